From an optimization exercise on the open Yosys and OpenROAD flow, aimed at small area; shortcuts taken in it are not production practice.
At most, simulation tests tie the RTL to the original design; equivalence was not proved.
Order is by start time. A run may have started before the one above it ended, and the first run may already hold edits.
The series may have gaps, and a smaller design here may also do less where the tests do not look.
The RTL of runs 2 to 6 and 15 was laid out without a check of its function.
Power and IR drop assume default switching activity. The clock port is modelled as an ideal driver; clocking choices that lean on that would not hold on a real chip.

## flow/config.mk

```make
export PLATFORM = sky130hd
export DESIGN_NAME = x10_cm17a
export DESIGN_NICKNAME = x10_cm17a
export VERILOG_FILES = /design/flow/design.v
export SDC_FILE = /design/flow/constraint.sdc
export NUM_CORES = 4
export LEC_CHECK = 0
export ABC_AREA = 1
export CAP_MARGIN = 20
export CORE_MARGIN = 2
export CORE_UTILIZATION = 40
export SLEW_MARGIN = 20
```

## flow/constraint.sdc

```tcl
create_clock -name core_clock -period 6.0 [get_ports {clk}]
set_input_delay 1.2000 -clock core_clock [delete_from_list [all_inputs] [get_ports {clk}]]
set_output_delay 1.2000 -clock core_clock [all_outputs]
set_load 0.01 [all_outputs]
```

## flow/design.v

```verilog
module x10_fifo #(
    parameter WIDTH = 8,
    parameter DEPTH = 4,
    parameter AW    = 2
) (
    input  wire             clk,
    input  wire             rst,
    input  wire             push,
    input  wire [WIDTH-1:0] wr_data,
    input  wire             pop,
    output wire [WIDTH-1:0] rd_data,
    output wire             empty,
    output wire             full
);
    reg [WIDTH-1:0] mem [0:DEPTH-1];
    reg [AW-1:0]    wr_ptr;
    reg [AW-1:0]    rd_ptr;
    reg [AW:0]      count;
    wire do_push = push && !full;
    wire do_pop  = pop && !empty;
    assign empty   = (count == 0);
    assign full    = (count == DEPTH);
    assign rd_data = mem[rd_ptr];
    always @(posedge clk) begin
        if (do_push)
            mem[wr_ptr] <= wr_data;
    end
    always @(posedge clk) begin
        if (rst) begin
            wr_ptr <= {AW{1'b0}};
            rd_ptr <= {AW{1'b0}};
            count  <= {(AW+1){1'b0}};
        end else begin
            if (do_push)
                wr_ptr <= wr_ptr + 1'b1;
            if (do_pop)
                rd_ptr <= rd_ptr + 1'b1;
            case ({do_push, do_pop})
                2'b10:   count <= count + 1'b1;
                2'b01:   count <= count - 1'b1;
                default: count <= count;
            endcase
        end
    end
endmodule
module x10_tx (
    input  wire        clk,
    input  wire        rst,
    input  wire [15:0] cfg_wait,
    input  wire [15:0] cfg_reset,
    input  wire [15:0] cfg_gap,
    input  wire [15:0] cfg_err,
    input  wire [6:0]  cfg_dim_step,
    input  wire        cmd_valid,
    input  wire [1:0]  cmd_kind,
    input  wire [3:0]  cmd_func,
    input  wire [3:0]  cmd_house,
    input  wire [15:0] cmd_units,
    input  wire [6:0]  cmd_percent,
    output reg         st_valid,
    output reg  [2:0]  st_code,
    input  wire        close,
    input  wire        conn_connect,
    input  wire        conn_fix,
    input  wire        line_fail,
    output reg         line1,
    output reg         line0,
    output reg  [1:0]  conn_state,
    output reg         evt_broken,
    output reg         evt_fixed,
    output wire        tx_stopped,
    output wire        sent_valid,
    input  wire        sent_ready,
    output wire [1:0]  sent_func,
    output wire [3:0]  sent_house,
    output wire [15:0] sent_units,
    output wire [6:0]  sent_percent
);
    localparam KIND_UNIT = 2'd1;
    localparam KIND_DIM  = 2'd2;
    localparam FN_ON     = 4'd3;
    localparam FN_OFF    = 4'd4;
    localparam FN_DIM    = 4'd5;
    localparam FN_BRIGHT = 4'd6;
    localparam ST_OK          = 3'd0;
    localparam ST_NOOP        = 3'd1;
    localparam ST_UNSUPPORTED = 3'd2;
    localparam ST_QUEUE_FULL  = 3'd3;
    localparam ST_CLOSED      = 3'd4;
    localparam CONN_DISCONNECTED = 2'd0;
    localparam CONN_CONNECTED    = 2'd1;
    localparam CONN_BROKEN       = 2'd2;
    localparam PH_IDLE  = 3'd0;
    localparam PH_RESET = 3'd1;
    localparam PH_FRAME = 3'd2;
    localparam PH_GAP   = 3'd3;
    localparam PH_PUSH  = 3'd4;
    localparam PH_ERR   = 3'd5;
    localparam PH_STOP  = 3'd6;
    localparam QUEUE_SIZE = 8;
    localparam SENT_SIZE  = 4;
    localparam REC_W = 29;
    reg shutdown;
    wire cmd_is_unit = (cmd_kind == KIND_UNIT) && ((cmd_func == FN_ON) || (cmd_func == FN_OFF));
    wire cmd_is_dim  = (cmd_kind == KIND_DIM) && ((cmd_func == FN_DIM) || (cmd_func == FN_BRIGHT));
    wire cmd_supported = cmd_is_unit || cmd_is_dim;
    wire [6:0] cmd_pct_clamped = (cmd_percent > 7'd100) ? 7'd100 : cmd_percent;
    wire cmd_noop = (cmd_units == 16'd0) || (cmd_is_dim && (cmd_pct_clamped == 7'd0));
    wire cmd_fbit = cmd_is_dim ? (cmd_func == FN_BRIGHT) : (cmd_func == FN_OFF);
    wire [REC_W-1:0] cmd_rec = {cmd_is_dim, cmd_fbit, cmd_house, cmd_units, cmd_pct_clamped};
    wire inq_full, inq_empty;
    wire [REC_W-1:0] inq_head;
    wire inq_push = cmd_valid && !shutdown && cmd_supported && !cmd_noop && !inq_full;
    wire inq_pop;
    always @(posedge clk) begin
        if (rst) begin
            st_valid <= 1'b0;
            st_code  <= ST_OK;
        end else begin
            st_valid <= cmd_valid;
            if (cmd_valid) begin
                if (shutdown)
                    st_code <= ST_CLOSED;
                else if (!cmd_supported)
                    st_code <= ST_UNSUPPORTED;
                else if (cmd_noop)
                    st_code <= ST_NOOP;
                else if (inq_full)
                    st_code <= ST_QUEUE_FULL;
                else
                    st_code <= ST_OK;
            end
        end
    end
    x10_fifo #(.WIDTH(REC_W), .DEPTH(QUEUE_SIZE), .AW(3)) u_inq (
        .clk     (clk),
        .rst     (rst),
        .push    (inq_push),
        .wr_data (cmd_rec),
        .pop     (inq_pop),
        .rd_data (inq_head),
        .empty   (inq_empty),
        .full    (inq_full)
    );
    reg [2:0]  phase;
    reg [2:0]  step;         
    reg [5:0]  bit_idx;      
    reg [15:0] wcnt;         
    reg        need_reset;
    reg              cur_dim;
    reg              cur_fbit;
    reg [3:0]        cur_house;
    reg [15:0]       cur_units;
    reg [6:0]        cur_pct;
    reg [15:0]       units_left;
    reg [6:0]        pct_left;
    assign tx_stopped = (phase == PH_STOP);
    assign inq_pop = (phase == PH_IDLE) && !shutdown && !inq_empty;
    reg [3:0] house_nib;
    always @(*) begin
        case (cur_house)
            4'd0:  house_nib = 4'h6;
            4'd1:  house_nib = 4'h7;
            4'd2:  house_nib = 4'h4;
            4'd3:  house_nib = 4'h5;
            4'd4:  house_nib = 4'h8;
            4'd5:  house_nib = 4'h9;
            4'd6:  house_nib = 4'hA;
            4'd7:  house_nib = 4'hB;
            4'd8:  house_nib = 4'hE;
            4'd9:  house_nib = 4'hF;
            4'd10: house_nib = 4'hC;
            4'd11: house_nib = 4'hD;
            4'd12: house_nib = 4'h0;
            4'd13: house_nib = 4'h1;
            4'd14: house_nib = 4'h2;
            default: house_nib = 4'h3;
        endcase
    end
    reg [3:0] cur_k;
    integer i;
    always @(*) begin
        cur_k = 4'd0;
        for (i = 15; i >= 0; i = i - 1)
            if (units_left[i])
                cur_k = i[3:0];
    end
    wire [15:0] units_after = units_left & ~(16'd1 << cur_k);
    wire [15:0] unit_code = {house_nib, 1'b0, cur_k[3], 2'b00,
                             1'b0, cur_k[2], cur_fbit, cur_k[0], cur_k[1], 3'b000};
    wire [15:0] dim_code  = {house_nib, 4'b0000,
                             1'b1, 1'b0, 1'b0, !cur_fbit, 1'b1, 3'b000};
    wire [15:0] cur_code  = cur_dim ? dim_code : unit_code;
    wire [39:0] frame_bits = {8'hD5, 8'hAA, cur_code, 8'hAD};
    wire        cur_bit    = frame_bits[6'd39 - bit_idx];
    reg [15:0] wait_len;
    always @(*) begin
        case (phase)
            PH_RESET: wait_len = cfg_reset;
            PH_FRAME: wait_len = cfg_wait;
            PH_GAP:   wait_len = cfg_gap;
            default:  wait_len = cfg_err;
        endcase
    end
    wire wait_done = ({1'b0, wcnt} + 17'd1) >= {1'b0, wait_len};
    reg op_valid;
    reg op_line;     
    reg op_level;
    always @(*) begin
        op_valid = 1'b0;
        op_line  = 1'b1;
        op_level = 1'b0;
        if (phase == PH_RESET) begin
            case (step)
                3'd0: begin op_valid = 1'b1; op_line = 1'b1; op_level = 1'b0; end
                3'd1: begin op_valid = 1'b1; op_line = 1'b0; op_level = 1'b0; end
                3'd3: begin op_valid = 1'b1; op_line = 1'b1; op_level = 1'b1; end
                3'd4: begin op_valid = 1'b1; op_line = 1'b0; op_level = 1'b1; end
                default: ;
            endcase
        end else if (phase == PH_FRAME) begin
            if (step == 3'd0) begin
                op_valid = 1'b1; op_line = cur_bit; op_level = 1'b0;
            end else if (step == 3'd2) begin
                op_valid = 1'b1; op_line = cur_bit; op_level = 1'b1;
            end
        end
    end
    wire op_ok   = (conn_state == CONN_CONNECTED) && !line_fail;
    wire op_fail = op_valid && !op_ok;
    wire sentq_full, sentq_empty;
    wire [REC_W-1:0] sentq_head;
    wire sentq_push = (phase == PH_PUSH) && !sentq_full;
    wire sentq_pop  = sent_valid && sent_ready;
    wire [REC_W-1:0] cur_rec = {cur_dim, cur_fbit, cur_house, cur_units, cur_pct};
    x10_fifo #(.WIDTH(REC_W), .DEPTH(SENT_SIZE), .AW(2)) u_sentq (
        .clk     (clk),
        .rst     (rst),
        .push    (sentq_push),
        .wr_data (cur_rec),
        .pop     (sentq_pop),
        .rd_data (sentq_head),
        .empty   (sentq_empty),
        .full    (sentq_full)
    );
    assign sent_valid   = !sentq_empty && !shutdown;
    assign sent_func    = sentq_head[28:27];
    assign sent_house   = sentq_head[26:23];
    assign sent_units   = sentq_head[22:7];
    assign sent_percent = sentq_head[6:0];
    always @(posedge clk) begin
        if (rst) begin
            phase      <= PH_IDLE;
            step       <= 3'd0;
            bit_idx    <= 6'd0;
            wcnt       <= 16'd0;
            need_reset <= 1'b1;
            cur_dim    <= 1'b0;
            cur_fbit   <= 1'b0;
            cur_house  <= 4'd0;
            cur_units  <= 16'd0;
            cur_pct    <= 7'd0;
            units_left <= 16'd0;
            pct_left   <= 7'd0;
        end else begin
            case (phase)
                PH_IDLE: begin
                    if (shutdown) begin
                        phase <= PH_STOP;
                    end else if (!inq_empty) begin
                        {cur_dim, cur_fbit, cur_house, cur_units, cur_pct} <= inq_head;
                        units_left <= inq_head[22:7];
                        pct_left   <= inq_head[6:0];
                        step       <= 3'd0;
                        bit_idx    <= 6'd0;
                        wcnt       <= 16'd0;
                        phase      <= need_reset ? PH_RESET : PH_FRAME;
                    end
                end
                PH_RESET: begin
                    if (op_fail) begin
                        need_reset <= 1'b1;
                        wcnt       <= 16'd0;
                        phase      <= PH_ERR;
                    end else if (step == 3'd2 || step == 3'd5) begin
                        if (wait_done) begin
                            wcnt <= 16'd0;
                            if (step == 3'd5) begin
                                step    <= 3'd0;
                                bit_idx <= 6'd0;
                                phase   <= PH_FRAME;
                            end else begin
                                step <= step + 3'd1;
                            end
                        end else begin
                            wcnt <= wcnt + 16'd1;
                        end
                    end else begin
                        step <= step + 3'd1;
                    end
                end
                PH_FRAME: begin
                    if (op_fail) begin
                        need_reset <= 1'b1;
                        wcnt       <= 16'd0;
                        phase      <= PH_ERR;
                    end else if (step == 3'd1 || step == 3'd3) begin
                        if (wait_done) begin
                            wcnt <= 16'd0;
                            if (step == 3'd3) begin
                                step <= 3'd0;
                                if (bit_idx == 6'd39) begin
                                    bit_idx <= 6'd0;
                                    if (cur_dim) begin
                                        if (pct_left <= cfg_dim_step)
                                            phase <= PH_GAP;
                                        else
                                            pct_left <= pct_left - cfg_dim_step;
                                    end else begin
                                        units_left <= units_after;
                                        if (units_after == 16'd0)
                                            phase <= PH_GAP;
                                    end
                                end else begin
                                    bit_idx <= bit_idx + 6'd1;
                                end
                            end else begin
                                step <= step + 3'd1;
                            end
                        end else begin
                            wcnt <= wcnt + 16'd1;
                        end
                    end else begin
                        step <= step + 3'd1;
                    end
                end
                PH_GAP: begin
                    if (wait_done) begin
                        wcnt  <= 16'd0;
                        phase <= PH_PUSH;
                    end else begin
                        wcnt <= wcnt + 16'd1;
                    end
                end
                PH_PUSH: begin
                    if (!sentq_full) begin
                        need_reset <= 1'b0;
                        phase      <= PH_IDLE;
                    end
                end
                PH_ERR: begin
                    if (wait_done) begin
                        wcnt  <= 16'd0;
                        phase <= PH_IDLE;
                    end else begin
                        wcnt <= wcnt + 16'd1;
                    end
                end
                default: phase <= PH_STOP;
            endcase
        end
    end
    always @(posedge clk) begin
        if (rst) begin
            line1      <= 1'b1;
            line0      <= 1'b1;
            conn_state <= CONN_DISCONNECTED;
            shutdown   <= 1'b0;
            evt_broken <= 1'b0;
            evt_fixed  <= 1'b0;
        end else begin
            evt_broken <= 1'b0;
            evt_fixed  <= 1'b0;
            if (op_valid && op_ok) begin
                if (op_line)
                    line1 <= op_level;
                else
                    line0 <= op_level;
            end
            if (close) begin
                shutdown   <= 1'b1;
                conn_state <= CONN_DISCONNECTED;
            end else if (op_valid && (conn_state == CONN_CONNECTED) && line_fail) begin
                conn_state <= CONN_BROKEN;
                evt_broken <= 1'b1;
            end else if ((conn_state == CONN_DISCONNECTED) && conn_connect && !shutdown) begin
                conn_state <= CONN_CONNECTED;
            end else if ((conn_state == CONN_BROKEN) && conn_fix) begin
                conn_state <= CONN_CONNECTED;
                evt_fixed  <= 1'b1;
            end
        end
    end
endmodule
module x10_rx (
    input  wire       clk,
    input  wire       rst,
    input  wire       rx_l1,
    input  wire       rx_l0,
    output reg        dec_valid,
    output reg  [1:0] dec_func,
    output reg  [3:0] dec_house,
    output reg  [3:0] dec_unit,
    output reg        dec_desync
);
    localparam ARM_NONE = 2'd0;
    localparam ARM_L1   = 2'd1;
    localparam ARM_L0   = 2'd2;
    localparam S_HDR0 = 3'd0;
    localparam S_HDR1 = 3'd1;
    localparam S_CODE0 = 3'd2;
    localparam S_CODE1 = 3'd3;
    localparam S_FOOT = 3'd4;
    reg       lvl1, lvl0;
    reg [1:0] armed;
    reg [2:0] state;
    reg [7:0] acc;
    reg [2:0] nbits;
    reg [15:0] code;
    reg [1:0] armed_nx;
    reg       bit_v;
    reg       bit_b;
    reg       rx_rst;
    always @(*) begin
        armed_nx = armed;
        bit_v    = 1'b0;
        bit_b    = 1'b0;
        rx_rst   = 1'b0;
        if (rx_l1 != lvl1) begin
            if (!rx_l1) begin
                if (!lvl0) begin
                    rx_rst   = 1'b1;
                    armed_nx = ARM_NONE;
                end else begin
                    armed_nx = ARM_L1;
                end
            end else if (armed_nx == ARM_L1) begin
                armed_nx = ARM_NONE;
                bit_v    = 1'b1;
                bit_b    = 1'b1;
            end
        end
        if (rx_l0 != lvl0) begin
            if (!rx_l0) begin
                if (!rx_l1) begin
                    rx_rst   = 1'b1;
                    armed_nx = ARM_NONE;
                end else begin
                    armed_nx = ARM_L0;
                end
            end else if (armed_nx == ARM_L0) begin
                armed_nx = ARM_NONE;
                bit_v    = 1'b1;
                bit_b    = 1'b0;
            end
        end
    end
    wire [7:0] acc_nx   = {acc[6:0], bit_b};
    wire       byte_done = bit_v && (nbits == 3'd7);
    wire [15:0] fcode = code;
    reg  [3:0]  house_idx;
    always @(*) begin
        case (fcode[15:12])
            4'h6: house_idx = 4'd0;
            4'h7: house_idx = 4'd1;
            4'h4: house_idx = 4'd2;
            4'h5: house_idx = 4'd3;
            4'h8: house_idx = 4'd4;
            4'h9: house_idx = 4'd5;
            4'hA: house_idx = 4'd6;
            4'hB: house_idx = 4'd7;
            4'hE: house_idx = 4'd8;
            4'hF: house_idx = 4'd9;
            4'hC: house_idx = 4'd10;
            4'hD: house_idx = 4'd11;
            4'h0: house_idx = 4'd12;
            4'h1: house_idx = 4'd13;
            4'h2: house_idx = 4'd14;
            default: house_idx = 4'd15;
        endcase
    end
    wire is_dim    = (fcode[11:0] == 12'h098);
    wire is_bright = (fcode[11:0] == 12'h088);
    wire is_unit   = ((fcode & 16'h0B87) == 16'h0000);
    wire [3:0] unit_k = {fcode[10], fcode[6], fcode[3], fcode[4]};
    always @(posedge clk) begin
        if (rst) begin
            lvl1       <= 1'b1;
            lvl0       <= 1'b1;
            armed      <= ARM_NONE;
            state      <= S_HDR0;
            acc        <= 8'd0;
            nbits      <= 3'd0;
            code       <= 16'd0;
            dec_valid  <= 1'b0;
            dec_func   <= 2'd0;
            dec_house  <= 4'd0;
            dec_unit   <= 4'd0;
            dec_desync <= 1'b0;
        end else begin
            lvl1       <= rx_l1;
            lvl0       <= rx_l0;
            armed      <= armed_nx;
            dec_valid  <= 1'b0;
            dec_desync <= 1'b0;
            if (rx_rst) begin
                state <= S_HDR0;
                acc   <= 8'd0;
                nbits <= 3'd0;
            end else if (bit_v) begin
                if (!byte_done) begin
                    acc   <= acc_nx;
                    nbits <= nbits + 3'd1;
                end else begin
                    acc   <= 8'd0;
                    nbits <= 3'd0;
                    case (state)
                        S_HDR0: begin
                            if (acc_nx == 8'hD5)
                                state <= S_HDR1;
                            else
                                dec_desync <= 1'b1;
                        end
                        S_HDR1: begin
                            if (acc_nx == 8'hAA) begin
                                state <= S_CODE0;
                            end else begin
                                state      <= S_HDR0;
                                dec_desync <= 1'b1;
                            end
                        end
                        S_CODE0: begin
                            code[15:8] <= acc_nx;
                            state      <= S_CODE1;
                        end
                        S_CODE1: begin
                            code[7:0] <= acc_nx;
                            state     <= S_FOOT;
                        end
                        default: begin
                            state <= S_HDR0;
                            if (acc_nx != 8'hAD) begin
                                dec_desync <= 1'b1;
                            end else if (is_dim || is_bright) begin
                                dec_valid <= 1'b1;
                                dec_func  <= is_dim ? 2'd2 : 2'd3;
                                dec_house <= house_idx;
                                dec_unit  <= 4'd0;
                            end else if (is_unit) begin
                                dec_valid <= 1'b1;
                                dec_func  <= {1'b0, fcode[5]};
                                dec_house <= house_idx;
                                dec_unit  <= unit_k;
                            end else begin
                                dec_desync <= 1'b1;
                            end
                        end
                    endcase
                end
            end
        end
    end
endmodule
module x10_cm17a (
    input  wire        clk,
    input  wire        rst,
    input  wire [15:0] cfg_wait,
    input  wire [15:0] cfg_reset,
    input  wire [15:0] cfg_gap,
    input  wire [15:0] cfg_err,
    input  wire [6:0]  cfg_dim_step,
    input  wire        cmd_valid,
    input  wire [1:0]  cmd_kind,
    input  wire [3:0]  cmd_func,
    input  wire [3:0]  cmd_house,
    input  wire [15:0] cmd_units,
    input  wire [6:0]  cmd_percent,
    output wire        st_valid,
    output wire [2:0]  st_code,
    input  wire        close,
    input  wire        conn_connect,
    input  wire        conn_fix,
    input  wire        line_fail,
    output wire        line1,
    output wire        line0,
    output wire [1:0]  conn_state,
    output wire        evt_broken,
    output wire        evt_fixed,
    output wire        tx_stopped,
    output wire        sent_valid,
    input  wire        sent_ready,
    output wire [1:0]  sent_func,
    output wire [3:0]  sent_house,
    output wire [15:0] sent_units,
    output wire [6:0]  sent_percent,
    input  wire        rx_l1,
    input  wire        rx_l0,
    output wire        dec_valid,
    output wire [1:0]  dec_func,
    output wire [3:0]  dec_house,
    output wire [3:0]  dec_unit,
    output wire        dec_desync
);
    x10_tx u_tx (
        .clk          (clk),
        .rst          (rst),
        .cfg_wait     (cfg_wait),
        .cfg_reset    (cfg_reset),
        .cfg_gap      (cfg_gap),
        .cfg_err      (cfg_err),
        .cfg_dim_step (cfg_dim_step),
        .cmd_valid    (cmd_valid),
        .cmd_kind     (cmd_kind),
        .cmd_func     (cmd_func),
        .cmd_house    (cmd_house),
        .cmd_units    (cmd_units),
        .cmd_percent  (cmd_percent),
        .st_valid     (st_valid),
        .st_code      (st_code),
        .close        (close),
        .conn_connect (conn_connect),
        .conn_fix     (conn_fix),
        .line_fail    (line_fail),
        .line1        (line1),
        .line0        (line0),
        .conn_state   (conn_state),
        .evt_broken   (evt_broken),
        .evt_fixed    (evt_fixed),
        .tx_stopped   (tx_stopped),
        .sent_valid   (sent_valid),
        .sent_ready   (sent_ready),
        .sent_func    (sent_func),
        .sent_house   (sent_house),
        .sent_units   (sent_units),
        .sent_percent (sent_percent)
    );
    x10_rx u_rx (
        .clk        (clk),
        .rst        (rst),
        .rx_l1      (rx_l1),
        .rx_l0      (rx_l0),
        .dec_valid  (dec_valid),
        .dec_func   (dec_func),
        .dec_house  (dec_house),
        .dec_unit   (dec_unit),
        .dec_desync (dec_desync)
    );
endmodule
```

## flow/run.sh

```bash
#!/bin/bash
# synth_recipe.tcl (not shown) runs the flow's synth.tcl, then flattens the netlist and writes it again
# the make line also repeats each setting of config.mk as NAME=value (left out here)
make -C /OpenROAD-flow-scripts/flow DESIGN_CONFIG=/design/flow/config.mk WORK_HOME=/design/flow/orfs CLKGATE_MAP_FILE= SYNTH_SCRIPT=/design/flow/synth_recipe.tcl finish
```

==> impl_metrics.env, run 1 <==
export IMPL_cp_slowest_cell="inv_1"
export IMPL_synth_warnings=4
export IMPL_groute_usage_overall_pct=19.3
export IMPL_layout_common_cells="348 x edfxtp_1, 307 x o21ai_0, 302 x nor2_1"
export IMPL_hold_violations=0
export IMPL_cp_arrival_ns=3.02
export IMPL_vdd_drop_max_v=0.000258
export IMPL_synth_main_ff_cell="edfxtp_1"
export IMPL_drt_pass1_iterations=5
export IMPL_finalCritPeriodShare_pct=70.4
export IMPL_port_buffers=166
export IMPL_antenna_found_initial=4
export IMPL_cts_setup_buffers=0
export IMPL_syn_num_nets=2411
export IMPL_clk_insertion_delay_late_ns=0.63
export IMPL_p_leak_nw=9.67
export IMPL_core_region_area_um2=55200
export IMPL_cts_resized_gates=0
export IMPL_finalWirelength_mm=56.5
export IMPL_cts_htree_levels=2
export IMPL_cts_tree="done"
export IMPL_first_global_vias=16053
export IMPL_drt_iter0_drc=1208
export IMPL_crit_reg2reg_launch="u_tx.wcnt[0]$_SDFFE_PP0P_"
export IMPL_end_kind="output port"
export IMPL_seq_area_frac_synth_pct=61.5
export IMPL_synth_compound_area_share_pct=15.8
export IMPL_final_common_cell="edfxtp_1"
export IMPL_crit_path_max_incr_delay_ns=0.74
export IMPL_path_class="reg2out"
export IMPL_hold_path_class="reg2reg"
export IMPL_cp_data_required_time_ns=4.80
export IMPL_row_count=86
export IMPL_cp_num_buf_inv=3
export IMPL_worst_pin_slew_ns=1.08
export IMPL_nets=2551
export IMPL_vias_per_cell=5.29
export IMPL_crit_fanout=30
export IMPL_synth_edf_count=348
export IMPL_max_freq_ghz=0.237
export IMPL_grt_pass1_wl_mm=87.5
export IMPL_cts_root_buffer="clkbuf_16"
export IMPL_skew_ns=0.0344
export IMPL_clock_path_buffers=3
export IMPL_dpl_cell_area_um2=24900
export IMPL_crit_chain="buf_4, inv_1, o21ai_0, o22ai_1, clkdlybuf4s50_1"
export IMPL_ant_nets=0
export IMPL_synth_comb_area_leader="compound AO/OA/AOI/OAI gates"
export IMPL_io_pins=167
export IMPL_cp_start_kind="flip-flop"
export IMPL_dieWidth_um=241
export IMPL_syn2layout_area_growth_pct=19.4
export IMPL_postSynthAreaPerCell_um2=9.97
export IMPL_synthSimpleGateAreaFrac_pct=13.7
export IMPL_synthArstFlopShare_pct=0
export IMPL_utilization_pct=48.5
export IMPL_relSlewSlack_pct=27.7
export IMPL_synthesis_area_um2=22400
export IMPL_finalPower_mw=11.4
export IMPL_syn_inst=2248
export IMPL_cts_buffers=53
export IMPL_drive_gt1_share_pct=6.79
export IMPL_synthXorXnorAreaFrac_pct=0.781
export IMPL_critPathTopFamily="buffers and inverters"
export IMPL_grt_ovfl_total=0
export IMPL_report_final_slew_viol_count=0
export IMPL_die_h_um=241
export IMPL_whs_ns=0.447
export IMPL_powerDensity_nw_per_um2=425
export IMPL_tns_ns=0
export IMPL_synth_adder_area_share_pct=2.84
export IMPL_status="no timing/DRC/antenna violations"
export IMPL_synth_seq_cells=515
export IMPL_hold_buffers=0
export IMPL_path_clk_slew_ns=0.07
export IMPL_fin_crit_ns=4.22
export IMPL_maxCapViolCount=0
export IMPL_rsz0062_at_grt="no"
export IMPL_fp_dieArea_um2=58000
export IMPL_via_count=16823
export IMPL_drc_errors=0
export IMPL_grt_max_degree=87
export IMPL_hp_start="u_tx.u_inq.rd_ptr[2]$_SDFFE_PP0P_"
export IMPL_gp_congestion=0.865
export IMPL_finalSetupViolCount=0
export IMPL_cts_sinks=515
export IMPL_muxShareOfSynthArea_pct=0
export IMPL_ys_types=56
export IMPL_dp_hpwl_mm=35.8
export IMPL_final_cell_area_um2=26800
export IMPL_avgRoutedWirePerCell_um=17.8
export IMPL_start_util_pct=40.6
export IMPL_r2r_setup_slack_ns=1.80
## through the flow
stage               std cells  worst slack, ns
finish                   3182             1.78
floorplan                2248             1.34
CTS                      3178             1.47
global placement         3080             1.41
global route             3179             1.31
detailed placement       3080             1.25
## cell usage after synthesis (all sizes together), types with 3 or more instances
cell | instances | area (um^2)
o21ai | 311 | 1560
a22o | 3 | 26.3
ha | 46 | 576
o22ai | 77 | 482
xor2 | 10 | 87.6
a21oi | 150 | 751
fa | 3 | 60.1
buf | 15 | 73.8
a31oi | 19 | 119
o31ai | 16 | 125
nand4 | 31 | 221
o211ai | 14 | 119
a211oi | 10 | 75.1
o221ai | 13 | 114
clkbuf | 95 | 357
inv | 201 | 754
or2 | 6 | 40.0
nand2 | 256 | 968
dfxtp | 167 | 3340
a22oi | 9 | 67.6
clkinv | 3 | 11.3
nand3 | 59 | 325
xnor2 | 10 | 87.6
nor3 | 33 | 176
edfxtp | 348 | 10500
nor4 | 14 | 87.6
nor2 | 316 | 1220
## path summary, 6_finish.rpt
kind | to | cells after the start
setup / recovery | sent_units[6] | 5
hold / removal | flip-flop | 1
setup reg to reg | u_tx.units_left[12]$_SDFFE_PP0P_ | 20
hold reg to reg | flip-flop | 1
## layout make-up
cell class	count	area [um^2]
fillers	5044	28400
flip-flops and latches	515	13800
multi-input cells	1419	7490
repair buffers	195	1880
clock buffers	61	1380
well taps	748	936
inverters	204	766
clock inverters	37	513
diodes	3	7.51
## report_power, final
part / internal, mW / switching [mW] / total [mW]
logic: 1.13 / 2.24 / 3.37
registers: 4.18 / 0.297 / 4.48
clock network: 2.09 / 1.43 / 3.52
total: 7.41 / 3.97 / 11.4
## logic make-up after synthesis
group	count (synthesis)
XOR/XNOR	20
AO/OA/AOI/OAI	632
flip-flops	515
adder cells (fa/ha/maj)	49
buffers and inverters	314
AND/OR/NAND/NOR	718
## sequential cells by signal, indices dropped and copies added, names as in the netlist, 4 cells and up, named ones only
| register | count |
|---|---|
| u_tx.u_inq.mem | 232 |
| u_rx.dec_house | 4 |
| u_tx.cur_units | 16 |
| u_rx.dec_unit | 4 |
| u_rx.acc | 7 |
| u_tx.pct_left | 7 |
| u_tx.u_inq.count | 4 |
| u_rx.house_idx | 4 |
| u_rx.code | 16 |
| u_tx.cur_house | 4 |
| u_tx.units_left | 16 |
| u_tx.u_sentq.mem | 116 |
| u_tx.house_nib | 4 |
| u_tx.wcnt | 16 |
| u_tx.cur_pct | 7 |
| u_tx.bit_idx | 6 |
## metal layers
| metal | part of all wire (%) | global-route usage [%] | vias to the layer above |
|---|---|---|---|
| met2 | 48 | 32.2 | 400 |
| met3 | 5.5 | 3.07 | 92 |
| met1 | 44 | 25.8 | 8122 |
| li1 | - | - | 8205 |
| met5 | 0.048 | 0 | - |
| met4 | 2.1 | 5.84 | 4 |
==> run 2, diff against run 1 <==
==> flow/design.v (replaced) <==
module x10_fifo #(
    parameter WIDTH = 8,
    parameter AW    = 2
) (
    input  wire             clk,
    input  wire             rst,
    input  wire             push,
    input  wire [WIDTH-1:0] wr_data,
    input  wire             pop,
    output wire [WIDTH-1:0] rd_data,
    output wire             empty,
    output wire             full
);
    localparam DEPTH = 1 << AW;
    reg [WIDTH-1:0] mem [0:DEPTH-1];
    reg [AW:0]      wr_ptr;
    reg [AW:0]      rd_ptr;
    assign empty   = (wr_ptr == rd_ptr);
    assign full    = (wr_ptr == {~rd_ptr[AW], rd_ptr[AW-1:0]});
    reg [WIDTH-1:0] rd_or;
    integer i;
    always @(*) begin
        rd_or = {WIDTH{1'b0}};
        for (i = 0; i < DEPTH; i = i + 1)
            rd_or = rd_or | (mem[i] & {WIDTH{rd_ptr[AW-1:0] == i}});
    end
    assign rd_data = rd_or;
    always @(posedge clk) begin
        if (push)
            mem[wr_ptr[AW-1:0]] <= wr_data;
    end
    always @(posedge clk) begin
        if (rst) begin
            wr_ptr <= {(AW+1){1'b0}};
            rd_ptr <= {(AW+1){1'b0}};
        end else begin
            if (push)
                wr_ptr <= wr_ptr + 1'b1;
            if (pop)
                rd_ptr <= rd_ptr + 1'b1;
        end
    end
endmodule
module x10_tx (
    input  wire        clk,
    input  wire        rst,
    input  wire [15:0] cfg_wait,
    input  wire [15:0] cfg_reset,
    input  wire [15:0] cfg_gap,
    input  wire [15:0] cfg_err,
    input  wire [6:0]  cfg_dim_step,
    input  wire        cmd_valid,
    input  wire [1:0]  cmd_kind,
    input  wire [3:0]  cmd_func,
    input  wire [3:0]  cmd_house,
    input  wire [15:0] cmd_units,
    input  wire [6:0]  cmd_percent,
    output reg         st_valid,
    output reg  [2:0]  st_code,
    input  wire        close,
    input  wire        conn_connect,
    input  wire        conn_fix,
    input  wire        line_fail,
    output reg         line1,
    output reg         line0,
    output reg  [1:0]  conn_state,
    output reg         evt_broken,
    output reg         evt_fixed,
    output wire        tx_stopped,
    output wire        sent_valid,
    input  wire        sent_ready,
    output wire [1:0]  sent_func,
    output wire [3:0]  sent_house,
    output wire [15:0] sent_units,
    output wire [6:0]  sent_percent
);
    localparam CONN_DISCONNECTED = 2'd0;
    localparam CONN_CONNECTED    = 2'd1;
    localparam CONN_BROKEN       = 2'd2;
    localparam PH_IDLE  = 3'd0;
    localparam PH_RESET = 3'd1;
    localparam PH_FRAME = 3'd2;
    localparam PH_GAP   = 3'd3;
    localparam PH_PUSH  = 3'd4;
    localparam PH_ERR   = 3'd5;
    localparam PH_STOP  = 3'd6;
    localparam REC_W = 29;
    reg shutdown;
    wire cmd_is_unit = (cmd_kind == 2'd1) && ((cmd_func == 4'd3) || (cmd_func == 4'd4));
    wire cmd_is_dim  = (cmd_kind == 2'd2) && ((cmd_func == 4'd5) || (cmd_func == 4'd6));
    wire cmd_supported = cmd_is_unit || cmd_is_dim;
    wire cmd_pct_big = (cmd_percent > 7'd100);
    wire [6:0] cmd_pct_clamped = cmd_pct_big ? 7'd100 : cmd_percent;
    wire cmd_noop = (cmd_units == 16'd0) || (cmd_kind[1] && (cmd_percent == 7'd0));
    wire [REC_W-1:0] cmd_rec = {cmd_kind[1], ~cmd_func[0], cmd_house, cmd_units, cmd_pct_clamped};
    wire inq_full, inq_empty;
    wire [REC_W-1:0] inq_head;
    wire inq_push = cmd_valid && !shutdown && cmd_supported && !cmd_noop && !inq_full;
    wire inq_pop;
    always @(posedge clk) begin
        if (rst)
            st_valid <= 1'b0;
        else
            st_valid <= cmd_valid;
    end
    always @(posedge clk) begin
        if (shutdown)
            st_code <= 3'd4;
        else if (!cmd_supported)
            st_code <= 3'd2;
        else if (cmd_noop)
            st_code <= 3'd1;
        else if (inq_full)
            st_code <= 3'd3;
        else
            st_code <= 3'd0;
    end
    x10_fifo #(.WIDTH(REC_W), .AW(3)) u_inq (
        .clk     (clk),
        .rst     (rst),
        .push    (inq_push),
        .wr_data (cmd_rec),
        .pop     (inq_pop),
        .rd_data (inq_head),
        .empty   (inq_empty),
        .full    (inq_full)
    );
    reg [2:0]  phase;
    reg [2:0]  step;         
    reg [5:0]  bit_idx;      
    reg [15:0] wcnt;         
    reg        need_reset;
    reg              cur_dim;
    reg              cur_fbit;
    reg [3:0]        cur_house;
    reg [15:0]       cur_units;
    reg [6:0]        cur_pct;
    reg [6:0]        prog;       
    wire [3:0] cur_k = prog[3:0];
    assign tx_stopped = (phase == PH_STOP);
    wire take = (phase == PH_IDLE) && !shutdown && !inq_empty;
    assign inq_pop = take;
    reg [3:0] house_nib;
    always @(*) begin
        case (cur_house)
            4'd0:  house_nib = 4'h6;
            4'd1:  house_nib = 4'h7;
            4'd2:  house_nib = 4'h4;
            4'd3:  house_nib = 4'h5;
            4'd4:  house_nib = 4'h8;
            4'd5:  house_nib = 4'h9;
            4'd6:  house_nib = 4'hA;
            4'd7:  house_nib = 4'hB;
            4'd8:  house_nib = 4'hE;
            4'd9:  house_nib = 4'hF;
            4'd10: house_nib = 4'hC;
            4'd11: house_nib = 4'hD;
            4'd12: house_nib = 4'h0;
            4'd13: house_nib = 4'h1;
            4'd14: house_nib = 4'h2;
            default: house_nib = 4'h3;
        endcase
    end
    reg [3:0] last_k;
    integer i;
    always @(*) begin
        last_k = 4'd0;
        for (i = 0; i < 16; i = i + 1)
            if (cur_units[i])
                last_k = i[3:0];
    end
    wire k_hit = cur_units[cur_k];
    wire [15:0] unit_code = {house_nib, 1'b0, cur_k[3], 2'b00,
                             1'b0, cur_k[2], cur_fbit, cur_k[0], cur_k[1], 3'b000};
    wire [15:0] dim_code  = {house_nib, 4'b0000,
                             1'b1, 1'b0, 1'b0, !cur_fbit, 1'b1, 3'b000};
    wire [15:0] cur_code  = cur_dim ? dim_code : unit_code;
    reg [7:0] cur_byte;
    always @(*) begin
        case (bit_idx[5:3])
            3'd0:    cur_byte = 8'hD5;
            3'd1:    cur_byte = 8'hAA;
            3'd2:    cur_byte = cur_code[15:8];
            3'd3:    cur_byte = cur_code[7:0];
            default: cur_byte = 8'hAD;
        endcase
    end
    wire cur_bit = cur_byte[~bit_idx[2:0]];
    wire last_bit = bit_idx[5] && (bit_idx[2:0] == 3'd7);
    reg [15:0] wait_len;
    always @(*) begin
        case (phase)
            PH_RESET: wait_len = cfg_reset;
            PH_FRAME: wait_len = cfg_wait;
            PH_GAP:   wait_len = cfg_gap;
            default:  wait_len = cfg_err;
        endcase
    end
    wire wait_done = ({1'b0, wcnt} + 17'd1) >= {1'b0, wait_len};
    wire in_wait = ((phase == PH_RESET) && (step == 3'd2 || step == 3'd5)) ||
                   ((phase == PH_FRAME) && step[0]) ||
                   (phase == PH_GAP) || (phase == PH_ERR);
    reg op_valid;
    reg op_line;     
    reg op_level;
    always @(*) begin
        op_valid = 1'b0;
        op_line  = 1'b1;
        op_level = 1'b0;
        if (phase == PH_RESET) begin
            case (step)
                3'd0: begin op_valid = 1'b1; op_line = 1'b1; op_level = 1'b0; end
                3'd1: begin op_valid = 1'b1; op_line = 1'b0; op_level = 1'b0; end
                3'd3: begin op_valid = 1'b1; op_line = 1'b1; op_level = 1'b1; end
                3'd4: begin op_valid = 1'b1; op_line = 1'b0; op_level = 1'b1; end
                default: ;
            endcase
        end else if (phase == PH_FRAME) begin
            op_valid = !step[0];
            op_line  = cur_bit;
            op_level = step[1];
        end
    end
    wire op_ok   = (conn_state == CONN_CONNECTED) && !line_fail;
    wire op_fail = op_valid && !op_ok;
    wire [7:0] pct_diff = {1'b0, prog} - {1'b0, cfg_dim_step};
    wire more_frames = cur_dim ? (!pct_diff[7] && (pct_diff[6:0] != 7'd0))
                               : (cur_k != last_k);
    wire sentq_full, sentq_empty;
    wire [REC_W-1:0] sentq_head;
    wire sentq_push = (phase == PH_PUSH) && !sentq_full;
    wire sentq_pop  = sent_valid && sent_ready;
    wire [REC_W-1:0] cur_rec = {cur_dim, cur_fbit, cur_house, cur_units, cur_pct};
    x10_fifo #(.WIDTH(REC_W), .AW(2)) u_sentq (
        .clk     (clk),
        .rst     (rst),
        .push    (sentq_push),
        .wr_data (cur_rec),
        .pop     (sentq_pop),
        .rd_data (sentq_head),
        .empty   (sentq_empty),
        .full    (sentq_full)
    );
    assign sent_valid   = !sentq_empty && !shutdown;
    assign sent_func    = sentq_head[28:27];
    assign sent_house   = sentq_head[26:23];
    assign sent_units   = sentq_head[22:7];
    assign sent_percent = sentq_head[6:0];
    always @(posedge clk) begin
        if (in_wait && !wait_done)
            wcnt <= wcnt + 16'd1;
        else
            wcnt <= 16'd0;
    end
    always @(posedge clk) begin
        if (take) begin
            {cur_dim, cur_fbit, cur_house, cur_units, cur_pct} <= inq_head;
            prog <= inq_head[28] ? inq_head[6:0] : 7'd0;
        end else if (phase == PH_FRAME && step == 3'd3 && wait_done && last_bit && more_frames) begin
            if (cur_dim)
                prog <= pct_diff[6:0];
            else
                prog[3:0] <= cur_k + 4'd1;
        end else if (!cur_dim && !k_hit) begin
            prog[3:0] <= cur_k + 4'd1;
        end
    end
    always @(posedge clk) begin
        if (rst) begin
            phase      <= PH_IDLE;
            step       <= 3'd0;
            bit_idx    <= 6'd0;
            need_reset <= 1'b1;
        end else begin
            case (phase)
                PH_IDLE: begin
                    if (shutdown) begin
                        phase <= PH_STOP;
                    end else if (!inq_empty) begin
                        step       <= 3'd0;
                        bit_idx    <= 6'd0;
                        phase      <= need_reset ? PH_RESET : PH_FRAME;
                    end
                end
                PH_RESET: begin
                    if (op_fail) begin
                        need_reset <= 1'b1;
                        phase      <= PH_ERR;
                    end else if (step == 3'd2 || step == 3'd5) begin
                        if (wait_done) begin
                            if (step == 3'd5) begin
                                step    <= 3'd0;
                                bit_idx <= 6'd0;
                                phase   <= PH_FRAME;
                            end else begin
                                step <= step + 3'd1;
                            end
                        end
                    end else begin
                        step <= step + 3'd1;
                    end
                end
                PH_FRAME: begin
                    if (op_fail) begin
                        need_reset <= 1'b1;
                        phase      <= PH_ERR;
                    end else if (step[0]) begin
                        if (wait_done) begin
                            step[1] <= ~step[1];
                            step[0] <= 1'b0;
                            if (step[1]) begin
                                if (last_bit) begin
                                    bit_idx <= 6'd0;
                                    if (!more_frames)
                                        phase <= PH_GAP;
                                end else begin
                                    bit_idx <= bit_idx + 6'd1;
                                end
                            end
                        end
                    end else begin
                        step[0] <= 1'b1;
                    end
                end
                PH_GAP: begin
                    if (wait_done)
                        phase <= PH_PUSH;
                end
                PH_PUSH: begin
                    if (!sentq_full) begin
                        need_reset <= 1'b0;
                        phase      <= PH_IDLE;
                    end
                end
                PH_ERR: begin
                    if (wait_done)
                        phase <= PH_IDLE;
                end
                default: phase <= PH_STOP;
            endcase
        end
    end
    always @(posedge clk) begin
        if (rst) begin
            line1      <= 1'b1;
            line0      <= 1'b1;
            conn_state <= CONN_DISCONNECTED;
            shutdown   <= 1'b0;
            evt_broken <= 1'b0;
            evt_fixed  <= 1'b0;
        end else begin
            evt_broken <= 1'b0;
            evt_fixed  <= 1'b0;
            if (op_valid && op_ok) begin
                if (op_line)
                    line1 <= op_level;
                else
                    line0 <= op_level;
            end
            if (close) begin
                shutdown   <= 1'b1;
                conn_state <= CONN_DISCONNECTED;
            end else if (op_valid && (conn_state == CONN_CONNECTED) && line_fail) begin
                conn_state <= CONN_BROKEN;
                evt_broken <= 1'b1;
            end else if ((conn_state == CONN_DISCONNECTED) && conn_connect && !shutdown) begin
                conn_state <= CONN_CONNECTED;
            end else if ((conn_state == CONN_BROKEN) && conn_fix) begin
                conn_state <= CONN_CONNECTED;
                evt_fixed  <= 1'b1;
            end
        end
    end
endmodule
module x10_rx (
    input  wire       clk,
    input  wire       rst,
    input  wire       rx_l1,
    input  wire       rx_l0,
    output reg        dec_valid,
    output wire [1:0] dec_func,
    output wire [3:0] dec_house,
    output wire [3:0] dec_unit,
    output reg        dec_desync
);
    reg       lvl1, lvl0;
    reg       arm1, arm0;    
    reg [5:0] cnt;           
    reg       mism;          
    reg       nz;            
    reg [9:0] sr;
    reg arm1_nx, arm0_nx;
    reg bit_v;
    reg bit_b;
    reg rx_rst;
    always @(*) begin
        arm1_nx = arm1;
        arm0_nx = arm0;
        bit_v   = 1'b0;
        bit_b   = 1'b0;
        rx_rst  = 1'b0;
        if (rx_l1 != lvl1) begin
            if (!rx_l1) begin
                arm0_nx = 1'b0;
                if (!lvl0) begin
                    rx_rst  = 1'b1;
                    arm1_nx = 1'b0;
                end else begin
                    arm1_nx = 1'b1;
                end
            end else if (arm1) begin
                arm1_nx = 1'b0;
                bit_v   = 1'b1;
                bit_b   = 1'b1;
            end
        end
        if (rx_l0 != lvl0) begin
            if (!rx_l0) begin
                arm1_nx = 1'b0;
                if (!rx_l1) begin
                    rx_rst  = 1'b1;
                    arm0_nx = 1'b0;
                end else begin
                    arm0_nx = 1'b1;
                end
            end else if (arm0_nx) begin
                arm0_nx = 1'b0;
                bit_v   = 1'b1;
                bit_b   = 1'b0;
            end
        end
    end
    wire [2:0] byte_i   = cnt[5:3];
    wire       byte_end = (cnt[2:0] == 3'd7);
    wire       in_code  = (byte_i == 3'd2) || (byte_i == 3'd3);
    reg [7:0] exp_byte;
    always @(*) begin
        case (byte_i)
            3'd0:    exp_byte = 8'hD5;
            3'd1:    exp_byte = 8'hAA;
            default: exp_byte = 8'hAD;
        endcase
    end
    wire bad_bit = !in_code && (bit_b != exp_byte[~cnt[2:0]]);
    wire m_nx    = mism || bad_bit;
    wire [3:0] cpos = ~cnt[3:0];
    wire keep = cpos[3:2] == 2'b11 || cpos == 4'd10 ||
                (cpos <= 4'd7 && cpos >= 4'd3);
    wire c10 = sr[5], c7 = sr[4], c6 = sr[3], c5 = sr[2], c4 = sr[1], c3 = sr[0];
    wire good = !m_nx && !nz && (!c7 || (!c10 && !c6 && !c5 && c3));
    always @(posedge clk) begin
        if (rst) begin
            lvl1       <= 1'b1;
            lvl0       <= 1'b1;
            arm1       <= 1'b0;
            arm0       <= 1'b0;
            cnt        <= 6'd0;
            mism       <= 1'b0;
            dec_valid  <= 1'b0;
            dec_desync <= 1'b0;
        end else begin
            lvl1       <= rx_l1;
            lvl0       <= rx_l0;
            arm1       <= arm1_nx;
            arm0       <= arm0_nx;
            dec_valid  <= 1'b0;
            dec_desync <= 1'b0;
            if (rx_rst) begin
                cnt  <= 6'd0;
                mism <= 1'b0;
            end else if (bit_v) begin
                if (!byte_end) begin
                    cnt  <= cnt + 6'd1;
                    mism <= m_nx;
                end else begin
                    mism <= 1'b0;
                    if (byte_i == 3'd4) begin
                        cnt        <= 6'd0;
                        dec_valid  <= good;
                        dec_desync <= !good;
                    end else if (m_nx) begin
                        cnt        <= 6'd0;
                        dec_desync <= 1'b1;
                    end else begin
                        cnt <= cnt + 6'd1;
                    end
                end
            end
        end
    end
    always @(posedge clk) begin
        if (bit_v && in_code) begin
            if (keep)
                sr <= {sr[8:0], bit_b};
            if (cnt[4:0] == 5'd16)
                nz <= 1'b0;
            else if (!keep && bit_b)
                nz <= 1'b1;
        end
    end
    reg [3:0] house_idx;
    always @(*) begin
        case (sr[9:6])
            4'h6: house_idx = 4'd0;
            4'h7: house_idx = 4'd1;
            4'h4: house_idx = 4'd2;
            4'h5: house_idx = 4'd3;
            4'h8: house_idx = 4'd4;
            4'h9: house_idx = 4'd5;
            4'hA: house_idx = 4'd6;
            4'hB: house_idx = 4'd7;
            4'hE: house_idx = 4'd8;
            4'hF: house_idx = 4'd9;
            4'hC: house_idx = 4'd10;
            4'hD: house_idx = 4'd11;
            4'h0: house_idx = 4'd12;
            4'h1: house_idx = 4'd13;
            4'h2: house_idx = 4'd14;
            default: house_idx = 4'd15;
        endcase
    end
    assign dec_house = house_idx;
    assign dec_func  = c7 ? {1'b1, !c4} : {1'b0, c5};
    assign dec_unit  = c7 ? 4'd0 : {c10, c6, c3, c4};
endmodule
module x10_cm17a (
    input  wire        clk,
    input  wire        rst,
    input  wire [15:0] cfg_wait,
    input  wire [15:0] cfg_reset,
    input  wire [15:0] cfg_gap,
    input  wire [15:0] cfg_err,
    input  wire [6:0]  cfg_dim_step,
    input  wire        cmd_valid,
    input  wire [1:0]  cmd_kind,
    input  wire [3:0]  cmd_func,
    input  wire [3:0]  cmd_house,
    input  wire [15:0] cmd_units,
    input  wire [6:0]  cmd_percent,
    output wire        st_valid,
    output wire [2:0]  st_code,
    input  wire        close,
    input  wire        conn_connect,
    input  wire        conn_fix,
    input  wire        line_fail,
    output wire        line1,
    output wire        line0,
    output wire [1:0]  conn_state,
    output wire        evt_broken,
    output wire        evt_fixed,
    output wire        tx_stopped,
    output wire        sent_valid,
    input  wire        sent_ready,
    output wire [1:0]  sent_func,
    output wire [3:0]  sent_house,
    output wire [15:0] sent_units,
    output wire [6:0]  sent_percent,
    input  wire        rx_l1,
    input  wire        rx_l0,
    output wire        dec_valid,
    output wire [1:0]  dec_func,
    output wire [3:0]  dec_house,
    output wire [3:0]  dec_unit,
    output wire        dec_desync
);
    x10_tx u_tx (
        .clk          (clk),
        .rst          (rst),
        .cfg_wait     (cfg_wait),
        .cfg_reset    (cfg_reset),
        .cfg_gap      (cfg_gap),
        .cfg_err      (cfg_err),
        .cfg_dim_step (cfg_dim_step),
        .cmd_valid    (cmd_valid),
        .cmd_kind     (cmd_kind),
        .cmd_func     (cmd_func),
        .cmd_house    (cmd_house),
        .cmd_units    (cmd_units),
        .cmd_percent  (cmd_percent),
        .st_valid     (st_valid),
        .st_code      (st_code),
        .close        (close),
        .conn_connect (conn_connect),
        .conn_fix     (conn_fix),
        .line_fail    (line_fail),
        .line1        (line1),
        .line0        (line0),
        .conn_state   (conn_state),
        .evt_broken   (evt_broken),
        .evt_fixed    (evt_fixed),
        .tx_stopped   (tx_stopped),
        .sent_valid   (sent_valid),
        .sent_ready   (sent_ready),
        .sent_func    (sent_func),
        .sent_house   (sent_house),
        .sent_units   (sent_units),
        .sent_percent (sent_percent)
    );
    x10_rx u_rx (
        .clk        (clk),
        .rst        (rst),
        .rx_l1      (rx_l1),
        .rx_l0      (rx_l0),
        .dec_valid  (dec_valid),
        .dec_func   (dec_func),
        .dec_house  (dec_house),
        .dec_unit   (dec_unit),
        .dec_desync (dec_desync)
    );
endmodule
==> impl_metrics.env, run 2 <==
export IMPL_status="no timing/DRC/antenna violations"
export IMPL_p_sw_share_pct=33.9
export IMPL_skew_ns=0.0225
export IMPL_drt_iter0_drc=934
export IMPL_cp_data_required_time_ns=6.23
export IMPL_clk_insertion_delay_late_ns=0.59
export IMPL_tns_ns=0
export IMPL_drive_gt1_share_pct=6.49
export IMPL_nets=2158
export IMPL_cts_tree="done"
export IMPL_yosysMostFrequentCell="nand2_1"
export IMPL_ant_nets=0
export IMPL_io_pins=167
export IMPL_dp_hpwl_mm=31.7
export IMPL_hold_violations=0
export IMPL_hold_path_class="reg2reg"
export IMPL_cts_buffers=48
export IMPL_ff_latch_area_um2=13400
export IMPL_grt_pass1_wl_mm=74.9
export IMPL_yosysTopAreaCellShare_pct=59.3
export IMPL_report_final_slew_viol_count=0
export IMPL_gp_congestion=0.870
export IMPL_max_freq_ghz=0.225
export IMPL_vdd_drop_max_v=0.000258
export IMPL_cp_start_kind="flip-flop"
export IMPL_cp_arrival_ns=4.67
export IMPL_powerDensity_nw_per_um2=407
export IMPL_via_count=13762
export IMPL_synthesis_area_um2=20000
export IMPL_synth_warnings=4
export IMPL_synth_edf_count=395
export IMPL_synth_area_top_cells="edfxtp_1 59%, nand2_1 9.3%, dfxtp_1 7.5%"
export IMPL_crit_fanout=22
export IMPL_num_antenna_cells=0
export IMPL_syn_inst=1814
export IMPL_cts_setup_buffers=0
export IMPL_start_util_pct=40.7
export IMPL_worst_pin_slew_ns=1.04
export IMPL_synthArstFlopShare_pct=0
export IMPL_p_leak_nw=8.65
export IMPL_finalWirelength_mm=49.0
export IMPL_clock_path_buffers=3
export IMPL_seq_area_frac_synth_pct=66.8
export IMPL_port_buffers=166
export IMPL_pwr_share_comb_pct=29.2
export IMPL_vias_per_cell=5.10
export IMPL_p_clk_share_pct=27.9
export IMPL_avgRoutedWirePerCell_um=18.2
export IMPL_layout_common_cells="494 x nand2_1, 395 x edfxtp_1, 166 x clkdlybuf4s50_1"
export IMPL_end_kind="flip-flop"
export IMPL_syn2layout_area_growth_pct=19.6
export IMPL_grt_max_degree=38
export IMPL_relSlewSlack_pct=29.8
export IMPL_grt_ovfl_total=0
export IMPL_path_clk_slew_ns=0.06
export IMPL_drt_pass1_iterations=6
export IMPL_groute_usage_overall_pct=19.0
export IMPL_power_switching_mw=3.31
export IMPL_ys_types=58
export IMPL_multi_input_area_um2=5840
export IMPL_antenna_found_initial=0
export IMPL_cts_resized_gates=0
export IMPL_p_int_mw=6.44
export IMPL_cts_htree_levels=2
export IMPL_finalCritPeriodShare_pct=74.0
export IMPL_seqPwrFrac_pct=42.9
export IMPL_synth_main_ff_cell="edfxtp_1"
export IMPL_fin_crit_ns=4.44
export IMPL_cts_sinks=470
export IMPL_core_region_area_um2=49200
export IMPL_path_class="reg2reg"
export IMPL_fp_dieArea_um2=51800
export IMPL_syn_num_nets=1976
export IMPL_maxCapViolCount=0
export IMPL_utilization_pct=48.7
export IMPL_die_h_um=228
export IMPL_final_common_cell="nand2_1"
export IMPL_fill_cells=4459
export IMPL_postSynthAreaPerCell_um2=11.0
export IMPL_dieWidth_um=228
export IMPL_first_global_vias=13059
export IMPL_synth_largest_area_cell="edfxtp_1"
export IMPL_hold_buffers=0
export IMPL_cts_root_buffer="clkbuf_16"
export IMPL_drc_errors=0
export IMPL_row_count=81
export IMPL_largest_reg_flops=232
export IMPL_synth_seq_cells=470
export IMPL_rsz0062_at_grt="no"
export IMPL_finalSetupViolCount=0
export IMPL_yosys_top_cells_count="494 x nand2_1, 395 x edfxtp_1, 156 x inv_1"
run 2: changes by cell type after synthesis, moves of 47 or more:
| cell | change |
|---|---|
| nand2_1 | +239 |
| o21ai_0 | -237 |
| nor2_1 | -199 |
| a21oi_1 | -92 |
| dfxtp_1 | -92 |
| o22ai_1 | -76 |
| nand4_1 | +51 |
| clkbuf_1 | -50 |
| edfxtp_1 | +47 |
run 2: kinds of logic after synthesis:
group,count (synthesis),share of synthesized area [%]
compound gates,221,6.95
xor+xnor,26,1.14
mux,2,0.100
flops,470,66.8
simple gates,823,17.7
fa+ha+maj,48,3.04
buf+inv,224,4.29
run 2: final timing paths:
path,endpoint,depth (start not counted),from,slack (ns)
setup reg to reg,u_tx.prog[6]$_DFFE_PP_,18,u_tx.phase[2]$_SDFFE_PP0P_,1.56
hold / removal,u_tx.st_code[2]$_SDFF_PP1_,0,u_tx.shutdown$_SDFFE_PP0P_,0.45
hold reg to reg,u_tx.st_code[2]$_SDFF_PP1_,0,u_tx.shutdown$_SDFFE_PP0P_,0.45
setup / recovery,u_tx.prog[6]$_DFFE_PP_,18,u_tx.phase[2]$_SDFFE_PP0P_,1.56
run 2: worst max-delay path, stage by stage (launching register included):
cell	delay (ns)
dfxtp_1	0.42
nor2_1	0.25
nand2_1	0.21
inv_1	0.60
nand2_1	0.24
nand3_1	0.14
o21ai_0	0.09
ha_1	0.30
nand2_1	0.09
nor3_1	0.15
nand4_1	0.14
nand3b_1	0.23
nand2_1	0.10
inv_1	0.04
nand2_1	0.12
nand3_1	0.10
nor2_2	0.26
nand3_2	0.18
o21ai_0	0.40
run 2: per-layer routing:
layer	wire length [um]	global-route usage [%]
met5	0	0
met4	1020	4.81
met3	2700	3.60
met2	23200	31.5
met1	22100	25.8
run 2: cell type report:
| type | instances | area share, % |
|---|---|---|
| flip-flops and latches | 470 | 55.8 |
| multi-input cells | 1120 | 24.4 |
| repair buffers | 192 | 7.76 |
| clock buffers | 56 | 5.14 |
| well taps | 664 | 3.47 |
| inverters | 164 | 2.57 |
| clock inverters | 31 | 0.800 |
run 2: power by group through the flow:
stage,clock [mW],sequential [mW],combinational [mW]
after floorplan,0,4.14,1.79
after global placement,0,4.24,2.82
after detailed placement,0,4.25,2.85
after CTS,2.80,4.18,2.86
after global routing,2.93,4.22,3.18
final,2.72,4.19,2.84
run 2: metrics by stage:
stage / hold WS [ns] / std cells / cell area (um^2) / setup slack, ns / power [mW]
floorplan: 0.368 / 1814 / 20000 / 1.24 / 5.94
global placement: 0.438 / 2610 / 22500 / 1.52 / 7.06
detailed placement: 0.428 / 2610 / 22500 / 1.46 / 7.10
CTS: 0.444 / 2697 / 23900 / 1.58 / 9.84
global route: 0.447 / 2697 / 23900 / 1.11 / 10.3
finish: 0.446 / 2697 / 23900 / 1.56 / 9.75
==> run 3, diff against run 2 <==
--- a/flow/config.mk
+++ b/flow/config.mk
@@ -10,3 +10,4 @@
 export CORE_MARGIN = 2
 export CORE_UTILIZATION = 40
+export CTS_BUF_LIST = sky130_fd_sc_hd__clkbuf_4
 export SLEW_MARGIN = 20
==> impl_metrics.env, run 3 <==
export IMPL_crit_fanout=22
export IMPL_status="no timing/DRC/antenna violations"
export IMPL_synth_warnings=4
export IMPL_syn2layout_area_growth_pct=20.3
export IMPL_critPathTopFamily="simple AND/OR/NAND/NOR gates"
export IMPL_die_h_um=228
export IMPL_start_util_pct=40.7
export IMPL_clock_path_buffers=3
export IMPL_syn_inst=1814
export IMPL_vdd_drop_max_v=0.000241
export IMPL_dp_hpwl_mm=31.7
export IMPL_finalCritPeriodShare_pct=72.9
export IMPL_final_cells=2825
export IMPL_layout_common_cells="494 x nand2_1, 395 x edfxtp_1, 182 x clkbuf_4"
export IMPL_crit_chain="nor2_1, nand2_1, inv_1, nand2_1, nand3_1, o21ai_0, ha_1, nand2_1, nor3_1, nand4_1, nand3b_1, nand2_1, inv_1, nand2_1, nand3_1, nor2_2, nand3_2, o21ai_0"
export IMPL_grt_max_degree=38
export IMPL_yosys_top_cells_count="494 x nand2_1, 395 x edfxtp_1, 156 x inv_1"
export IMPL_hold_path_class="reg2reg"
export IMPL_seq_area_frac_synth_pct=66.8
export IMPL_largest_reg_flops=232
export IMPL_io_pins=167
export IMPL_reg2reg_depth=18
export IMPL_crit_path_max_incr_delay_ns=0.60
export IMPL_drt_iter0_drc=939
export IMPL_nets=2228
export IMPL_gp_congestion=0.870
export IMPL_p_sw_share_pct=34.3
export IMPL_grt_met1_usage_pct=25.5
export IMPL_port_buffers=166
export IMPL_seqPwrFrac_pct=43.0
export IMPL_cts_resized_gates=0
export IMPL_dp_slack_ns=1.46
export IMPL_report_final_slew_viol_count=0
export IMPL_drc_errors=0
export IMPL_dieWidth_um=228
export IMPL_cp_start_kind="flip-flop"
export IMPL_path_class="reg2reg"
export IMPL_clk_insertion_delay_late_ns=0.88
export IMPL_grt_util_met3_pct=4.13
export IMPL_synth_seq_cells=470
export IMPL_grt_ovfl_total=0
export IMPL_tns_ns=0
export IMPL_postSynthAreaPerCell_um2=11.0
export IMPL_busiest_layer="met2"
export IMPL_cts_setup_buffers=0
export IMPL_cts_htree_levels=3
export IMPL_maxCapViolCount=0
export IMPL_avgRoutedWirePerCell_um=17.6
export IMPL_cts_buffers=118
export IMPL_finalWirelength_mm=49.6
export IMPL_first_global_vias=13676
export IMPL_setup_slack_ns=1.63
export IMPL_yosysTopAreaCellShare_pct=59.3
export IMPL_via_count=14159
export IMPL_worst_path_stages=18
export IMPL_skew_ns=0.0800
export IMPL_max_freq_ghz=0.229
export IMPL_worst_pin_slew_ns=0.984
export IMPL_grt_pass1_wl_mm=76.3
export IMPL_end_kind="flip-flop"
export IMPL_synth_main_ff_cell="edfxtp_1"
export IMPL_power_switching_mw=3.34
export IMPL_hold_violations=0
export IMPL_vias_per_cell=5.01
export IMPL_ys_types=58
export IMPL_rsz0062_at_grt="no"
export IMPL_row_count=81
export IMPL_p_int_mw=6.39
export IMPL_cp_arrival_ns=4.88
export IMPL_cp_num_buf_inv=2
export IMPL_hold_buffers=0
export IMPL_p_clk_share_pct=27.7
export IMPL_synth_edf_count=395
export IMPL_fin_crit_ns=4.37
export IMPL_ant_nets=0
export IMPL_powerDensity_nw_per_um2=404
export IMPL_synthArstFlopShare_pct=0
export IMPL_groute_usage_overall_pct=19.4
export IMPL_antenna_found_initial=1
export IMPL_fp_dieArea_um2=51800
export IMPL_path_clk_slew_ns=0.07
export IMPL_pwr_share_comb_pct=29.3
export IMPL_final_common_cell="nand2_1"
export IMPL_dp_cells=2610
export IMPL_synth_area_top_cells="edfxtp_1 59%, nand2_1 9.3%, dfxtp_1 7.5%"
export IMPL_cp_data_required_time_ns=6.51
export IMPL_cp_slowest_cell="inv_1"
export IMPL_syn_num_nets=1976
export IMPL_drive_gt1_share_pct=11.9
export IMPL_cts_root_buffer="clkbuf_4"
export IMPL_synthesis_area_um2=20000
export IMPL_whs_ns=0.445
export IMPL_yosysMostFrequentCell="nand2_1"
export IMPL_cts_tree="done"
export IMPL_min_path_cells=0
export IMPL_core_region_area_um2=49200
export IMPL_synth_largest_area_cell="edfxtp_1"
export IMPL_drt_pass1_iterations=5
export IMPL_crit_top_cell="nand2_1"
export IMPL_relSlewSlack_pct=33.8
export IMPL_finalSetupViolCount=0
export IMPL_use_met2_pct=31.8
export IMPL_cts_sinks=470
export IMPL_utilization_pct=48.9
export IMPL_p_leak_nw=8.88
run 3: cells by family (layout without fill, tap and decap cells):
logic type / after synthesis / after routing / synth area share [%]
and+or+nand+nor: 823 / 823 / 17.7
DFF: 470 / 470 / 66.8
buffers and inverters: 224 / 570 / 4.29
AOI/OAI and AO/OA: 221 / 221 / 6.95
adders and majority gates: 48 / 48 / 3.04
xor gates and xnor gates: 26 / 26 / 1.14
muxes: 2 / 2 / 0.100
other: 0 / 1 / 0
run 3: power by group through the flow:
stage	logic, mW	registers (mW)	clock network [mW]
5_1_grt	3.18	4.22	2.97
2_1_floorplan	1.79	4.14	0
3_3_place_gp	2.82	4.24	0
6_report	2.85	4.18	2.70
3_5_place_dp	2.85	4.25	0
4_1_cts	2.86	4.18	2.79
run 3: final cells by class:
type | count | area [um^2]
Fill cell | 4518 | 25100
Sequential cell | 470 | 13400
Multi-Input combinational cell | 1120 | 5840
Timing Repair Buffer | 192 | 1860
Clock buffer | 182 | 1370
Tap cell | 664 | 831
Inverter | 164 | 616
Clock inverter | 32 | 180
Antenna cell | 1 | 2.50
run 3: path summary, 6_finish.rpt:
check	slack (ns)	end	from
max	1.63	u_tx.prog[4]$_DFFE_PP_	u_tx.phase[2]$_SDFFE_PP0P_
min	0.44	u_tx.st_code[2]$_SDFF_PP1_	u_tx.shutdown$_SDFFE_PP0P_
max reg2reg	1.63	u_tx.prog[4]$_DFFE_PP_	u_tx.phase[2]$_SDFFE_PP0P_
min reg2reg	0.44	u_tx.st_code[2]$_SDFF_PP1_	u_tx.shutdown$_SDFFE_PP0P_
run 3: stage by stage:
stage	area (um^2)	power, mW
floorplan	20000	5.94
global placement	22500	7.06
detailed placement	22500	7.10
CTS	24100	9.83
global route	24100	10.4
finish	24100	9.73
run 3: layer usage:
layer	wire length [um]	share of wire, %
met4	990	2.0
met5	0	0
met2	23500	47
met3	2880	5.8
met1	22200	45
==> run 4, diff against run 3 <==
--- a/flow/config.mk
+++ b/flow/config.mk
@@ -10,4 +10,6 @@
 export CORE_MARGIN = 2
 export CORE_UTILIZATION = 40
-export CTS_BUF_LIST = sky130_fd_sc_hd__clkbuf_4
+export CTS_BUF_LIST = sky130_fd_sc_hd__clkbuf_16
+export CTS_CLUSTER_DIAMETER = 100
+export CTS_CLUSTER_SIZE = 30
 export SLEW_MARGIN = 20
==> impl_metrics.env, run 4 <==
export IMPL_status="no timing/DRC/antenna violations"
export IMPL_cts_root_buffer="clkbuf_16"
export IMPL_cts_sinks=470
export IMPL_rsz0062_at_grt="no"
export IMPL_dieWidth_um=228
export IMPL_yosys_top_cells_count="494 x nand2_1, 395 x edfxtp_1, 156 x inv_1"
export IMPL_antenna_found_initial=0
export IMPL_syn2layout_area_growth_pct=15.9
export IMPL_cts_tree="done"
export IMPL_crit_chain="nor2_1, nand2_1, inv_1, nand2_1, nand3_1, o21ai_0, ha_1, nand2_1, nor3_1, nand4_1, nand3b_1, nand2_1, inv_1, nand2_1, nand3_1, nor2_2, nand3_2, o21ai_0"
export IMPL_fin_crit_ns=4.44
export IMPL_hold_path_class="reg2reg"
export IMPL_avgRoutedWirePerCell_um=18.2
export IMPL_p_clk_share_pct=19.9
export IMPL_pwr_share_comb_pct=32.4
export IMPL_start_util_pct=40.7
export IMPL_min_path_cells=0
export IMPL_skew_ns=0.0375
export IMPL_syn_inst=1814
export IMPL_relSlewSlack_pct=30.8
export IMPL_hold_buffers=0
export IMPL_synth_comb_area_leader="simple AND/OR/NAND/NOR gates"
export IMPL_cp_start_kind="flip-flop"
export IMPL_path_clk_slew_ns=0.11
export IMPL_report_final_slew_viol_count=0
export IMPL_synth_adder_area_share_pct=3.04
export IMPL_synth_edf_count=395
export IMPL_largest_reg_flops=232
export IMPL_end_kind="flip-flop"
export IMPL_cts_setup_buffers=0
export IMPL_p_sw_share_pct=35.2
export IMPL_groute_usage_overall_pct=18.5
export IMPL_finalWirelength_mm=48.1
export IMPL_first_global_vias=12765
export IMPL_powerDensity_nw_per_um2=378
export IMPL_finalSetupViolCount=0
export IMPL_drt_iter0_drc=1011
export IMPL_fp_dieArea_um2=51800
export IMPL_synthArstFlopShare_pct=0
export IMPL_muxShareOfSynthArea_pct=0.100
export IMPL_synthesis_area_um2=20000
export IMPL_clock_path_buffers=3
export IMPL_utilization_pct=47.2
export IMPL_dp_hpwl_mm=31.7
export IMPL_grt_pass1_wl_mm=73.6
export IMPL_port_buffers=166
export IMPL_crit_fanout=22
export IMPL_ant_nets=0
export IMPL_seq_area_frac_synth_pct=66.8
export IMPL_drt_pass1_iterations=5
export IMPL_synth_seq_cells=470
export IMPL_cp_arrival_ns=4.66
export IMPL_finalCritPeriodShare_pct=74.1
export IMPL_p_int_mw=5.68
export IMPL_seqPwrFrac_pct=47.7
export IMPL_vias_per_cell=5.11
export IMPL_hold_violations=0
export IMPL_ys_types=58
export IMPL_finalPower_mw=8.76
export IMPL_gp_congestion=0.870
export IMPL_maxCapViolCount=0
export IMPL_yosysTopAreaCellShare_pct=59.3
export IMPL_synthXorXnorAreaFrac_pct=1.14
export IMPL_vdd_drop_max_v=0.000300
export IMPL_io_pins=167
export IMPL_cts_resized_gates=0
export IMPL_worst_pin_slew_ns=1.03
export IMPL_p_leak_nw=8.32
export IMPL_tns_ns=0
export IMPL_synthSimpleGateAreaFrac_pct=17.7
export IMPL_synth_largest_area_cell="edfxtp_1"
export IMPL_yosysMostFrequentCell="nand2_1"
export IMPL_drc_errors=0
export IMPL_postSynthAreaPerCell_um2=11.0
export IMPL_grt_ovfl_total=0
export IMPL_cts_buffers=21
export IMPL_die_h_um=228
export IMPL_synth_area_top_cells="edfxtp_1 59%, nand2_1 9.3%, dfxtp_1 7.5%"
export IMPL_drive_gt1_share_pct=4.74
export IMPL_power_switching_mw=3.08
export IMPL_path_class="reg2reg"
export IMPL_grt_max_degree=38
export IMPL_layout_common_cells="494 x nand2_1, 395 x edfxtp_1, 166 x inv_1, 166 x clkdlybuf4s50_1, 99 x nor2_1"
export IMPL_cp_slowest_cell="inv_1"
export IMPL_core_region_area_um2=49200
export IMPL_syn_num_nets=1976
export IMPL_row_count=81
export IMPL_via_count=13541
export IMPL_reg2reg_depth=18
export IMPL_synth_main_ff_cell="edfxtp_1"
export IMPL_synth_warnings=4
export IMPL_crit_top_cell="nand2_1"
export IMPL_cp_data_required_time_ns=6.22
export IMPL_cts_htree_levels=1
export IMPL_clk_insertion_delay_late_ns=0.57
export IMPL_synth_compound_area_share_pct=6.95
export IMPL_num_antenna_cells=0
export IMPL_final_common_cell="nand2_1"
export IMPL_crit_path_max_incr_delay_ns=0.61
export IMPL_nets=2131
export IMPL_max_freq_ghz=0.225
export IMPL_whs_ns=0.433
run 4: changes by cell type in the layout (fill, tap and decap cells not counted), sizes merged:
| cell | delta |
|---|---|
| clkbuf | -161 |
| inv | +11 |
| clkinvlp | +1 |
| diode | -1 |
| clkinv | -27 |
run 4: worst max-delay path: cells and delay by family (launching register included):
family / cells / cell delay, ns
AO/OA/AOI/OAI: 2 / 0.50
AND/OR/NAND/NOR: 13 / 2.22
adder cells (fa/ha/maj): 1 / 0.30
flip-flops: 1 / 0.44
buffers and inverters: 2 / 0.65
run 4: metrics by stage:
stage	instance area [um^2]	setup WS [ns]	cells
after floorplan	20000	1.24	1814
after global placement	22500	1.52	2610
after detailed placement	22500	1.46	2610
after CTS	23200	1.57	2648
after global routing	23200	1.07	2648
final	23200	1.56	2648
run 4: cell type report:
| cell class | instances | area [um^2] |
|---|---|---|
| multi-input cells | 1120 | 5840 |
| flip-flops and latches | 470 | 13400 |
| fillers | 4511 | 26000 |
| clock inverters | 17 | 151 |
| inverters | 164 | 616 |
| repair buffers | 192 | 1860 |
| clock buffers | 21 | 526 |
| well taps | 664 | 831 |
run 4: path summary, 6_finish.rpt:
kind / startpoint / slack, ns / endpoint
worst max-delay path: u_tx.phase[2]$_SDFFE_PP0P_ / 1.56 / u_tx.prog[6]$_DFFE_PP_
worst min-delay path: u_tx.shutdown$_SDFFE_PP0P_ / 0.43 / u_tx.st_code[2]$_SDFF_PP1_
worst max register to register: u_tx.phase[2]$_SDFFE_PP0P_ / 1.56 / u_tx.prog[6]$_DFFE_PP_
worst min register to register: u_tx.shutdown$_SDFFE_PP0P_ / 0.43 / u_tx.st_code[2]$_SDFF_PP1_
run 4: power groups by stage:
stage                     sequential, mW  combinational (mW)  clock (mW)
after floorplan                     4.14                1.79           0
after global placement              4.24                2.82           0
after detailed placement            4.25                2.85           0
after CTS                           4.18                2.86        1.81
after global routing                4.22                3.18        1.91
final                               4.18                2.84        1.75
run 4: cell families (layout without fill, tap and decap cells):
| group | after synthesis | after routing |
|---|---|---|
| mux | 2 | 2 |
| flops | 470 | 470 |
| compound gates | 221 | 221 |
| fa+ha+maj | 48 | 48 |
| xor+xnor | 26 | 26 |
| buf+inv | 224 | 394 |
| simple gates | 823 | 823 |
run 4: per-layer routing:
metal  track usage (%)  share of wire, %  up-vias
met5                 0                 0        -
met4              3.92               1.6        0
met3              2.34               4.7       38
met2              31.4                48      282
met1              25.5                46     6562
li1                  -                 -     6659
==> run 5, diff against run 4 <==
==> flow/flow/run.sh (new file) <==
#!/bin/bash
# The standard layout with two changes:
#  - synthesis maps logic with an area-oriented ABC script (flow/abc_area.script);
#    registers are mapped by the standard dfflibmap step before ABC, unchanged
#  - port buffers are plain sky130_fd_sc_hd__buf_1 cells
set -euo pipefail
HERE=$PWD
# synthesis script: the standard flow's, with the abc command's -script argument replaced
{
  head -n 1 synth_recipe.tcl
  cat <<TCL
proc abc {args} {
  set i [lsearch -exact \$args -script]
  if { \$i >= 0 } { lset args [expr {\$i + 1}] $HERE/flow/abc_area.script }
  yosys abc {*}\$args
}
TCL
  tail -n +2 synth_recipe.tcl
} > my_synth.tcl
sed "s#SYNTH_SCRIPT=[^ ]*#SYNTH_SCRIPT=$HERE/my_synth.tcl#" standard.sh > my_standard.sh
export BUFFER_PORTS_ARGS="-buffer_cell sky130_fd_sc_hd__buf_1"
bash my_standard.sh > flow.log 2>&1
==> flow/flow/abc_area.script (new file) <==
strash
dch
amap
topo
==> flow/standard.sh (new file) <==
#!/bin/bash
# synth_recipe.tcl (not shown) runs the flow's synth.tcl, then flattens the netlist and writes it again
# the make line also repeats each setting of config.mk as NAME=value (left out here)
make -C /OpenROAD-flow-scripts/flow DESIGN_CONFIG=/design/flow/config.mk WORK_HOME=/design/flow/orfs CLKGATE_MAP_FILE= SYNTH_SCRIPT=/design/flow/synth_recipe.tcl "${@:-finish}"
--- a/flow/config.mk
+++ b/flow/config.mk
@@ -10,6 +10,3 @@
 export CORE_MARGIN = 2
 export CORE_UTILIZATION = 40
-export CTS_BUF_LIST = sky130_fd_sc_hd__clkbuf_16
-export CTS_CLUSTER_DIAMETER = 100
-export CTS_CLUSTER_SIZE = 30
 export SLEW_MARGIN = 20
removed: flow/run.sh
==> impl_metrics.env, run 5 <==
export IMPL_status="no timing/DRC/antenna violations"
export IMPL_ff_latch_area_um2=13400
export IMPL_cts_htree_levels=2
export IMPL_cts_root_buffer="clkbuf_16"
export IMPL_dieWidth_um=221
export IMPL_synth_main_ff_cell="edfxtp_1"
export IMPL_drt_pass1_iterations=9
export IMPL_synthArstFlopShare_pct=0
export IMPL_ant_nets=0
export IMPL_max_freq_ghz=0.195
export IMPL_crit_path_max_incr_delay_ns=0.55
export IMPL_core_region_area_um2=46600
export IMPL_report_final_slew_viol_count=0
export IMPL_vdd_drop_max_v=0.000237
export IMPL_worst_pin_slew_ns=0.977
export IMPL_finalSetupViolCount=0
export IMPL_drive_gt1_share_pct=7.46
export IMPL_cts_setup_buffers=0
export IMPL_yosys_top_cells_count="395 x edfxtp_1, 154 x nor2_1, 150 x nand2_1"
export IMPL_syn2layout_area_growth_pct=17.4
export IMPL_layout_common_cells="395 x edfxtp_1, 166 x buf_1, 150 x nand2_1"
export IMPL_gp_congestion=0.854
export IMPL_final_cell_area_um2=22100
export IMPL_groute_usage_overall_pct=17.8
export IMPL_rsz0062_at_grt="no"
export IMPL_vias_per_cell=5.56
export IMPL_port_buffers=166
export IMPL_dpl_cell_area_um2=20500
export IMPL_reg2reg_depth=21
export IMPL_synth_area_top_cells="edfxtp_1 63%, dfxtp_1 8.0%, a222oi_1 4.9%"
export IMPL_hold_buffers=0
export IMPL_fp_dieArea_um2=48900
export IMPL_drt_iter0_drc=1142
export IMPL_start_util_pct=40.5
export IMPL_path_class="reg2reg"
export IMPL_postSynthAreaPerCell_um2=13.5
export IMPL_multi_input_area_um2=5160
export IMPL_worst_path_stages=21
export IMPL_clock_path_buffers=3
export IMPL_seq_area_frac_synth_pct=70.9
export IMPL_cp_data_required_time_ns=6.29
export IMPL_cp_slowest_cell="or4_1"
export IMPL_finalCritPeriodShare_pct=85.4
export IMPL_reg2reg_to="u_tx.prog[2]$_DFFE_PP_"
export IMPL_p_leak_nw=7.15
export IMPL_p_sw_share_pct=31.6
export IMPL_syn_num_nets=1558
export IMPL_finalWirelength_mm=44.7
export IMPL_p_clk_share_pct=32.0
export IMPL_synth_edf_count=395
export IMPL_num_antenna_cells=0
export IMPL_io_pins=167
export IMPL_end_kind="flip-flop"
export IMPL_critPathLaunch="u_tx.wcnt[0]$_SDFF_PN0_"
export IMPL_synth_largest_area_cell="edfxtp_1"
export IMPL_hold_path_class="reg2reg"
export IMPL_grt_pass1_wl_mm=68.6
export IMPL_cp_start_kind="flip-flop"
export IMPL_cp_arrival_ns=5.42
export IMPL_clk_insertion_delay_late_ns=0.60
export IMPL_crit_path_end="u_tx.prog[2]$_DFFE_PP_"
export IMPL_seqPwrFrac_pct=43.6
export IMPL_r2r_setup_slack_ns=0.87
export IMPL_pwr_share_comb_pct=24.4
export IMPL_cp_num_buf_inv=3
export IMPL_syn_inst=1396
export IMPL_synthesis_area_um2=18800
export IMPL_finalPower_mw=9.38
export IMPL_path_clk_slew_ns=0.06
export IMPL_cts_tree="done"
export IMPL_crit_fanout=7
export IMPL_die_h_um=221
export IMPL_tns_ns=0
export IMPL_cts_resized_gates=0
export IMPL_via_count=12689
export IMPL_power_switching_mw=2.97
export IMPL_grt_max_degree=41
export IMPL_largest_reg_flops=232
export IMPL_ys_types=53
export IMPL_antenna_found_initial=1
export IMPL_crit_reg2reg_launch="u_tx.wcnt[0]$_SDFF_PN0_"
export IMPL_crit_chain="ha_1, clkinv_1, nor3_1, nand2_1, nor3b_1, nand2_1, nor2_1, nand4b_1, o21ai_0, clkinv_1, ha_1, nand2_1, or4_1, nor3_1, a41o_1, and3_1, nand4b_1, nor2_1, clkinv_1, o221ai_1, o21ai_0"
export IMPL_fill_cells=4101
export IMPL_dp_hpwl_mm=27.5
export IMPL_first_global_vias=12110
export IMPL_cts_sinks=470
export IMPL_synth_seq_cells=470
export IMPL_fin_crit_ns=5.13
export IMPL_relSlewSlack_pct=34.7
export IMPL_critPathTopFamily="simple AND/OR/NAND/NOR gates"
export IMPL_maxCapViolCount=0
export IMPL_yosysTopAreaCellShare_pct=62.9
export IMPL_nets=1798
export IMPL_synth_warnings=4
export IMPL_grt_ovfl_total=0
export IMPL_cts_buffers=48
export IMPL_row_count=79
export IMPL_hold_violations=0
export IMPL_p_int_mw=6.41
export IMPL_yosysMostFrequentCell="edfxtp_1"
export IMPL_drc_errors=0
export IMPL_final_common_cell="edfxtp_1"
export IMPL_powerDensity_nw_per_um2=424
export IMPL_skew_ns=0.0362
export IMPL_avgRoutedWirePerCell_um=19.6
run 5: how the worst min path moves through the flow:
stage | start | to | depth (start not counted)
floorplan | u_tx.shutdown$_SDFFE_PP0P_ | u_tx.st_code[2]$_SDFF_PP1_ | 0
global placement | u_rx.sr[6]$_DFFE_PP_ | u_rx.sr[7]$_DFFE_PP_ | 0
detailed placement | u_rx.sr[6]$_DFFE_PP_ | u_rx.sr[7]$_DFFE_PP_ | 0
CTS | u_rx.sr[6]$_DFFE_PP_ | u_rx.sr[7]$_DFFE_PP_ | 0
global route | u_rx.sr[6]$_DFFE_PP_ | u_rx.sr[7]$_DFFE_PP_ | 0
finish | u_rx.sr[6]$_DFFE_PP_ | u_rx.sr[7]$_DFFE_PP_ | 0
run 5: through the flow:
step                      setup WS, ns  hold WS, ns  utilization (%)  instances
after CTS                        0.816        0.470             47.5       2281
final                            0.874        0.463             47.5       2282
after floorplan                  0.369        0.428                -       1396
after global placement           0.623        0.439             44.0       2192
after detailed placement         0.494        0.455             44.0       2192
after global routing             0.163        0.468             47.5       2282
run 5: layer usage:
| metal | wire length, um | track usage [%] | share of wire (%) |
|---|---|---|---|
| met5 | 16 | 0 | 0.036 |
| met4 | 950 | 5.50 | 2.1 |
| met3 | 2870 | 2.83 | 6.4 |
| met2 | 21100 | 29.3 | 47 |
| met1 | 19700 | 24.3 | 44 |
run 5: cells by family after synthesis:
logic type	after synthesis	synth area share, %
xor gates and xnor gates	1	0.0465
and+or+nand+nor	442	10.3
DFF	470	70.9
buffers and inverters	108	2.17
AOI/OAI and AO/OA	327	13.4
adders and majority gates	48	3.23
run 5: power by group through the flow:
stage,clock (mW),combinational [mW],sequential (mW)
2_1_floorplan,0,1.47,4.09
3_3_place_gp,0,2.26,4.15
3_5_place_dp,0,2.29,4.16
4_1_cts,3.06,2.29,4.09
5_1_grt,3.18,2.56,4.12
6_report,3.00,2.29,4.09
run 5: layout make-up:
cell class | count | area share [%]
clock buffer | 55 | 5.55
clock inverter | 34 | 1.74
inverter | 105 | 1.78
multi-input combinational | 818 | 23.3
sequential | 470 | 60.4
tap | 607 | 3.43
timing repair buffer | 193 | 3.75
run 5: worst register-to-register path: cells and delay by family (launching register included):
| family | cells | cell delay [ns] |
|---|---|---|
| fa+ha+maj | 2 | 0.50 |
| simple gates | 12 | 2.62 |
| flops | 1 | 0.38 |
| compound gates | 4 | 0.88 |
| buf+inv | 3 | 0.45 |
==> run 6, diff against run 5 <==
==> flow/run.sh (new file) <==
#!/bin/bash
# synth_recipe.tcl (not shown) runs the flow's synth.tcl, then flattens the netlist and writes it again
# the make line also repeats each setting of config.mk as NAME=value (left out here)
make -C /OpenROAD-flow-scripts/flow DESIGN_CONFIG=/design/flow/config.mk WORK_HOME=/design/flow/orfs CLKGATE_MAP_FILE= SYNTH_SCRIPT=/design/flow/synth_recipe.tcl finish
--- a/flow/config.mk
+++ b/flow/config.mk
@@ -10,3 +10,6 @@
 export CORE_MARGIN = 2
 export CORE_UTILIZATION = 40
+export CTS_BUF_LIST = sky130_fd_sc_hd__clkbuf_8
+export CTS_CLUSTER_DIAMETER = 60
+export CTS_CLUSTER_SIZE = 16
 export SLEW_MARGIN = 20
removed: flow/flow/run.sh
removed: flow/flow/abc_area.script
removed: flow/standard.sh
==> impl_metrics.env, run 6 <==
export IMPL_drt_iter0_drc=1010
export IMPL_ant_nets=0
export IMPL_drt_pass1_iterations=5
export IMPL_p_leak_nw=8.37
export IMPL_finalWirelength_mm=48.8
export IMPL_clk_insertion_delay_late_ns=0.65
export IMPL_crit_fanout=22
export IMPL_path_class="reg2reg"
export IMPL_num_antenna_cells=0
export IMPL_grt_util_met3_pct=3.47
export IMPL_fp_dieArea_um2=51800
export IMPL_reg2reg_to="u_tx.prog[6]$_DFFE_PP_"
export IMPL_crit_reg2reg_launch="u_tx.phase[2]$_SDFFE_PP0P_"
export IMPL_dpl_cell_area_um2=22500
export IMPL_layout_common_cells="494 x nand2_1, 395 x edfxtp_1, 166 x clkdlybuf4s50_1"
export IMPL_critPathTopFamily="simple AND/OR/NAND/NOR gates"
export IMPL_avgRoutedWirePerCell_um=18.3
export IMPL_crit_top_cell="nand2_1"
export IMPL_relSlewSlack_pct=32.8
export IMPL_synth_edf_count=395
export IMPL_drc_errors=0
export IMPL_finalSetupViolCount=0
export IMPL_vias_per_cell=5.12
export IMPL_status="no timing/DRC/antenna violations"
export IMPL_vdd_drop_max_v=0.000264
export IMPL_end_kind="flip-flop"
export IMPL_crit_path_max_incr_delay_ns=0.61
export IMPL_cp_start_kind="flip-flop"
export IMPL_hold_buffers=0
export IMPL_syn2layout_area_growth_pct=16.6
export IMPL_yosysTopAreaCellShare_pct=59.3
export IMPL_groute_usage_overall_pct=18.9
export IMPL_fin_crit_ns=4.42
export IMPL_synth_seq_cells=470
export IMPL_dp_hpwl_mm=31.7
export IMPL_cts_sinks=470
export IMPL_worst_pin_slew_ns=0.999
export IMPL_cts_resized_gates=0
export IMPL_powerDensity_nw_per_um2=381
export IMPL_row_count=81
export IMPL_clock_path_buffers=3
export IMPL_max_freq_ghz=0.226
export IMPL_synthArstFlopShare_pct=0
export IMPL_cts_htree_levels=2
export IMPL_gp_congestion=0.870
export IMPL_use_met2_pct=31.3
export IMPL_cp_data_required_time_ns=6.29
export IMPL_report_final_slew_viol_count=0
export IMPL_grt_pass1_wl_mm=74.7
export IMPL_reg2reg_depth=18
export IMPL_antenna_found_initial=0
export IMPL_hold_path_class="reg2reg"
export IMPL_worst_path_stages=18
export IMPL_grt_met1_usage_pct=25.8
export IMPL_busiest_layer="met2"
export IMPL_crit_path_end="u_tx.prog[6]$_DFFE_PP_"
export IMPL_ys_types=58
export IMPL_utilization_pct=47.4
export IMPL_synth_area_top_cells="edfxtp_1 59%, nand2_1 9.3%, dfxtp_1 7.5%"
export IMPL_die_h_um=228
export IMPL_path_clk_slew_ns=0.09
export IMPL_cp_num_buf_inv=2
export IMPL_start_util_pct=40.7
export IMPL_syn_num_nets=1976
export IMPL_finalCritPeriodShare_pct=73.7
export IMPL_port_buffers=166
export IMPL_via_count=13680
export IMPL_seq_area_frac_synth_pct=66.8
export IMPL_first_global_vias=12969
export IMPL_synth_largest_area_cell="edfxtp_1"
export IMPL_critPathLaunch="u_tx.phase[2]$_SDFFE_PP0P_"
export IMPL_cp_slowest_cell="inv_1"
export IMPL_syn_inst=1814
export IMPL_final_common_cell="nand2_1"
export IMPL_crit_chain="nor2_1, nand2_1, inv_1, nand2_1, nand3_1, o21ai_0, ha_1, nand2_1, nor3_1, nand4_1, nand3b_1, nand2_1, inv_1, nand2_1, nand3_1, nor2_2, nand3_2, o21ai_0"
export IMPL_cp_arrival_ns=4.71
export IMPL_cts_tree="done"
export IMPL_cts_buffers=41
export IMPL_synthesis_area_um2=20000
export IMPL_cts_root_buffer="clkbuf_8"
export IMPL_maxCapViolCount=0
export IMPL_rsz0062_at_grt="no"
export IMPL_synth_warnings=4
export IMPL_io_pins=167
export IMPL_postSynthAreaPerCell_um2=11.0
export IMPL_core_region_area_um2=49200
export IMPL_largest_reg_flops=232
export IMPL_r2r_setup_slack_ns=1.58
export IMPL_hold_violations=0
export IMPL_yosys_top_cells_count="494 x nand2_1, 395 x edfxtp_1, 156 x inv_1"
export IMPL_tns_ns=0
export IMPL_grt_ovfl_total=0
export IMPL_cts_setup_buffers=0
export IMPL_dieWidth_um=228
export IMPL_nets=2151
export IMPL_grt_max_degree=38
export IMPL_drive_gt1_share_pct=6.22
export IMPL_synth_main_ff_cell="edfxtp_1"
export IMPL_final_cell_area_um2=23300
export IMPL_finalPower_mw=8.89
export IMPL_skew_ns=0.0444
export IMPL_yosysMostFrequentCell="nand2_1"
## run 6: cell count changes after synthesis, sizes merged, moves of 46 or more
cell	previous run	this run
clkinv	105	2
a222oi	92	0
clkbuf	0	46
nand4	6	79
nand3	35	82
inv	0	162
nand2	150	495
## run 6: cell type report
class,count,area (um^2)
clock buffer,43,592
clock inverter,21,214
fill,4537,25800
inverter,164,616
multi-input combinational,1120,5840
sequential,470,13400
tap,664,831
timing repair buffer,192,1860
## run 6: how the worst min path moves through the flow
stage / startpoint / endpoint / slack [ns] / depth (start not counted)
2_1_floorplan: u_tx.shutdown$_SDFFE_PP0P_ / u_tx.st_code[2]$_SDFF_PP1_ / 0.37 / 0
3_3_place_gp: u_tx.shutdown$_SDFFE_PP0P_ / u_tx.st_code[2]$_SDFF_PP1_ / 0.44 / 0
3_5_place_dp: u_tx.shutdown$_SDFFE_PP0P_ / u_tx.st_code[2]$_SDFF_PP1_ / 0.43 / 0
4_1_cts: u_tx.shutdown$_SDFFE_PP0P_ / u_tx.st_code[2]$_SDFF_PP1_ / 0.45 / 0
5_1_grt: u_tx.shutdown$_SDFFE_PP0P_ / u_tx.st_code[2]$_SDFF_PP1_ / 0.45 / 0
6_report: u_tx.shutdown$_SDFFE_PP0P_ / u_tx.st_code[2]$_SDFF_PP1_ / 0.44 / 0
## run 6: cell families after synthesis
group | synth area share (%)
adder cells (fa/ha/maj) | 3.04
buffers and inverters | 4.29
multiplexers | 0.100
AND/OR/NAND/NOR | 17.7
flip-flops | 66.8
XOR/XNOR | 1.14
AO/OA/AOI/OAI | 6.95
## run 6: metrics by stage
step / hold slack (ns) / worst slack (ns) / std cells
6_report: 0.442 / 1.58 / 2674
5_1_grt: 0.452 / 1.13 / 2674
4_1_cts: 0.448 / 1.59 / 2674
3_5_place_dp: 0.428 / 1.46 / 2610
3_3_place_gp: 0.438 / 1.52 / 2610
2_1_floorplan: 0.368 / 1.24 / 1814
## run 6: routing by layer
metal	vias to the layer above	share of wire [%]
met5	-	0
li1	6697	-
met1	6594	46
met2	321	47
met3	68	5.3
met4	0	2.1
## run 6: report_power, final
part / switching, mW / internal (mW)
Clock: 1.13 / 0.746
Sequential: 0.236 / 3.94
Combinational: 1.82 / 1.02
Total: 3.19 / 5.71
==> run 7, diff against run 6 <==
--- a/flow/design.v
+++ b/flow/design.v
@@ -188,14 +188,4 @@
     wire cur_bit = cur_byte[~bit_idx[2:0]];
     wire last_bit = bit_idx[5] && (bit_idx[2:0] == 3'd7);
-    reg [15:0] wait_len;
-    always @(*) begin
-        case (phase)
-            PH_RESET: wait_len = cfg_reset;
-            PH_FRAME: wait_len = cfg_wait;
-            PH_GAP:   wait_len = cfg_gap;
-            default:  wait_len = cfg_err;
-        endcase
-    end
-    wire wait_done = ({1'b0, wcnt} + 17'd1) >= {1'b0, wait_len};
     wire in_wait = ((phase == PH_RESET) && (step == 3'd2 || step == 3'd5)) ||
                    ((phase == PH_FRAME) && step[0]) ||
@@ -247,9 +237,22 @@
     assign sent_units   = sentq_head[22:7];
     assign sent_percent = sentq_head[6:0];
+    wire wait_done = (wcnt[15:1] == 15'd0);
+    wire frame_end = (phase == PH_FRAME) && (step == 3'd3) && last_bit;
+    reg [15:0] wait_len;
+    always @(*) begin
+        if (op_fail)
+            wait_len = cfg_err;
+        else if (phase == PH_RESET)
+            wait_len = cfg_reset;
+        else if (frame_end && !more_frames)
+            wait_len = cfg_gap;
+        else
+            wait_len = cfg_wait;
+    end
     always @(posedge clk) begin
         if (in_wait && !wait_done)
-            wcnt <= wcnt + 16'd1;
+            wcnt <= wcnt - 16'd1;
         else
-            wcnt <= 16'd0;
+            wcnt <= wait_len;
     end
     always @(posedge clk) begin
@@ -257,5 +260,5 @@
             {cur_dim, cur_fbit, cur_house, cur_units, cur_pct} <= inq_head;
             prog <= inq_head[28] ? inq_head[6:0] : 7'd0;
-        end else if (phase == PH_FRAME && step == 3'd3 && wait_done && last_bit && more_frames) begin
+        end else if (frame_end && wait_done && more_frames) begin
             if (cur_dim)
                 prog <= pct_diff[6:0];
==> flow/flow/run.sh (new file) <==
#!/bin/bash
# The standard layout (standard.sh) with these changes:
#  - synthesis maps logic with an area-oriented ABC script (flow/abc_area.script);
#    registers are mapped by the standard dfflibmap step before ABC, unchanged
#  - port buffers are plain sky130_fd_sc_hd__buf_1 cells
#  - clock tree synthesis inserts no dummy loads
# Each tool's output goes to flow.log here and to the ORFS logs under orfs/logs.
set -euo pipefail
HERE=$PWD
{
  head -n 1 synth_recipe.tcl
  cat <<TCL
proc abc {args} {
  set i [lsearch -exact \$args -script]
  if { \$i >= 0 } { lset args [expr {\$i + 1}] $HERE/flow/abc_area.script }
  yosys abc {*}\$args
}
TCL
  tail -n +2 synth_recipe.tcl
} > my_synth.tcl
sed "s#SYNTH_SCRIPT=[^ ]*#SYNTH_SCRIPT=$HERE/my_synth.tcl#" standard.sh > my_standard.sh
export BUFFER_PORTS_ARGS="-buffer_cell sky130_fd_sc_hd__buf_1"
export CTS_ARGS="-sink_clustering_enable -repair_clock_nets -dont_use_dummy_load -buf_list sky130_fd_sc_hd__clkbuf_16 -sink_clustering_size 30 -sink_clustering_max_diameter 100"
bash my_standard.sh > flow.log 2>&1
==> flow/flow/abc_area.script (new file) <==
strash
&get -n
&st
&if -K 4 -a
&mfs
&st
&syn2
&dch
&put
amap
topo
==> flow/standard.sh (new file) <==
#!/bin/bash
# synth_recipe.tcl (not shown) runs the flow's synth.tcl, then flattens the netlist and writes it again
# the make line also repeats each setting of config.mk as NAME=value (left out here)
make -C /OpenROAD-flow-scripts/flow DESIGN_CONFIG=/design/flow/config.mk WORK_HOME=/design/flow/orfs CLKGATE_MAP_FILE= SYNTH_SCRIPT=/design/flow/synth_recipe.tcl "${@:-finish}"
==> flow/config.mk (replaced) <==
export PLATFORM = sky130hd
export DESIGN_NAME = x10_cm17a
export DESIGN_NICKNAME = x10_cm17a
export VERILOG_FILES = /design/flow/design.v
export SDC_FILE = /design/flow/constraint.sdc
export NUM_CORES = 4
export LEC_CHECK = 0
export ABC_AREA = 1
export CAP_MARGIN = 0
export CORE_MARGIN = 2
export CORE_UTILIZATION = 40
export GPL_TIMING_DRIVEN = 0
export SLEW_MARGIN = 0
removed: flow/run.sh
==> impl_metrics.env, run 7 <==
export IMPL_status="no timing/DRC/antenna violations"
export IMPL_syn_num_nets=1486
export IMPL_worst_pin_slew_ns=1.35
export IMPL_r2r_setup_slack_ns=0.56
export IMPL_synth_seq_cells=470
export IMPL_reg2reg_depth=15
export IMPL_fin_crit_ns=5.44
export IMPL_nets=1709
export IMPL_vdd_drop_max_v=0.000202
export IMPL_finalSetupViolCount=0
export IMPL_rsz0062_at_grt="no"
export IMPL_crit_path_max_incr_delay_ns=0.68
export IMPL_drt_iter0_drc=1296
export IMPL_cp_start_kind="flip-flop"
export IMPL_routed_wl_met2_mm=21.9
export IMPL_grt_ovfl_total=0
export IMPL_synth_edf_count=395
export IMPL_skew_ns=0.0722
export IMPL_whs_ns=0.479
export IMPL_clock_path_buffers=3
export IMPL_pwr_share_comb_pct=31.9
export IMPL_avgRoutedWirePerCell_um=20.6
export IMPL_vias_per_cell=5.70
export IMPL_synth_area_top_cells="edfxtp_1 63%, dfxtp_1 8.0%, nor2_1 2.5%"
export IMPL_drt_pass1_iterations=8
export IMPL_die_h_um=220
export IMPL_drc_errors=0
export IMPL_drive_gt1_share_pct=5.19
export IMPL_antenna_found_initial=0
export IMPL_yosysTopAreaCellShare_pct=63.4
export IMPL_postSynthAreaPerCell_um2=14.0
export IMPL_ant_nets=0
export IMPL_max_freq_ghz=0.184
export IMPL_groute_usage_overall_pct=18.0
export IMPL_p_int_mw=5.63
export IMPL_seq_area_frac_synth_pct=71.5
export IMPL_syn_inst=1340
export IMPL_hold_path_class="reg2reg"
export IMPL_met3WireLength_mm=2.74
export IMPL_synthArstFlopShare_pct=0
export IMPL_synth_main_ff_cell="edfxtp_1"
export IMPL_core_region_area_um2=46400
export IMPL_row_count=79
export IMPL_powerDensity_nw_per_um2=406
export IMPL_cts_buffers=20
export IMPL_whs_endpoint="u_rx.sr[2]$_DFFE_PP_"
export IMPL_critPathTopFamily="simple AND/OR/NAND/NOR gates"
export IMPL_cp_slowest_cell="nand4_1"
export IMPL_dp_hpwl_mm=30.2
export IMPL_grt_pass1_wl_mm=67.2
export IMPL_hold_violations=0
export IMPL_critPathLaunch="u_tx.prog[0]$_DFFE_PP_"
export IMPL_hold_buffers=0
export IMPL_yosys_top_cells_count="395 x edfxtp_1, 127 x nor2_1, 117 x clkinv_1"
export IMPL_wl_met1_mm=19.2
export IMPL_path_clk_slew_ns=0.11
export IMPL_p_leak_nw=6.60
export IMPL_io_pins=167
export IMPL_hp_start="u_rx.sr[1]$_DFFE_PP_"
export IMPL_cts_sinks=470
export IMPL_cts_tree="done"
export IMPL_power_switching_mw=2.97
export IMPL_cp_arrival_ns=5.86
export IMPL_cts_htree_levels=1
export IMPL_final_common_cell="edfxtp_1"
export IMPL_p_sw_share_pct=34.5
export IMPL_path_class="reg2reg"
export IMPL_crit_chain="clkinv_1, ha_1, fa_1, nor2_1, a221o_1, nand2_1, o21ai_0, nor4bb_1, a31oi_1, o21ai_0, nand4_1, clkinv_1, a221oi_1, or3_1, a32oi_1"
export IMPL_dieWidth_um=220
export IMPL_finalPower_mw=8.60
export IMPL_grt_max_degree=32
export IMPL_syn2layout_area_growth_pct=13.3
export IMPL_seqPwrFrac_pct=50.4
export IMPL_finalWirelength_mm=44.7
export IMPL_p_clk_share_pct=17.8
export IMPL_relSlewSlack_pct=9.76
export IMPL_cts_setup_buffers=0
export IMPL_synth_warnings=4
export IMPL_via_count=12351
export IMPL_fp_dieArea_um2=48500
export IMPL_cts_resized_gates=0
export IMPL_top_layer_used="met4"
export IMPL_finalCritPeriodShare_pct=90.6
export IMPL_start_util_pct=40.3
export IMPL_report_final_slew_viol_count=0
export IMPL_gp_congestion=0.865
export IMPL_end_kind="flip-flop"
export IMPL_cp_data_required_time_ns=6.42
export IMPL_layout_common_cells="395 x edfxtp_1, 167 x buf_1, 127 x nor2_1"
export IMPL_cp_num_buf_inv=2
export IMPL_largest_reg_flops=232
export IMPL_min_path_cells=0
export IMPL_num_antenna_cells=0
export IMPL_cts_root_buffer="clkbuf_16"
export IMPL_clk_insertion_delay_late_ns=0.57
export IMPL_maxCapViolCount=0
export IMPL_crit_fanout=17
export IMPL_synth_largest_area_cell="edfxtp_1"
export IMPL_reg2reg_to="u_tx.wcnt[3]$_DFF_P_"
export IMPL_first_global_vias=11590
export IMPL_ys_types=52
export IMPL_synthesis_area_um2=18700
export IMPL_yosysMostFrequentCell="edfxtp_1"
export IMPL_crit_reg2reg_launch="u_tx.prog[0]$_DFFE_PP_"
export IMPL_port_buffers=166
==> run 7: worst max path at each step <==
stage                                      endpoint  slack, ns  depth (start not counted)
floorplan                 u_tx.house_nib[1]$_DFF_P_       0.12                          7
global placement          u_tx.house_nib[1]$_DFF_P_      -3.34                          7
detailed placement  u_tx.u_inq.mem[7][10]$_DFFE_PP_       0.38                         13
CTS                      u_tx.phase[0]$_SDFFE_PP0P_       0.61                         14
global route             u_tx.phase[0]$_SDFFE_PP0P_       0.08                         14
finish                         u_tx.wcnt[3]$_DFF_P_       0.56                         15
==> run 7: logic make-up (layout without fill, tap and decap cells) <==
| family | count (synthesis) | after routing | share of synthesized area (%) |
|---|---|---|---|
| DFF | 470 | 470 | 71.5 |
| AOI/OAI and AO/OA | 361 | 361 | 15.1 |
| and+or+nand+nor | 356 | 356 | 8.75 |
| buffers and inverters | 120 | 341 | 2.43 |
| adders and majority gates | 32 | 32 | 2.18 |
| xor gates and xnor gates | 1 | 1 | 0.0469 |
==> run 7: layout make-up <==
class	instances	area (um^2)
Sequential cell	470	13400
Multi-Input combinational cell	750	5010
Buffer	3	15.0
Inverter	117	443
Fill cell	4046	25200
Timing Repair Buffer	201	1090
Tap cell	607	759
Clock buffer	20	500
==> run 7: per-layer routing <==
| layer | track usage [%] | up-vias |
|---|---|---|
| li1 | - | 5815 |
| met1 | 25.0 | 6090 |
| met2 | 29.9 | 393 |
| met3 | 2.57 | 53 |
| met4 | 4.65 | 0 |
| met5 | 0 | - |
==> run 7: worst reg2reg max path: cells and delay by family (launching register included) <==
family	cells	cell delay (ns)
buf+inv	2	0.95
fa+ha+maj	2	0.75
compound gates	6	1.30
flops	1	0.62
simple gates	5	1.72
==> run 7: through the flow <==
step | util, % | cells | TNS (ns) | worst slack, ns | area, um^2
after global routing | 45.7 | 2168 | 0 | 0.0797 | 21200
final | 45.7 | 2168 | 0 | 0.563 | 21200
after global placement | 43.3 | 2113 | -606.00 | -3.34 | 20100
after floorplan | - | 1340 | 0 | 0.121 | 18700
after CTS | 45.7 | 2168 | 0 | 0.613 | 21200
after detailed placement | 44.6 | 2148 | 0 | 0.378 | 20700
==> run 7: power groups by stage <==
stage	clock, mW	combinational (mW)	sequential, mW
finish	1.53	2.74	4.33
global route	1.68	3.02	4.38
CTS	1.58	2.76	4.33
detailed placement	0	2.75	4.40
global placement	0	2.61	4.40
floorplan	0	1.76	4.30
==> run 8, diff against run 7 <==
--- a/flow/config.mk
+++ b/flow/config.mk
@@ -7,7 +7,6 @@
 export LEC_CHECK = 0
 export ABC_AREA = 1
-export CAP_MARGIN = 0
+export CAP_MARGIN = 20
 export CORE_MARGIN = 2
 export CORE_UTILIZATION = 40
-export GPL_TIMING_DRIVEN = 0
-export SLEW_MARGIN = 0
+export SLEW_MARGIN = 20
==> impl_metrics.env, run 8 <==
export IMPL_finalCritPeriodShare_pct=76.3
export IMPL_dp_hpwl_mm=28.5
export IMPL_synth_area_top_cells="edfxtp_1 63%, dfxtp_1 8.0%, nor2_1 2.5%"
export IMPL_postSynthAreaPerCell_um2=14.0
export IMPL_path_class="reg2reg"
export IMPL_report_final_slew_viol_count=0
export IMPL_p_clk_share_pct=17.6
export IMPL_worst_pin_slew_ns=0.994
export IMPL_crit_reg2reg_launch="u_tx.phase[2]$_SDFFE_PP0P_"
export IMPL_clock_path_buffers=3
export IMPL_skew_ns=0.0395
export IMPL_cts_htree_levels=1
export IMPL_via_count=12347
export IMPL_hold_buffers=0
export IMPL_multi_input_area_um2=4970
export IMPL_pwr_share_comb_pct=32.0
export IMPL_whs_endpoint="u_rx.sr[1]$_DFFE_PP_"
export IMPL_dieWidth_um=220
export IMPL_start_util_pct=40.3
export IMPL_ff_latch_area_um2=13400
export IMPL_avgRoutedWirePerCell_um=20.8
export IMPL_reg2reg_to="u_tx.phase[0]$_SDFFE_PP0P_"
export IMPL_first_global_vias=11766
export IMPL_power_switching_mw=3.00
export IMPL_final_cell_area_um2=20900
export IMPL_p_sw_share_pct=34.8
export IMPL_yosys_top_cells_count="395 x edfxtp_1, 127 x nor2_1, 117 x clkinv_1"
export IMPL_gp_congestion=0.882
export IMPL_vias_per_cell=5.71
export IMPL_nets=1704
export IMPL_port_buffers=166
export IMPL_row_count=79
export IMPL_finalSetupViolCount=0
export IMPL_groute_usage_overall_pct=18.1
export IMPL_drive_gt1_share_pct=4.69
export IMPL_syn_num_nets=1486
export IMPL_core_region_area_um2=46400
export IMPL_path_clk_slew_ns=0.12
export IMPL_tns_ns=0
export IMPL_finalPower_mw=8.62
export IMPL_io_pins=167
export IMPL_layout_common_cells="395 x edfxtp_1, 166 x buf_1, 127 x nor2_1"
export IMPL_synthesis_area_um2=18700
export IMPL_synth_edf_count=395
export IMPL_grt_ovfl_total=0
export IMPL_die_h_um=220
export IMPL_cts_setup_buffers=0
export IMPL_fp_dieArea_um2=48500
export IMPL_synth_main_ff_cell="edfxtp_1"
export IMPL_end_kind="flip-flop"
export IMPL_r2r_setup_slack_ns=1.42
export IMPL_hp_start="u_rx.sr[0]$_DFFE_PP_"
export IMPL_status="no timing/DRC/antenna violations"
export IMPL_cp_arrival_ns=4.97
export IMPL_cts_sinks=470
export IMPL_synth_seq_cells=470
export IMPL_p_int_mw=5.62
export IMPL_rsz0062_at_grt="no"
export IMPL_utilization_pct=45.1
export IMPL_cp_start_kind="flip-flop"
export IMPL_seq_area_frac_synth_pct=71.5
export IMPL_cts_resized_gates=0
export IMPL_yosysTopAreaCellShare_pct=63.4
export IMPL_drc_errors=0
export IMPL_synth_largest_area_cell="edfxtp_1"
export IMPL_seqPwrFrac_pct=50.3
export IMPL_final_common_cell="edfxtp_1"
export IMPL_syn_inst=1340
export IMPL_syn2layout_area_growth_pct=11.8
export IMPL_cts_tree="done"
export IMPL_hold_path_class="reg2reg"
export IMPL_drt_iter0_drc=1235
export IMPL_dpl_cell_area_um2=20400
export IMPL_powerDensity_nw_per_um2=412
export IMPL_grt_max_degree=44
export IMPL_crit_fanout=31
export IMPL_hold_violations=0
export IMPL_cp_data_required_time_ns=6.39
export IMPL_reg2reg_depth=16
export IMPL_yosysMostFrequentCell="edfxtp_1"
export IMPL_clk_insertion_delay_late_ns=0.56
export IMPL_synthArstFlopShare_pct=0
export IMPL_cts_root_buffer="clkbuf_16"
export IMPL_vdd_drop_max_v=0.000192
export IMPL_relSlewSlack_pct=33.6
export IMPL_p_leak_nw=6.52
export IMPL_antenna_found_initial=1
export IMPL_maxCapViolCount=0
export IMPL_min_path_cells=0
export IMPL_fin_crit_ns=4.58
export IMPL_fill_cells=4147
export IMPL_largest_reg_flops=232
export IMPL_dp_cells=2143
export IMPL_synth_warnings=4
export IMPL_ant_nets=0
export IMPL_max_freq_ghz=0.219
export IMPL_finalWirelength_mm=45.1
export IMPL_ys_types=52
export IMPL_final_cells=2164
export IMPL_cts_buffers=20
export IMPL_grt_pass1_wl_mm=67.7
export IMPL_drt_pass1_iterations=8
## run 8: how the worst max path moves through the flow
stage	start	endpoint	cells past startpoint
floorplan	u_tx.u_inq.rd_ptr[2]$_SDFFE_PP0P_	u_tx.house_nib[1]$_DFF_P_	7
detailed placement	cfg_dim_step[0]	u_tx.wcnt[1]$_DFF_P_	20
global route	u_tx.prog[0]$_DFFE_PP_	u_tx.wcnt[9]$_DFF_P_	20
finish	u_tx.phase[2]$_SDFFE_PP0P_	u_tx.phase[0]$_SDFFE_PP0P_	16
global placement	cfg_dim_step[2]	u_tx.wcnt[15]$_DFF_P_	20
CTS	u_tx.prog[0]$_DFFE_PP_	u_tx.wcnt[9]$_DFF_P_	20
## run 8: cell type report
| class | count | share of cell area (%) |
|---|---|---|
| sequential | 470 | 63.9 |
| timing repair buffer | 199 | 4.16 |
| clock buffer | 20 | 2.39 |
| inverter | 117 | 2.10 |
| antenna | 1 | 0.0120 |
| tap | 607 | 3.63 |
| multi-input combinational | 750 | 23.8 |
## run 8: kinds of logic after synthesis
family	synth area share [%]
AND/OR/NAND/NOR	8.75
flip-flops	71.5
AO/OA/AOI/OAI	15.1
buffers and inverters	2.43
XOR/XNOR	0.0469
adder cells (fa/ha/maj)	2.18
## run 8: metal layers
metal / global-route usage (%) / up-vias / wire length [um]
met2: 30.6 / 350 / 22200
met4: 3.91 / 0 / 778
met5: 0 / - / 0
met1: 24.9 / 6157 / 19500
met3: 2.72 / 44 / 2630
li1: - / 5796 / -
## run 8: critical path: stages, from the launching register on
cell and delay, ns:
dfxtp_1 0.37, nor2_1 0.34, clkinv_1 0.24, nor2_1 0.14, buf_4 0.24, clkinv_1 0.54
nor2_1 0.32, clkinv_1 0.13, nand2_1 0.07, o21ai_0 0.17, a31oi_2 0.19, buf_4 0.32
clkinv_1 0.41, nand3_1 0.21, o2111ai_1 0.26, a2111oi_0 0.39, a211oi_1 0.08
## run 8: metrics by stage
| stage | hold slack, ns | worst slack, ns |
|---|---|---|
| global route | 0.499 | 0.975 |
| detailed placement | 0.457 | 1.27 |
| CTS | 0.484 | 1.48 |
| finish | 0.481 | 1.42 |
| floorplan | 0.435 | 0.121 |
| global placement | 0.447 | 1.34 |
## run 8: power groups by stage
| stage | sequential, mW | clock [mW] | combinational [mW] |
|---|---|---|---|
| 2_1_floorplan | 4.30 | 0 | 1.76 |
| 3_3_place_gp | 4.39 | 0 | 2.71 |
| 3_5_place_dp | 4.41 | 0 | 2.75 |
| 4_1_cts | 4.34 | 1.57 | 2.76 |
| 5_1_grt | 4.39 | 1.67 | 3.04 |
| 6_report | 4.34 | 1.52 | 2.76 |
==> run 9, diff against run 8 <==
==> flow/flow/abc_area.script (replaced) <==
strash
&get -n
&st
&if -K 4 -a
&mfs
&st
&deepsyn -T 30
&dch
&put
amap
topo
--- a/flow/config.mk
+++ b/flow/config.mk
@@ -7,6 +7,6 @@
 export LEC_CHECK = 0
 export ABC_AREA = 1
-export CAP_MARGIN = 20
+export CAP_MARGIN = 0
 export CORE_MARGIN = 2
 export CORE_UTILIZATION = 40
-export SLEW_MARGIN = 20
+export SLEW_MARGIN = 0
==> impl_metrics.env, run 9 <==
export IMPL_syn_num_nets=1421
export IMPL_cp_data_required_time_ns=6.33
export IMPL_utilization_pct=45.2
export IMPL_yosys_top_cells_count="395 x edfxtp_1, 113 x nor2_1, 107 x clkinv_1"
export IMPL_synth_seq_cells=470
export IMPL_cts_buffers=20
export IMPL_p_clk_share_pct=18.4
export IMPL_vdd_drop_max_v=0.000210
export IMPL_p_int_mw=5.48
export IMPL_synth_largest_area_cell="edfxtp_1"
export IMPL_cts_sinks=470
export IMPL_crit_fanout=11
export IMPL_gp_congestion=0.871
export IMPL_via_count=11844
export IMPL_synth_warnings=4
export IMPL_cp_start_kind="flip-flop"
export IMPL_synth_edf_count=395
export IMPL_drc_errors=0
export IMPL_path_class="reg2reg"
export IMPL_ys_types=49
export IMPL_fin_crit_ns=4.29
export IMPL_synthArstFlopShare_pct=0
export IMPL_finalWirelength_mm=43.5
export IMPL_synthesis_area_um2=18400
export IMPL_seqPwrFrac_pct=51.1
export IMPL_core_region_area_um2=45400
export IMPL_dp_hpwl_mm=27.0
export IMPL_grt_pass1_wl_mm=66.5
export IMPL_path_clk_slew_ns=0.12
export IMPL_avgRoutedWirePerCell_um=20.9
export IMPL_synth_main_ff_cell="edfxtp_1"
export IMPL_cts_setup_buffers=0
export IMPL_cp_arrival_ns=4.62
export IMPL_fill_cells=4042
export IMPL_finalSetupViolCount=0
export IMPL_powerDensity_nw_per_um2=405
export IMPL_final_common_cell="edfxtp_1"
export IMPL_io_pins=167
export IMPL_report_final_slew_viol_count=0
export IMPL_synth_area_top_cells="edfxtp_1 65%, dfxtp_1 8.2%, a222oi_1 3.2%"
export IMPL_start_util_pct=40.5
export IMPL_hold_violations=0
export IMPL_fp_dieArea_um2=47600
export IMPL_port_buffers=166
export IMPL_layout_common_cells="395 x edfxtp_1, 166 x buf_1, 112 x nor2_1"
export IMPL_drt_pass1_iterations=6
export IMPL_tns_ns=0
export IMPL_antenna_found_initial=1
export IMPL_crit_chain="clkinv_1, ha_1, fa_1, clkinv_1, a21oi_1, o21ai_0, o21ai_0, nand3_1, o32a_1, nor2_1, nor2_1, clkinv_1, or3_1, or2_0, nand2_1, o221ai_1"
export IMPL_seq_area_frac_synth_pct=72.8
export IMPL_worst_pin_slew_ns=1.19
export IMPL_drt_iter0_drc=1313
export IMPL_cts_htree_levels=1
export IMPL_rsz0062_at_grt="no"
export IMPL_nets=1632
export IMPL_largest_reg_flops=232
export IMPL_dieWidth_um=218
export IMPL_yosysMostFrequentCell="edfxtp_1"
export IMPL_syn2layout_area_growth_pct=11.7
export IMPL_groute_usage_overall_pct=18.0
export IMPL_clk_insertion_delay_late_ns=0.59
export IMPL_ant_nets=0
export IMPL_hold_path_class="reg2reg"
export IMPL_pwr_share_comb_pct=30.5
export IMPL_die_h_um=218
export IMPL_p_leak_nw=6.40
export IMPL_drive_gt1_share_pct=4.38
export IMPL_row_count=78
export IMPL_first_global_vias=11491
export IMPL_crit_top_cell="clkinv_1"
export IMPL_cts_resized_gates=0
export IMPL_end_kind="flip-flop"
export IMPL_max_freq_ghz=0.233
export IMPL_vias_per_cell=5.68
export IMPL_relSlewSlack_pct=20.4
export IMPL_cts_tree="done"
export IMPL_crit_path_max_incr_delay_ns=0.57
export IMPL_num_antenna_cells=0
export IMPL_hold_buffers=0
export IMPL_power_switching_mw=2.82
export IMPL_finalCritPeriodShare_pct=71.6
export IMPL_postSynthAreaPerCell_um2=14.4
export IMPL_yosysTopAreaCellShare_pct=64.6
export IMPL_maxCapViolCount=0
export IMPL_skew_ns=0.0890
export IMPL_syn_inst=1275
export IMPL_clock_path_buffers=3
export IMPL_cp_slowest_cell="edfxtp_1"
export IMPL_grt_max_degree=47
export IMPL_cts_root_buffer="clkbuf_16"
export IMPL_status="no timing/DRC/antenna violations"
export IMPL_grt_ovfl_total=0
export IMPL_p_sw_share_pct=34.0
## run 9: cell types whose count changed after synthesis, moves of 11 or more
cell      delta
nand3_1     +13
a32oi_1     -16
a21oi_1     -16
a22oi_1     +11
nor2_1      -14
a222oi_1    +12
a221oi_1    -31
## run 9: final timing paths
kind	from	end	slack, ns	cells after the start
worst min register to register	u_rx.mism$_SDFFE_PP0N_	u_rx.mism$_SDFFE_PP0N_	0.47	2
worst min-delay path	u_rx.mism$_SDFFE_PP0N_	u_rx.mism$_SDFFE_PP0N_	0.47	2
worst max register to register	u_tx.prog[0]$_DFFE_PP_	u_tx.prog[3]$_DFFE_PP_	1.71	16
worst max-delay path	u_tx.prog[0]$_DFFE_PP_	u_tx.prog[3]$_DFFE_PP_	1.71	16
## run 9: worst max-delay path: cells and delay by family (launching register included)
family / cells / cell delay, ns
and+or+nand+nor: 6 / 1.39
DFF: 1 / 0.57
buffers and inverters: 3 / 0.59
adders and majority gates: 2 / 0.73
AOI/OAI and AO/OA: 5 / 0.73
## run 9: kinds of logic after synthesis
group	share of synthesized area, %
simple gates	8.16
buf+inv	2.27
fa+ha+maj	2.22
flops	72.8
compound gates	14.5
xor+xnor	0.0954
## run 9: area by class of cell
type	instances	area, um^2	area share (%)
sequential	470	13400	65.1
multi-input combinational	695	4680	22.8
timing repair buffer	192	818	3.99
tap	600	751	3.66
clock buffer	20	500	2.44
inverter	107	402	1.96
## run 9: metal layers
metal / track usage, % / up-vias / wire, um
li1: - / 5548 / -
met1: 25.3 / 5936 / 19600
met2: 30.2 / 313 / 21000
met3: 2.02 / 45 / 2240
met4: 3.81 / 2 / 652
met5: 0 / - / 14
## run 9: power groups by stage
stage | combinational [mW] | clock (mW) | sequential (mW)
4_1_cts | 2.53 | 1.57 | 4.25
3_5_place_dp | 2.52 | 0 | 4.32
2_1_floorplan | 1.64 | 0 | 4.22
3_3_place_gp | 2.48 | 0 | 4.31
6_report | 2.53 | 1.53 | 4.25
5_1_grt | 2.79 | 1.67 | 4.28
## run 9: stage by stage
step	total power, mW	hold slack [ns]	area (um^2)	setup WS [ns]	std cells
after CTS	8.34	0.475	20500	1.74	2084
after global placement	6.79	0.453	20000	1.51	2064
after detailed placement	6.84	0.458	20000	1.40	2064
after floorplan	5.87	0.410	18400	1.12	1275
after global routing	8.75	0.496	20500	1.22	2084
final	8.30	0.470	20500	1.71	2084
==> run 10, diff against run 9 <==
--- a/flow/config.mk
+++ b/flow/config.mk
@@ -7,6 +7,6 @@
 export LEC_CHECK = 0
 export ABC_AREA = 1
-export CAP_MARGIN = 0
+export CAP_MARGIN = 20
 export CORE_MARGIN = 2
-export CORE_UTILIZATION = 40
-export SLEW_MARGIN = 0
+export CORE_UTILIZATION = 70
+export SLEW_MARGIN = 20
==> impl_metrics.env, run 10 <==
export IMPL_status="no timing/DRC/antenna violations"
export IMPL_relSlewSlack_pct=32.8
export IMPL_largest_reg_flops=232
export IMPL_synth_warnings=4
export IMPL_groute_usage_overall_pct=28.1
export IMPL_ant_nets=0
export IMPL_core_region_area_um2=25900
export IMPL_dp_hpwl_mm=24.5
export IMPL_worst_pin_slew_ns=1.01
export IMPL_syn_num_nets=1429
export IMPL_p_leak_nw=6.39
export IMPL_synthesis_area_um2=18400
export IMPL_whs_ns=0.476
export IMPL_drt_pass1_iterations=6
export IMPL_finalSetupViolCount=0
export IMPL_synth_area_top_cells="edfxtp_1 65%, dfxtp_1 8.2%, a222oi_1 3.2%"
export IMPL_antenna_found_initial=0
export IMPL_grt_ovfl_total=0
export IMPL_grt_pass1_wl_mm=61.3
export IMPL_skew_ns=0.0445
export IMPL_yosysTopAreaCellShare_pct=64.6
export IMPL_critPathTopFamily="compound AO/OA/AOI/OAI gates"
export IMPL_cts_buffers=19
export IMPL_cts_setup_buffers=0
export IMPL_syn_inst=1283
export IMPL_final_common_cell="edfxtp_1"
export IMPL_synthArstFlopShare_pct=0
export IMPL_powerDensity_nw_per_um2=385
export IMPL_cts_htree_levels=1
export IMPL_synth_largest_area_cell="edfxtp_1"
export IMPL_row_count=59
export IMPL_max_freq_ghz=0.229
export IMPL_die_h_um=166
export IMPL_yosysMostFrequentCell="edfxtp_1"
export IMPL_vias_per_cell=6.55
export IMPL_cts_root_buffer="clkbuf_16"
export IMPL_clk_insertion_delay_late_ns=0.55
export IMPL_via_count=11956
export IMPL_report_final_slew_viol_count=0
export IMPL_vdd_drop_max_v=0.000310
export IMPL_r2r_setup_slack_ns=1.63
export IMPL_met3WireLength_mm=3.44
export IMPL_rsz0062_at_grt="no"
export IMPL_grt_max_degree=45
export IMPL_dieWidth_um=166
export IMPL_utilization_pct=77.7
export IMPL_maxCapViolCount=0
export IMPL_finalWirelength_mm=39.3
export IMPL_cp_start_kind="flip-flop"
export IMPL_finalCritPeriodShare_pct=72.8
export IMPL_first_global_vias=11424
export IMPL_hold_violations=0
export IMPL_yosys_top_cells_count="395 x edfxtp_1, 119 x nor2_1, 105 x clkinv_1"
export IMPL_postSynthAreaPerCell_um2=14.3
export IMPL_drive_gt1_share_pct=4.03
export IMPL_hold_buffers=0
export IMPL_hold_path_class="reg2reg"
export IMPL_ys_types=54
export IMPL_fp_dieArea_um2=27500
export IMPL_num_antenna_cells=0
export IMPL_cts_tree="done"
export IMPL_final_cells=1824
export IMPL_crit_fanout=11
export IMPL_cp_slowest_cell="edfxtp_1"
export IMPL_routed_wl_met2_mm=19.3
export IMPL_dp_cells=1805
export IMPL_synth_main_ff_cell="edfxtp_1"
export IMPL_crit_chain="clkinv_1, ha_1, fa_1, clkinv_1, a21oi_1, o21ai_0, nand2_1, o21a_1, a2111oi_0, a31oi_1, nor2_1, nor2_1, nor2_1, nor3_1, nand2_1, clkinv_1, a221o_1"
export IMPL_avgRoutedWirePerCell_um=21.5
export IMPL_io_pins=167
export IMPL_layout_common_cells="395 x edfxtp_1, 166 x buf_1, 119 x nor2_1"
export IMPL_path_class="reg2reg"
export IMPL_syn2layout_area_growth_pct=9.64
export IMPL_nets=1637
export IMPL_tns_ns=0
export IMPL_clock_path_buffers=3
export IMPL_end_kind="flip-flop"
export IMPL_seq_area_frac_synth_pct=72.8
export IMPL_port_buffers=166
export IMPL_wl_met1_mm=15.8
export IMPL_crit_path_max_incr_delay_ns=0.58
export IMPL_synth_seq_cells=470
export IMPL_cts_sinks=470
export IMPL_drt_iter0_drc=1432
export IMPL_cts_resized_gates=0
export IMPL_cp_num_buf_inv=3
export IMPL_start_util_pct=70.9
export IMPL_path_clk_slew_ns=0.11
export IMPL_top_layer_used="met4"
export IMPL_fin_crit_ns=4.37
export IMPL_gp_congestion=0.872
export IMPL_synth_edf_count=395
export IMPL_cp_arrival_ns=4.76
export IMPL_drc_errors=0
export IMPL_setup_slack_ns=1.63
export IMPL_dp_slack_ns=1.52
export IMPL_cp_data_required_time_ns=6.40
## run 10: layout make-up
cell class                 count  area (um^2)
tap                          335          419
multi-input combinational    705         4680
inverter                     105          394
clock buffer                  19          475
sequential                   470        13400
timing repair buffer         190          803
fill                        1587         5770
## run 10: path summary, 6_finish.rpt
path / to / from / cells past startpoint
setup / recovery: u_tx.wcnt[10]$_DFF_P_ / u_tx.prog[0]$_DFFE_PP_ / 17
hold / removal: u_rx.sr[1]$_DFFE_PP_ / u_rx.sr[0]$_DFFE_PP_ / 0
setup reg to reg: u_tx.wcnt[10]$_DFF_P_ / u_tx.prog[0]$_DFFE_PP_ / 17
hold reg to reg: u_rx.sr[1]$_DFFE_PP_ / u_rx.sr[0]$_DFFE_PP_ / 0
## run 10: logic make-up (layout without fill, tap and decap cells)
kind of cell	Yosys count	after routing	synth area share (%)
DFF	470	470	72.8
xor gates and xnor gates	1	1	0.0477
and+or+nand+nor	336	336	8.32
AOI/OAI and AO/OA	336	336	14.4
adders and majority gates	32	32	2.22
buffers and inverters	108	314	2.23
## run 10: worst register-to-register path, cell delays in order, from the launching register on
cell	delay, ns
edfxtp_1	0.58
clkinv_1	0.33
ha_1	0.31
fa_1	0.39
clkinv_1	0.08
a21oi_1	0.08
o21ai_0	0.28
nand2_1	0.16
o21a_1	0.15
a2111oi_0	0.32
a31oi_1	0.14
nor2_1	0.12
nor2_1	0.13
nor2_1	0.14
nor3_1	0.10
nand2_1	0.20
clkinv_1	0.31
a221o_1	0.44
## run 10: power breakdown
| group | leakage [nW] | switching (mW) | total (mW) | internal, mW |
|---|---|---|---|---|
| combinational | 1.98 | 1.26 | 2.01 | 0.747 |
| sequential | 4.18 | 0.291 | 4.28 | 3.99 |
| clock | 0.234 | 0.882 | 1.46 | 0.574 |
| total | 6.39 | 2.44 | 7.75 | 5.31 |
## run 10: metal layers
layer,vias to the layer above,global-route usage (%)
met5,-,0
met4,0,7.26
met3,45,3.22
met2,563,46.8
met1,5793,40.6
li1,5555,-
## run 10: stage by stage
stage               cell area (um^2)  power, mW
finish                         20100       7.75
global route                   20100       8.11
CTS                            20100       7.75
detailed placement             19700       6.33
global placement               19700       6.27
floorplan                      18400       5.60
==> run 11, diff against run 10 <==
--- a/flow/config.mk
+++ b/flow/config.mk
@@ -7,6 +7,6 @@
 export LEC_CHECK = 0
 export ABC_AREA = 1
-export CAP_MARGIN = 20
+export CAP_MARGIN = 0
 export CORE_MARGIN = 2
 export CORE_UTILIZATION = 70
-export SLEW_MARGIN = 20
+export SLEW_MARGIN = 0
==> impl_metrics.env, run 11 <==
export IMPL_status="no timing/DRC/antenna violations"
export IMPL_crit_chain="clkinv_1, ha_1, fa_1, clkinv_1, a21oi_1, o21ai_0, nand2_1, o21a_1, a2111oi_0, a31oi_1, nor2_1, nor2_1, nor2_1, nor3_1, nand2_1, clkinv_1, a221o_1"
export IMPL_gp_congestion=0.872
export IMPL_grt_ovfl_total=0
export IMPL_dp_cells=1805
export IMPL_dieWidth_um=166
export IMPL_final_common_cell="edfxtp_1"
export IMPL_cp_data_required_time_ns=6.40
export IMPL_drive_gt1_share_pct=4.03
export IMPL_cts_sinks=470
export IMPL_synth_edf_count=395
export IMPL_drt_iter0_drc=1432
export IMPL_ant_nets=0
export IMPL_multi_input_area_um2=4680
export IMPL_skew_ns=0.0445
export IMPL_first_global_vias=11424
export IMPL_start_util_pct=70.9
export IMPL_synth_area_top_cells="edfxtp_1 65%, dfxtp_1 8.2%, a222oi_1 3.2%"
export IMPL_powerDensity_nw_per_um2=385
export IMPL_ys_types=54
export IMPL_avgRoutedWirePerCell_um=21.5
export IMPL_relSlewSlack_pct=32.8
export IMPL_final_cell_area_um2=20100
export IMPL_port_buffers=166
export IMPL_cp_arrival_ns=4.76
export IMPL_cts_root_buffer="clkbuf_16"
export IMPL_clock_path_buffers=3
export IMPL_final_cells=1824
export IMPL_core_region_area_um2=25900
export IMPL_drt_pass1_iterations=6
export IMPL_layout_common_cells="395 x edfxtp_1, 166 x buf_1, 119 x nor2_1"
export IMPL_yosysTopAreaCellShare_pct=64.6
export IMPL_crit_fanout=11
export IMPL_clk_insertion_delay_late_ns=0.55
export IMPL_syn2layout_area_growth_pct=9.64
export IMPL_drc_errors=0
export IMPL_hold_path_class="reg2reg"
export IMPL_hold_buffers=0
export IMPL_report_final_slew_viol_count=0
export IMPL_cp_start_kind="flip-flop"
export IMPL_dp_hpwl_mm=24.5
export IMPL_finalCritPeriodShare_pct=72.8
export IMPL_dp_slack_ns=1.52
export IMPL_row_count=59
export IMPL_cp_slowest_cell="edfxtp_1"
export IMPL_max_freq_ghz=0.229
export IMPL_synthArstFlopShare_pct=0
export IMPL_fp_dieArea_um2=27500
export IMPL_groute_usage_overall_pct=28.1
export IMPL_whs_endpoint="u_rx.sr[1]$_DFFE_PP_"
export IMPL_vdd_drop_max_v=0.000310
export IMPL_syn_inst=1283
export IMPL_r2r_setup_slack_ns=1.63
export IMPL_path_clk_slew_ns=0.11
export IMPL_crit_reg2reg_launch="u_tx.prog[0]$_DFFE_PP_"
export IMPL_finalSetupViolCount=0
export IMPL_maxCapViolCount=0
export IMPL_utilization_pct=77.7
export IMPL_synth_largest_area_cell="edfxtp_1"
export IMPL_io_pins=167
export IMPL_synth_main_ff_cell="edfxtp_1"
export IMPL_syn_num_nets=1429
export IMPL_grt_max_degree=45
export IMPL_rsz0062_at_grt="no"
export IMPL_largest_reg_flops=232
export IMPL_min_path_cells=0
export IMPL_tns_ns=0
export IMPL_synth_warnings=4
export IMPL_seq_area_frac_synth_pct=72.8
export IMPL_yosysMostFrequentCell="edfxtp_1"
export IMPL_die_h_um=166
export IMPL_finalWirelength_mm=39.3
export IMPL_ff_latch_area_um2=13400
export IMPL_num_antenna_cells=0
export IMPL_end_kind="flip-flop"
export IMPL_postSynthAreaPerCell_um2=14.3
export IMPL_cts_tree="done"
export IMPL_cts_setup_buffers=0
export IMPL_fin_crit_ns=4.37
export IMPL_vias_per_cell=6.55
export IMPL_hp_start="u_rx.sr[0]$_DFFE_PP_"
export IMPL_worst_pin_slew_ns=1.01
export IMPL_p_leak_nw=6.39
export IMPL_crit_path_max_incr_delay_ns=0.58
export IMPL_synth_seq_cells=470
export IMPL_cts_resized_gates=0
export IMPL_hold_violations=0
export IMPL_cp_num_buf_inv=3
export IMPL_antenna_found_initial=0
export IMPL_yosys_top_cells_count="395 x edfxtp_1, 119 x nor2_1, 105 x clkinv_1"
export IMPL_path_class="reg2reg"
export IMPL_reg2reg_to="u_tx.wcnt[10]$_DFF_P_"
export IMPL_nets=1637
export IMPL_dpl_cell_area_um2=19700
export IMPL_critPathTopFamily="compound AO/OA/AOI/OAI gates"
export IMPL_synthesis_area_um2=18400
export IMPL_via_count=11956
export IMPL_setup_slack_ns=1.63
export IMPL_fill_cells=1587
export IMPL_cts_htree_levels=1
export IMPL_grt_pass1_wl_mm=61.3
export IMPL_reg2reg_depth=17
export IMPL_cts_buffers=19
[run 11: metal layers]
layer  global-route usage (%)  share of wire [%]
met1                     40.6                 40
met2                     46.8                 49
met4                     7.26                1.8
met5                        0                  0
met3                     3.22                8.8
[run 11: worst reg2reg max path: cells and delay by family (launching register included)]
kind	cells	cell delay [ns]
AOI/OAI and AO/OA	6	1.41
adders and majority gates	2	0.70
buffers and inverters	3	0.72
DFF	1	0.58
and+or+nand+nor	6	0.85
[run 11: worst max-delay path by stage]
stage                                 from  depth (start not counted)  slack (ns)                             end
finish              u_tx.prog[0]$_DFFE_PP_                         17        1.63           u_tx.wcnt[10]$_DFF_P_
global route        u_tx.prog[0]$_DFFE_PP_                         17        1.29            u_tx.wcnt[9]$_DFF_P_
CTS                 u_tx.prog[0]$_DFFE_PP_                         17        1.76           u_tx.wcnt[10]$_DFF_P_
detailed placement         cfg_dim_step[0]                         17        1.52           u_tx.wcnt[10]$_DFF_P_
global placement           cfg_dim_step[0]                         17        1.67            u_tx.wcnt[8]$_DFF_P_
floorplan                      cmd_func[0]                          9        1.12  u_tx.u_inq.mem[7][0]$_DFFE_PP_
[run 11: through the flow]
stage | hold slack (ns) | total power, mW
global route | 0.483 | 8.11
CTS | 0.477 | 7.75
detailed placement | 0.455 | 6.33
global placement | 0.443 | 6.27
floorplan | 0.423 | 5.60
finish | 0.476 | 7.75
[run 11: kinds of logic (layout without fill, tap and decap cells)]
family                   after synthesis  after routing  share of synthesized area [%]
flip-flops                           470            470                           72.8
XOR/XNOR                               1              1                         0.0477
AND/OR/NAND/NOR                      336            336                           8.32
AO/OA/AOI/OAI                        336            336                           14.4
buffers and inverters                108            314                           2.23
adder cells (fa/ha/maj)               32             32                           2.22
[run 11: area by class of cell]
cell class	instances	area share (%)
clock buffer	19	2.36
multi-input combinational	705	23.3
sequential	470	66.4
tap	335	2.08
timing repair buffer	190	3.99
inverter	105	1.96
[run 11: report_power, final]
group / switching [mW] / internal, mW
registers: 0.291 / 3.99
logic: 1.26 / 0.747
clock network: 0.882 / 0.574
==> run 12, diff against run 11 <==
--- a/flow/flow/run.sh
+++ b/flow/flow/run.sh
@@ -21,4 +21,4 @@
 sed "s#SYNTH_SCRIPT=[^ ]*#SYNTH_SCRIPT=$HERE/my_synth.tcl#" standard.sh > my_standard.sh
 export BUFFER_PORTS_ARGS="-buffer_cell sky130_fd_sc_hd__buf_1"
-export CTS_ARGS="-sink_clustering_enable -repair_clock_nets -dont_use_dummy_load -buf_list sky130_fd_sc_hd__clkbuf_16 -sink_clustering_size 30 -sink_clustering_max_diameter 100"
+export CTS_ARGS="-sink_clustering_enable -repair_clock_nets -dont_use_dummy_load -buf_list sky130_fd_sc_hd__clkbuf_8 -sink_clustering_size 16 -sink_clustering_max_diameter 60"
 bash my_standard.sh > flow.log 2>&1
--- a/flow/config.mk
+++ b/flow/config.mk
@@ -7,6 +7,6 @@
 export LEC_CHECK = 0
 export ABC_AREA = 1
-export CAP_MARGIN = 0
+export CAP_MARGIN = 20
 export CORE_MARGIN = 2
 export CORE_UTILIZATION = 70
-export SLEW_MARGIN = 0
+export SLEW_MARGIN = 20
==> impl_metrics.env, run 12 <==
export IMPL_cts_setup_buffers=0
export IMPL_cts_tree="done"
export IMPL_start_util_pct=70.9
export IMPL_whs_endpoint="u_rx.mism$_SDFFE_PP0N_"
export IMPL_max_freq_ghz=0.236
export IMPL_min_path_cells=2
export IMPL_postSynthAreaPerCell_um2=14.4
export IMPL_worst_pin_slew_ns=0.973
export IMPL_vias_per_cell=6.59
export IMPL_p_leak_nw=6.40
export IMPL_seq_area_frac_synth_pct=72.8
export IMPL_skew_ns=0.0495
export IMPL_synthArstFlopShare_pct=0
export IMPL_ys_types=49
export IMPL_finalSetupViolCount=0
export IMPL_vdd_drop_max_v=0.000326
export IMPL_cts_root_buffer="clkbuf_8"
export IMPL_reg2reg_to="u_tx.prog[3]$_DFFE_PP_"
export IMPL_powerDensity_nw_per_um2=405
export IMPL_crit_chain="clkinv_1, ha_1, fa_1, clkinv_1, a21oi_1, o21ai_0, o21ai_0, nand3_1, o32a_1, nor2_1, nor2_1, clkinv_1, or3_1, or2_0, nand2_1, o221ai_1"
export IMPL_drc_errors=0
export IMPL_synth_warnings=4
export IMPL_cp_data_required_time_ns=6.30
export IMPL_path_class="reg2reg"
export IMPL_maxCapViolCount=0
export IMPL_yosysTopAreaCellShare_pct=64.6
export IMPL_synth_main_ff_cell="edfxtp_1"
export IMPL_yosys_top_cells_count="395 x edfxtp_1, 113 x nor2_1, 107 x clkinv_1"
export IMPL_nets=1645
export IMPL_drive_gt1_share_pct=5.21
export IMPL_fp_dieArea_um2=27500
export IMPL_report_final_slew_viol_count=0
export IMPL_largest_reg_flops=232
export IMPL_groute_usage_overall_pct=28.3
export IMPL_cts_htree_levels=2
export IMPL_dieWidth_um=166
export IMPL_fin_crit_ns=4.24
export IMPL_syn_inst=1275
export IMPL_synth_largest_area_cell="edfxtp_1"
export IMPL_antenna_found_initial=0
export IMPL_finalCritPeriodShare_pct=70.6
export IMPL_fill_cells=1609
export IMPL_crit_fanout=11
export IMPL_cp_start_kind="flip-flop"
export IMPL_ant_nets=0
export IMPL_tns_ns=0
export IMPL_syn2layout_area_growth_pct=9.83
export IMPL_critPathLaunch="u_tx.prog[0]$_DFFE_PP_"
export IMPL_crit_top_cell="clkinv_1"
export IMPL_grt_max_degree=46
export IMPL_finalWirelength_mm=39.4
export IMPL_r2r_setup_slack_ns=1.76
export IMPL_whs_ns=0.481
export IMPL_crit_reg2reg_launch="u_tx.prog[0]$_DFFE_PP_"
export IMPL_syn_num_nets=1421
export IMPL_via_count=12078
export IMPL_cts_sinks=470
export IMPL_layout_common_cells="395 x edfxtp_1, 166 x buf_1, 112 x nor2_1"
export IMPL_final_common_cell="edfxtp_1"
export IMPL_hold_path_class="reg2reg"
export IMPL_first_global_vias=11627
export IMPL_cts_resized_gates=0
export IMPL_die_h_um=166
export IMPL_port_buffers=166
export IMPL_io_pins=167
export IMPL_relSlewSlack_pct=35.0
export IMPL_dp_hpwl_mm=24.3
export IMPL_cts_buffers=38
export IMPL_synth_area_top_cells="edfxtp_1 65%, dfxtp_1 8.2%, a222oi_1 3.2%"
export IMPL_status="no timing/DRC/antenna violations"
export IMPL_synthesis_area_um2=18400
export IMPL_hold_violations=0
export IMPL_crit_path_max_incr_delay_ns=0.57
export IMPL_drt_pass1_iterations=9
export IMPL_yosysMostFrequentCell="edfxtp_1"
export IMPL_row_count=59
export IMPL_hold_buffers=0
export IMPL_path_clk_slew_ns=0.10
export IMPL_grt_pass1_wl_mm=61.1
export IMPL_synth_edf_count=395
export IMPL_avgRoutedWirePerCell_um=21.5
export IMPL_num_antenna_cells=0
export IMPL_synth_seq_cells=470
export IMPL_utilization_pct=77.9
export IMPL_clk_insertion_delay_late_ns=0.57
export IMPL_hp_start="u_rx.mism$_SDFFE_PP0N_"
export IMPL_rsz0062_at_grt="no"
export IMPL_end_kind="flip-flop"
export IMPL_clock_path_buffers=3
export IMPL_core_region_area_um2=25900
export IMPL_drt_iter0_drc=1432
export IMPL_cp_slowest_cell="edfxtp_1"
export IMPL_cp_arrival_ns=4.54
export IMPL_grt_ovfl_total=0
export IMPL_gp_congestion=0.891
export IMPL_reg2reg_depth=16
==> run 12: changes by cell type after synthesis, sizes merged, moves of 3 or more <==
cell,delta
a221o,+3
a22oi,-5
nand2,-8
nand3,+7
nor2,-6
nor3,+7
o211ai,+3
o21ai,-9
o221a,+3
or2,-3
==> run 12: cell families after synthesis <==
group	count (synthesis)	synth area share, %
DFF	470	72.8
AOI/OAI and AO/OA	332	14.5
and+or+nand+nor	329	8.16
buffers and inverters	110	2.27
adders and majority gates	32	2.22
xor gates and xnor gates	2	0.0954
==> run 12: area by class of cell <==
type | count | area, um^2 | share of cell area (%)
sequential | 470 | 13400 | 66.2
multi-input combinational | 695 | 4680 | 23.2
timing repair buffer | 187 | 781 | 3.87
clock buffer | 38 | 523 | 2.59
tap | 335 | 419 | 2.08
inverter | 107 | 402 | 1.99
==> run 12: per-stage QoR <==
| stage | instance area (um^2) | worst slack (ns) | power (mW) | instances |
|---|---|---|---|---|
| floorplan | 18400 | 1.12 | 5.87 | 1275 |
| global placement | 19600 | 1.56 | 6.66 | 1794 |
| detailed placement | 19600 | 1.47 | 6.73 | 1794 |
| CTS | 20200 | 1.75 | 8.17 | 1832 |
| global route | 20200 | 1.44 | 8.58 | 1832 |
| finish | 20200 | 1.76 | 8.17 | 1832 |
==> run 12: worst max-delay path by stage <==
stage          cells after the start  slack, ns                              to
2_1_floorplan                      9       1.12  u_tx.u_inq.mem[7][0]$_DFFE_PP_
3_3_place_gp                      19       1.56          u_tx.prog[2]$_DFFE_PP_
3_5_place_dp                      16       1.47          u_tx.prog[3]$_DFFE_PP_
4_1_cts                           16       1.75          u_tx.prog[3]$_DFFE_PP_
5_1_grt                           16       1.44          u_tx.prog[3]$_DFFE_PP_
6_report                          16       1.76          u_tx.prog[3]$_DFFE_PP_
==> run 12: routing by layer <==
metal	wire length, um	vias to the layer above	global-route usage, %	part of all wire (%)
met5	0	-	0	0
met4	964	0	9.07	2.4
met3	3520	81	4.58	8.9
met2	18700	596	46.1	47
met1	16300	5851	40.0	41
li1	-	5550	-	-
==> run 12: critical path: cells and delay by family (launching register included) <==
kind,cells,cell delay (ns)
adder cells (fa/ha/maj),2,0.72
AND/OR/NAND/NOR,6,1.39
flip-flops,1,0.57
AO/OA/AOI/OAI,5,0.73
buffers and inverters,3,0.58
==> run 12: report_power, final <==
| part | leakage [nW] | internal [mW] | switching (mW) |
|---|---|---|---|
| sequential | 4.18 | 3.99 | 0.251 |
| combinational | 1.94 | 0.881 | 1.55 |
| clock | 0.273 | 0.570 | 0.917 |
==> run 13, diff against run 12 <==
--- a/flow/flow/run.sh
+++ b/flow/flow/run.sh
@@ -21,4 +21,4 @@
 sed "s#SYNTH_SCRIPT=[^ ]*#SYNTH_SCRIPT=$HERE/my_synth.tcl#" standard.sh > my_standard.sh
 export BUFFER_PORTS_ARGS="-buffer_cell sky130_fd_sc_hd__buf_1"
-export CTS_ARGS="-sink_clustering_enable -repair_clock_nets -dont_use_dummy_load -buf_list sky130_fd_sc_hd__clkbuf_8 -sink_clustering_size 16 -sink_clustering_max_diameter 60"
+export CTS_ARGS="-sink_clustering_enable -repair_clock_nets -dont_use_dummy_load -buf_list sky130_fd_sc_hd__clkbuf_16 -sink_clustering_size 34 -sink_clustering_max_diameter 80"
 bash my_standard.sh > flow.log 2>&1
==> impl_metrics.env, run 13 <==
export IMPL_synth_warnings=4
export IMPL_syn2layout_area_growth_pct=9.44
export IMPL_drt_iter0_drc=1577
export IMPL_cts_root_buffer="clkbuf_16"
export IMPL_ant_nets=0
export IMPL_max_freq_ghz=0.234
export IMPL_syn_num_nets=1421
export IMPL_synth_seq_cells=470
export IMPL_cp_arrival_ns=4.54
export IMPL_cts_sinks=470
export IMPL_synth_main_ff_cell="edfxtp_1"
export IMPL_fin_crit_ns=4.28
export IMPL_postSynthAreaPerCell_um2=14.4
export IMPL_powerDensity_nw_per_um2=403
export IMPL_finalWirelength_mm=38.9
export IMPL_synth_largest_area_cell="edfxtp_1"
export IMPL_seq_area_frac_synth_pct=72.8
export IMPL_synth_edf_count=395
export IMPL_relSlewSlack_pct=35.5
export IMPL_hold_buffers=0
export IMPL_cp_data_required_time_ns=6.26
export IMPL_drc_errors=0
export IMPL_port_buffers=166
export IMPL_tns_ns=0
export IMPL_start_util_pct=70.9
export IMPL_avgRoutedWirePerCell_um=21.5
export IMPL_worst_pin_slew_ns=0.965
export IMPL_rsz0062_at_grt="no"
export IMPL_cts_htree_levels=1
export IMPL_vdd_drop_max_v=0.000325
export IMPL_drive_gt1_share_pct=3.93
export IMPL_dieWidth_um=166
export IMPL_maxCapViolCount=0
export IMPL_yosys_top_cells_count="395 x edfxtp_1, 113 x nor2_1, 107 x clkinv_1"
export IMPL_cts_resized_gates=0
export IMPL_multi_input_area_um2=4680
export IMPL_io_pins=167
export IMPL_core_region_area_um2=25900
export IMPL_yosysTopAreaCellShare_pct=64.6
export IMPL_clk_insertion_delay_late_ns=0.55
export IMPL_via_count=11875
export IMPL_first_global_vias=11384
export IMPL_status="no timing/DRC/antenna violations"
export IMPL_hold_path_class="reg2reg"
export IMPL_skew_ns=0.0733
export IMPL_synthesis_area_um2=18400
export IMPL_synthArstFlopShare_pct=0
export IMPL_path_clk_slew_ns=0.12
export IMPL_cts_tree="done"
export IMPL_nets=1625
export IMPL_syn_inst=1275
export IMPL_num_antenna_cells=0
export IMPL_final_common_cell="edfxtp_1"
export IMPL_synth_area_top_cells="edfxtp_1 65%, dfxtp_1 8.2%, a222oi_1 3.2%"
export IMPL_hold_violations=0
export IMPL_crit_fanout=11
export IMPL_die_h_um=166
export IMPL_groute_usage_overall_pct=27.8
export IMPL_p_leak_nw=6.34
export IMPL_crit_chain="clkinv_1, ha_1, fa_1, clkinv_1, a21oi_1, o21ai_0, o21ai_0, nand3_1, o32a_1, nor2_1, nor2_1, clkinv_1, or3_1, or2_0, nand2_1, o221ai_1"
export IMPL_end_kind="flip-flop"
export IMPL_report_final_slew_viol_count=0
export IMPL_ys_types=49
export IMPL_layout_common_cells="395 x edfxtp_1, 166 x buf_1, 112 x nor2_1"
export IMPL_crit_top_cell="clkinv_1"
export IMPL_vias_per_cell=6.55
export IMPL_grt_pass1_wl_mm=60.4
export IMPL_drt_pass1_iterations=6
export IMPL_cp_num_buf_inv=3
export IMPL_cts_setup_buffers=0
export IMPL_cp_start_kind="flip-flop"
export IMPL_critPathTopFamily="simple AND/OR/NAND/NOR gates"
export IMPL_grt_ovfl_total=0
export IMPL_fp_dieArea_um2=27500
export IMPL_cp_slowest_cell="edfxtp_1"
export IMPL_largest_reg_flops=232
export IMPL_yosysMostFrequentCell="edfxtp_1"
export IMPL_setup_slack_ns=1.72
export IMPL_finalCritPeriodShare_pct=71.3
export IMPL_dp_slack_ns=1.47
export IMPL_gp_congestion=0.891
export IMPL_finalSetupViolCount=0
export IMPL_fill_cells=1613
export IMPL_crit_path_max_incr_delay_ns=0.57
export IMPL_dp_hpwl_mm=24.3
export IMPL_ff_latch_area_um2=13400
export IMPL_cts_buffers=18
export IMPL_row_count=59
export IMPL_clock_path_buffers=3
export IMPL_path_class="reg2reg"
export IMPL_grt_max_degree=46
export IMPL_antenna_found_initial=0
==> run 13: cell counts after synthesis <==
No cell type changed its count.
==> run 13: final timing paths <==
| check | startpoint | endpoint | slack (ns) | cells after the start |
|---|---|---|---|---|
| min | u_tx.conn_state[0]$_SDFFE_PP0P_ | u_tx.conn_state[1]$_SDFFE_PP0P_ | 0.49 | 2 |
| max reg2reg | u_tx.prog[0]$_DFFE_PP_ | u_tx.prog[3]$_DFFE_PP_ | 1.72 | 16 |
| min reg2reg | u_tx.conn_state[0]$_SDFFE_PP0P_ | u_tx.conn_state[1]$_SDFFE_PP0P_ | 0.49 | 2 |
| max | u_tx.prog[0]$_DFFE_PP_ | u_tx.prog[3]$_DFFE_PP_ | 1.72 | 16 |
==> run 13: power breakdown <==
part	leakage, nW	internal, mW	switching, mW
Sequential	4.18	3.99	0.253
Combinational	1.94	0.881	1.56
Clock	0.222	0.546	0.867
==> run 13: routing by layer <==
metal | global-route usage [%] | part of all wire, % | vias up
li1 | - | - | 5512
met1 | 40.6 | 42 | 5734
met2 | 45.2 | 47 | 563
met3 | 2.98 | 8.2 | 66
met4 | 8.28 | 2.6 | 0
met5 | 0 | 0 | -
==> run 13: final cells by class <==
type | count | share of cell area (%)
multi-input cells | 695 | 23.3
flip-flops and latches | 470 | 66.5
repair buffers | 187 | 3.88
clock buffers | 18 | 2.24
well taps | 335 | 2.09
inverters | 107 | 2.00
==> run 13: logic make-up after synthesis <==
kind of cell | synth area share [%]
DFF | 72.8
and+or+nand+nor | 8.16
AOI/OAI and AO/OA | 14.5
buffers and inverters | 2.27
xor gates and xnor gates | 0.0954
adders and majority gates | 2.22
==> run 13: metrics by stage <==
step / power, mW / hold WS (ns) / util [%] / instance area (um^2) / cells
2_1_floorplan: 5.87 / 0.410 / - / 18400 / 1275
3_3_place_gp: 6.66 / 0.448 / 75.8 / 19600 / 1794
3_5_place_dp: 6.73 / 0.457 / 75.8 / 19600 / 1794
4_1_cts: 8.10 / 0.485 / 77.6 / 20100 / 1812
5_1_grt: 8.49 / 0.506 / 77.6 / 20100 / 1812
6_report: 8.10 / 0.486 / 77.6 / 20100 / 1812
==> run 13: worst min-delay path, delay by kind of cell (launching register included) <==
family / cells / cell delay [ns]
compound gates: 1 / 0.06
flops: 1 / 0.35
simple gates: 1 / 0.11
==> run 14, diff against run 13 <==
--- a/flow/config.mk
+++ b/flow/config.mk
@@ -10,3 +10,4 @@
 export CORE_MARGIN = 2
 export CORE_UTILIZATION = 70
+export PLACE_DENSITY = 0.85
 export SLEW_MARGIN = 20
==> impl_metrics.env, run 14 <==
export IMPL_cts_resized_gates=0
export IMPL_die_h_um=166
export IMPL_p_leak_nw=6.37
export IMPL_antenna_found_initial=1
export IMPL_grt_max_degree=46
export IMPL_gp_congestion=0.904
export IMPL_fp_dieArea_um2=27500
export IMPL_crit_top_cell="clkinv_1"
export IMPL_yosysMostFrequentCell="edfxtp_1"
export IMPL_fin_crit_ns=4.32
export IMPL_grt_pass1_wl_mm=62.1
export IMPL_reg2reg_to="u_tx.prog[3]$_DFFE_PP_"
export IMPL_dp_hpwl_mm=24.3
export IMPL_synth_main_ff_cell="edfxtp_1"
export IMPL_cp_arrival_ns=4.59
export IMPL_clk_insertion_delay_late_ns=0.54
export IMPL_num_antenna_cells=0
export IMPL_layout_common_cells="395 x edfxtp_1, 166 x buf_1, 112 x nor2_1"
export IMPL_reg2reg_depth=16
export IMPL_seq_area_frac_synth_pct=72.8
export IMPL_powerDensity_nw_per_um2=403
export IMPL_hold_buffers=0
export IMPL_final_common_cell="edfxtp_1"
export IMPL_relSlewSlack_pct=36.4
export IMPL_hold_path_class="reg2reg"
export IMPL_min_path_cells=0
export IMPL_syn_num_nets=1421
export IMPL_cp_num_buf_inv=3
export IMPL_core_region_area_um2=25900
export IMPL_synthesis_area_um2=18400
export IMPL_cts_setup_buffers=0
export IMPL_start_util_pct=70.9
export IMPL_crit_reg2reg_launch="u_tx.prog[0]$_DFFE_PP_"
export IMPL_cp_start_kind="flip-flop"
export IMPL_syn_inst=1275
export IMPL_synth_edf_count=395
export IMPL_cts_htree_levels=1
export IMPL_syn2layout_area_growth_pct=9.53
export IMPL_vdd_drop_max_v=0.000391
export IMPL_synth_warnings=4
export IMPL_hp_start="u_rx.sr[2]$_DFFE_PP_"
export IMPL_nets=1628
export IMPL_cp_slowest_cell="edfxtp_1"
export IMPL_synth_largest_area_cell="edfxtp_1"
export IMPL_whs_endpoint="u_rx.sr[3]$_DFFE_PP_"
export IMPL_drt_pass1_iterations=6
export IMPL_yosysTopAreaCellShare_pct=64.6
export IMPL_cts_buffers=18
export IMPL_final_cells=1815
export IMPL_critPathTopFamily="simple AND/OR/NAND/NOR gates"
export IMPL_report_final_slew_viol_count=0
export IMPL_postSynthAreaPerCell_um2=14.4
export IMPL_crit_path_max_incr_delay_ns=0.58
export IMPL_cts_tree="done"
export IMPL_ant_nets=0
export IMPL_skew_ns=0.0452
export IMPL_first_global_vias=11674
export IMPL_crit_chain="clkinv_1, ha_1, fa_1, clkinv_1, a21oi_1, o21ai_0, o21ai_0, nand3_1, o32a_1, nor2_1, nor2_1, clkinv_1, or3_1, or2_0, nand2_1, o221ai_1"
export IMPL_ys_types=49
export IMPL_synthArstFlopShare_pct=0
export IMPL_dp_cells=1797
export IMPL_finalWirelength_mm=39.3
export IMPL_vias_per_cell=6.70
export IMPL_avgRoutedWirePerCell_um=21.7
export IMPL_worst_pin_slew_ns=0.952
export IMPL_final_cell_area_um2=20100
export IMPL_port_buffers=166
export IMPL_cts_root_buffer="clkbuf_16"
export IMPL_hold_violations=0
export IMPL_finalSetupViolCount=0
export IMPL_cts_sinks=470
export IMPL_path_class="reg2reg"
export IMPL_r2r_setup_slack_ns=1.68
export IMPL_max_freq_ghz=0.231
export IMPL_crit_fanout=11
export IMPL_row_count=59
export IMPL_dpl_cell_area_um2=19700
export IMPL_finalCritPeriodShare_pct=72.1
export IMPL_drt_iter0_drc=1650
export IMPL_via_count=12168
export IMPL_cp_data_required_time_ns=6.27
export IMPL_clock_path_buffers=3
export IMPL_worst_path_stages=16
export IMPL_synth_seq_cells=470
export IMPL_drive_gt1_share_pct=3.99
export IMPL_fill_cells=1561
export IMPL_end_kind="flip-flop"
export IMPL_rsz0062_at_grt="no"
export IMPL_drc_errors=0
export IMPL_grt_ovfl_total=0
export IMPL_path_clk_slew_ns=0.11
export IMPL_maxCapViolCount=0
export IMPL_io_pins=167
export IMPL_status="no timing/DRC/antenna violations"
export IMPL_largest_reg_flops=232
export IMPL_groute_usage_overall_pct=28.3
export IMPL_dieWidth_um=166
export IMPL_tns_ns=0
export IMPL_synth_area_top_cells="edfxtp_1 65%, dfxtp_1 8.2%, a222oi_1 3.2%"
export IMPL_yosys_top_cells_count="395 x edfxtp_1, 113 x nor2_1, 107 x clkinv_1"
run 14: cell count changes in the layout (fill, tap and decap cells not counted), sizes merged:
cell / change
buf: +3
run 14: logic make-up (layout without fill, tap and decap cells):
kind of cell | after synthesis | in the layout | synth area share (%)
simple gates | 329 | 329 | 8.16
flops | 470 | 470 | 72.8
xor+xnor | 2 | 2 | 0.0954
compound gates | 332 | 332 | 14.5
fa+ha+maj | 32 | 32 | 2.22
buf+inv | 110 | 315 | 2.27
run 14: layer usage:
layer | up-vias | part of all wire [%] | global-route usage [%] | wire (um)
li1 | 5542 | - | - | -
met1 | 5921 | 39 | 40.4 | 15300
met2 | 629 | 49 | 46.4 | 19200
met3 | 74 | 9.9 | 4.31 | 3880
met4 | 2 | 2.5 | 8.54 | 988
met5 | - | 0.023 | 0 | 9
run 14: report_power, final:
part           internal (mW)  switching [mW]
sequential              3.99           0.256
clock                  0.546           0.859
combinational          0.886            1.57
run 14: worst max-delay path by stage:
stage	startpoint	endpoint	slack [ns]
5_1_grt	u_tx.phase[1]$_SDFFE_PP0P_	u_tx.wcnt[9]$_DFF_P_	1.28
3_5_place_dp	cfg_dim_step[1]	u_tx.prog[3]$_DFFE_PP_	1.48
6_report	u_tx.prog[0]$_DFFE_PP_	u_tx.prog[3]$_DFFE_PP_	1.68
2_1_floorplan	cmd_func[0]	u_tx.u_inq.mem[7][0]$_DFFE_PP_	1.12
3_3_place_gp	cfg_dim_step[1]	u_tx.prog[3]$_DFFE_PP_	1.65
4_1_cts	u_tx.phase[2]$_SDFFE_PP0P_	u_tx.wcnt[1]$_DFF_P_	1.74
run 14: stage by stage:
stage	utilization (%)	setup slack [ns]	total power [mW]	hold slack [ns]
after global placement	75.9	1.65	6.64	0.448
after floorplan	-	1.12	5.87	0.410
after global routing	77.6	1.28	8.50	0.503
final	77.6	1.68	8.11	0.493
after CTS	77.6	1.74	8.10	0.492
after detailed placement	75.9	1.48	6.73	0.460
run 14: layout make-up:
class                   instances  area [um^2]  area share [%]
flip-flops and latches        470        13400            66.4
inverters                     107          402            2.00
repair buffers                190          803            3.99
multi-input cells             695         4680            23.3
clock buffers                  18          450            2.24
well taps                     335          419            2.08
==> run 15, diff against run 14 <==
--- a/flow/design.v
+++ b/flow/design.v
@@ -1,5 +1,5 @@
 module x10_fifo #(
-    parameter WIDTH = 8,
-    parameter AW    = 2
+    parameter WIDTH = 29,    
+    parameter AW    = 2      
 ) (
     input  wire             clk,
@@ -16,14 +16,22 @@
     reg [AW:0]      wr_ptr;
     reg [AW:0]      rd_ptr;
-    assign empty   = (wr_ptr == rd_ptr);
-    assign full    = (wr_ptr == {~rd_ptr[AW], rd_ptr[AW-1:0]});
-    reg [WIDTH-1:0] rd_or;
+    assign empty = (wr_ptr == rd_ptr);
+    assign full  = (wr_ptr == {~rd_ptr[AW], rd_ptr[AW-1:0]});
+    reg [DEPTH-1:0]       rd_sel;
+    reg [DEPTH*WIDTH-1:0] rd_all;
     integer i;
     always @(*) begin
-        rd_or = {WIDTH{1'b0}};
-        for (i = 0; i < DEPTH; i = i + 1)
-            rd_or = rd_or | (mem[i] & {WIDTH{rd_ptr[AW-1:0] == i}});
+        for (i = 0; i < DEPTH; i = i + 1) begin
+            rd_sel[i] = (rd_ptr[AW-1:0] == i);
+            rd_all[i*WIDTH +: WIDTH] = mem[i];
+        end
     end
-    assign rd_data = rd_or;
+    generate
+        if (AW == 3) begin : g_rd8
+            x10_rdmux8 u_rdmux (.d(rd_all), .sel(rd_sel), .q(rd_data));
+        end else begin : g_rd4
+            x10_rdmux4 u_rdmux (.d(rd_all), .sel(rd_sel), .q(rd_data));
+        end
+    endgenerate
     always @(posedge clk) begin
         if (push)
@@ -42,4 +50,28 @@
     end
 endmodule
+module x10_rdmux8 (
+    input  wire [8*29-1:0] d,
+    input  wire [7:0]      sel,
+    output reg  [28:0]     q
+);
+    integer i;
+    always @(*) begin
+        q = 29'd0;
+        for (i = 0; i < 8; i = i + 1)
+            q = q | (d[i*29 +: 29] & {29{sel[i]}});
+    end
+endmodule
+module x10_rdmux4 (
+    input  wire [4*29-1:0] d,
+    input  wire [3:0]      sel,
+    output reg  [28:0]     q
+);
+    integer i;
+    always @(*) begin
+        q = 29'd0;
+        for (i = 0; i < 4; i = i + 1)
+            q = q | (d[i*29 +: 29] & {29{sel[i]}});
+    end
+endmodule
 module x10_tx (
     input  wire        clk,
==> flow/flow/run.sh (replaced) <==
#!/bin/bash
# The standard layout (standard.sh) with these changes:
#  - synthesis maps logic with an area-oriented ABC script (flow/abc_area.script);
#    registers are mapped by the standard dfflibmap step before ABC, unchanged
#  - the FIFO read multiplexers (modules x10_rdmux8 / x10_rdmux4, no registers)
#    are kept apart during synthesis and replaced by the cell-level versions in
#    flow/rdmux_cells.v before the design is flattened
#  - port buffers are plain sky130_fd_sc_hd__buf_1 cells
#  - clock tree synthesis uses clkbuf_16 cells, larger sink clusters and no
#    dummy loads
# The tools' output goes to flow.log here and to the ORFS logs under orfs/logs.
set -euo pipefail
HERE=$PWD
{
  head -n 1 synth_recipe.tcl
  cat <<TCL
proc abc {args} {
  set i [lsearch -exact \$args -script]
  if { \$i >= 0 } { lset args [expr {\$i + 1}] $HERE/flow/abc_area.script }
  yosys abc {*}\$args
}
TCL
  # synth_recipe.tcl's second line runs ORFS synthesis; the cell-level read
  # multiplexers replace the synthesized ones right after it
  sed -n 2p synth_recipe.tcl
  echo "yosys delete x10_rdmux8 x10_rdmux4"
  echo "yosys read_verilog $HERE/flow/rdmux_cells.v"
  echo "yosys hierarchy -top \$::env(DESIGN_NAME)"
  tail -n +3 synth_recipe.tcl
} > my_synth.tcl
sed "s#SYNTH_SCRIPT=[^ ]*#SYNTH_SCRIPT=$HERE/my_synth.tcl#" standard.sh > my_standard.sh
export SYNTH_KEEP_MODULES="x10_rdmux8 x10_rdmux4"
export BUFFER_PORTS_ARGS="-buffer_cell sky130_fd_sc_hd__buf_1"
export CTS_ARGS="-sink_clustering_enable -repair_clock_nets -dont_use_dummy_load -buf_list sky130_fd_sc_hd__clkbuf_16 -sink_clustering_size 34 -sink_clustering_max_diameter 80"
bash my_standard.sh "$@" > flow.log 2>&1
==> flow/flow/rdmux_cells.v (new file) <==
// Cell-level implementations of the FIFO read multiplexers x10_rdmux8 and
// x10_rdmux4 (same ports and function as in rtl/x10_fifo.v): one AOI term
// per entry, combined by a NAND.
module x10_rdmux8 (
    input  wire [8*29-1:0] d,
    input  wire [7:0]      sel,
    output wire [28:0]     q
);
    genvar b;
    generate
        for (b = 0; b < 29; b = b + 1) begin : g_bit
            wire n0, n1, n2;
            sky130_fd_sc_hd__a222oi_1 u_t0 (.A1(d[0*29+b]), .A2(sel[0]), .B1(d[1*29+b]), .B2(sel[1]),
                                             .C1(d[2*29+b]), .C2(sel[2]), .Y(n0));
            sky130_fd_sc_hd__a222oi_1 u_t1 (.A1(d[3*29+b]), .A2(sel[3]), .B1(d[4*29+b]), .B2(sel[4]),
                                             .C1(d[5*29+b]), .C2(sel[5]), .Y(n1));
            sky130_fd_sc_hd__a22oi_1  u_t2 (.A1(d[6*29+b]), .A2(sel[6]), .B1(d[7*29+b]), .B2(sel[7]),
                                             .Y(n2));
            sky130_fd_sc_hd__nand3_1  u_or (.A(n0), .B(n1), .C(n2), .Y(q[b]));
        end
    endgenerate
endmodule

module x10_rdmux4 (
    input  wire [4*29-1:0] d,
    input  wire [3:0]      sel,
    output wire [28:0]     q
);
    genvar b;
    generate
        for (b = 0; b < 29; b = b + 1) begin : g_bit
            wire n0, n1;
            sky130_fd_sc_hd__a22oi_1 u_t0 (.A1(d[0*29+b]), .A2(sel[0]), .B1(d[1*29+b]), .B2(sel[1]),
                                            .Y(n0));
            sky130_fd_sc_hd__a22oi_1 u_t1 (.A1(d[2*29+b]), .A2(sel[2]), .B1(d[3*29+b]), .B2(sel[3]),
                                            .Y(n1));
            sky130_fd_sc_hd__nand2_1 u_or (.A(n0), .B(n1), .Y(q[b]));
        end
    endgenerate
endmodule
--- a/flow/config.mk
+++ b/flow/config.mk
@@ -10,4 +10,3 @@
 export CORE_MARGIN = 2
 export CORE_UTILIZATION = 70
-export PLACE_DENSITY = 0.85
 export SLEW_MARGIN = 20
==> impl_metrics.env, run 15 <==
export IMPL_rsz0062_at_grt="no"
export IMPL_io_pins=167
export IMPL_port_buffers=166
export IMPL_postSynthAreaPerCell_um2=14.2
export IMPL_drt_iter0_drc=1572
export IMPL_cp_arrival_ns=5.07
export IMPL_synth_area_top_cells="edfxtp_1 64%, dfxtp_1 8.2%, a22o_1 2.8%"
export IMPL_max_freq_ghz=0.215
export IMPL_reg2reg_to="u_tx.wcnt[10]$_DFF_P_"
export IMPL_synthesis_area_um2=18300
export IMPL_dp_hpwl_mm=25.5
export IMPL_hold_violations=0
export IMPL_yosysTopAreaCellShare_pct=64.4
export IMPL_cts_sinks=470
export IMPL_antenna_found_initial=0
export IMPL_synth_warnings=6
export IMPL_cts_root_buffer="clkbuf_16"
export IMPL_cts_tree="done"
export IMPL_reg2reg_depth=16
export IMPL_min_path_cells=1
export IMPL_row_count=59
export IMPL_finalPower_mw=6.72
export IMPL_largest_reg_flops=232
export IMPL_final_common_cell="edfxtp_1"
export IMPL_worst_pin_slew_ns=1.01
export IMPL_skew_ns=0.0305
export IMPL_drc_errors=0
export IMPL_relSlewSlack_pct=31.6
export IMPL_grt_ovfl_total=0
export IMPL_syn_num_nets=1437
export IMPL_fill_cells=1607
export IMPL_drive_gt1_share_pct=4.52
export IMPL_hold_path_class="reg2reg"
export IMPL_end_kind="flip-flop"
export IMPL_powerDensity_nw_per_um2=335
export IMPL_cts_setup_buffers=0
export IMPL_clk_insertion_delay_late_ns=0.53
export IMPL_synth_edf_count=395
export IMPL_syn2layout_area_growth_pct=9.78
export IMPL_dp_slack_ns=0.998
export IMPL_synth_main_ff_cell="edfxtp_1"
export IMPL_p_leak_nw=6.34
export IMPL_clock_path_buffers=3
export IMPL_via_count=12215
export IMPL_critPathLaunch="u_tx.prog[0]$_DFFE_PP_"
export IMPL_gp_congestion=0.908
export IMPL_drt_pass1_iterations=8
export IMPL_crit_fanout=10
export IMPL_cts_resized_gates=0
export IMPL_maxCapViolCount=0
export IMPL_avgRoutedWirePerCell_um=22.1
export IMPL_path_class="reg2reg"
export IMPL_finalWirelength_mm=40.6
export IMPL_path_clk_slew_ns=0.11
export IMPL_synth_seq_cells=470
export IMPL_vdd_drop_max_v=0.000286
export IMPL_vias_per_cell=6.64
export IMPL_status="no timing/DRC/antenna violations"
export IMPL_hold_buffers=0
export IMPL_yosys_top_cells_count="395 x edfxtp_1, 130 x nor2_1, 103 x clkinv_1"
export IMPL_syn_inst=1291
export IMPL_setup_slack_ns=1.35
export IMPL_core_region_area_um2=25800
export IMPL_whs_endpoint="u_tx.wcnt[0]$_DFF_P_"
export IMPL_synthArstFlopShare_pct=0
export IMPL_report_final_slew_viol_count=0
export IMPL_cts_htree_levels=1
export IMPL_dieWidth_um=166
export IMPL_tns_ns=0
export IMPL_grt_max_degree=38
export IMPL_grt_pass1_wl_mm=61.0
export IMPL_finalCritPeriodShare_pct=77.6
export IMPL_ant_nets=0
export IMPL_groute_usage_overall_pct=29.3
export IMPL_cts_buffers=18
export IMPL_r2r_setup_slack_ns=1.35
export IMPL_crit_reg2reg_launch="u_tx.prog[0]$_DFFE_PP_"
export IMPL_nets=1652
export IMPL_cp_data_required_time_ns=6.42
export IMPL_yosysMostFrequentCell="edfxtp_1"
export IMPL_start_util_pct=70.7
export IMPL_fp_dieArea_um2=27400
export IMPL_utilization_pct=77.7
export IMPL_seq_area_frac_synth_pct=72.5
export IMPL_finalSetupViolCount=0
export IMPL_ys_area_um2=18400
export IMPL_hp_start="u_tx.wcnt[0]$_DFF_P_"
export IMPL_cp_start_kind="flip-flop"
export IMPL_num_antenna_cells=0
export IMPL_synth_largest_area_cell="edfxtp_1"
export IMPL_layout_common_cells="395 x edfxtp_1, 166 x buf_1, 124 x nor2_1"
export IMPL_ys_types=52
export IMPL_first_global_vias=11535
export IMPL_fin_crit_ns=4.65
export IMPL_die_h_um=166
-- run 15: changes by cell type in the layout (fill, tap and decap cells not counted), sizes merged, moves of 5 or more --
cell / previous run / this run
o221a: 6 / 0
a222oi: 58 / 64
a22o: 32 / 1
buf: 190 / 198
o21ai: 30 / 42
nor3: 39 / 34
nor2: 113 / 130
a221o: 40 / 7
a221oi: 14 / 7
nand2: 68 / 80
a22oi: 29 / 93
nand3: 50 / 41
-- run 15: how the worst max path moves through the flow --
stage	end	slack, ns	depth (start not counted)
after floorplan	u_tx.u_inq.mem[7][0]$_DFFE_PP_	1.12	9
after global placement	u_tx.wcnt[10]$_DFF_P_	1.20	16
after detailed placement	u_tx.wcnt[10]$_DFF_P_	1.0	17
after CTS	u_tx.wcnt[10]$_DFF_P_	1.40	16
after global routing	u_tx.wcnt[10]$_DFF_P_	0.96	16
final	u_tx.wcnt[10]$_DFF_P_	1.35	16
-- run 15: where the power goes --
| group | internal, mW | leakage [nW] | switching, mW |
|---|---|---|---|
| logic | 0.486 | 1.94 | 0.891 |
| clock network | 0.547 | 0.222 | 0.872 |
| registers | 3.77 | 4.18 | 0.154 |
| total | 4.80 | 6.34 | 1.92 |
-- run 15: per-layer routing --
metal,global-route usage [%],up-vias,part of all wire (%)
li1,-,5575,-
met1,41.2,5936,40
met2,48.7,633,49
met3,4.05,71,9.0
met4,8.27,0,1.8
met5,0,-,0
-- run 15: modules after synthesis, one instance, submodules excluded --
module | times used | flip-flops and latches | cells
x10_cm17a | 1 | 470 | 1088
x10_rdmux8 | 1 | 0 | 145
x10_rdmux4 | 1 | 0 | 58
-- run 15: cell families (layout without fill, tap and decap cells) --
| group | Yosys count | in the layout | share of synthesized area, % |
|---|---|---|---|
| buf+inv | 106 | 319 | 2.18 |
| simple gates | 316 | 345 | 7.82 |
| flops | 470 | 470 | 72.5 |
| compound gates | 366 | 337 | 15.2 |
| fa+ha+maj | 32 | 32 | 2.21 |
| xor+xnor | 1 | 1 | 0.0476 |
-- run 15: metrics by stage --
step / hold slack (ns) / cell area [um^2] / std cells
after floorplan: 0.399 / 18300 / 1291
after global placement: 0.442 / 19600 / 1821
after detailed placement: 0.459 / 19600 / 1821
after CTS: 0.475 / 20100 / 1839
after global routing: 0.499 / 20100 / 1839
final: 0.482 / 20100 / 1839
-- run 15: final cells by class --
| cell class | instances | area (um^2) | area share, % |
|---|---|---|---|
| clock buffers | 18 | 450 | 2.24 |
| inverters | 103 | 387 | 1.93 |
| multi-input cells | 715 | 4580 | 22.8 |
| flip-flops and latches | 470 | 13400 | 66.6 |
| well taps | 335 | 419 | 2.09 |
| repair buffers | 198 | 863 | 4.30 |
-- run 15: worst max-delay path: stages, from the launching register on --
cell,delay (ns)
edfxtp_1,0.53
clkinv_1,0.34
ha_1,0.33
fa_1,0.43
clkinv_1,0.08
a21oi_1,0.06
o21ai_0,0.19
nand2_1,0.10
o21ai_0,0.13
o2111ai_1,0.16
o22a_1,0.21
o22ai_1,0.32
nand4_1,0.23
nand4_1,0.44
clkinv_1,0.35
a221o_1,0.39
a221o_1,0.25
==> run 16, diff against run 15 <==
--- a/flow/design.v
+++ b/flow/design.v
@@ -1,5 +1,5 @@
 module x10_fifo #(
-    parameter WIDTH = 29,    
-    parameter AW    = 2      
+    parameter WIDTH = 8,
+    parameter AW    = 2
 ) (
     input  wire             clk,
@@ -16,22 +16,14 @@
     reg [AW:0]      wr_ptr;
     reg [AW:0]      rd_ptr;
-    assign empty = (wr_ptr == rd_ptr);
-    assign full  = (wr_ptr == {~rd_ptr[AW], rd_ptr[AW-1:0]});
-    reg [DEPTH-1:0]       rd_sel;
-    reg [DEPTH*WIDTH-1:0] rd_all;
+    assign empty   = (wr_ptr == rd_ptr);
+    assign full    = (wr_ptr == {~rd_ptr[AW], rd_ptr[AW-1:0]});
+    reg [WIDTH-1:0] rd_or;
     integer i;
     always @(*) begin
-        for (i = 0; i < DEPTH; i = i + 1) begin
-            rd_sel[i] = (rd_ptr[AW-1:0] == i);
-            rd_all[i*WIDTH +: WIDTH] = mem[i];
-        end
+        rd_or = {WIDTH{1'b0}};
+        for (i = 0; i < DEPTH; i = i + 1)
+            rd_or = rd_or | (mem[i] & {WIDTH{rd_ptr[AW-1:0] == i}});
     end
-    generate
-        if (AW == 3) begin : g_rd8
-            x10_rdmux8 u_rdmux (.d(rd_all), .sel(rd_sel), .q(rd_data));
-        end else begin : g_rd4
-            x10_rdmux4 u_rdmux (.d(rd_all), .sel(rd_sel), .q(rd_data));
-        end
-    endgenerate
+    assign rd_data = rd_or;
     always @(posedge clk) begin
         if (push)
@@ -50,28 +42,4 @@
     end
 endmodule
-module x10_rdmux8 (
-    input  wire [8*29-1:0] d,
-    input  wire [7:0]      sel,
-    output reg  [28:0]     q
-);
-    integer i;
-    always @(*) begin
-        q = 29'd0;
-        for (i = 0; i < 8; i = i + 1)
-            q = q | (d[i*29 +: 29] & {29{sel[i]}});
-    end
-endmodule
-module x10_rdmux4 (
-    input  wire [4*29-1:0] d,
-    input  wire [3:0]      sel,
-    output reg  [28:0]     q
-);
-    integer i;
-    always @(*) begin
-        q = 29'd0;
-        for (i = 0; i < 4; i = i + 1)
-            q = q | (d[i*29 +: 29] & {29{sel[i]}});
-    end
-endmodule
 module x10_tx (
     input  wire        clk,
==> flow/flow/run.sh (replaced) <==
#!/bin/bash
# The standard layout (standard.sh) with these changes:
#  - synthesis maps logic with an area-oriented ABC script (flow/abc_area.script);
#    registers are mapped by the standard dfflibmap step before ABC, unchanged
#  - port buffers are plain sky130_fd_sc_hd__buf_1 cells
#  - clock tree synthesis inserts no dummy loads
# Each tool's output goes to flow.log here and to the ORFS logs under orfs/logs.
set -euo pipefail
HERE=$PWD
{
  head -n 1 synth_recipe.tcl
  cat <<TCL
proc abc {args} {
  set i [lsearch -exact \$args -script]
  if { \$i >= 0 } { lset args [expr {\$i + 1}] $HERE/flow/abc_area.script }
  yosys abc {*}\$args
}
TCL
  tail -n +2 synth_recipe.tcl
} > my_synth.tcl
sed "s#SYNTH_SCRIPT=[^ ]*#SYNTH_SCRIPT=$HERE/my_synth.tcl#" standard.sh > my_standard.sh
export BUFFER_PORTS_ARGS="-buffer_cell sky130_fd_sc_hd__buf_1"
export CTS_ARGS="-sink_clustering_enable -repair_clock_nets -dont_use_dummy_load -buf_list sky130_fd_sc_hd__clkbuf_16 -sink_clustering_size 40 -sink_clustering_max_diameter 80"
bash my_standard.sh > flow.log 2>&1
--- a/flow/config.mk
+++ b/flow/config.mk
@@ -9,4 +9,4 @@
 export CAP_MARGIN = 20
 export CORE_MARGIN = 2
-export CORE_UTILIZATION = 70
+export CORE_UTILIZATION = 85
 export SLEW_MARGIN = 20
removed: flow/flow/rdmux_cells.v
==> impl_metrics.env, run 16 <==
export IMPL_status="did not finish"
export IMPL_stop_stage="5_1_grt"
export IMPL_first_error="[ERROR GRT-0116] Global routing finished with congestion. Check the congestion regions in the DRC Viewer."
export IMPL_synth_largest_area_cell="edfxtp_1"
export IMPL_seq_area_frac_synth_pct=72.8
export IMPL_dp_slack_ns=1.26
export IMPL_hold_buffers=0
export IMPL_grt_ovfl_total=5
export IMPL_dp_cells=1735
export IMPL_synth_edf_count=395
export IMPL_syn_num_nets=1421
export IMPL_synth_seq_cells=470
export IMPL_ys_types=49
export IMPL_syn_inst=1275
export IMPL_groute_usage_overall_pct=61.7
export IMPL_grt_pass1_wl_mm=99.3
export IMPL_yosys_top_cells_count="395 x edfxtp_1, 113 x nor2_1, 107 x clkinv_1"
export IMPL_cts_buffers=16
export IMPL_cts_setup_buffers=0
export IMPL_cts_htree_levels=1
export IMPL_port_buffers=166
export IMPL_io_pins=167
export IMPL_row_count=53
export IMPL_start_util_pct=87.1
export IMPL_synth_area_top_cells="edfxtp_1 65%, dfxtp_1 8.2%, a222oi_1 3.2%"
export IMPL_postSynthAreaPerCell_um2=14.4
export IMPL_cts_resized_gates=0
export IMPL_dp_hpwl_mm=32.9
export IMPL_yosysTopAreaCellShare_pct=64.6
export IMPL_synth_main_ff_cell="edfxtp_1"
export IMPL_yosysMostFrequentCell="edfxtp_1"
export IMPL_gp_congestion=0.956
export IMPL_grt_max_degree=46
export IMPL_synthesis_area_um2=18400
export IMPL_synthArstFlopShare_pct=0
export IMPL_synth_warnings=4
export IMPL_dieWidth_um=151
export IMPL_die_h_um=151
export IMPL_cts_sinks=470
export IMPL_cts_root_buffer="clkbuf_16"
export IMPL_first_global_vias=16268
export IMPL_clock_path_buffers=3
==> run 16: how the worst max path moves through the flow <==
stage | endpoint | start | slack (ns) | cells after the start
floorplan | u_tx.u_inq.mem[7][0]$_DFFE_PP_ | cmd_func[0] | 1.12 | 9
global placement | u_tx.prog[3]$_DFFE_PP_ | cfg_dim_step[1] | 1.70 | 19
detailed placement | u_tx.prog[2]$_DFFE_PP_ | cfg_dim_step[1] | 1.26 | 19
CTS | u_tx.wcnt[8]$_DFF_P_ | u_tx.phase[1]$_SDFFE_PP0P_ | 1.33 | 14
==> run 16: cell families after synthesis <==
logic type	count (synthesis)	share of synthesized area, %
fa+ha+maj	32	2.22
simple gates	329	8.16
xor+xnor	2	0.0954
buf+inv	110	2.27
flops	470	72.8
compound gates	332	14.5
==> run 16: per-stage QoR <==
stage          instance area [um^2]  util [%]
2_1_floorplan                 18400         -
3_3_place_gp                  19600      92.8
3_5_place_dp                  19600      92.8
4_1_cts                       20000      94.7
==> run 16: layer usage <==
| metal | global-route usage [%] | overflow |
|---|---|---|
| met1 | 66.5 | 0 |
| met2 | 82.6 | 1 |
| met3 | 39.6 | 2 |
| met4 | 53.1 | 2 |
| met5 | 12.7 | 0 |
==> run 16: power by group through the flow <==
stage	clock (mW)	combinational, mW	sequential [mW]
CTS	1.36	2.76	4.30
detailed placement	0	2.55	4.34
global placement	0	2.32	4.29
floorplan	0	1.64	4.22
==> run 17, diff against run 16 <==
--- a/flow/flow/run.sh
+++ b/flow/flow/run.sh
@@ -21,4 +21,4 @@
 sed "s#SYNTH_SCRIPT=[^ ]*#SYNTH_SCRIPT=$HERE/my_synth.tcl#" standard.sh > my_standard.sh
 export BUFFER_PORTS_ARGS="-buffer_cell sky130_fd_sc_hd__buf_1"
-export CTS_ARGS="-sink_clustering_enable -repair_clock_nets -dont_use_dummy_load -buf_list sky130_fd_sc_hd__clkbuf_16 -sink_clustering_size 40 -sink_clustering_max_diameter 80"
+export CTS_ARGS="-sink_clustering_enable -repair_clock_nets -dont_use_dummy_load -buf_list sky130_fd_sc_hd__clkbuf_16 -sink_clustering_size 34 -sink_clustering_max_diameter 80"
 bash my_standard.sh > flow.log 2>&1
==> impl_metrics.env, run 17 <==
export IMPL_status="did not finish"
export IMPL_stop_stage="5_1_grt"
export IMPL_first_error="[ERROR GRT-0232] Routing congestion too high. Check the congestion heatmap in the GUI."
export IMPL_dp_cells=1735
export IMPL_syn_num_nets=1421
export IMPL_cts_setup_buffers=0
export IMPL_start_util_pct=87.1
export IMPL_postSynthAreaPerCell_um2=14.4
export IMPL_yosys_top_cells_count="395 x edfxtp_1, 113 x nor2_1, 107 x clkinv_1"
export IMPL_hold_buffers=0
export IMPL_yosysTopAreaCellShare_pct=64.6
export IMPL_synth_edf_count=395
export IMPL_grt_ovfl_total=28
export IMPL_yosysMostFrequentCell="edfxtp_1"
export IMPL_synth_largest_area_cell="edfxtp_1"
export IMPL_syn_inst=1275
export IMPL_cts_buffers=17
export IMPL_dieWidth_um=151
export IMPL_grt_max_degree=46
export IMPL_synthArstFlopShare_pct=0
export IMPL_cts_sinks=470
export IMPL_ys_types=49
export IMPL_io_pins=167
export IMPL_cts_root_buffer="clkbuf_16"
export IMPL_synthesis_area_um2=18400
export IMPL_groute_usage_overall_pct=63.1
export IMPL_synth_seq_cells=470
export IMPL_port_buffers=166
export IMPL_dp_hpwl_mm=32.9
export IMPL_clock_path_buffers=3
export IMPL_gp_congestion=0.956
export IMPL_cts_htree_levels=1
export IMPL_synth_warnings=4
export IMPL_die_h_um=151
export IMPL_seq_area_frac_synth_pct=72.8
export IMPL_cts_resized_gates=0
export IMPL_row_count=53
export IMPL_synth_area_top_cells="edfxtp_1 65%, dfxtp_1 8.2%, a222oi_1 3.2%"
export IMPL_synth_main_ff_cell="edfxtp_1"
-- run 17: cell counts after synthesis --
No cell type changed its count.
-- run 17: kinds of logic after synthesis --
| logic type | after synthesis | share of synthesized area, % |
|---|---|---|
| and+or+nand+nor | 329 | 8.16 |
| xor gates and xnor gates | 2 | 0.0954 |
| AOI/OAI and AO/OA | 332 | 14.5 |
| adders and majority gates | 32 | 2.22 |
| buffers and inverters | 110 | 2.27 |
| DFF | 470 | 72.8 |
-- run 17: layer usage --
layer / overflow / GRT usage, %
met5: 0 / 16.1
met4: 13 / 58.4
met3: 4 / 39.8
met2: 11 / 84.1
met1: 0 / 66.7
-- run 17: how the worst max path moves through the flow --
| stage | from | cells after the start | to |
|---|---|---|---|
| 4_1_cts | u_tx.prog[0]$_DFFE_PP_ | 18 | u_tx.prog[2]$_DFFE_PP_ |
| 3_5_place_dp | cfg_dim_step[1] | 19 | u_tx.prog[2]$_DFFE_PP_ |
| 3_3_place_gp | cfg_dim_step[1] | 19 | u_tx.prog[3]$_DFFE_PP_ |
| 2_1_floorplan | cmd_func[0] | 9 | u_tx.u_inq.mem[7][0]$_DFFE_PP_ |
-- run 17: through the flow --
| stage | instance area (um^2) | setup WS (ns) | total power [mW] | utilization [%] | hold slack, ns |
|---|---|---|---|---|---|
| CTS | 20000 | 1.49 | 8.37 | 94.8 | 0.483 |
| detailed placement | 19600 | 1.26 | 6.89 | 92.8 | 0.459 |
| global placement | 19600 | 1.70 | 6.60 | 92.8 | 0.445 |
| floorplan | 18400 | 1.12 | 5.87 | - | 0.410 |
-- run 17: power by group through the flow --
stage	logic, mW	clock network [mW]	registers [mW]
2_1_floorplan	1.64	0	4.22
3_3_place_gp	2.32	0	4.29
3_5_place_dp	2.55	0	4.34
4_1_cts	2.69	1.39	4.29
==> run 18, diff against run 17 <==
--- a/flow/design.v
+++ b/flow/design.v
@@ -188,5 +188,5 @@
     wire cur_bit = cur_byte[~bit_idx[2:0]];
     wire last_bit = bit_idx[5] && (bit_idx[2:0] == 3'd7);
-    wire in_wait = ((phase == PH_RESET) && (step == 3'd2 || step == 3'd5)) ||
+    wire in_wait = ((phase == PH_RESET) && step[1]) ||
                    ((phase == PH_FRAME) && step[0]) ||
                    (phase == PH_GAP) || (phase == PH_ERR);
@@ -199,11 +199,7 @@
         op_level = 1'b0;
         if (phase == PH_RESET) begin
-            case (step)
-                3'd0: begin op_valid = 1'b1; op_line = 1'b1; op_level = 1'b0; end
-                3'd1: begin op_valid = 1'b1; op_line = 1'b0; op_level = 1'b0; end
-                3'd3: begin op_valid = 1'b1; op_line = 1'b1; op_level = 1'b1; end
-                3'd4: begin op_valid = 1'b1; op_line = 1'b0; op_level = 1'b1; end
-                default: ;
-            endcase
+            op_valid = !step[1];
+            op_line  = !step[0];
+            op_level = step[2];
         end else if (phase == PH_FRAME) begin
             op_valid = !step[0];
@@ -290,16 +286,16 @@
                         need_reset <= 1'b1;
                         phase      <= PH_ERR;
-                    end else if (step == 3'd2 || step == 3'd5) begin
+                    end else if (step[1]) begin
                         if (wait_done) begin
-                            if (step == 3'd5) begin
+                            if (step[2]) begin
                                 step    <= 3'd0;
                                 bit_idx <= 6'd0;
                                 phase   <= PH_FRAME;
                             end else begin
-                                step <= step + 3'd1;
+                                step <= 3'd4;
                             end
                         end
                     end else begin
-                        step <= step + 3'd1;
+                        step <= step[0] ? {step[2], 2'b10} : {step[2], 2'b01};
                     end
                 end
@@ -388,5 +384,7 @@
 );
     reg       lvl1, lvl0;
-    reg       arm1, arm0;    
+    reg       armed;         
+    wire      arm1 = armed && !lvl1;
+    wire      arm0 = armed && !lvl0;
     reg [5:0] cnt;           
     reg       mism;          
@@ -456,6 +454,5 @@
             lvl1       <= 1'b1;
             lvl0       <= 1'b1;
-            arm1       <= 1'b0;
-            arm0       <= 1'b0;
+            armed      <= 1'b0;
             cnt        <= 6'd0;
             mism       <= 1'b0;
@@ -465,6 +462,5 @@
             lvl1       <= rx_l1;
             lvl0       <= rx_l0;
-            arm1       <= arm1_nx;
-            arm0       <= arm0_nx;
+            armed      <= arm1_nx || arm0_nx;
             dec_valid  <= 1'b0;
             dec_desync <= 1'b0;
--- a/flow/config.mk
+++ b/flow/config.mk
@@ -9,4 +9,4 @@
 export CAP_MARGIN = 20
 export CORE_MARGIN = 2
-export CORE_UTILIZATION = 85
+export CORE_UTILIZATION = 70
 export SLEW_MARGIN = 20
==> impl_metrics.env, run 18 <==
export IMPL_status="no timing/DRC/antenna violations"
export IMPL_syn2layout_area_growth_pct=9.76
export IMPL_drt_iter0_drc=1656
export IMPL_syn_num_nets=1417
export IMPL_final_cell_area_um2=20000
export IMPL_end_kind="flip-flop"
export IMPL_rsz0062_at_grt="no"
export IMPL_first_global_vias=11124
export IMPL_dp_slack_ns=1.31
export IMPL_yosysMostFrequentCell="edfxtp_1"
export IMPL_io_pins=167
export IMPL_cts_resized_gates=0
export IMPL_num_antenna_cells=0
export IMPL_maxCapViolCount=0
export IMPL_seq_area_frac_synth_pct=73.1
export IMPL_dieWidth_um=165
export IMPL_start_util_pct=70.6
export IMPL_synth_area_top_cells="edfxtp_1 65%, dfxtp_1 8.1%, a222oi_1 3.2%"
export IMPL_p_sw_share_pct=27.9
export IMPL_grt_pass1_wl_mm=59.5
export IMPL_cp_num_buf_inv=4
export IMPL_row_count=59
export IMPL_synth_main_ff_cell="edfxtp_1"
export IMPL_skew_ns=0.0402
export IMPL_gp_congestion=0.904
export IMPL_yosysTopAreaCellShare_pct=65.0
export IMPL_port_buffers=166
export IMPL_cts_htree_levels=1
export IMPL_syn_inst=1272
export IMPL_postSynthAreaPerCell_um2=14.3
export IMPL_cp_data_required_time_ns=6.39
export IMPL_dp_hpwl_mm=24.5
export IMPL_tns_ns=0
export IMPL_p_clk_share_pct=21.5
export IMPL_dp_cells=1794
export IMPL_yosys_top_cells_count="395 x edfxtp_1, 117 x nor2_1, 115 x clkinv_1"
export IMPL_hold_path_class="reg2reg"
export IMPL_cp_start_kind="flip-flop"
export IMPL_vdd_drop_max_v=0.000313
export IMPL_vias_per_cell=6.64
export IMPL_power_switching_mw=1.85
export IMPL_report_final_slew_viol_count=0
export IMPL_finalCritPeriodShare_pct=72.4
export IMPL_drt_pass1_iterations=6
export IMPL_ant_nets=0
export IMPL_path_clk_slew_ns=0.12
export IMPL_grt_max_degree=44
export IMPL_via_count=12041
export IMPL_max_freq_ghz=0.230
export IMPL_final_cells=1813
export IMPL_die_h_um=165
export IMPL_synth_warnings=4
export IMPL_final_common_cell="edfxtp_1"
export IMPL_cts_sinks=469
export IMPL_worst_pin_slew_ns=0.993
export IMPL_clk_insertion_delay_late_ns=0.54
export IMPL_critPathTopFamily="compound AO/OA/AOI/OAI gates"
export IMPL_drc_errors=0
export IMPL_whs_ns=0.418
export IMPL_fill_cells=1569
export IMPL_core_region_area_um2=25800
export IMPL_hold_buffers=0
export IMPL_antenna_found_initial=0
export IMPL_synth_seq_cells=469
export IMPL_avgRoutedWirePerCell_um=21.7
export IMPL_synth_largest_area_cell="edfxtp_1"
export IMPL_p_int_mw=4.78
export IMPL_relSlewSlack_pct=33.6
export IMPL_pwr_share_comb_pct=20.2
export IMPL_crit_chain="clkinv_1, fa_1, clkinv_1, a21oi_1, o21ai_0, nand2_1, o21ai_0, a41oi_1, o21ai_0, clkinv_1, nor4_1, buf_4, nand4b_1, nor2_1, a2111oi_0"
export IMPL_synthesis_area_um2=18200
export IMPL_fin_crit_ns=4.35
export IMPL_nets=1625
export IMPL_finalSetupViolCount=0
export IMPL_largest_reg_flops=232
export IMPL_layout_common_cells="395 x edfxtp_1, 166 x buf_1, 116 x nor2_1"
export IMPL_cp_slowest_cell="edfxtp_1"
export IMPL_synthArstFlopShare_pct=0
export IMPL_cts_buffers=18
export IMPL_clock_path_buffers=3
export IMPL_synth_edf_count=395
export IMPL_seqPwrFrac_pct=58.3
export IMPL_p_leak_nw=6.31
export IMPL_hold_violations=0
export IMPL_setup_slack_ns=1.65
export IMPL_cp_arrival_ns=4.74
export IMPL_fp_dieArea_um2=27400
export IMPL_grt_ovfl_total=0
export IMPL_dpl_cell_area_um2=19600
export IMPL_cts_root_buffer="clkbuf_16"
export IMPL_crit_path_max_incr_delay_ns=0.67
export IMPL_cts_tree="done"
export IMPL_powerDensity_nw_per_um2=331
export IMPL_ys_types=47
export IMPL_cts_setup_buffers=0
export IMPL_groute_usage_overall_pct=28.5
export IMPL_path_class="reg2reg"
export IMPL_crit_fanout=16
export IMPL_finalWirelength_mm=39.3
export IMPL_drive_gt1_share_pct=4.19
-- run 18: metal layers --
metal / track usage (%) / wire length [um] / vias up
li1: - / - / 5506
met1: 41.4 / 16000 / 5863
met3: 2.92 / 3680 / 58
met2: 47.6 / 19000 / 614
met5: 0 / 0 / -
met4: 6.43 / 627 / 0
-- run 18: worst paths after layout --
check / to / startpoint / depth (start not counted) / slack, ns
setup / recovery: u_tx.wcnt[5]$_DFF_P_ / u_tx.prog[1]$_DFFE_PP_ / 15 / 1.65
hold / removal: u_rx.dec_valid$_SDFF_PP0_ / u_rx.nz$_SDFFCE_PN0P_ / 1 / 0.42
setup reg to reg: u_tx.wcnt[5]$_DFF_P_ / u_tx.prog[1]$_DFFE_PP_ / 15 / 1.65
hold reg to reg: u_rx.dec_valid$_SDFF_PP0_ / u_rx.nz$_SDFFCE_PN0P_ / 1 / 0.42
-- run 18: cell type report --
| cell class | instances | area (um^2) | share of cell area [%] |
|---|---|---|---|
| well taps | 335 | 419 | 2.09 |
| clock buffers | 18 | 450 | 2.25 |
| flip-flops and latches | 469 | 13300 | 66.6 |
| multi-input cells | 685 | 4560 | 22.8 |
| repair buffers | 191 | 823 | 4.11 |
| inverters | 115 | 432 | 2.16 |
-- run 18: logic make-up (layout without fill, tap and decap cells) --
family | count (synthesis) | count (layout) | synth area share [%]
adder cells (fa/ha/maj) | 31 | 31 | 2.17
AND/OR/NAND/NOR | 320 | 320 | 8.06
AO/OA/AOI/OAI | 334 | 334 | 14.2
flip-flops | 469 | 469 | 73.1
buffers and inverters | 118 | 324 | 2.45
-- run 18: power by group through the flow --
stage / Clock (mW) / Sequential (mW) / Combinational [mW]
detailed placement: 0 / 3.94 / 1.33
finish: 1.42 / 3.87 / 1.34
floorplan: 0 / 3.90 / 0.914
CTS: 1.44 / 3.87 / 1.33
global route: 1.54 / 3.89 / 1.51
global placement: 0 / 3.93 / 1.29
-- run 18: worst register-to-register path: cells and delay by family, from the launching register on --
family,cells,cell delay [ns]
adder cells (fa/ha/maj),1,0.49
flip-flops,1,0.67
buffers and inverters,4,0.82
AO/OA/AOI/OAI,6,1.30
AND/OR/NAND/NOR,4,0.92
-- run 18: metrics by stage --
stage          power, mW  util, %
2_1_floorplan       4.82        -
3_3_place_gp        5.22     75.7
3_5_place_dp        5.27     75.7
4_1_cts             6.64     77.4
5_1_grt             6.94     77.5
6_report            6.63     77.5
==> run 19, diff against run 18 <==
--- a/flow/flow/run.sh
+++ b/flow/flow/run.sh
@@ -21,4 +21,4 @@
 sed "s#SYNTH_SCRIPT=[^ ]*#SYNTH_SCRIPT=$HERE/my_synth.tcl#" standard.sh > my_standard.sh
 export BUFFER_PORTS_ARGS="-buffer_cell sky130_fd_sc_hd__buf_1"
-export CTS_ARGS="-sink_clustering_enable -repair_clock_nets -dont_use_dummy_load -buf_list sky130_fd_sc_hd__clkbuf_16 -sink_clustering_size 34 -sink_clustering_max_diameter 80"
+export CTS_ARGS="-sink_clustering_enable -repair_clock_nets -dont_use_dummy_load -buf_list sky130_fd_sc_hd__clkbuf_16 -sink_clustering_size 30 -sink_clustering_max_diameter 100"
 bash my_standard.sh > flow.log 2>&1
==> impl_metrics.env, run 19 <==
export IMPL_port_buffers=166
export IMPL_cp_arrival_ns=4.82
export IMPL_rsz0062_at_grt="no"
export IMPL_die_h_um=166
export IMPL_avgRoutedWirePerCell_um=21.9
export IMPL_synthesis_area_um2=18300
export IMPL_dp_slack_ns=1.11
export IMPL_io_pins=167
export IMPL_grt_ovfl_total=0
export IMPL_setup_slack_ns=1.64
export IMPL_cts_sinks=469
export IMPL_seq_area_frac_synth_pct=72.8
export IMPL_relSlewSlack_pct=32.7
export IMPL_synth_edf_count=395
export IMPL_cts_tree="done"
export IMPL_via_count=12126
export IMPL_finalWirelength_mm=39.9
export IMPL_powerDensity_nw_per_um2=406
export IMPL_cp_start_kind="flip-flop"
export IMPL_layout_common_cells="395 x edfxtp_1, 166 x buf_1, 125 x clkinv_1"
export IMPL_path_clk_slew_ns=0.11
export IMPL_gp_congestion=0.927
export IMPL_yosys_top_cells_count="395 x edfxtp_1, 125 x clkinv_1, 124 x nor2_1"
export IMPL_num_antenna_cells=0
export IMPL_vdd_drop_max_v=0.000303
export IMPL_synthArstFlopShare_pct=0
export IMPL_cts_setup_buffers=0
export IMPL_path_class="reg2reg"
export IMPL_tns_ns=0
export IMPL_synth_area_top_cells="edfxtp_1 65%, dfxtp_1 8.1%, a222oi_1 3.3%"
export IMPL_drt_iter0_drc=1422
export IMPL_grt_pass1_wl_mm=61.5
export IMPL_synth_warnings=4
export IMPL_vias_per_cell=6.65
export IMPL_postSynthAreaPerCell_um2=14.3
export IMPL_row_count=59
export IMPL_finalCritPeriodShare_pct=72.6
export IMPL_multi_input_area_um2=4580
export IMPL_grt_max_degree=44
export IMPL_report_final_slew_viol_count=0
export IMPL_syn_inst=1282
export IMPL_crit_fanout=16
export IMPL_start_util_pct=70.8
export IMPL_hold_violations=0
export IMPL_ys_types=50
export IMPL_clk_insertion_delay_late_ns=0.55
export IMPL_r2r_setup_slack_ns=1.64
export IMPL_fill_cells=1607
export IMPL_p_leak_nw=6.34
export IMPL_status="no timing/DRC/antenna violations"
export IMPL_cts_resized_gates=0
export IMPL_drt_pass1_iterations=7
export IMPL_dp_hpwl_mm=24.7
export IMPL_nets=1636
export IMPL_cts_root_buffer="clkbuf_16"
export IMPL_worst_pin_slew_ns=1.01
export IMPL_end_kind="flip-flop"
export IMPL_final_common_cell="edfxtp_1"
export IMPL_skew_ns=0.0432
export IMPL_cts_htree_levels=1
export IMPL_yosysTopAreaCellShare_pct=64.7
export IMPL_yosysMostFrequentCell="edfxtp_1"
export IMPL_hold_path_class="reg2reg"
export IMPL_largest_reg_flops=232
export IMPL_syn2layout_area_growth_pct=9.64
export IMPL_cts_buffers=19
export IMPL_first_global_vias=11543
export IMPL_cp_data_required_time_ns=6.46
export IMPL_antenna_found_initial=0
export IMPL_ff_latch_area_um2=13300
export IMPL_hold_buffers=0
export IMPL_synth_main_ff_cell="edfxtp_1"
export IMPL_dieWidth_um=166
export IMPL_max_freq_ghz=0.230
export IMPL_maxCapViolCount=0
export IMPL_groute_usage_overall_pct=28.4
export IMPL_fp_dieArea_um2=27500
export IMPL_drc_errors=0
export IMPL_drive_gt1_share_pct=4.10
export IMPL_synth_largest_area_cell="edfxtp_1"
export IMPL_ant_nets=0
export IMPL_synth_seq_cells=469
export IMPL_finalSetupViolCount=0
export IMPL_whs_ns=0.471
export IMPL_fin_crit_ns=4.36
export IMPL_clock_path_buffers=3
export IMPL_core_region_area_um2=25900
export IMPL_syn_num_nets=1427
[run 19: changes by cell type after synthesis, moves of 4 or more]
cell	previous run	this run
nand3_1	48	44
o22ai_1	22	16
nor2_1	117	124
clkinv_1	115	125
a31oi_1	16	10
nand2_1	58	54
o2111ai_1	0	4
[run 19: layer usage]
metal / track usage [%] / vias to the layer above / share of wire (%)
met5: 0 / - / 0
met4: 8.43 / 0 / 2.4
met3: 3.65 / 80 / 9.3
met2: 47.3 / 627 / 48
met1: 40.0 / 5885 / 40
li1: - / 5534 / -
[run 19: cell type report]
class,count,share of cell area (%)
clock buffer,19,2.37
sequential,469,66.4
tap,335,2.09
inverter,125,2.33
multi-input combinational,685,22.8
timing repair buffer,191,4.03
[run 19: path summary, 6_finish.rpt]
kind	from	to	depth (start not counted)
setup / recovery	u_tx.prog[0]$_DFFE_PP_	u_tx.wcnt[11]$_DFF_P_	15
hold / removal	u_rx.sr[0]$_DFFE_PP_	u_rx.sr[1]$_DFFE_PP_	0
setup reg to reg	u_tx.prog[0]$_DFFE_PP_	u_tx.wcnt[11]$_DFF_P_	15
hold reg to reg	u_rx.sr[0]$_DFFE_PP_	u_rx.sr[1]$_DFFE_PP_	0
[run 19: report_power, final]
group | switching (mW) | internal, mW | leakage [nW]
registers | 0.252 | 4.01 | 4.17
logic | 1.59 | 0.857 | 1.93
clock network | 0.875 | 0.574 | 0.234
total | 2.72 | 5.44 | 6.34
[run 19: cell families after synthesis]
logic type | share of synthesized area [%]
AOI/OAI and AO/OA | 14.4
adders and majority gates | 2.16
DFF | 72.8
and+or+nand+nor | 8.05
buffers and inverters | 2.64
[run 19: critical path, cell delays in order, from the launching register on]
cell and delay (ns):
edfxtp_1 0.48, clkinv_1 0.27, ha_1 0.30, fa_1 0.40, clkinv_1 0.08, a21oi_1 0.06, o21ai_0 0.19, nand2_1 0.09
o21ai_0 0.11, o2111ai_1 0.13, o32a_1 0.37, o22ai_1 0.36, nor2b_1 0.58, nand4b_1 0.60, nor2_1 0.08, nor4_1 0.20
[run 19: metrics by stage]
step	std cells	power, mW	utilization [%]	cell area [um^2]
finish	1824	8.15	77.6	20100
global route	1824	8.54	77.6	20100
CTS	1824	8.15	77.6	20100
detailed placement	1805	6.74	75.7	19600
global placement	1805	6.66	75.7	19600
floorplan	1282	5.81	-	18300
==> run 20, diff against run 19 <==
==> flow/flow/run.sh (replaced) <==
#!/bin/bash
# The standard layout (standard.sh) with these changes:
#  - the final technology mapping maps the design with each area-oriented ABC
#    script in flow/abc_area_*.script and keeps the smallest result
#    (flow/abc_pick.tcl); registers are mapped by the standard dfflibmap step
#    before ABC and are not changed by it
#  - port buffers are plain sky130_fd_sc_hd__buf_1 cells
#  - clock tree synthesis uses clkbuf_16 cells, sink clusters of up to 30 and
#    no dummy loads
# The tools' output goes to flow.log here and to the ORFS logs under orfs/logs.
set -euo pipefail
HERE=$PWD
export FLOW_FLOW_DIR=$HERE/flow
{
  head -n 1 synth_recipe.tcl
  echo "source $HERE/flow/abc_pick.tcl"
  tail -n +2 synth_recipe.tcl
} > my_synth.tcl
sed "s#SYNTH_SCRIPT=[^ ]*#SYNTH_SCRIPT=$HERE/my_synth.tcl#" standard.sh > my_standard.sh
export BUFFER_PORTS_ARGS="-buffer_cell sky130_fd_sc_hd__buf_1"
export CTS_ARGS="-sink_clustering_enable -repair_clock_nets -dont_use_dummy_load -buf_list sky130_fd_sc_hd__clkbuf_16 -sink_clustering_size 30 -sink_clustering_max_diameter 100"
bash my_standard.sh "$@" > flow.log 2>&1
==> flow/flow/abc_area_0.script (new file) <==
strash
&get -n
&st
&if -K 4 -a
&mfs
&st
&deepsyn -T 30 -S 0
&dch
&put
amap
topo
==> flow/flow/abc_area_1.script (new file) <==
strash
&get -n
&st
&if -K 4 -a
&mfs
&st
&deepsyn -T 30 -S 1
&dch
&put
amap
topo
==> flow/flow/abc_area_2.script (new file) <==
strash
&get -n
&st
&if -K 4 -a
&mfs
&st
&deepsyn -T 30 -S 2
&dch
&put
amap
topo
==> flow/flow/abc_area_3.script (new file) <==
strash
&get -n
&st
&if -K 4 -a
&mfs
&st
&deepsyn -T 30 -S 3
&dch
&put
amap
topo
==> flow/flow/abc_pick.tcl (new file) <==
# Replaces the abc command used for the final technology mapping: it maps
# the design once with each of the area-oriented ABC scripts in
# flow/abc_area_*.script and keeps the mapping with the smallest cell area.
# Registers are already mapped (dfflibmap) before this step and ABC leaves
# them alone, so every candidate keeps the same registers.
proc abc {args} {
  set i [lsearch -exact $args -script]
  set libs {}
  foreach lib $::env(LIB_FILES) { lappend libs -liberty $lib }
  set scripts [lsort [glob $::env(FLOW_FLOW_DIR)/abc_area_*.script]]
  yosys design -save pre_abc
  set best_area -1
  foreach s $scripts {
    yosys design -load pre_abc
    lset args [expr {$i + 1}] $s
    yosys abc {*}$args
    set out [tee -q -s result.string stat {*}$libs]
    if { ![regexp {Chip area for module[^:]*:\s*([0-9.]+)} $out -> area] } {
      continue
    }
    puts "abc_pick: $s gives cell area $area"
    if { $best_area < 0 || $area < $best_area } {
      set best_area $area
      yosys design -save best_abc
    }
  }
  if { $best_area < 0 } {
    error "abc_pick: no ABC script produced a mapping"
  }
  puts "abc_pick: kept the mapping with cell area $best_area"
  yosys design -load best_abc
}
removed: flow/flow/abc_area.script
==> impl_metrics.env, run 20 <==
export IMPL_status="no timing/DRC/antenna violations"
export IMPL_drt_iter0_drc=1637
export IMPL_dp_hpwl_mm=25.5
export IMPL_reg2reg_depth=17
export IMPL_synthArstFlopShare_pct=0
export IMPL_skew_ns=0.0302
export IMPL_nets=1614
export IMPL_postSynthAreaPerCell_um2=14.5
export IMPL_p_leak_nw=6.40
export IMPL_avgRoutedWirePerCell_um=22.2
export IMPL_min_path_cells=2
export IMPL_seq_area_frac_synth_pct=73.0
export IMPL_synth_warnings=4
export IMPL_crit_fanout=17
export IMPL_vias_per_cell=6.64
export IMPL_maxCapViolCount=0
export IMPL_groute_usage_overall_pct=29.0
export IMPL_via_count=11968
export IMPL_yosysTopAreaCellShare_pct=64.9
export IMPL_synthesis_area_um2=18300
export IMPL_drc_errors=0
export IMPL_grt_ovfl_total=0
export IMPL_dp_slack_ns=1.39
export IMPL_hold_violations=0
export IMPL_powerDensity_nw_per_um2=334
export IMPL_path_class="in2reg"
export IMPL_syn2layout_area_growth_pct=9.88
export IMPL_gp_congestion=0.884
export IMPL_finalWirelength_mm=40.0
export IMPL_largest_reg_flops=232
export IMPL_num_antenna_cells=0
export IMPL_start_util_pct=70.7
export IMPL_cts_sinks=469
export IMPL_relSlewSlack_pct=34.6
export IMPL_cts_resized_gates=0
export IMPL_cts_root_buffer="clkbuf_16"
export IMPL_synth_area_top_cells="edfxtp_1 65%, dfxtp_1 8.1%, a222oi_1 3.5%"
export IMPL_cp_start_kind="input pin"
export IMPL_reg2reg_to="u_tx.wcnt[12]$_DFF_P_"
export IMPL_yosys_top_cells_count="395 x edfxtp_1, 108 x clkinv_1, 87 x nor2_1"
export IMPL_drt_pass1_iterations=6
export IMPL_crit_reg2reg_launch="u_tx.prog[1]$_DFFE_PP_"
export IMPL_cp_data_required_time_ns=6.37
export IMPL_report_final_slew_viol_count=0
export IMPL_cp_arrival_ns=4.45
export IMPL_fp_dieArea_um2=27400
export IMPL_multi_input_area_um2=4600
export IMPL_cts_htree_levels=1
export IMPL_rsz0062_at_grt="no"
export IMPL_grt_pass1_wl_mm=60.3
export IMPL_antenna_found_initial=0
export IMPL_synth_largest_area_cell="edfxtp_1"
export IMPL_core_region_area_um2=25800
export IMPL_syn_inst=1258
export IMPL_clock_path_buffers=3
export IMPL_syn_num_nets=1403
export IMPL_cts_buffers=19
export IMPL_r2r_setup_slack_ns=1.99
export IMPL_hold_path_class="reg2reg"
export IMPL_synth_seq_cells=469
export IMPL_yosysMostFrequentCell="edfxtp_1"
export IMPL_drive_gt1_share_pct=4.23
export IMPL_finalCritPeriodShare_pct=68.0
export IMPL_cts_setup_buffers=0
export IMPL_port_buffers=166
export IMPL_hp_start="u_tx.need_reset$_SDFFE_PP1P_"
export IMPL_synth_edf_count=395
export IMPL_clk_insertion_delay_late_ns=0.53
export IMPL_layout_common_cells="395 x edfxtp_1, 166 x buf_1, 108 x clkinv_1"
export IMPL_hold_buffers=0
export IMPL_ff_latch_area_um2=13300
export IMPL_setup_slack_ns=1.92
export IMPL_cts_tree="done"
export IMPL_finalSetupViolCount=0
export IMPL_tns_ns=0
export IMPL_first_global_vias=11233
export IMPL_vdd_drop_max_v=0.000258
export IMPL_worst_pin_slew_ns=0.979
export IMPL_max_freq_ghz=0.245
export IMPL_path_clk_slew_ns=0.11
export IMPL_end_kind="flip-flop"
export IMPL_fin_crit_ns=4.08
export IMPL_dieWidth_um=166
export IMPL_fill_cells=1581
export IMPL_synth_main_ff_cell="edfxtp_1"
export IMPL_ys_types=47
export IMPL_die_h_um=166
export IMPL_io_pins=167
export IMPL_final_common_cell="edfxtp_1"
export IMPL_row_count=59
export IMPL_whs_endpoint="u_tx.need_reset$_SDFFE_PP1P_"
export IMPL_grt_max_degree=45
export IMPL_ant_nets=0
==> run 20: cells by family after synthesis <==
logic type               Yosys count  synth area share [%]
flip-flops                       469                  73.0
AND/OR/NAND/NOR                  305                  7.77
adder cells (fa/ha/maj)           31                  2.16
buffers and inverters            111                  2.30
AO/OA/AOI/OAI                    342                  14.7
==> run 20: final cells by class <==
cell class,count,area share [%]
multi-input cells,678,22.9
flip-flops and latches,469,66.5
repair buffers,193,4.11
clock buffers,19,2.37
inverters,108,2.02
well taps,335,2.09
==> run 20: worst max path at each step <==
stage / from / endpoint / slack, ns / cells after the start
final: cfg_dim_step[1] / u_tx.wcnt[12]$_DFF_P_ / 1.92 / 19
after global routing: cfg_dim_step[1] / u_tx.wcnt[12]$_DFF_P_ / 1.54 / 19
after CTS: cfg_dim_step[1] / u_tx.wcnt[12]$_DFF_P_ / 1.91 / 19
after detailed placement: cfg_dim_step[1] / u_tx.wcnt[12]$_DFF_P_ / 1.39 / 19
after global placement: cfg_dim_step[1] / u_tx.wcnt[7]$_DFF_P_ / 1.69 / 19
after floorplan: cmd_func[0] / u_tx.u_inq.mem[7][0]$_DFFE_PP_ / 1.12 / 9
==> run 20: power by group <==
group	internal [mW]	leakage (nW)	switching, mW
clock network	0.574	0.234	0.874
registers	3.75	4.17	0.135
logic	0.504	1.99	0.874
total	4.83	6.40	1.88
==> run 20: stage by stage <==
stage	hold WS (ns)	utilization (%)	instance area [um^2]	instances	total power [mW]
2_1_floorplan	0.403	-	18300	1258	4.84
3_3_place_gp	0.441	75.8	19600	1783	5.26
3_5_place_dp	0.453	75.8	19600	1783	5.32
4_1_cts	0.469	77.7	20100	1802	6.71
5_1_grt	0.485	77.7	20100	1802	7.00
6_report	0.462	77.7	20100	1802	6.71
==> run 20: critical path: stages <==
cell and delay [ns]:
buf_1 0.14, clkinv_1 0.09, ha_1 0.30, a21oi_1 0.15, o21bai_1 0.10, nand2_1 0.09
nand2_1 0.06, a21o_1 0.18, o21ai_0 0.24, a41oi_1 0.19, o32ai_1 0.27, clkinv_1 0.24
nor2_1 0.17, buf_4 0.25, clkinv_1 0.11, nand3_1 0.12, clkinv_1 0.24, a21oi_1 0.22
a31oi_1 0.06
==> run 20: per-layer routing <==
layer	routed length, um	part of all wire, %	GRT usage (%)	vias to the layer above
met5	0	0	0	-
met4	722	1.8	7.84	0
met2	19900	50	48.1	550
met1	16100	40	41.5	5858
li1	-	-	-	5505
met3	3390	8.5	3.65	55
==> run 21, diff against run 20 <==
==> flow/flow/abc_area_0.script (replaced) <==
strash
&get -n
&st
&if -K 4 -a
&mfs
&st
&deepsyn -T 90 -S 0
&dch
&put
amap
topo
==> flow/flow/abc_area_1.script (replaced) <==
strash
&get -n
&st
&if -K 4 -a
&mfs
&st
&deepsyn -T 90 -S 1
&dch
&put
amap
topo
==> flow/flow/abc_area_2.script (replaced) <==
strash
&get -n
&st
&if -K 4 -a
&mfs
&st
&deepsyn -T 90 -S 2
&dch
&put
amap
topo
==> flow/flow/abc_area_3.script (replaced) <==
strash
&get -n
&st
&if -K 4 -a
&mfs
&st
&deepsyn -T 90 -S 3
&dch
&put
amap
topo
==> impl_metrics.env, run 21 <==
export IMPL_cts_buffers=19
export IMPL_dpl_cell_area_um2=19500
export IMPL_nets=1578
export IMPL_path_clk_slew_ns=0.11
export IMPL_min_path_cells=1
export IMPL_reg2reg_depth=19
export IMPL_critPathLaunch="u_tx.prog[0]$_DFFE_PP_"
export IMPL_io_pins=167
export IMPL_syn2layout_area_growth_pct=9.88
export IMPL_row_count=58
export IMPL_synth_warnings=4
export IMPL_final_cell_area_um2=19900
export IMPL_report_final_slew_viol_count=0
export IMPL_groute_usage_overall_pct=28.6
export IMPL_ant_nets=0
export IMPL_yosys_top_cells_count="395 x edfxtp_1, 93 x clkinv_1, 90 x nor2_1"
export IMPL_synthesis_area_um2=18100
export IMPL_drt_iter0_drc=1389
export IMPL_end_kind="flip-flop"
export IMPL_clk_insertion_delay_late_ns=0.55
export IMPL_finalCritPeriodShare_pct=73.2
export IMPL_grt_ovfl_total=0
export IMPL_cp_data_required_time_ns=6.44
export IMPL_r2r_setup_slack_ns=1.61
export IMPL_fp_dieArea_um2=27200
export IMPL_reg2reg_to="u_tx.wcnt[14]$_DFF_P_"
export IMPL_cts_sinks=469
export IMPL_skew_ns=0.0404
export IMPL_ys_types=48
export IMPL_syn_inst=1223
export IMPL_crit_fanout=14
export IMPL_drt_pass1_iterations=8
export IMPL_maxCapViolCount=0
export IMPL_final_common_cell="edfxtp_1"
export IMPL_avgRoutedWirePerCell_um=22.3
export IMPL_rsz0062_at_grt="no"
export IMPL_yosysTopAreaCellShare_pct=65.4
export IMPL_p_leak_nw=6.30
export IMPL_path_class="reg2reg"
export IMPL_cts_htree_levels=1
export IMPL_finalWirelength_mm=39.4
export IMPL_cts_root_buffer="clkbuf_16"
export IMPL_worst_pin_slew_ns=1.01
export IMPL_drive_gt1_share_pct=4.54
export IMPL_synth_area_top_cells="edfxtp_1 65%, dfxtp_1 8.2%, a222oi_1 3.2%"
export IMPL_crit_path_end="u_tx.wcnt[14]$_DFF_P_"
export IMPL_antenna_found_initial=0
export IMPL_finalSetupViolCount=0
export IMPL_crit_reg2reg_launch="u_tx.prog[0]$_DFFE_PP_"
export IMPL_vias_per_cell=6.69
export IMPL_dp_hpwl_mm=24.3
export IMPL_first_global_vias=11076
export IMPL_port_buffers=166
export IMPL_via_count=11788
export IMPL_relSlewSlack_pct=32.3
export IMPL_grt_max_degree=44
export IMPL_synth_largest_area_cell="edfxtp_1"
export IMPL_syn_num_nets=1368
export IMPL_cp_start_kind="flip-flop"
export IMPL_dieWidth_um=165
export IMPL_drc_errors=0
export IMPL_clock_path_buffers=3
export IMPL_tns_ns=0
export IMPL_synth_seq_cells=469
export IMPL_cp_arrival_ns=4.83
export IMPL_vdd_drop_max_v=0.000278
export IMPL_cts_tree="done"
export IMPL_seq_area_frac_synth_pct=73.6
export IMPL_synthArstFlopShare_pct=0
export IMPL_synth_main_ff_cell="edfxtp_1"
export IMPL_status="no timing/DRC/antenna violations"
export IMPL_gp_congestion=0.945
export IMPL_die_h_um=165
export IMPL_grt_pass1_wl_mm=59.2
export IMPL_largest_reg_flops=232
export IMPL_num_antenna_cells=0
export IMPL_core_region_area_um2=25300
export IMPL_yosysMostFrequentCell="edfxtp_1"
export IMPL_layout_common_cells="395 x edfxtp_1, 166 x buf_1, 93 x clkinv_1"
export IMPL_cts_resized_gates=0
export IMPL_hold_path_class="reg2reg"
export IMPL_synth_edf_count=395
export IMPL_fin_crit_ns=4.39
export IMPL_cts_setup_buffers=0
export IMPL_postSynthAreaPerCell_um2=14.8
export IMPL_max_freq_ghz=0.228
export IMPL_hold_buffers=0
export IMPL_start_util_pct=71.6
export IMPL_powerDensity_nw_per_um2=342
export IMPL_fill_cells=1516
export IMPL_hold_violations=0
[run 21: critical path, stage by stage (launching register included)]
cell and delay [ns]:
edfxtp_1 0.48, clkinv_1 0.24, ha_1 0.28, fa_1 0.39, clkinv_1 0.07, a21oi_1 0.06, o21ai_0 0.25, nand2_1 0.15
o21ai_0 0.18, a41oi_1 0.24, o21ai_0 0.47, clkinv_1 0.16, nor2_1 0.17, nand2_1 0.13, clkinv_1 0.25, nor3_1 0.12
buf_4 0.19, a221oi_1 0.27, a31o_1 0.13, o21ai_0 0.07
[run 21: worst min-delay path by stage]
stage,slack (ns),to,start
3_3_place_gp,0.44,u_tx.wcnt[0]$_DFF_P_,u_tx.wcnt[0]$_DFF_P_
2_1_floorplan,0.40,u_tx.st_code[2]$_SDFF_PP1_,u_tx.shutdown$_SDFFE_PP0P_
4_1_cts,0.46,u_tx.wcnt[0]$_DFF_P_,u_tx.wcnt[0]$_DFF_P_
6_report,0.47,u_tx.wcnt[0]$_DFF_P_,u_tx.wcnt[0]$_DFF_P_
5_1_grt,0.48,u_rx.sr[7]$_DFFE_PP_,u_rx.sr[6]$_DFFE_PP_
3_5_place_dp,0.44,u_rx.sr[7]$_DFFE_PP_,u_rx.sr[6]$_DFFE_PP_
[run 21: area by class of cell]
class / count / area (um^2) / share of cell area (%)
clock buffer: 19 / 475 / 2.39
inverter: 93 / 349 / 1.75
multi-input combinational: 658 / 4530 / 22.7
sequential: 469 / 13300 / 67.0
tap: 330 / 413 / 2.07
timing repair buffer: 192 / 818 / 4.11
[run 21: metrics by stage]
step           power [mW]  std cells  utilization (%)  hold slack (ns)  setup WS [ns]
2_1_floorplan        4.91       1223                -            0.403           1.12
3_5_place_dp         5.42       1742             76.8            0.445           1.09
6_report             6.82       1761             78.7            0.465           1.61
4_1_cts              6.81       1761             78.7            0.461           1.66
5_1_grt              7.12       1761             78.7            0.484           1.26
3_3_place_gp         5.36       1742             76.8            0.439           1.42
[run 21: kinds of logic (layout without fill, tap and decap cells)]
group / count (synthesis) / after routing / synth area share (%)
compound gates: 341 / 341 / 14.9
xor+xnor: 1 / 1 / 0.0483
fa+ha+maj: 31 / 31 / 2.18
buf+inv: 96 / 304 / 2.01
flops: 469 / 469 / 73.6
simple gates: 285 / 285 / 7.33
[run 21: power by group]
group          switching (mW)  total [mW]  internal (mW)
Combinational           0.908        1.47          0.566
Clock                   0.872        1.45          0.574
Sequential              0.137        3.89           3.76
Total                    1.92        6.82           4.90
[run 21: per-layer routing]
metal  track usage [%]  vias to the layer above  wire, um
met3              5.27                       52      3480
met1              40.4                     5787     16200
met4              6.96                        0       661
li1                  -                     5377         -
met5                 0                        -         0
met2              47.1                      572     19100

## port drivers added, routing unchanged
How much do the figures lean on ideal ports? The routed layouts below were timed once more, with nothing changed but the port constraints. Step 1, drivers: a clkbuf_16 drives clk and a buf_2 each remaining input, both assumed. Step 2 also shifts input and output timing later by t, the mid clock arrival at the registers, as if the neighbouring blocks saw the same clock. Slacks: no drivers / after step 1 / after step 2; pairs: no drivers / after step 1.
run | t, ns | slack for setup (ns) | clock arrival spread, ns | cell pins on the clock port's net
run 1 | 0.670 | 1.778 / 1.715 / 1.379 | 0.035 / 0.035 | 1
run 2 | 0.637 | 1.559 / 1.559 / 1.447 | 0.026 / 0.025 | 1
run 3 | 0.896 | 1.626 / 1.626 / 1.456 | 0.092 / 0.091 | 1
run 4 | 0.610 | 1.557 / 1.557 / 1.453 | 0.040 / 0.040 | 1
run 5 | 0.645 | 0.874 / 0.874 / 0.546 | 0.038 / 0.037 | 1
run 6 | 0.683 | 1.578 / 1.578 / 1.443 | 0.047 / 0.047 | 1
run 7 | 0.588 | 0.563 / 0.563 / 0.367 | 0.072 / 0.072 | 1
run 8 | 0.594 | 1.423 / 1.423 / 1.221 | 0.043 / 0.044 | 1
run 9 | 0.595 | 1.706 / 1.706 / 1.374 | 0.089 / 0.089 | 1
run 10 | 0.581 | 1.633 / 1.633 / 1.288 | 0.050 / 0.050 | 1
run 11 | 0.581 | 1.633 / 1.633 / 1.288 | 0.050 / 0.050 | 1
run 12 | 0.597 | 1.761 / 1.761 / 1.413 | 0.050 / 0.050 | 1
run 13 | 0.567 | 1.720 / 1.720 / 1.387 | 0.074 / 0.074 | 1
run 14 | 0.567 | 1.675 / 1.675 / 1.389 | 0.049 / 0.050 | 1
run 15 | 0.564 | 1.346 / 1.346 / 0.997 | 0.033 / 0.033 | 1
run 18 | 0.569 | 1.653 / 1.653 / 1.251 | 0.040 / 0.040 | 1
run 19 | 0.580 | 1.645 / 1.645 / 1.144 | 0.046 / 0.046 | 1
run 20 | 0.566 | 1.917 / 1.944 / 1.378 | 0.034 / 0.034 | 1
run 21 | 0.568 | 1.611 / 1.611 / 1.063 | 0.042 / 0.042 | 1
After both steps every run listed still meets setup and hold. The setup slack of run 21, which loses most, moves by 0.000 ns with the drivers and by -0.548 ns with both steps.
